From an optimization exercise on the open Yosys and OpenROAD flow, aimed at small area, a short achievable clock period and few clock cycles per item; shortcuts taken in it are not production practice. RTL that was checked went through simulation tests only; none was proved equivalent to the original. Runs are listed by start time; runs that overlapped did not see each other's results, and the first one shown may already differ from the original design. Some runs may be left out. An edit can pass the tests and still lose a function that they never use. For runs 2 to 7 and 12, only the layout was checked, not whether the RTL still works. Power is estimated from default activity; no workload was simulated.

[design/flow/design.v]
module pcie_cap #(
    parameter [3:0]  PORT_TYPE   = 4'h0,    
    parameter        SLOT_IMPL   = 0,       
    parameter [12:0] SLOT_NUM    = 13'd0,
    parameter        FLR_HANDLER = 0,
    parameter [3:0]  MAX_SPEED   = 4'd1,
    parameter [5:0]  MAX_WIDTH   = 6'd1,
    parameter [7:0]  NEXT_PTR    = 8'h00
) (
    input  wire        clk,
    input  wire        rst,
    input  wire [3:0]  dw,
    output reg  [31:0] rd_data,
    input  wire        wr_en,
    input  wire [31:0] wr_data,
    input  wire        presence_in,
    output wire        flr_fire
);
    localparam [15:0] CAPS_REG  = {7'b0, SLOT_IMPL ? 1'b1 : 1'b0, PORT_TYPE, 4'h2};
    localparam [31:0] DEVCAP    = FLR_HANDLER ? 32'h1000_0000 : 32'h0;
    localparam [31:0] LINKCAP   = {11'b0, SLOT_IMPL ? 1'b1 : 1'b0, 10'b0, MAX_WIDTH, MAX_SPEED};
    localparam [31:0] SLOTCAP   = SLOT_IMPL ? {SLOT_NUM, 19'h00060} : 32'h0;
    localparam [15:0] SLOT_MASK = SLOT_IMPL ? 16'h1038 : 16'h0000;
    reg [15:0] devctl;
    reg [15:0] linkctl;
    reg [15:0] slotctl;
    reg [15:0] rootctl;
    reg [15:0] devctl2;
    reg [15:0] linkctl2;
    reg [3:0]  cur_speed;
    reg [15:0] slotctl2;
    reg        presence;
    wire [15:0] linksts = {6'b0, MAX_WIDTH, cur_speed};
    wire [15:0] slotsts = SLOT_IMPL ? {9'b0, presence, 6'b0} : 16'h0;
    wire [3:0] req_speed = wr_data[3:0];
    wire [3:0] new_speed = (req_speed > MAX_SPEED) ? MAX_SPEED : req_speed;
    always @(*) begin
        case (dw)
            4'd0:    rd_data = {CAPS_REG, NEXT_PTR, 8'h10};
            4'd1:    rd_data = DEVCAP;
            4'd2:    rd_data = {16'h0000, devctl};
            4'd3:    rd_data = LINKCAP;
            4'd4:    rd_data = {linksts, linkctl};
            4'd5:    rd_data = SLOTCAP;
            4'd6:    rd_data = {slotsts, slotctl};
            4'd7:    rd_data = {16'h0000, rootctl};
            4'd8:    rd_data = 32'h0;
            4'd9:    rd_data = 32'h0;
            4'd10:   rd_data = {16'h0000, devctl2};
            4'd11:   rd_data = 32'h0;
            4'd12:   rd_data = {16'h0000, linkctl2};
            4'd13:   rd_data = 32'h0;
            4'd14:   rd_data = {16'h0000, slotctl2};
            default: rd_data = 32'h0;
        endcase
    end
    assign flr_fire = (FLR_HANDLER != 0) && wr_en && (dw == 4'd2) && wr_data[15];
    always @(posedge clk)
        presence <= presence_in;
    always @(posedge clk) begin
        if (rst) begin
            devctl    <= 16'h0;
            linkctl   <= 16'h0;
            slotctl   <= 16'h0;
            rootctl   <= 16'h0;
            devctl2   <= 16'h0;
            linkctl2  <= {12'h0, MAX_SPEED};
            cur_speed <= MAX_SPEED;
            slotctl2  <= 16'h0;
        end else if (wr_en) begin
            case (dw)
                4'd2:  devctl   <= wr_data[15:0] & 16'h7FFF;
                4'd4:  linkctl  <= wr_data[15:0] & 16'hFFDF;
                4'd6:  slotctl  <= wr_data[15:0] & SLOT_MASK;
                4'd7:  rootctl  <= wr_data[15:0];
                4'd10: devctl2  <= wr_data[15:0];
                4'd12: begin
                    linkctl2  <= {wr_data[15:4], new_speed};
                    cur_speed <= new_speed;
                end
                4'd14: slotctl2 <= wr_data[15:0];
                default: ;
            endcase
        end
    end
endmodule
module pcie_type1_fn #(
    parameter [15:0] VENDOR_ID   = 16'h1414,
    parameter [15:0] DEVICE_ID   = 16'h0000,
    parameter [31:0] CLASS_REV   = 32'h0604_0000,
    parameter        MULTI_FN    = 0,
    parameter [3:0]  PORT_TYPE   = 4'h4,
    parameter        SLOT_IMPL   = 0,
    parameter [12:0] SLOT_NUM    = 13'd0,
    parameter [3:0]  MAX_SPEED   = 4'd1,
    parameter [5:0]  MAX_WIDTH   = 6'd1,
    parameter [31:0] EXT_STUB    = 32'h0
) (
    input  wire        clk,
    input  wire        rst,
    input  wire [9:0]  dw,           
    output reg  [31:0] rd_data,
    output reg         rd_err,       
    input  wire        wr_en,        
    input  wire [31:0] wr_data,
    input  wire        presence_in,
    output wire [7:0]  sec_bus,
    output wire [7:0]  sub_bus
);
    localparam [15:0] CMD_MASK = 16'h077F;
    reg [15:0] command;
    reg [7:0]  latency_timer;
    reg [7:0]  interrupt_line;
    reg [7:0]  primary_bus;
    reg [7:0]  secondary_bus;
    reg [7:0]  subordinate_bus;
    reg [15:0] mem_base, mem_limit, pf_base, pf_limit;
    reg [31:0] pf_base_upper, pf_limit_upper;
    assign sec_bus = secondary_bus;
    assign sub_bus = subordinate_bus;
    wire        cap_sel = (dw >= 10'd16) && (dw < 10'd31);
    wire [3:0]  cap_dw  = dw[3:0];           
    wire [31:0] cap_rd;
    wire        cap_flr;
    pcie_cap #(
        .PORT_TYPE(PORT_TYPE), .SLOT_IMPL(SLOT_IMPL), .SLOT_NUM(SLOT_NUM),
        .FLR_HANDLER(0), .MAX_SPEED(MAX_SPEED), .MAX_WIDTH(MAX_WIDTH),
        .NEXT_PTR(8'h00)
    ) u_cap (
        .clk(clk), .rst(rst), .dw(cap_dw), .rd_data(cap_rd),
        .wr_en(wr_en && cap_sel), .wr_data(wr_data),
        .presence_in(presence_in), .flr_fire(cap_flr)
    );
    always @(*) begin
        rd_err  = 1'b0;
        rd_data = 32'h0;
        if (cap_sel) begin
            rd_data = cap_rd;
        end else begin
            case (dw)
                10'd0:  rd_data = {DEVICE_ID, VENDOR_ID};
                10'd1:  rd_data = {16'h0010, command};
                10'd2:  rd_data = CLASS_REV;
                10'd3:  rd_data = {8'h00, MULTI_FN ? 8'h81 : 8'h01, latency_timer, 8'h00};
                10'd6:  rd_data = {8'h00, subordinate_bus, secondary_bus, primary_bus};
                10'd8:  rd_data = {mem_limit, mem_base};
                10'd9:  rd_data = {pf_limit, pf_base};
                10'd10: rd_data = pf_base_upper;
                10'd11: rd_data = pf_limit_upper;
                10'd13: rd_data = 32'h0000_0040;
                10'd15: rd_data = {24'h0, interrupt_line};
                10'd64: rd_data = EXT_STUB;
                default: begin
                    if (dw >= 10'd16)
                        rd_err = 1'b1;
                end
            endcase
        end
    end
    always @(posedge clk) begin
        if (rst) begin
            command         <= 16'h0;
            latency_timer   <= 8'h0;
            interrupt_line  <= 8'h0;
            primary_bus     <= 8'h0;
            secondary_bus   <= 8'h0;
            subordinate_bus <= 8'h0;
            mem_base        <= 16'h0;
            mem_limit       <= 16'h0;
            pf_base         <= 16'h0;
            pf_limit        <= 16'h0;
            pf_base_upper   <= 32'h0;
            pf_limit_upper  <= 32'h0;
        end else if (wr_en) begin
            case (dw)
                10'd1:  command <= wr_data[15:0] & CMD_MASK;
                10'd3:  latency_timer <= wr_data[15:8];
                10'd6: begin
                    primary_bus     <= wr_data[7:0];
                    secondary_bus   <= wr_data[15:8];
                    subordinate_bus <= wr_data[23:16];
                end
                10'd8: begin
                    mem_base  <= wr_data[15:0];
                    mem_limit <= wr_data[31:16];
                end
                10'd9: begin
                    pf_base  <= wr_data[15:0];
                    pf_limit <= wr_data[31:16];
                end
                10'd10: pf_base_upper  <= wr_data;
                10'd11: pf_limit_upper <= wr_data;
                10'd15: interrupt_line <= wr_data[7:0];
                default: ;
            endcase
        end
    end
endmodule
module pcie_type0_fn #(
    parameter [15:0] VENDOR_ID   = 16'h1414,
    parameter [15:0] DEVICE_ID   = 16'h0000,
    parameter [31:0] CLASS_REV   = 32'h0000_0000,
    parameter [31:0] SUBSYS      = 32'h0000_0000,   
    parameter [63:0] BAR_LEN0    = 64'h0,           
    parameter [63:0] BAR_LEN1    = 64'h0,
    parameter [63:0] BAR_LEN2    = 64'h0,
    parameter [2:0]  INTX_PIN    = 3'd0,            
    parameter        FLR_HANDLER = 1,
    parameter [3:0]  MAX_SPEED   = 4'd1,
    parameter [5:0]  MAX_WIDTH   = 6'd1,
    parameter        RO_CAP      = 0,               
    parameter [7:0]  RO_CAP_ID   = 8'h09,
    parameter [15:0] RO_CAP_HI   = 16'h0000,        
    parameter [31:0] RO_CAP_DW1  = 32'h0,
    parameter [31:0] EXT_STUB    = 32'h0
) (
    input  wire        clk,
    input  wire        rst,
    input  wire [9:0]  dw,
    output reg  [31:0] rd_data,
    output reg         rd_err,
    input  wire        wr_en,
    input  wire [31:0] wr_data,
    input  wire        intx_in,
    output wire        intx_out,
    output wire        mmio_en,
    output wire        flr_fire
);
    localparam [15:0] CMD_MASK = 16'h077F;
    function [63:0] pair_mask;
        input [63:0] len;
        reg   [63:0] size;
        integer      i;
        begin
            size = 64'h1000;
            for (i = 12; i < 63; i = i + 1)
                if (size < len)
                    size = size << 1;
            pair_mask = (len == 64'h0) ? 64'h0 : ~(size - 64'h1);
        end
    endfunction
    localparam [63:0] MASK01 = pair_mask(BAR_LEN0);
    localparam [63:0] MASK23 = pair_mask(BAR_LEN1);
    localparam [63:0] MASK45 = pair_mask(BAR_LEN2);
    localparam [191:0] BAR_MASKS = {MASK45, MASK23, MASK01};
    reg [15:0] command;
    reg [7:0]  latency_timer;
    reg [7:0]  interrupt_line;
    reg [31:0] bar [0:5];
    reg        intx_latched;
    wire intx_present = (INTX_PIN != 3'd0);
    assign mmio_en  = command[1];
    assign intx_out = intx_present && intx_latched && !command[10];
    always @(posedge clk)
        intx_latched <= intx_present ? intx_in : 1'b0;
    localparam [7:0] PCIE_NEXT = RO_CAP ? 8'h7C : 8'h00;
    wire        cap_sel = (dw >= 10'd16) && (dw < 10'd31);
    wire [31:0] cap_rd;
    pcie_cap #(
        .PORT_TYPE(4'h0), .SLOT_IMPL(0), .SLOT_NUM(13'd0),
        .FLR_HANDLER(FLR_HANDLER), .MAX_SPEED(MAX_SPEED), .MAX_WIDTH(MAX_WIDTH),
        .NEXT_PTR(PCIE_NEXT)
    ) u_cap (
        .clk(clk), .rst(rst), .dw(dw[3:0]), .rd_data(cap_rd),
        .wr_en(wr_en && cap_sel), .wr_data(wr_data),
        .presence_in(1'b0), .flr_fire(flr_fire)
    );
    wire [15:0] status = {12'h001, intx_latched, 3'b000};
    always @(*) begin
        rd_err  = 1'b0;
        rd_data = 32'h0;
        if (cap_sel) begin
            rd_data = cap_rd;
        end else begin
            case (dw)
                10'd0:  rd_data = {DEVICE_ID, VENDOR_ID};
                10'd1:  rd_data = {status, command};
                10'd2:  rd_data = CLASS_REV;
                10'd3:  rd_data = {16'h0000, latency_timer, 8'h00};
                10'd4:  rd_data = bar[0];
                10'd5:  rd_data = bar[1];
                10'd6:  rd_data = bar[2];
                10'd7:  rd_data = bar[3];
                10'd8:  rd_data = bar[4];
                10'd9:  rd_data = bar[5];
                10'd11: rd_data = SUBSYS;
                10'd13: rd_data = 32'h0000_0040;
                10'd15: rd_data = {16'h0000, 5'b0, INTX_PIN, interrupt_line};
                10'd31: begin
                    if (RO_CAP) rd_data = {RO_CAP_HI, 8'h00, RO_CAP_ID};
                    else        rd_err  = 1'b1;
                end
                10'd32: begin
                    if (RO_CAP) rd_data = RO_CAP_DW1;
                    else        rd_err  = 1'b1;
                end
                10'd64: rd_data = EXT_STUB;
                default: begin
                    if (dw >= 10'd16)
                        rd_err = 1'b1;
                end
            endcase
        end
    end
    integer k;
    always @(posedge clk) begin
        if (rst) begin
            command        <= 16'h0;
            latency_timer  <= 8'h0;
            interrupt_line <= 8'h0;
            for (k = 0; k < 6; k = k + 1)
                bar[k] <= 32'h0;
        end else if (wr_en) begin
            case (dw)
                10'd1:  command <= wr_data[15:0] & CMD_MASK;
                10'd3:  latency_timer <= wr_data[15:8];
                10'd15: interrupt_line <= wr_data[7:0];
                default: ;
            endcase
            if (dw >= 10'd4 && dw <= 10'd9 && !command[1]) begin
                for (k = 0; k < 6; k = k + 1) begin
                    if ({22'd0, dw} == k + 4) begin
                        if (k % 2 == 0 && BAR_MASKS[k*32 +: 32] != 32'h0)
                            bar[k] <= (wr_data & BAR_MASKS[k*32 +: 32]) | 32'h4;
                        else
                            bar[k] <= wr_data & BAR_MASKS[k*32 +: 32];
                    end
                end
            end
        end
    end
endmodule
module pcie_cfg_rc (
    input  wire        clk,
    input  wire        rst,
    input  wire        req_valid,
    output wire        req_ready,
    input  wire        req_write,
    input  wire [2:0]  req_size,      
    input  wire [27:0] req_addr,      
    input  wire [31:0] req_wdata,     
    output reg         rsp_valid,
    output reg  [31:0] rsp_rdata,
    output reg  [1:0]  rsp_err,       
    input  wire [2:0]  intx_in,       
    input  wire [3:0]  presence_in,   
    output wire [2:0]  intx_out,      
    output wire [2:0]  mmio_en,       
    output reg  [2:0]  flr            
);
    localparam [31:0] EXT_STUB = 32'h0000_0000;
    localparam RP0 = 0, RP1 = 1, USP = 2, DSP0 = 3, DSP1 = 4, EP0 = 5, EP1 = 6, EP2 = 7;
    assign req_ready = 1'b1;
    wire [7:0]  bus    = req_addr[27:20];
    wire [7:0]  dev_fn = req_addr[19:12];
    wire [11:0] regoff = req_addr[11:0];
    wire [9:0]  dw     = regoff[11:2];
    wire [1:0]  lane   = regoff[1:0];
    wire size_ok  = (req_size == 3'd1) || (req_size == 3'd2) || (req_size == 3'd4);
    wire align_ok = (req_size == 3'd2) ? (lane[0] == 1'b0) :
                    (req_size == 3'd4) ? (lane == 2'b00) : 1'b1;
    wire [7:0]  fn_wr;
    wire [31:0] merged;
    wire [31:0] fn_rd [0:7];
    wire [7:0]  fn_err;
    wire [7:0]  sec [0:4];
    wire [7:0]  sub [0:4];
    wire [2:0]  ep_flr;
    pcie_type1_fn #(.DEVICE_ID(16'hC030), .CLASS_REV(32'h0604_0001), .MULTI_FN(0),
        .PORT_TYPE(4'h4), .SLOT_IMPL(1), .SLOT_NUM(13'd1),
        .MAX_SPEED(4'd4), .MAX_WIDTH(6'd16), .EXT_STUB(EXT_STUB))
    u_rp0 (.clk(clk), .rst(rst), .dw(dw), .rd_data(fn_rd[RP0]), .rd_err(fn_err[RP0]),
        .wr_en(fn_wr[RP0]), .wr_data(merged), .presence_in(presence_in[0]),
        .sec_bus(sec[RP0]), .sub_bus(sub[RP0]));
    pcie_type1_fn #(.DEVICE_ID(16'hC030), .CLASS_REV(32'h0604_0001), .MULTI_FN(0),
        .PORT_TYPE(4'h4), .SLOT_IMPL(1), .SLOT_NUM(13'd2),
        .MAX_SPEED(4'd5), .MAX_WIDTH(6'd8), .EXT_STUB(EXT_STUB))
    u_rp1 (.clk(clk), .rst(rst), .dw(dw), .rd_data(fn_rd[RP1]), .rd_err(fn_err[RP1]),
        .wr_en(fn_wr[RP1]), .wr_data(merged), .presence_in(presence_in[1]),
        .sec_bus(sec[RP1]), .sub_bus(sub[RP1]));
    pcie_type1_fn #(.DEVICE_ID(16'hC031), .CLASS_REV(32'h0604_0002), .MULTI_FN(0),
        .PORT_TYPE(4'h5), .SLOT_IMPL(0), .SLOT_NUM(13'd0),
        .MAX_SPEED(4'd5), .MAX_WIDTH(6'd8), .EXT_STUB(EXT_STUB))
    u_usp (.clk(clk), .rst(rst), .dw(dw), .rd_data(fn_rd[USP]), .rd_err(fn_err[USP]),
        .wr_en(fn_wr[USP]), .wr_data(merged), .presence_in(1'b0),
        .sec_bus(sec[USP]), .sub_bus(sub[USP]));
    pcie_type1_fn #(.DEVICE_ID(16'hC032), .CLASS_REV(32'h0604_0002), .MULTI_FN(1),
        .PORT_TYPE(4'h6), .SLOT_IMPL(1), .SLOT_NUM(13'd3),
        .MAX_SPEED(4'd5), .MAX_WIDTH(6'd4), .EXT_STUB(EXT_STUB))
    u_dsp0 (.clk(clk), .rst(rst), .dw(dw), .rd_data(fn_rd[DSP0]), .rd_err(fn_err[DSP0]),
        .wr_en(fn_wr[DSP0]), .wr_data(merged), .presence_in(presence_in[2]),
        .sec_bus(sec[DSP0]), .sub_bus(sub[DSP0]));
    pcie_type1_fn #(.DEVICE_ID(16'hC032), .CLASS_REV(32'h0604_0002), .MULTI_FN(1),
        .PORT_TYPE(4'h6), .SLOT_IMPL(1), .SLOT_NUM(13'd4),
        .MAX_SPEED(4'd3), .MAX_WIDTH(6'd4), .EXT_STUB(EXT_STUB))
    u_dsp1 (.clk(clk), .rst(rst), .dw(dw), .rd_data(fn_rd[DSP1]), .rd_err(fn_err[DSP1]),
        .wr_en(fn_wr[DSP1]), .wr_data(merged), .presence_in(presence_in[3]),
        .sec_bus(sec[DSP1]), .sub_bus(sub[DSP1]));
    pcie_type0_fn #(.DEVICE_ID(16'h00A0), .CLASS_REV(32'h0108_0201), .SUBSYS(32'h0001_1414),
        .BAR_LEN0(64'h0000_0000_0000_1000), .BAR_LEN1(64'h0000_0000_0020_0000), .BAR_LEN2(64'h0),
        .INTX_PIN(3'd1), .FLR_HANDLER(1), .MAX_SPEED(4'd4), .MAX_WIDTH(6'd4),
        .RO_CAP(0), .EXT_STUB(EXT_STUB))
    u_ep0 (.clk(clk), .rst(rst), .dw(dw), .rd_data(fn_rd[EP0]), .rd_err(fn_err[EP0]),
        .wr_en(fn_wr[EP0]), .wr_data(merged), .intx_in(intx_in[0]), .intx_out(intx_out[0]),
        .mmio_en(mmio_en[0]), .flr_fire(ep_flr[0]));
    pcie_type0_fn #(.DEVICE_ID(16'h00B1), .CLASS_REV(32'h0200_0010), .SUBSYS(32'h0002_1414),
        .BAR_LEN0(64'h0000_0000_0000_3000), .BAR_LEN1(64'h0), .BAR_LEN2(64'h0000_0001_0000_0000),
        .INTX_PIN(3'd2), .FLR_HANDLER(1), .MAX_SPEED(4'd5), .MAX_WIDTH(6'd2),
        .RO_CAP(0), .EXT_STUB(EXT_STUB))
    u_ep1 (.clk(clk), .rst(rst), .dw(dw), .rd_data(fn_rd[EP1]), .rd_err(fn_err[EP1]),
        .wr_en(fn_wr[EP1]), .wr_data(merged), .intx_in(intx_in[1]), .intx_out(intx_out[1]),
        .mmio_en(mmio_en[1]), .flr_fire(ep_flr[1]));
    pcie_type0_fn #(.DEVICE_ID(16'h00C2), .CLASS_REV(32'h1180_0003), .SUBSYS(32'h0003_1414),
        .BAR_LEN0(64'h0000_0000_0008_0000), .BAR_LEN1(64'h0), .BAR_LEN2(64'h0),
        .INTX_PIN(3'd0), .FLR_HANDLER(0), .MAX_SPEED(4'd3), .MAX_WIDTH(6'd1),
        .RO_CAP(1), .RO_CAP_ID(8'h09), .RO_CAP_HI(16'h0108), .RO_CAP_DW1(32'h5A5A_0001),
        .EXT_STUB(EXT_STUB))
    u_ep2 (.clk(clk), .rst(rst), .dw(dw), .rd_data(fn_rd[EP2]), .rd_err(fn_err[EP2]),
        .wr_en(fn_wr[EP2]), .wr_data(merged), .intx_in(intx_in[2]), .intx_out(intx_out[2]),
        .mmio_en(mmio_en[2]), .flr_fire(ep_flr[2]));
    function in_range;
        input [7:0] s;
        input [7:0] u;
        input [7:0] b;
        begin
            in_range = (s <= u) && (s <= b) && (b <= u);
        end
    endfunction
    reg [7:0] tgt;
    always @(*) begin
        tgt = 8'h00;
        if (bus == 8'd0) begin
            if (dev_fn == 8'h00) tgt[RP0] = 1'b1;
            else if (dev_fn == 8'h08) tgt[RP1] = 1'b1;
        end else if (in_range(sec[RP0], sub[RP0], bus)) begin
            if (bus == sec[RP0] && dev_fn == 8'h00) tgt[EP0] = 1'b1;
        end else if (in_range(sec[RP1], sub[RP1], bus)) begin
            if (bus == sec[RP1]) begin
                if (dev_fn == 8'h00) tgt[USP] = 1'b1;
            end else if (in_range(sec[USP], sub[USP], bus)) begin
                if (bus == sec[USP]) begin
                    if (dev_fn == 8'h00) tgt[DSP0] = 1'b1;
                    else if (dev_fn == 8'h01) tgt[DSP1] = 1'b1;
                end else if (in_range(sec[DSP0], sub[DSP0], bus)) begin
                    if (bus == sec[DSP0] && dev_fn == 8'h00) tgt[EP1] = 1'b1;
                end else if (in_range(sec[DSP1], sub[DSP1], bus)) begin
                    if (bus == sec[DSP1] && dev_fn == 8'h00) tgt[EP2] = 1'b1;
                end
            end
        end
    end
    reg [31:0] t_rd;
    reg        t_err;
    integer    i;
    always @(*) begin
        t_rd  = 32'h0;
        t_err = 1'b0;
        for (i = 0; i < 8; i = i + 1) begin
            if (tgt[i]) begin
                t_rd  = fn_rd[i];
                t_err = fn_err[i];
            end
        end
    end
    wire        routed = |tgt;
    wire [31:0] shifted = t_rd >> {lane, 3'b000};
    reg [31:0] lane_mask;
    always @(*) begin
        case (req_size)
            3'd1:    lane_mask = 32'h0000_00FF << {lane, 3'b000};
            3'd2:    lane_mask = 32'h0000_FFFF << {lane, 3'b000};
            default: lane_mask = 32'hFFFF_FFFF;
        endcase
    end
    assign merged = (t_rd & ~lane_mask) | ((req_wdata << {lane, 3'b000}) & lane_mask);
    wire [31:0] read_val = (req_size == 3'd1) ? {24'h0, shifted[7:0]} :
                           (req_size == 3'd2) ? {16'h0, shifted[15:0]} : shifted;
    wire [31:0] ones_val = (req_size == 3'd1) ? 32'h0000_00FF :
                           (req_size == 3'd2) ? 32'h0000_FFFF : 32'hFFFF_FFFF;
    wire access_ok = req_valid && size_ok && align_ok;
    assign fn_wr = (access_ok && req_write && !t_err) ? tgt : 8'h00;
    always @(posedge clk) begin
        if (rst) begin
            rsp_valid <= 1'b0;
            rsp_rdata <= 32'h0;
            rsp_err   <= 2'd0;
            flr       <= 3'b000;
        end else begin
            rsp_valid <= req_valid;
            rsp_rdata <= 32'h0;
            rsp_err   <= 2'd0;
            flr       <= 3'b000;
            if (req_valid) begin
                if (!size_ok) begin
                    rsp_err <= 2'd2;
                end else if (!align_ok) begin
                    rsp_err <= 2'd3;
                end else if (!routed) begin
                    if (!req_write) rsp_rdata <= ones_val;
                end else if (t_err) begin
                    rsp_err <= 2'd1;
                end else begin
                    if (!req_write) rsp_rdata <= read_val;
                    flr <= {fn_wr[EP2] & ep_flr[2], fn_wr[EP1] & ep_flr[1], fn_wr[EP0] & ep_flr[0]};
                end
            end
        end
    end
endmodule
[design/flow/run.sh]
#!/bin/bash
# synth_recipe.tcl (not shown) runs the flow's synth.tcl, then flattens the netlist and writes it again
# the make line also repeats each setting of config.mk as NAME=value (left out here)
make -C /OpenROAD-flow-scripts/flow DESIGN_CONFIG=/design/flow/config.mk WORK_HOME=/design/flow/orfs CLKGATE_MAP_FILE= SYNTH_SCRIPT=/design/flow/synth_recipe.tcl finish
[design/flow/config.mk]
export PLATFORM = sky130hd
export DESIGN_NAME = pcie_cfg_rc
export DESIGN_NICKNAME = pcie_cfg_rc
export VERILOG_FILES = /design/flow/design.v
export SDC_FILE = /design/flow/constraint.sdc
export NUM_CORES = 4
export LEC_CHECK = 0
export CAP_MARGIN = 20
export CORE_MARGIN = 2
export CORE_UTILIZATION = 40
export PLACE_DENSITY = 0.6
export SLEW_MARGIN = 20
[design/flow/constraint.sdc]
create_clock -name core_clock -period 8.0 [get_ports {clk}]
set_input_delay 1.6000 -clock core_clock [delete_from_list [all_inputs] [get_ports {clk}]]
set_output_delay 1.6000 -clock core_clock [all_outputs]
set_load 0.01 [all_outputs]
==> Flow_metrics.wiki, run 1 <==
{| class="wikitable"
! Metric !! Value
|-
| Status || complete, no violations
|-
| CP required || 8830 ps
|-
| CTS root buffer || sky130_fd_sc_hd__clkbuf_16
|-
| Chip Width || 481 um
|-
| Number of design-rule violations left by the first detailed-router iteration || 17300
|-
| Leak pwr || 0.0352 uW
|-
| Sinks on Clock Net || 2005
|-
| Sequence of cells on the critical path || clkdlybuf4s50_1 > nor4_2 > buf_4 > nand3_1 > buf_4 > o21ai_0 > a2111oi_0 > a2111oi_1 > buf_4 > a41o_1 > a21oi_1 > buf_4 > a31oi_1 > buf_4 > nor2_1 > a2bb2oi_4 > buf_12 > buf_12 > a211oi_1
|-
| Post-synthesis cell type count || 122
|-
| Class of the tightest hold or removal check || flop to flop
|-
| PwrDens || 206 mW/mm2
|-
| First-pass GRT wire length || 689 mm
|-
| Worst-case clock skew || 109 ps
|-
| Average size of a mapped cell || 8.48 um2
|-
| Number of setup violations in the final report || 0
|-
| Netlist area before placement || 0.0910 mm2
|-
| GPL Wtd Cong || 1.08
|-
| Critical Path Most Common Cell || sky130_fd_sc_hd__buf_4
|-
| Rel. slew slack || 9.34%
|-
| Die height || 481 um
|-
| Combinational Power Share || 7.1%
|-
| Startpoint-to-endpoint class of the critical path || input pin to flop
|-
| Die ar. || 0.231 mm2
|-
| Clock-pin slew reported for the worst setup and hold paths after clock tree synthesis || 60 ps
|-
| IO Port Bufs || 114
|-
| Initial standard-cell utilization of the core || 40.1%
|-
| Clock latency on the worst-skew pair || 980 ps
|-
| Number of nets at the end of the flow || 11100
|-
| Int Pwr || 16400 uW
|-
| Area Overhead vs Synth || 18.6%
|-
| DP Area || 0.100 mm2
|-
| RSZ-0062 raised after global routing || no
|-
| R2R Path Start || u_usp.subordinate_bus[1]
|-
| Worst Setup End Kind || flop
|-
| Number of hold violations in the final report || 0
|-
| Total negative slack for setup checks || 0 ps
|-
| Number of buffers inserted to repair setup after CTS || 0
|-
| Final max-slew violation count || 0
|-
| Number of buffers inserted during clock tree synthesis || 215
|-
| HPWL Detailed || 357 mm
|-
| Routed via count || 94900
|-
| Count of hold-fix buffers inserted at cts || 0
|-
| Synthesized flop and latch total || 2005
|-
| # H-tree levels || 4
|-
| Placement-stage worst setup slack || 393 ps
|-
| Worst hold start || u_rp0.mem_base[7]
|-
| Number of cell rows || 175
|-
| Standard cell core area || 0.227 mm2
|-
| Initial antenna violation count || 51
|-
| Total of warnings raised by yosys || 20
|-
| Proportion of synthesized chip area in sequential cells || 44.1%
|-
| Vias per cell || 6.73
|-
| Post-Route WL || 506 mm
|-
| Total of cells resized after clock tree synthesis || 0
|-
| Net load switching power || 5800 uW
|-
| Core occupancy in the finished layout || 47.6%
|-
| Largest net degree at the start of global routing || 222
|-
| Post-route ant nets || 0
|-
| Least setup slack across all paths after layout || 694 ps
|-
| Share of power burned in the clock network || 48.0%
|-
| Filler cell count || 21800
|-
| Fmax || 137 MHz
|-
| TritonRoute pass-1 iters || 10
|-
| Top cell type by total area after synthesis || sky130_fd_sc_hd__dfxtp_1
|-
| Grt total ovfl || 0
|-
| Average routed wire per standard cell || 35.9 um
|-
| Max IR drop VDD || 0.000202 V
|-
| Maximum single-stage delay on the critical path || 790 ps
|-
| Asr flop ratio synth || 0%
|-
| Biggest fanout along the worst timing path || 27
|-
| Ratio of cells with drive above 1 in the final layout || 15.5%
|-
| Count of flip-flops with a built-in enable after synthesis || 0
|-
| Relative contribution of sequential cells to total power || 45.0%
|-
| Worst-Margin Slew || 1360 ps
|-
| Switching fraction of total power || 26.1%
|-
| Number of global-route vias before repair || 85800
|-
| Worst Path Arrival || 8140 ps
|-
| Main synth FF type || sky130_fd_sc_hd__dfxtp_1
|-
| Most frequent cells in the layout || 2005 x sky130_fd_sc_hd__dfxtp_1, 1385 x sky130_fd_sc_hd__nor2_1, 991 x sky130_fd_sc_hd__a21oi_1
|-
| CTS tree || done
|-
| Total GRT Usage || 42.0%
|-
| Buffers from clock root to sink, at most || 3
|-
| Final non-filler cell area || 0.108 mm2
|-
| DRC violation count after routing || 0
|-
| Max stage delay cell, worst path || sky130_fd_sc_hd__nand3_1
|-
| Boundary Pins || 119
|-
| Period Utilization, post-route || 91.3%
|-
| Final critical path time including I/O delays and setup || 7310 ps
|-
| Post-synthesis instance total || 10700
|-
| Startpoint class of the critical path || input pin
|-
| Critical Path Start || req_addr[8]
|-
| Max-capacitance violation count || 0
|-
| Top cell type's share of synthesized area || 44.1%
|-
| Synth area leaders || sky130_fd_sc_hd__dfxtp_1 44%, sky130_fd_sc_hd__a211oi_1 7.7%, sky130_fd_sc_hd__nor2_1 5.9%
|-
| Most common library cell in the layout ignoring fill and taps || sky130_fd_sc_hd__dfxtp_1
|}
## synth_stat cells (16+ instances only)
cell type	number
sky130_fd_sc_hd__dfxtp_1	2005
sky130_fd_sc_hd__nor2_1	1430
sky130_fd_sc_hd__a21oi_1	996
sky130_fd_sc_hd__a211oi_1	932
sky130_fd_sc_hd__nand2_1	882
sky130_fd_sc_hd__o21ai_0	754
sky130_fd_sc_hd__clkbuf_1	528
sky130_fd_sc_hd__buf_2	392
sky130_fd_sc_hd__a22oi_1	391
sky130_fd_sc_hd__nand3_1	288
sky130_fd_sc_hd__mux2i_1	204
sky130_fd_sc_hd__nor3_1	159
sky130_fd_sc_hd__a221oi_1	123
sky130_fd_sc_hd__ha_1	120
sky130_fd_sc_hd__a211oi_2	117
sky130_fd_sc_hd__buf_4	94
sky130_fd_sc_hd__a22o_1	93
sky130_fd_sc_hd__a222oi_1	76
sky130_fd_sc_hd__o22ai_1	67
sky130_fd_sc_hd__inv_1	66
sky130_fd_sc_hd__a31oi_1	60
sky130_fd_sc_hd__nand4_1	60
sky130_fd_sc_hd__o21ai_1	51
sky130_fd_sc_hd__mux2_2	49
sky130_fd_sc_hd__o211ai_1	46
sky130_fd_sc_hd__and3_1	41
sky130_fd_sc_hd__buf_1	40
sky130_fd_sc_hd__nor2_2	38
sky130_fd_sc_hd__nor2b_1	38
sky130_fd_sc_hd__buf_6	34
sky130_fd_sc_hd__o31ai_1	34
sky130_fd_sc_hd__o221ai_1	26
sky130_fd_sc_hd__a221o_1	25
sky130_fd_sc_hd__o21a_1	21
sky130_fd_sc_hd__a32oi_1	19
sky130_fd_sc_hd__nor4_1	18
sky130_fd_sc_hd__or3_1	18
sky130_fd_sc_hd__nor3b_1	17
sky130_fd_sc_hd__o2bb2ai_1	16
sky130_fd_sc_hd__o32ai_1	16
## metal layers
| layer | part of all wire [%] | wire [um] | global-route usage [%] | vias to the layer above |
|---|---|---|---|---|
| met5 | 0.045 | 230 | 0.124 | - |
| met4 | 8.6 | 43400 | 30.0 | 32 |
| met3 | 14 | 68500 | 13.9 | 1759 |
| met2 | 40 | 203000 | 58.5 | 7260 |
| met1 | 38 | 192000 | 54.0 | 46100 |
| li1 | - | - | - | 39800 |
## cell type report
| class | instances | area (um2) | share of cell area, % |
|---|---|---|---|
| timing repair buffer | 1023 | 10100 | 9.34 |
| multi-input combinational | 7569 | 46100 | 42.7 |
| sequential | 2005 | 40100 | 37.2 |
| clock buffer | 315 | 6300 | 5.83 |
| inverter | 68 | 265 | 0.246 |
| tap | 3009 | 3760 | 3.49 |
| antenna | 31 | 77.6 | 0.0718 |
| clock inverter | 83 | 1210 | 1.12 |
## worst max-delay path, delay by kind of cell
family	cells	cell delay [ps]
and+or+nand+nor	3	1220
buffers and inverters	8	2440
AOI/OAI and AO/OA	8	2810
## power groups by stage
stage / sequential, uW / combinational, uW / clock [uW]
global placement: 10200 / 1470 / 0
floorplan: 10200 / 690 / 0
finish: 9990 / 1570 / 10700
global route: 9980 / 1540 / 11000
detailed placement: 10200 / 1480 / 0
CTS: 9990 / 1480 / 10600
## kinds of logic (layout without fill, tap and decap cells)
logic type               after synthesis  count (layout)  synth area share [%]
AO/OA/AOI/OAI                       4022            4022                  29.7
other                                  2              34               0.00825
adder cells (fa/ha/maj)              120             120                  1.65
buffers and inverters               1158            1489                  5.99
AND/OR/NAND/NOR                     3161            3161                  15.5
flip-flops                          2005            2005                  44.1
multiplexers                         262             262                  3.06
XOR/XNOR                               1               1               0.00962
## state kept, by name, summed over array words and instances, names as in the netlist, 32 cells and up
register and count:
rsp_rdata 32, u_dsp0.pf_base_upper 32, u_dsp0.pf_limit_upper 32, u_dsp1.pf_base_upper 32, u_dsp1.pf_limit_upper 32, u_ep0.bar 97, u_ep1.bar 83, u_ep2.bar 46
u_rp0.pf_base_upper 32, u_rp0.pf_limit_upper 32, u_rp1.pf_base_upper 32, u_rp1.pf_limit_upper 32, u_usp.pf_base_upper 32, u_usp.pf_limit_upper 32
## stage by stage
stage | power, uW | hold WS, ps | instances
3_5_place_dp | 11700 | 444 | 13700
2_1_floorplan | 10900 | 428 | 10700
6_report | 22200 | 451 | 14100
4_1_cts | 22100 | 451 | 14100
5_1_grt | 22600 | 464 | 14100
3_3_place_gp | 11700 | 437 | 13700
## final timing paths
| path | end | slack (ps) | depth (start not counted) |
|---|---|---|---|
| hold / removal | u_rp0.mem_base[7] | 450 | 2 |
| setup / recovery | u_rp0.u_cap.slotctl2[6] | 690 | 19 |
| hold reg to reg | u_rp0.mem_base[7] | 450 | 2 |
| setup reg to reg | u_rp0.u_cap.slotctl2[6] | 1980 | 17 |
Testbench counts, summed over its fixed seeds: cycles 32,000, items 32,000.
==> inputs of run 2 (changes only) <==
==> design/flow/design.v (replaced) <==
module pcie_cap #(
    parameter [3:0]  PORT_TYPE   = 4'h0,    
    parameter        SLOT_IMPL   = 0,
    parameter [12:0] SLOT_NUM    = 13'd0,
    parameter        FLR_HANDLER = 0,
    parameter [3:0]  MAX_SPEED   = 4'd1,
    parameter [5:0]  MAX_WIDTH   = 6'd1,
    parameter [7:0]  NEXT_PTR    = 8'h00
) (
    input  wire        clk,
    input  wire        rst,
    input  wire [3:0]  dw,           
    output reg  [31:0] rd_data,
    input  wire        we,           
    input  wire [3:0]  be,
    input  wire [31:0] wd,
    input  wire        presence_in,
    output wire        flr_fire
);
    localparam [15:0] CAPS_REG  = {7'b0, SLOT_IMPL ? 1'b1 : 1'b0, PORT_TYPE, 4'h2};
    localparam [31:0] DEVCAP    = FLR_HANDLER ? 32'h1000_0000 : 32'h0;
    localparam [31:0] LINKCAP   = {11'b0, SLOT_IMPL ? 1'b1 : 1'b0, 10'b0, MAX_WIDTH, MAX_SPEED};
    localparam [31:0] SLOTCAP   = SLOT_IMPL ? {SLOT_NUM, 19'h00060} : 32'h0;
    localparam SPW = (MAX_SPEED > 4'd7) ? 4 : (MAX_SPEED > 4'd3) ? 3 : (MAX_SPEED > 4'd1) ? 2 : 1;
    reg [14:0] devctl;
    reg [4:0]  linkctl_lo;      
    reg [15:6] linkctl_hi;
    reg [3:0]  slotctl;         
    reg [15:0] rootctl;
    reg [15:0] devctl2;
    reg [15:4] linkctl2_hi;
    reg [SPW-1:0] speed;
    reg [15:0] slotctl2;
    reg        presence;
    wire [15:0] speed16   = {{(16-SPW){1'b0}}, speed};
    wire [15:0] linkctl2  = {linkctl2_hi, speed16[3:0]};
    wire [15:0] linksts   = {6'b0, MAX_WIDTH, speed16[3:0]};
    wire [15:0] slotctl16 = SLOT_IMPL ? {3'b0, slotctl[3], 6'b0, slotctl[2:0], 3'b0} : 16'h0;
    wire [15:0] slotsts   = SLOT_IMPL ? {9'b0, presence, 6'b0} : 16'h0;
    wire [3:0] req_speed = wd[3:0];
    wire [3:0] new_speed = rst ? MAX_SPEED : (req_speed > MAX_SPEED) ? MAX_SPEED : req_speed;
    always @(*) begin
        case (dw)
            4'd0:    rd_data = {CAPS_REG, NEXT_PTR, 8'h10};
            4'd1:    rd_data = DEVCAP;
            4'd2:    rd_data = {17'h0, devctl};
            4'd3:    rd_data = LINKCAP;
            4'd4:    rd_data = {linksts, linkctl_hi, 1'b0, linkctl_lo};
            4'd5:    rd_data = SLOTCAP;
            4'd6:    rd_data = {slotsts, slotctl16};
            4'd7:    rd_data = {16'h0000, rootctl};
            4'd10:   rd_data = {16'h0000, devctl2};
            4'd12:   rd_data = {16'h0000, linkctl2};
            4'd14:   rd_data = {16'h0000, slotctl2};
            default: rd_data = 32'h0;
        endcase
    end
    wire w2  = we && (dw == 4'd2);
    wire w4  = we && (dw == 4'd4);
    wire w6  = we && (dw == 4'd6);
    wire w7  = we && (dw == 4'd7);
    wire w10 = we && (dw == 4'd10);
    wire w12 = we && (dw == 4'd12);
    wire w14 = we && (dw == 4'd14);
    assign flr_fire = (FLR_HANDLER != 0) && w2 && be[1] && wd[15];
    always @(posedge clk)
        presence <= SLOT_IMPL ? presence_in : 1'b0;
    always @(posedge clk) begin
        if (rst || (w2 && be[0]))  devctl[7:0]     <= wd[7:0];
        if (rst || (w2 && be[1]))  devctl[14:8]    <= wd[14:8];
        if (rst || (w4 && be[0])) begin
            linkctl_lo       <= wd[4:0];
            linkctl_hi[7:6]  <= wd[7:6];
        end
        if (rst || (w4 && be[1]))  linkctl_hi[15:8] <= wd[15:8];
        if (rst || (w6 && be[0]))  slotctl[2:0]    <= SLOT_IMPL ? wd[5:3] : 3'b0;
        if (rst || (w6 && be[1]))  slotctl[3]      <= SLOT_IMPL ? wd[12] : 1'b0;
        if (rst || (w7 && be[0]))  rootctl[7:0]    <= wd[7:0];
        if (rst || (w7 && be[1]))  rootctl[15:8]   <= wd[15:8];
        if (rst || (w10 && be[0])) devctl2[7:0]    <= wd[7:0];
        if (rst || (w10 && be[1])) devctl2[15:8]   <= wd[15:8];
        if (rst || (w12 && be[0])) begin
            linkctl2_hi[7:4] <= wd[7:4];
            speed            <= new_speed[SPW-1:0];
        end
        if (rst || (w12 && be[1])) linkctl2_hi[15:8] <= wd[15:8];
        if (rst || (w14 && be[0])) slotctl2[7:0]   <= wd[7:0];
        if (rst || (w14 && be[1])) slotctl2[15:8]  <= wd[15:8];
    end
endmodule
module pcie_type1_fn #(
    parameter [15:0] VENDOR_ID   = 16'h1414,
    parameter [15:0] DEVICE_ID   = 16'h0000,
    parameter [31:0] CLASS_REV   = 32'h0604_0000,
    parameter        MULTI_FN    = 0,
    parameter [3:0]  PORT_TYPE   = 4'h4,
    parameter        SLOT_IMPL   = 0,
    parameter [12:0] SLOT_NUM    = 13'd0,
    parameter [3:0]  MAX_SPEED   = 4'd1,
    parameter [5:0]  MAX_WIDTH   = 6'd1,
    parameter [31:0] EXT_STUB    = 32'h0
) (
    input  wire        clk,
    input  wire        rst,
    input  wire [9:0]  dw,           
    output reg  [31:0] rd_data,
    output wire        rd_err,       
    input  wire        we,           
    input  wire [3:0]  be,
    input  wire [31:0] wd,
    input  wire        presence_in,
    output wire [7:0]  sec_bus,
    output wire [7:0]  sub_bus
);
    reg [6:0]  cmd_lo;               
    reg [2:0]  cmd_hi;               
    reg [7:0]  latency_timer;
    reg [7:0]  interrupt_line;
    reg [7:0]  primary_bus;
    reg [7:0]  secondary_bus;
    reg [7:0]  subordinate_bus;
    reg [15:0] mem_base, mem_limit, pf_base, pf_limit;
    reg [31:0] pf_base_upper, pf_limit_upper;
    assign sec_bus = secondary_bus;
    assign sub_bus = subordinate_bus;
    wire [15:0] command = {5'b0, cmd_hi, 1'b0, cmd_lo};
    wire        hdr_sel = (dw[9:4] == 6'd0);
    wire        cap_sel = (dw[9:4] == 6'd1) && (dw[3:0] != 4'd15);
    wire        stub    = (dw == 10'd64);
    wire [31:0] cap_rd;
    wire        cap_flr;
    assign rd_err = !(hdr_sel || cap_sel || stub);
    pcie_cap #(
        .PORT_TYPE(PORT_TYPE), .SLOT_IMPL(SLOT_IMPL), .SLOT_NUM(SLOT_NUM),
        .FLR_HANDLER(0), .MAX_SPEED(MAX_SPEED), .MAX_WIDTH(MAX_WIDTH),
        .NEXT_PTR(8'h00)
    ) u_cap (
        .clk(clk), .rst(rst), .dw(dw[3:0]), .rd_data(cap_rd),
        .we(we && cap_sel), .be(be), .wd(wd),
        .presence_in(presence_in), .flr_fire(cap_flr)
    );
    always @(*) begin
        rd_data = 32'h0;
        if (cap_sel) begin
            rd_data = cap_rd;
        end else if (stub) begin
            rd_data = EXT_STUB;
        end else if (hdr_sel) begin
            case (dw[3:0])
                4'd0:  rd_data = {DEVICE_ID, VENDOR_ID};
                4'd1:  rd_data = {16'h0010, command};
                4'd2:  rd_data = CLASS_REV;
                4'd3:  rd_data = {8'h00, MULTI_FN ? 8'h81 : 8'h01, latency_timer, 8'h00};
                4'd6:  rd_data = {8'h00, subordinate_bus, secondary_bus, primary_bus};
                4'd8:  rd_data = {mem_limit, mem_base};
                4'd9:  rd_data = {pf_limit, pf_base};
                4'd10: rd_data = pf_base_upper;
                4'd11: rd_data = pf_limit_upper;
                4'd13: rd_data = 32'h0000_0040;
                4'd15: rd_data = {24'h0, interrupt_line};
                default: rd_data = 32'h0;
            endcase
        end
    end
    wire hw = we && hdr_sel;
    wire w1  = hw && (dw[3:0] == 4'd1);
    wire w3  = hw && (dw[3:0] == 4'd3);
    wire w6  = hw && (dw[3:0] == 4'd6);
    wire w8  = hw && (dw[3:0] == 4'd8);
    wire w9  = hw && (dw[3:0] == 4'd9);
    wire w10 = hw && (dw[3:0] == 4'd10);
    wire w11 = hw && (dw[3:0] == 4'd11);
    wire w15 = hw && (dw[3:0] == 4'd15);
    always @(posedge clk) begin
        if (rst || (w1 && be[0]))  cmd_lo <= wd[6:0];
        if (rst || (w1 && be[1]))  cmd_hi <= wd[10:8];
        if (rst || (w3 && be[1]))  latency_timer <= wd[15:8];
        if (rst || (w6 && be[0]))  primary_bus <= wd[7:0];
        if (rst || (w6 && be[1]))  secondary_bus <= wd[15:8];
        if (rst || (w6 && be[2]))  subordinate_bus <= wd[23:16];
        if (rst || (w8 && be[0]))  mem_base[7:0]   <= wd[7:0];
        if (rst || (w8 && be[1]))  mem_base[15:8]  <= wd[15:8];
        if (rst || (w8 && be[2]))  mem_limit[7:0]  <= wd[23:16];
        if (rst || (w8 && be[3]))  mem_limit[15:8] <= wd[31:24];
        if (rst || (w9 && be[0]))  pf_base[7:0]    <= wd[7:0];
        if (rst || (w9 && be[1]))  pf_base[15:8]   <= wd[15:8];
        if (rst || (w9 && be[2]))  pf_limit[7:0]   <= wd[23:16];
        if (rst || (w9 && be[3]))  pf_limit[15:8]  <= wd[31:24];
        if (rst || (w10 && be[0])) pf_base_upper[7:0]   <= wd[7:0];
        if (rst || (w10 && be[1])) pf_base_upper[15:8]  <= wd[15:8];
        if (rst || (w10 && be[2])) pf_base_upper[23:16] <= wd[23:16];
        if (rst || (w10 && be[3])) pf_base_upper[31:24] <= wd[31:24];
        if (rst || (w11 && be[0])) pf_limit_upper[7:0]   <= wd[7:0];
        if (rst || (w11 && be[1])) pf_limit_upper[15:8]  <= wd[15:8];
        if (rst || (w11 && be[2])) pf_limit_upper[23:16] <= wd[23:16];
        if (rst || (w11 && be[3])) pf_limit_upper[31:24] <= wd[31:24];
        if (rst || (w15 && be[0])) interrupt_line <= wd[7:0];
    end
endmodule
module pcie_type0_fn #(
    parameter [15:0] VENDOR_ID   = 16'h1414,
    parameter [15:0] DEVICE_ID   = 16'h0000,
    parameter [31:0] CLASS_REV   = 32'h0000_0000,
    parameter [31:0] SUBSYS      = 32'h0000_0000,   
    parameter [63:0] BAR_LEN0    = 64'h0,           
    parameter [63:0] BAR_LEN1    = 64'h0,
    parameter [63:0] BAR_LEN2    = 64'h0,
    parameter [2:0]  INTX_PIN    = 3'd0,            
    parameter        FLR_HANDLER = 1,
    parameter [3:0]  MAX_SPEED   = 4'd1,
    parameter [5:0]  MAX_WIDTH   = 6'd1,
    parameter        RO_CAP      = 0,               
    parameter [7:0]  RO_CAP_ID   = 8'h09,
    parameter [15:0] RO_CAP_HI   = 16'h0000,        
    parameter [31:0] RO_CAP_DW1  = 32'h0,
    parameter [31:0] EXT_STUB    = 32'h0
) (
    input  wire        clk,
    input  wire        rst,
    input  wire [9:0]  dw,
    output reg  [31:0] rd_data,
    output wire        rd_err,
    input  wire        we,
    input  wire [3:0]  be,
    input  wire [31:0] wd,
    input  wire        intx_in,
    output wire        intx_out,
    output wire        mmio_en,
    output wire        flr_fire
);
    function [63:0] pair_mask;
        input [63:0] len;
        reg   [63:0] size;
        integer      i;
        begin
            size = 64'h1000;
            for (i = 12; i < 63; i = i + 1)
                if (size < len)
                    size = size << 1;
            pair_mask = (len == 64'h0) ? 64'h0 : ~(size - 64'h1);
        end
    endfunction
    localparam [63:0] MASK01 = pair_mask(BAR_LEN0);
    localparam [63:0] MASK23 = pair_mask(BAR_LEN1);
    localparam [63:0] MASK45 = pair_mask(BAR_LEN2);
    localparam [191:0] BAR_MASKS = {MASK45, MASK23, MASK01};
    reg [6:0]  cmd_lo;               
    reg [2:0]  cmd_hi;               
    reg [7:0]  latency_timer;
    reg [7:0]  interrupt_line;
    reg [191:0] bars;                
    reg [2:0]  bar_b2;               
    reg        intx_latched;
    wire [15:0] command = {5'b0, cmd_hi, 1'b0, cmd_lo};
    wire intx_present = (INTX_PIN != 3'd0);
    assign mmio_en  = cmd_lo[1];
    assign intx_out = intx_present && intx_latched && !cmd_hi[2];
    always @(posedge clk)
        intx_latched <= intx_present ? intx_in : 1'b0;
    localparam [7:0] PCIE_NEXT = RO_CAP ? 8'h7C : 8'h00;
    wire        hdr_sel = (dw[9:4] == 6'd0);
    wire        cap_sel = (dw[9:4] == 6'd1) && (dw[3:0] != 4'd15);
    wire        ro_sel  = RO_CAP && ((dw == 10'd31) || (dw == 10'd32));
    wire        stub    = (dw == 10'd64);
    wire [31:0] cap_rd;
    assign rd_err = !(hdr_sel || cap_sel || ro_sel || stub);
    pcie_cap #(
        .PORT_TYPE(4'h0), .SLOT_IMPL(0), .SLOT_NUM(13'd0),
        .FLR_HANDLER(FLR_HANDLER), .MAX_SPEED(MAX_SPEED), .MAX_WIDTH(MAX_WIDTH),
        .NEXT_PTR(PCIE_NEXT)
    ) u_cap (
        .clk(clk), .rst(rst), .dw(dw[3:0]), .rd_data(cap_rd),
        .we(we && cap_sel), .be(be), .wd(wd),
        .presence_in(1'b0), .flr_fire(flr_fire)
    );
    wire [15:0] status = {12'h001, intx_present && intx_latched, 3'b000};
    function [31:0] bar_val;
        input integer k;
        input [31:0] v;
        input        b2;
        begin
            bar_val = v & BAR_MASKS[k*32 +: 32];
            if (k % 2 == 0 && BAR_MASKS[k*32 +: 32] != 32'h0)
                bar_val[2] = b2;
        end
    endfunction
    always @(*) begin
        rd_data = 32'h0;
        if (cap_sel) begin
            rd_data = cap_rd;
        end else if (ro_sel) begin
            rd_data = dw[0] ? {RO_CAP_HI, 8'h00, RO_CAP_ID} : RO_CAP_DW1;
        end else if (stub) begin
            rd_data = EXT_STUB;
        end else if (hdr_sel) begin
            case (dw[3:0])
                4'd0:  rd_data = {DEVICE_ID, VENDOR_ID};
                4'd1:  rd_data = {status, command};
                4'd2:  rd_data = CLASS_REV;
                4'd3:  rd_data = {16'h0000, latency_timer, 8'h00};
                4'd4:  rd_data = bar_val(0, bars[0 +: 32], bar_b2[0]);
                4'd5:  rd_data = bar_val(1, bars[32 +: 32], 1'b0);
                4'd6:  rd_data = bar_val(2, bars[64 +: 32], bar_b2[1]);
                4'd7:  rd_data = bar_val(3, bars[96 +: 32], 1'b0);
                4'd8:  rd_data = bar_val(4, bars[128 +: 32], bar_b2[2]);
                4'd9:  rd_data = bar_val(5, bars[160 +: 32], 1'b0);
                4'd11: rd_data = SUBSYS;
                4'd13: rd_data = 32'h0000_0040;
                4'd15: rd_data = {16'h0000, 5'b0, INTX_PIN, interrupt_line};
                default: rd_data = 32'h0;
            endcase
        end
    end
    wire hw  = we && hdr_sel;
    wire w1  = hw && (dw[3:0] == 4'd1);
    wire w3  = hw && (dw[3:0] == 4'd3);
    wire w15 = hw && (dw[3:0] == 4'd15);
    wire wb  = hw && !cmd_lo[1];
    always @(posedge clk) begin
        if (rst || (w1 && be[0]))  cmd_lo <= wd[6:0];
        if (rst || (w1 && be[1]))  cmd_hi <= wd[10:8];
        if (rst || (w3 && be[1]))  latency_timer <= wd[15:8];
        if (rst || (w15 && be[0])) interrupt_line <= wd[7:0];
    end
    genvar k, b;
    generate
        for (k = 0; k < 6; k = k + 1) begin : g_bar
            wire wk = wb && (dw[3:0] == k + 4);
            for (b = 0; b < 4; b = b + 1) begin : g_byte
                always @(posedge clk)
                    if (rst || (wk && be[b])) bars[32*k + 8*b +: 8] <= wd[8*b +: 8];
            end
            if (k % 2 == 0) begin : g_b2
                always @(posedge clk)
                    if (rst || (wk && (|be))) bar_b2[k/2] <= !rst;
            end
        end
    endgenerate
endmodule
module pcie_cfg_rc (
    input  wire        clk,
    input  wire        rst,
    input  wire        req_valid,
    output wire        req_ready,
    input  wire        req_write,
    input  wire [2:0]  req_size,      
    input  wire [27:0] req_addr,      
    input  wire [31:0] req_wdata,     
    output reg         rsp_valid,
    output reg  [31:0] rsp_rdata,
    output reg  [1:0]  rsp_err,       
    input  wire [2:0]  intx_in,       
    input  wire [3:0]  presence_in,   
    output wire [2:0]  intx_out,      
    output wire [2:0]  mmio_en,       
    output reg  [2:0]  flr            
);
    localparam [31:0] EXT_STUB = 32'h0000_0000;
    localparam RP0 = 0, RP1 = 1, USP = 2, DSP0 = 3, DSP1 = 4, EP0 = 5, EP1 = 6, EP2 = 7;
    assign req_ready = 1'b1;
    wire [1:0]  in_lane = req_addr[1:0];
    wire in_sz1 = (req_size == 3'd1);
    wire in_sz2 = (req_size == 3'd2);
    wire in_sz4 = (req_size == 3'd4);
    wire in_size_ok  = in_sz1 || in_sz2 || in_sz4;
    wire in_align_ok = in_sz2 ? (in_lane[0] == 1'b0) :
                       in_sz4 ? (in_lane == 2'b00) : 1'b1;
    reg         q_valid, q_write, q_size_err, q_align_err, q_sz1, q_sz4;
    reg [1:0]   lane;
    reg [3:0]   be;              
    reg [31:0]  wd_lane;         
    reg [9:0]   dw;              
    reg [7:0]   bus;
    reg         bus0, df0, df1, df8;
    always @(posedge clk) begin
        q_valid     <= req_valid && !rst;
        q_write     <= req_write;
        q_size_err  <= !in_size_ok;
        q_align_err <= !in_align_ok;
        q_sz1       <= in_sz1;
        q_sz4       <= in_sz4;
        lane        <= in_lane;
        be          <= in_sz4 ? 4'b1111 :
                       in_sz2 ? (in_lane[1] ? 4'b1100 : 4'b0011) :
                       (4'b0001 << in_lane);
        wd_lane[7:0]   <= req_wdata[7:0];
        wd_lane[15:8]  <= in_lane[0] ? req_wdata[7:0] : req_wdata[15:8];
        wd_lane[23:16] <= in_lane[1] ? req_wdata[7:0] : req_wdata[23:16];
        wd_lane[31:24] <= (in_lane == 2'd3) ? req_wdata[7:0] :
                          (in_lane == 2'd2) ? req_wdata[15:8] : req_wdata[31:24];
        dw          <= req_addr[11:2];
        bus         <= req_addr[27:20];
        bus0        <= (req_addr[27:20] == 8'd0);
        df0         <= (req_addr[19:12] == 8'h00);
        df1         <= (req_addr[19:12] == 8'h01);
        df8         <= (req_addr[19:12] == 8'h08);
    end
    wire sz1 = q_sz1;
    wire sz4 = q_sz4;
    wire size_ok  = !q_size_err;
    wire align_ok = !q_align_err;
    wire [31:0] wd = rst ? 32'h0 : wd_lane;
    wire [7:0]  fn_wr;
    wire [31:0] fn_rd [0:7];
    wire [7:0]  fn_err;
    wire [7:0]  sec [0:4];
    wire [7:0]  sub [0:4];
    wire [2:0]  ep_flr;
    pcie_type1_fn #(.DEVICE_ID(16'hC030), .CLASS_REV(32'h0604_0001), .MULTI_FN(0),
        .PORT_TYPE(4'h4), .SLOT_IMPL(1), .SLOT_NUM(13'd1),
        .MAX_SPEED(4'd4), .MAX_WIDTH(6'd16), .EXT_STUB(EXT_STUB))
    u_rp0 (.clk(clk), .rst(rst), .dw(dw), .rd_data(fn_rd[RP0]), .rd_err(fn_err[RP0]),
        .we(fn_wr[RP0]), .be(be), .wd(wd), .presence_in(presence_in[0]),
        .sec_bus(sec[RP0]), .sub_bus(sub[RP0]));
    pcie_type1_fn #(.DEVICE_ID(16'hC030), .CLASS_REV(32'h0604_0001), .MULTI_FN(0),
        .PORT_TYPE(4'h4), .SLOT_IMPL(1), .SLOT_NUM(13'd2),
        .MAX_SPEED(4'd5), .MAX_WIDTH(6'd8), .EXT_STUB(EXT_STUB))
    u_rp1 (.clk(clk), .rst(rst), .dw(dw), .rd_data(fn_rd[RP1]), .rd_err(fn_err[RP1]),
        .we(fn_wr[RP1]), .be(be), .wd(wd), .presence_in(presence_in[1]),
        .sec_bus(sec[RP1]), .sub_bus(sub[RP1]));
    pcie_type1_fn #(.DEVICE_ID(16'hC031), .CLASS_REV(32'h0604_0002), .MULTI_FN(0),
        .PORT_TYPE(4'h5), .SLOT_IMPL(0), .SLOT_NUM(13'd0),
        .MAX_SPEED(4'd5), .MAX_WIDTH(6'd8), .EXT_STUB(EXT_STUB))
    u_usp (.clk(clk), .rst(rst), .dw(dw), .rd_data(fn_rd[USP]), .rd_err(fn_err[USP]),
        .we(fn_wr[USP]), .be(be), .wd(wd), .presence_in(1'b0),
        .sec_bus(sec[USP]), .sub_bus(sub[USP]));
    pcie_type1_fn #(.DEVICE_ID(16'hC032), .CLASS_REV(32'h0604_0002), .MULTI_FN(1),
        .PORT_TYPE(4'h6), .SLOT_IMPL(1), .SLOT_NUM(13'd3),
        .MAX_SPEED(4'd5), .MAX_WIDTH(6'd4), .EXT_STUB(EXT_STUB))
    u_dsp0 (.clk(clk), .rst(rst), .dw(dw), .rd_data(fn_rd[DSP0]), .rd_err(fn_err[DSP0]),
        .we(fn_wr[DSP0]), .be(be), .wd(wd), .presence_in(presence_in[2]),
        .sec_bus(sec[DSP0]), .sub_bus(sub[DSP0]));
    pcie_type1_fn #(.DEVICE_ID(16'hC032), .CLASS_REV(32'h0604_0002), .MULTI_FN(1),
        .PORT_TYPE(4'h6), .SLOT_IMPL(1), .SLOT_NUM(13'd4),
        .MAX_SPEED(4'd3), .MAX_WIDTH(6'd4), .EXT_STUB(EXT_STUB))
    u_dsp1 (.clk(clk), .rst(rst), .dw(dw), .rd_data(fn_rd[DSP1]), .rd_err(fn_err[DSP1]),
        .we(fn_wr[DSP1]), .be(be), .wd(wd), .presence_in(presence_in[3]),
        .sec_bus(sec[DSP1]), .sub_bus(sub[DSP1]));
    pcie_type0_fn #(.DEVICE_ID(16'h00A0), .CLASS_REV(32'h0108_0201), .SUBSYS(32'h0001_1414),
        .BAR_LEN0(64'h0000_0000_0000_1000), .BAR_LEN1(64'h0000_0000_0020_0000), .BAR_LEN2(64'h0),
        .INTX_PIN(3'd1), .FLR_HANDLER(1), .MAX_SPEED(4'd4), .MAX_WIDTH(6'd4),
        .RO_CAP(0), .EXT_STUB(EXT_STUB))
    u_ep0 (.clk(clk), .rst(rst), .dw(dw), .rd_data(fn_rd[EP0]), .rd_err(fn_err[EP0]),
        .we(fn_wr[EP0]), .be(be), .wd(wd), .intx_in(intx_in[0]), .intx_out(intx_out[0]),
        .mmio_en(mmio_en[0]), .flr_fire(ep_flr[0]));
    pcie_type0_fn #(.DEVICE_ID(16'h00B1), .CLASS_REV(32'h0200_0010), .SUBSYS(32'h0002_1414),
        .BAR_LEN0(64'h0000_0000_0000_3000), .BAR_LEN1(64'h0), .BAR_LEN2(64'h0000_0001_0000_0000),
        .INTX_PIN(3'd2), .FLR_HANDLER(1), .MAX_SPEED(4'd5), .MAX_WIDTH(6'd2),
        .RO_CAP(0), .EXT_STUB(EXT_STUB))
    u_ep1 (.clk(clk), .rst(rst), .dw(dw), .rd_data(fn_rd[EP1]), .rd_err(fn_err[EP1]),
        .we(fn_wr[EP1]), .be(be), .wd(wd), .intx_in(intx_in[1]), .intx_out(intx_out[1]),
        .mmio_en(mmio_en[1]), .flr_fire(ep_flr[1]));
    pcie_type0_fn #(.DEVICE_ID(16'h00C2), .CLASS_REV(32'h1180_0003), .SUBSYS(32'h0003_1414),
        .BAR_LEN0(64'h0000_0000_0008_0000), .BAR_LEN1(64'h0), .BAR_LEN2(64'h0),
        .INTX_PIN(3'd0), .FLR_HANDLER(0), .MAX_SPEED(4'd3), .MAX_WIDTH(6'd1),
        .RO_CAP(1), .RO_CAP_ID(8'h09), .RO_CAP_HI(16'h0108), .RO_CAP_DW1(32'h5A5A_0001),
        .EXT_STUB(EXT_STUB))
    u_ep2 (.clk(clk), .rst(rst), .dw(dw), .rd_data(fn_rd[EP2]), .rd_err(fn_err[EP2]),
        .we(fn_wr[EP2]), .be(be), .wd(wd), .intx_in(intx_in[2]), .intx_out(intx_out[2]),
        .mmio_en(mmio_en[2]), .flr_fire(ep_flr[2]));
    function le8;
        input [7:0] a;
        input [7:0] b;
        integer j, k;
        reg gt, eq_above;
        begin
            gt = 1'b0;
            for (j = 0; j < 8; j = j + 1) begin
                eq_above = 1'b1;
                for (k = j + 1; k < 8; k = k + 1)
                    eq_above = eq_above & ~(a[k] ^ b[k]);
                gt = gt | (a[j] & ~b[j] & eq_above);
            end
            le8 = ~gt;
        end
    endfunction
    function in_range;
        input [7:0] s;
        input [7:0] u;
        input [7:0] b;
        begin
            in_range = le8(s, u) && le8(s, b) && le8(b, u);
        end
    endfunction
    reg [7:0] tgt;
    always @(*) begin
        tgt = 8'h00;
        if (bus0) begin
            if (df0) tgt[RP0] = 1'b1;
            else if (df8) tgt[RP1] = 1'b1;
        end else if (in_range(sec[RP0], sub[RP0], bus)) begin
            if (bus == sec[RP0] && df0) tgt[EP0] = 1'b1;
        end else if (in_range(sec[RP1], sub[RP1], bus)) begin
            if (bus == sec[RP1]) begin
                if (df0) tgt[USP] = 1'b1;
            end else if (in_range(sec[USP], sub[USP], bus)) begin
                if (bus == sec[USP]) begin
                    if (df0) tgt[DSP0] = 1'b1;
                    else if (df1) tgt[DSP1] = 1'b1;
                end else if (in_range(sec[DSP0], sub[DSP0], bus)) begin
                    if (bus == sec[DSP0] && df0) tgt[EP1] = 1'b1;
                end else if (in_range(sec[DSP1], sub[DSP1], bus)) begin
                    if (bus == sec[DSP1] && df0) tgt[EP2] = 1'b1;
                end
            end
        end
    end
    reg [31:0] t_rd;
    reg        t_err;
    integer    i;
    always @(*) begin
        t_rd  = (|tgt) ? 32'h0 : 32'hFFFF_FFFF;
        t_err = 1'b0;
        for (i = 0; i < 8; i = i + 1) begin
            t_rd  = t_rd  | (tgt[i] ? fn_rd[i] : 32'h0);
            t_err = t_err | (tgt[i] & fn_err[i]);
        end
    end
    wire [31:0] read_val;
    assign read_val[7:0]   = t_rd[8*lane +: 8];
    assign read_val[15:8]  = sz1 ? 8'h00 : (lane[1] ? t_rd[31:24] : t_rd[15:8]);
    assign read_val[31:16] = sz4 ? t_rd[31:16] : 16'h0000;
    wire wr_ok = q_valid && q_write && size_ok && align_ok;
    assign fn_wr = wr_ok ? tgt : 8'h00;
    always @(posedge clk) begin
        rsp_rdata <= read_val;
        rsp_err   <= !size_ok ? 2'd2 : !align_ok ? 2'd3 : t_err ? 2'd1 : 2'd0;
        if (rst) begin
            rsp_valid <= 1'b0;
            flr       <= 3'b000;
        end else begin
            rsp_valid <= q_valid;
            flr       <= {1'b0, fn_wr[EP1] & ep_flr[1], fn_wr[EP0] & ep_flr[0]};
        end
    end
endmodule
--- a/design/flow/config.mk
+++ b/design/flow/config.mk
@@ -10,3 +10,5 @@
 export CORE_UTILIZATION = 40
 export PLACE_DENSITY = 0.6
+export SETUP_SLACK_MARGIN = 4.7
 export SLEW_MARGIN = 20
+export TNS_END_PERCENT = 20
==> run 2 against run 1 <==
  * Sequential cell count up 56
  * Register-to-register slack better by 2000 ps
  * Cell area down 3.9%
  * Final cell count down 36%
  * Global-route usage down 11 points
  * Still clean on timing, DRC and antenna
  * Total power up 12%
  * First-iteration DRC count down 34%
  * Die area down 9.0%
  * Core utilization up 3.0 points
  * Clock-buffer cell count down 50
  * Sequential power up 31%
==> Flow_metrics.wiki, run 2 <==
{| class="wikitable"
! Metric !! Value
|-
| Worst Setup End Kind || flop
|-
| Top cell type by total area after synthesis || sky130_fd_sc_hd__edfxtp_1
|-
| Synth area leaders || sky130_fd_sc_hd__edfxtp_1 71%, sky130_fd_sc_hd__a22oi_1 4.4%, sky130_fd_sc_hd__dfxtp_1 2.6%
|-
| Sinks on Clock Net || 2061 (+2.8%)
|-
| Post-route ant nets || 0 (unchanged)
|-
| Switching fraction of total power || 24.4% (-1.7 points)
|-
| HPWL Detailed || 201 mm (-44%)
|-
| Grt total ovfl || 0 (unchanged)
|-
| Standard cell core area || 0.205 mm2 (-9.5%)
|-
| Most common library cell in the layout ignoring fill and taps || sky130_fd_sc_hd__edfxtp_1
|-
| Max IR drop VDD || 0.000246 V (+22%)
|-
| PwrDens || 240 mW/mm2 (+17%)
|-
| CTS root buffer || sky130_fd_sc_hd__clkbuf_16
|-
| # H-tree levels || 4 (unchanged)
|-
| Initial antenna violation count || 25 (-51%)
|-
| Filler cell count || 16800 (-23%)
|-
| Hold-critical path depth || 1 (-1)
|-
| Average routed wire per standard cell || 37.8 um (+5.4%)
|-
| Most used standard cell by instance count after synthesis || sky130_fd_sc_hd__edfxtp_1
|-
| Total of warnings raised by yosys || 17 (-15%)
|-
| Critical Path Most Common Cell || sky130_fd_sc_hd__buf_4
|-
| Final critical path time including I/O delays and setup || 4070 ps (-3240 ps)
|-
| Pwr Total || 24900 uW (+12%)
|-
| Count of hold-fix buffers inserted at cts || 0 (unchanged)
|-
| RSZ-0062 raised after global routing || yes
|-
| Fmax || 246 MHz (+80%)
|-
| Total GRT Usage || 31.0% (-11 points)
|-
| IO Port Bufs || 114 (unchanged)
|-
| Average size of a mapped cell || 15.0 um2 (+76%)
|-
| Netlist area before placement || 0.0828 mm2 (-9.1%)
|-
| Biggest fanout along the worst timing path || 17 (-37%)
|-
| Combinational Power Share || 8.5% (+1.4 points)
|-
| Share of power burned in the clock network || 38.8% (-9.2 points)
|-
| Leak pwr || 0.0341 uW (-3.1%)
|-
| Asr flop ratio synth || 0% (unchanged)
|-
| Ratio of cells with drive above 1 in the final layout || 24.7% (+9.2 points)
|-
| Post-synthesis cell type count || 103 (-16%)
|-
| Maximum single-stage delay on the critical path || 810 ps (+20 ps)
|-
| GPL Wtd Cong || 1.01 (-6.3%)
|-
| Number of nets at the end of the flow || 6280 (-43%)
|-
| DP Area || 0.0887 mm2 (-12%)
|-
| Max stage delay cell, worst path || sky130_fd_sc_hd__a222oi_1
|-
| Registers with the most flip-flops || u_ep0.bars (95), u_ep1.bars (82), u_ep2.bars (45)
|-
| Max-capacitance violation count || 0 (unchanged)
|-
| Worst Path Arrival || 4790 ps (-3350 ps)
|-
| Number of global-route vias before repair || 56100 (-35%)
|-
| Reg with most FFs || u_ep0.bars
|-
| Relative contribution of sequential cells to total power || 52.7% (+7.7 points)
|-
| Most frequent cells in the layout || 1952 x sky130_fd_sc_hd__edfxtp_1, 486 x sky130_fd_sc_hd__a22oi_1, 429 x sky130_fd_sc_hd__buf_4
|-
| Startpoint class of the critical path || flop
|-
| Net load switching power || 6070 uW (+4.8%)
|-
| Startpoint-to-endpoint class of the critical path || flop to flop
|-
| Number of cell rows || 166 (-5.1%)
|-
| Die height || 459 um (-4.6%)
|-
| Number of setup violations in the final report || 0 (unchanged)
|-
| Post-Route WL || 340 mm (-33%)
|-
| Number of hold violations in the final report || 0 (unchanged)
|-
| Synthesized flop and latch total || 2061 (+2.8%)
|-
| Sequence of cells on the critical path || buf_12 > buf_4 > nand4_1 > nand3_1 > buf_4 > buf_4 > o2bb2ai_1 > a222oi_1 > nand4_1 > mux2i_1 > a22oi_2
|-
| Area Overhead vs Synth || 25.4%
|-
| Rel. slew slack || 17.4% (+8.1 points)
|-
| Status || complete, no violations
|-
| Period Utilization, post-route || 50.8% (-41 points)
|-
| Routed via count || 60500 (-36%)
|-
| Proportion of synthesized chip area in sequential cells || 73.4% (+29 points)
|-
| CP required || 8720 ps (-110 ps)
|-
| Clock latency on the worst-skew pair || 900 ps (-80 ps)
|-
| Buffers from clock root to sink, at most || 3 (unchanged)
|-
| Int Pwr || 18900 uW (+15%)
|-
| First-pass GRT wire length || 454 mm (-34%)
|-
| Class of the tightest hold or removal check || flop to flop
|-
| Core occupancy in the finished layout || 50.6% (+3.0 points)
|-
| Die ar. || 0.211 mm2 (-9.0%)
|-
| Number of buffers inserted during clock tree synthesis || 206 (-4.2%)
|-
| Count of flip-flops with a built-in enable after synthesis || 1952 (+1952)
|-
| TritonRoute pass-1 iters || 8 (-2)
|-
| DRC violation count after routing || 0 (unchanged)
|-
| Worst-Margin Slew || 1240 ps (-121 ps)
|-
| Initial standard-cell utilization of the core || 40.3% (+0.21 points)
|-
| Final max-slew violation count || 0 (unchanged)
|-
| Cell types with the highest counts after synthesis || 1952 x sky130_fd_sc_hd__edfxtp_1, 490 x sky130_fd_sc_hd__a22oi_1, 375 x sky130_fd_sc_hd__o21ai_0
|-
| Boundary Pins || 119 (unchanged)
|-
| Worst reg2reg path depth || 11 (-6)
|-
| CTS tree || done
|-
| Main synth FF type || sky130_fd_sc_hd__edfxtp_1
|-
| Final non-filler cell area || 0.104 mm2 (-3.9%)
|-
| Chip Width || 459 um (-4.6%)
|-
| Largest net degree at the start of global routing || 147 (-34%)
|-
| Clock-pin slew reported for the worst setup and hold paths after clock tree synthesis || 60 ps (about the same)
|-
| Worst-case clock skew || 55.5 ps (-53.3 ps)
|-
| Post-synthesis instance total || 5529 (-48%)
|-
| Total negative slack for setup checks || 0 ps (unchanged)
|-
| Top cell type's share of synthesized area || 70.8% (+27 points)
|-
| Number of flip-flops in the largest register || 95 (-2.1%)
|-
| Hold Worst Slack || 423 ps (-28.5 ps)
|-
| Number of design-rule violations left by the first detailed-router iteration || 11300 (-34%)
|-
| Vias per cell || 6.74 (+0.15%)
|}
## run 2: changes by cell type in the layout (fill, tap and decap cells not counted), sizes merged, moves of 158 or more
cell    change
nand2     -591
a211oi   -1017
o21ai     -415
buf       -284
a21oi     -685
dfxtp    -1896
nand3     -158
nor2     -1306
edfxtp   +1952
## run 2: final timing paths
check	slack [ps]	start	end
max	3930	dw[3]	rsp_rdata[2]
min	420	q_size_err	rsp_err[0]
max reg2reg	3930	dw[3]	rsp_rdata[2]
min reg2reg	420	q_size_err	rsp_err[0]
## run 2: critical path: cells and delay by family, from the launching register on
kind	cells	cell delay, ps
buffers and inverters	4	1180
flip-flops	1	480
AND/OR/NAND/NOR	3	850
multiplexers	1	260
AO/OA/AOI/OAI	3	1100
## run 2: kinds of logic after synthesis
kind of cell / count (synthesis) / synth area share [%]
AOI/OAI and AO/OA: 1864 / 15.3
xor gates and xnor gates: 1 / 0.0106
adders and majority gates: 110 / 1.66
buffers and inverters: 470 / 2.46
DFF: 2061 / 73.4
muxes: 129 / 1.67
other: 2 / 0.00907
and+or+nand+nor: 892 / 5.47
## run 2: per-layer routing
layer | wire, um | GRT usage [%] | part of all wire (%)
met5 | 863 | 2.07 | 0.25
met4 | 25000 | 18.9 | 7.4
met3 | 53200 | 12.8 | 16
met2 | 141000 | 43.3 | 41
met1 | 120000 | 39.7 | 35
## run 2: per-stage QoR
| step | setup WS [ps] | instances |
|---|---|---|
| 5_1_grt | 4030 | 8966 |
| 4_1_cts | 4210 | 8871 |
| 3_3_place_gp | 2290 | 8260 |
| 2_1_floorplan | 4170 | 5530 |
| 6_report | 3930 | 8977 |
| 3_5_place_dp | 2160 | 8268 |
## run 2: area by class of cell
type | count | area (um2) | share of cell area [%]
Sequential cell | 2061 | 60800 | 58.6
Multi-Input combinational cell | 3004 | 24300 | 23.4
Timing Repair Buffer | 761 | 8270 | 7.96
Clock buffer | 265 | 5430 | 5.23
Tap cell | 2688 | 3360 | 3.24
Clock inverter | 122 | 1290 | 1.25
Inverter | 62 | 270 | 0.260
Antenna cell | 14 | 35.0 | 0.0338
## run 2: power groups by stage
stage / sequential [uW] / clock, uW / combinational [uW]
floorplan: 13200 / 0 / 901
global placement: 13300 / 0 / 1630
detailed placement: 13400 / 0 / 1670
CTS: 13100 / 9690 / 1940
global route: 13200 / 10100 / 2170
finish: 13100 / 9690 / 2120
## run 2: timing repair
item / in CTS / in global routing
setup buffers: 193 / 82
pin swaps: 143 / 76
cloned: 23 / 8
gates resized for setup: 719 / 324
setup endpoints to repair: 1974 / 2015
==> inputs of run 3 (changes only) <==
--- a/design/flow/design.v
+++ b/design/flow/design.v
@@ -13,5 +13,5 @@
     output reg  [31:0] rd_data,
     input  wire        we,           
-    input  wire [3:0]  be,
+    input  wire [63:0] wsb,          
     input  wire [31:0] wd,
     input  wire        presence_in,
@@ -56,35 +56,28 @@
         endcase
     end
-    wire w2  = we && (dw == 4'd2);
-    wire w4  = we && (dw == 4'd4);
-    wire w6  = we && (dw == 4'd6);
-    wire w7  = we && (dw == 4'd7);
-    wire w10 = we && (dw == 4'd10);
-    wire w12 = we && (dw == 4'd12);
-    wire w14 = we && (dw == 4'd14);
-    assign flr_fire = (FLR_HANDLER != 0) && w2 && be[1] && wd[15];
+    assign flr_fire = (FLR_HANDLER != 0) && we && wsb[9] && wd[15];
     always @(posedge clk)
         presence <= SLOT_IMPL ? presence_in : 1'b0;
     always @(posedge clk) begin
-        if (rst || (w2 && be[0]))  devctl[7:0]     <= wd[7:0];
-        if (rst || (w2 && be[1]))  devctl[14:8]    <= wd[14:8];
-        if (rst || (w4 && be[0])) begin
+        if (rst || (we && wsb[8]))  devctl[7:0]     <= wd[7:0];
+        if (rst || (we && wsb[9]))  devctl[14:8]    <= wd[14:8];
+        if (rst || (we && wsb[16])) begin
             linkctl_lo       <= wd[4:0];
             linkctl_hi[7:6]  <= wd[7:6];
         end
-        if (rst || (w4 && be[1]))  linkctl_hi[15:8] <= wd[15:8];
-        if (rst || (w6 && be[0]))  slotctl[2:0]    <= SLOT_IMPL ? wd[5:3] : 3'b0;
-        if (rst || (w6 && be[1]))  slotctl[3]      <= SLOT_IMPL ? wd[12] : 1'b0;
-        if (rst || (w7 && be[0]))  rootctl[7:0]    <= wd[7:0];
-        if (rst || (w7 && be[1]))  rootctl[15:8]   <= wd[15:8];
-        if (rst || (w10 && be[0])) devctl2[7:0]    <= wd[7:0];
-        if (rst || (w10 && be[1])) devctl2[15:8]   <= wd[15:8];
-        if (rst || (w12 && be[0])) begin
+        if (rst || (we && wsb[17]))  linkctl_hi[15:8] <= wd[15:8];
+        if (rst || (we && wsb[24]))  slotctl[2:0]    <= SLOT_IMPL ? wd[5:3] : 3'b0;
+        if (rst || (we && wsb[25]))  slotctl[3]      <= SLOT_IMPL ? wd[12] : 1'b0;
+        if (rst || (we && wsb[28]))  rootctl[7:0]    <= wd[7:0];
+        if (rst || (we && wsb[29]))  rootctl[15:8]   <= wd[15:8];
+        if (rst || (we && wsb[40])) devctl2[7:0]    <= wd[7:0];
+        if (rst || (we && wsb[41])) devctl2[15:8]   <= wd[15:8];
+        if (rst || (we && wsb[48])) begin
             linkctl2_hi[7:4] <= wd[7:4];
             speed            <= new_speed[SPW-1:0];
         end
-        if (rst || (w12 && be[1])) linkctl2_hi[15:8] <= wd[15:8];
-        if (rst || (w14 && be[0])) slotctl2[7:0]   <= wd[7:0];
-        if (rst || (w14 && be[1])) slotctl2[15:8]  <= wd[15:8];
+        if (rst || (we && wsb[49])) linkctl2_hi[15:8] <= wd[15:8];
+        if (rst || (we && wsb[56])) slotctl2[7:0]   <= wd[7:0];
+        if (rst || (we && wsb[57])) slotctl2[15:8]  <= wd[15:8];
     end
 endmodule
@@ -107,5 +100,5 @@
     output wire        rd_err,       
     input  wire        we,           
-    input  wire [3:0]  be,
+    input  wire [127:0] wsb,         
     input  wire [31:0] wd,
     input  wire        presence_in,
@@ -137,5 +130,5 @@
     ) u_cap (
         .clk(clk), .rst(rst), .dw(dw[3:0]), .rd_data(cap_rd),
-        .we(we && cap_sel), .be(be), .wd(wd),
+        .we(we), .wsb(wsb[127:64]), .wd(wd),
         .presence_in(presence_in), .flr_fire(cap_flr)
     );
@@ -163,37 +156,28 @@
         end
     end
-    wire hw = we && hdr_sel;
-    wire w1  = hw && (dw[3:0] == 4'd1);
-    wire w3  = hw && (dw[3:0] == 4'd3);
-    wire w6  = hw && (dw[3:0] == 4'd6);
-    wire w8  = hw && (dw[3:0] == 4'd8);
-    wire w9  = hw && (dw[3:0] == 4'd9);
-    wire w10 = hw && (dw[3:0] == 4'd10);
-    wire w11 = hw && (dw[3:0] == 4'd11);
-    wire w15 = hw && (dw[3:0] == 4'd15);
     always @(posedge clk) begin
-        if (rst || (w1 && be[0]))  cmd_lo <= wd[6:0];
-        if (rst || (w1 && be[1]))  cmd_hi <= wd[10:8];
-        if (rst || (w3 && be[1]))  latency_timer <= wd[15:8];
-        if (rst || (w6 && be[0]))  primary_bus <= wd[7:0];
-        if (rst || (w6 && be[1]))  secondary_bus <= wd[15:8];
-        if (rst || (w6 && be[2]))  subordinate_bus <= wd[23:16];
-        if (rst || (w8 && be[0]))  mem_base[7:0]   <= wd[7:0];
-        if (rst || (w8 && be[1]))  mem_base[15:8]  <= wd[15:8];
-        if (rst || (w8 && be[2]))  mem_limit[7:0]  <= wd[23:16];
-        if (rst || (w8 && be[3]))  mem_limit[15:8] <= wd[31:24];
-        if (rst || (w9 && be[0]))  pf_base[7:0]    <= wd[7:0];
-        if (rst || (w9 && be[1]))  pf_base[15:8]   <= wd[15:8];
-        if (rst || (w9 && be[2]))  pf_limit[7:0]   <= wd[23:16];
-        if (rst || (w9 && be[3]))  pf_limit[15:8]  <= wd[31:24];
-        if (rst || (w10 && be[0])) pf_base_upper[7:0]   <= wd[7:0];
-        if (rst || (w10 && be[1])) pf_base_upper[15:8]  <= wd[15:8];
-        if (rst || (w10 && be[2])) pf_base_upper[23:16] <= wd[23:16];
-        if (rst || (w10 && be[3])) pf_base_upper[31:24] <= wd[31:24];
-        if (rst || (w11 && be[0])) pf_limit_upper[7:0]   <= wd[7:0];
-        if (rst || (w11 && be[1])) pf_limit_upper[15:8]  <= wd[15:8];
-        if (rst || (w11 && be[2])) pf_limit_upper[23:16] <= wd[23:16];
-        if (rst || (w11 && be[3])) pf_limit_upper[31:24] <= wd[31:24];
-        if (rst || (w15 && be[0])) interrupt_line <= wd[7:0];
+        if (rst || (we && wsb[4]))  cmd_lo <= wd[6:0];
+        if (rst || (we && wsb[5]))  cmd_hi <= wd[10:8];
+        if (rst || (we && wsb[13]))  latency_timer <= wd[15:8];
+        if (rst || (we && wsb[24]))  primary_bus <= wd[7:0];
+        if (rst || (we && wsb[25]))  secondary_bus <= wd[15:8];
+        if (rst || (we && wsb[26]))  subordinate_bus <= wd[23:16];
+        if (rst || (we && wsb[32]))  mem_base[7:0]   <= wd[7:0];
+        if (rst || (we && wsb[33]))  mem_base[15:8]  <= wd[15:8];
+        if (rst || (we && wsb[34]))  mem_limit[7:0]  <= wd[23:16];
+        if (rst || (we && wsb[35]))  mem_limit[15:8] <= wd[31:24];
+        if (rst || (we && wsb[36]))  pf_base[7:0]    <= wd[7:0];
+        if (rst || (we && wsb[37]))  pf_base[15:8]   <= wd[15:8];
+        if (rst || (we && wsb[38]))  pf_limit[7:0]   <= wd[23:16];
+        if (rst || (we && wsb[39]))  pf_limit[15:8]  <= wd[31:24];
+        if (rst || (we && wsb[40])) pf_base_upper[7:0]   <= wd[7:0];
+        if (rst || (we && wsb[41])) pf_base_upper[15:8]  <= wd[15:8];
+        if (rst || (we && wsb[42])) pf_base_upper[23:16] <= wd[23:16];
+        if (rst || (we && wsb[43])) pf_base_upper[31:24] <= wd[31:24];
+        if (rst || (we && wsb[44])) pf_limit_upper[7:0]   <= wd[7:0];
+        if (rst || (we && wsb[45])) pf_limit_upper[15:8]  <= wd[15:8];
+        if (rst || (we && wsb[46])) pf_limit_upper[23:16] <= wd[23:16];
+        if (rst || (we && wsb[47])) pf_limit_upper[31:24] <= wd[31:24];
+        if (rst || (we && wsb[60])) interrupt_line <= wd[7:0];
     end
 endmodule
@@ -221,6 +205,6 @@
     output reg  [31:0] rd_data,
     output wire        rd_err,
-    input  wire        we,
-    input  wire [3:0]  be,
+    input  wire        we,           
+    input  wire [127:0] wsb,         
     input  wire [31:0] wd,
     input  wire        intx_in,
@@ -271,5 +255,5 @@
     ) u_cap (
         .clk(clk), .rst(rst), .dw(dw[3:0]), .rd_data(cap_rd),
-        .we(we && cap_sel), .be(be), .wd(wd),
+        .we(we), .wsb(wsb[127:64]), .wd(wd),
         .presence_in(1'b0), .flr_fire(flr_fire)
     );
@@ -312,26 +296,21 @@
         end
     end
-    wire hw  = we && hdr_sel;
-    wire w1  = hw && (dw[3:0] == 4'd1);
-    wire w3  = hw && (dw[3:0] == 4'd3);
-    wire w15 = hw && (dw[3:0] == 4'd15);
-    wire wb  = hw && !cmd_lo[1];
+    wire wb  = we && !cmd_lo[1];
     always @(posedge clk) begin
-        if (rst || (w1 && be[0]))  cmd_lo <= wd[6:0];
-        if (rst || (w1 && be[1]))  cmd_hi <= wd[10:8];
-        if (rst || (w3 && be[1]))  latency_timer <= wd[15:8];
-        if (rst || (w15 && be[0])) interrupt_line <= wd[7:0];
+        if (rst || (we && wsb[4]))  cmd_lo <= wd[6:0];
+        if (rst || (we && wsb[5]))  cmd_hi <= wd[10:8];
+        if (rst || (we && wsb[13]))  latency_timer <= wd[15:8];
+        if (rst || (we && wsb[60])) interrupt_line <= wd[7:0];
     end
     genvar k, b;
     generate
         for (k = 0; k < 6; k = k + 1) begin : g_bar
-            wire wk = wb && (dw[3:0] == k + 4);
             for (b = 0; b < 4; b = b + 1) begin : g_byte
                 always @(posedge clk)
-                    if (rst || (wk && be[b])) bars[32*k + 8*b +: 8] <= wd[8*b +: 8];
+                    if (rst || (wb && wsb[4*(k+4)+b])) bars[32*k + 8*b +: 8] <= wd[8*b +: 8];
             end
             if (k % 2 == 0) begin : g_b2
                 always @(posedge clk)
-                    if (rst || (wk && (|be))) bar_b2[k/2] <= !rst;
+                    if (rst || (wb && (|wsb[4*(k+4) +: 4]))) bar_b2[k/2] <= !rst;
             end
         end
@@ -371,6 +350,8 @@
     reg [31:0]  wd_lane;         
     reg [9:0]   dw;              
+    reg [31:0]  wsel;            
     reg [7:0]   bus;
     reg         bus0, df0, df1, df8;
+    integer     n, m;
     always @(posedge clk) begin
         q_valid     <= req_valid && !rst;
@@ -390,4 +371,7 @@
                           (in_lane == 2'd2) ? req_wdata[15:8] : req_wdata[31:24];
         dw          <= req_addr[11:2];
+        for (n = 0; n < 32; n = n + 1)
+            wsel[n] <= req_valid && req_write && in_size_ok && in_align_ok &&
+                       (req_addr[11:2] == n) && (n != 15 + 16);
         bus         <= req_addr[27:20];
         bus0        <= (req_addr[27:20] == 8'd0);
@@ -401,4 +385,8 @@
     wire align_ok = !q_align_err;
     wire [31:0] wd = rst ? 32'h0 : wd_lane;
+    reg [127:0] wsb;
+    always @(*)
+        for (m = 0; m < 128; m = m + 1)
+            wsb[m] = wsel[m / 4] && be[m % 4];
     wire [7:0]  fn_wr;
     wire [31:0] fn_rd [0:7];
@@ -411,5 +399,5 @@
         .MAX_SPEED(4'd4), .MAX_WIDTH(6'd16), .EXT_STUB(EXT_STUB))
     u_rp0 (.clk(clk), .rst(rst), .dw(dw), .rd_data(fn_rd[RP0]), .rd_err(fn_err[RP0]),
-        .we(fn_wr[RP0]), .be(be), .wd(wd), .presence_in(presence_in[0]),
+        .we(fn_wr[RP0]), .wsb(wsb), .wd(wd), .presence_in(presence_in[0]),
         .sec_bus(sec[RP0]), .sub_bus(sub[RP0]));
     pcie_type1_fn #(.DEVICE_ID(16'hC030), .CLASS_REV(32'h0604_0001), .MULTI_FN(0),
@@ -417,5 +405,5 @@
         .MAX_SPEED(4'd5), .MAX_WIDTH(6'd8), .EXT_STUB(EXT_STUB))
     u_rp1 (.clk(clk), .rst(rst), .dw(dw), .rd_data(fn_rd[RP1]), .rd_err(fn_err[RP1]),
-        .we(fn_wr[RP1]), .be(be), .wd(wd), .presence_in(presence_in[1]),
+        .we(fn_wr[RP1]), .wsb(wsb), .wd(wd), .presence_in(presence_in[1]),
         .sec_bus(sec[RP1]), .sub_bus(sub[RP1]));
     pcie_type1_fn #(.DEVICE_ID(16'hC031), .CLASS_REV(32'h0604_0002), .MULTI_FN(0),
@@ -423,5 +411,5 @@
         .MAX_SPEED(4'd5), .MAX_WIDTH(6'd8), .EXT_STUB(EXT_STUB))
     u_usp (.clk(clk), .rst(rst), .dw(dw), .rd_data(fn_rd[USP]), .rd_err(fn_err[USP]),
-        .we(fn_wr[USP]), .be(be), .wd(wd), .presence_in(1'b0),
+        .we(fn_wr[USP]), .wsb(wsb), .wd(wd), .presence_in(1'b0),
         .sec_bus(sec[USP]), .sub_bus(sub[USP]));
     pcie_type1_fn #(.DEVICE_ID(16'hC032), .CLASS_REV(32'h0604_0002), .MULTI_FN(1),
@@ -429,5 +417,5 @@
         .MAX_SPEED(4'd5), .MAX_WIDTH(6'd4), .EXT_STUB(EXT_STUB))
     u_dsp0 (.clk(clk), .rst(rst), .dw(dw), .rd_data(fn_rd[DSP0]), .rd_err(fn_err[DSP0]),
-        .we(fn_wr[DSP0]), .be(be), .wd(wd), .presence_in(presence_in[2]),
+        .we(fn_wr[DSP0]), .wsb(wsb), .wd(wd), .presence_in(presence_in[2]),
         .sec_bus(sec[DSP0]), .sub_bus(sub[DSP0]));
     pcie_type1_fn #(.DEVICE_ID(16'hC032), .CLASS_REV(32'h0604_0002), .MULTI_FN(1),
@@ -435,5 +423,5 @@
         .MAX_SPEED(4'd3), .MAX_WIDTH(6'd4), .EXT_STUB(EXT_STUB))
     u_dsp1 (.clk(clk), .rst(rst), .dw(dw), .rd_data(fn_rd[DSP1]), .rd_err(fn_err[DSP1]),
-        .we(fn_wr[DSP1]), .be(be), .wd(wd), .presence_in(presence_in[3]),
+        .we(fn_wr[DSP1]), .wsb(wsb), .wd(wd), .presence_in(presence_in[3]),
         .sec_bus(sec[DSP1]), .sub_bus(sub[DSP1]));
     pcie_type0_fn #(.DEVICE_ID(16'h00A0), .CLASS_REV(32'h0108_0201), .SUBSYS(32'h0001_1414),
@@ -442,5 +430,5 @@
         .RO_CAP(0), .EXT_STUB(EXT_STUB))
     u_ep0 (.clk(clk), .rst(rst), .dw(dw), .rd_data(fn_rd[EP0]), .rd_err(fn_err[EP0]),
-        .we(fn_wr[EP0]), .be(be), .wd(wd), .intx_in(intx_in[0]), .intx_out(intx_out[0]),
+        .we(fn_wr[EP0]), .wsb(wsb), .wd(wd), .intx_in(intx_in[0]), .intx_out(intx_out[0]),
         .mmio_en(mmio_en[0]), .flr_fire(ep_flr[0]));
     pcie_type0_fn #(.DEVICE_ID(16'h00B1), .CLASS_REV(32'h0200_0010), .SUBSYS(32'h0002_1414),
@@ -449,5 +437,5 @@
         .RO_CAP(0), .EXT_STUB(EXT_STUB))
     u_ep1 (.clk(clk), .rst(rst), .dw(dw), .rd_data(fn_rd[EP1]), .rd_err(fn_err[EP1]),
-        .we(fn_wr[EP1]), .be(be), .wd(wd), .intx_in(intx_in[1]), .intx_out(intx_out[1]),
+        .we(fn_wr[EP1]), .wsb(wsb), .wd(wd), .intx_in(intx_in[1]), .intx_out(intx_out[1]),
         .mmio_en(mmio_en[1]), .flr_fire(ep_flr[1]));
     pcie_type0_fn #(.DEVICE_ID(16'h00C2), .CLASS_REV(32'h1180_0003), .SUBSYS(32'h0003_1414),
@@ -457,5 +445,5 @@
         .EXT_STUB(EXT_STUB))
     u_ep2 (.clk(clk), .rst(rst), .dw(dw), .rd_data(fn_rd[EP2]), .rd_err(fn_err[EP2]),
-        .we(fn_wr[EP2]), .be(be), .wd(wd), .intx_in(intx_in[2]), .intx_out(intx_out[2]),
+        .we(fn_wr[EP2]), .wsb(wsb), .wd(wd), .intx_in(intx_in[2]), .intx_out(intx_out[2]),
         .mmio_en(mmio_en[2]), .flr_fire(ep_flr[2]));
     function le8;
@@ -521,6 +509,5 @@
     assign read_val[15:8]  = sz1 ? 8'h00 : (lane[1] ? t_rd[31:24] : t_rd[15:8]);
     assign read_val[31:16] = sz4 ? t_rd[31:16] : 16'h0000;
-    wire wr_ok = q_valid && q_write && size_ok && align_ok;
-    assign fn_wr = wr_ok ? tgt : 8'h00;
+    assign fn_wr = tgt;
     always @(posedge clk) begin
         rsp_rdata <= read_val;
==> run 3 against run 2 <==
  * Still clean
  * Total power barely moved
  * Die area decreased by 1.2%
  * Via count shrank 3.6%
  * Synthesized cell count fell by 3.9%
  * Clock power is essentially flat
  * Final cell count fell by 2.1%
  * Cell area decreased by 2.1%
  * Largest cell class unchanged
  * Largest power group unchanged
==> Flow_metrics.wiki, run 3 <==
{| class="wikitable"
! Metric !! Value
|-
| Least setup slack across all paths after layout || 3840 ps (-89.7 ps)
|-
| Number of flip-flops in the largest register || 95 (unchanged)
|-
| Number of hold violations in the final report || 0 (unchanged)
|-
| DR WL met2 || 143 mm (+1.4%)
|-
| Class of the tightest hold or removal check || flop to flop
|-
| Number of global-route vias before repair || 54400 (-3.1%)
|-
| Hold-critical path depth || 1 (unchanged)
|-
| Standard cell core area || 0.203 mm2 (-1.2%)
|-
| Worst Path Arrival || 4930 ps (+140 ps)
|-
| Die height || 456 um (-0.61%)
|-
| Number of setup violations in the final report || 0 (unchanged)
|-
| Area Overhead vs Synth || 24.2%
|-
| CTS tree || done
|-
| Cell types with the highest counts after synthesis || 1952 x sky130_fd_sc_hd__edfxtp_1, 586 x sky130_fd_sc_hd__a22oi_1, 315 x sky130_fd_sc_hd__o21ai_0
|-
| Met1 layer wirelength in the final routing || 115 mm (-4.5%)
|-
| IO Port Bufs || 114 (unchanged)
|-
| Worst-Margin Slew || 1280 ps (+46.1 ps)
|-
| Met3 routed wirelength || 45.1 mm (-15%)
|-
| TritonRoute pass-1 iters || 8 (unchanged)
|-
| Worst-case clock skew || 67.0 ps (+11.5 ps)
|-
| CTS root buffer || sky130_fd_sc_hd__clkbuf_16
|-
| # H-tree levels || 4 (unchanged)
|-
| Startpoint-to-endpoint class of the critical path || flop to flop
|-
| Total negative slack for setup checks || 0 ps (unchanged)
|-
| Total of warnings raised by yosys || 17 (unchanged)
|-
| RSZ-0062 raised after global routing || yes
|-
| Count of flip-flops with a built-in enable after synthesis || 1952 (unchanged)
|-
| Minimum setup slack among reg-to-reg paths || 3840 ps (-90 ps)
|-
| Number of design-rule violations left by the first detailed-router iteration || 10400 (-8.7%)
|-
| Max IR drop VDD || 0.000235 V (-4.5%)
|-
| Final non-filler cell area || 0.102 mm2 (-2.1%)
|-
| Top cell type by total area after synthesis || sky130_fd_sc_hd__edfxtp_1
|-
| Registers with the most flip-flops || u_ep0.bars (95), u_ep1.bars (82), u_ep2.bars (45)
|-
| Post-synthesis instance total || 5316 (-3.9%)
|-
| Vias per cell || 6.64 (-1.5%)
|-
| CP required || 8770 ps (+50 ps)
|-
| Final critical path time including I/O delays and setup || 4160 ps (+89.7 ps)
|-
| Min-Delay Endpoint || rsp_err[0]
|-
| Filler cell count || 16800 (-0.14%)
|-
| Biggest fanout along the worst timing path || 5 (-12)
|-
| PwrDens || 246 mW/mm2 (+2.2%)
|-
| Worst reg2reg path depth || 14 (+3)
|-
| Clock latency on the worst-skew pair || 890 ps (about the same)
|-
| Worst Setup End Kind || flop
|-
| Die ar. || 0.208 mm2 (-1.2%)
|-
| R2R Path Start || u_usp.secondary_bus[6]
|-
| Average size of a mapped cell || 15.4 um2 (+2.7%)
|-
| First-pass GRT wire length || 443 mm (-2.6%)
|-
| Routed via count || 58300 (-3.6%)
|-
| Most used standard cell by instance count after synthesis || sky130_fd_sc_hd__edfxtp_1
|-
| Leak pwr || 0.0334 uW (-2.1%)
|-
| Buffers from clock root to sink, at most || 3 (unchanged)
|-
| Synthesized flop and latch total || 2078 (+0.82%)
|-
| Post-Route WL || 330 mm (-2.9%)
|-
| Most common library cell in the layout ignoring fill and taps || sky130_fd_sc_hd__edfxtp_1
|-
| Highest signal layer in the routed design || met5
|-
| Ratio of cells with drive above 1 in the final layout || 23.6% (-1.1 points)
|-
| Average routed wire per standard cell || 37.5 um (-0.81%)
|-
| Total GRT Usage || 30.3% (-0.64 points)
|-
| Grt total ovfl || 0 (unchanged)
|-
| Status || complete, no violations
|-
| Reg with most FFs || u_ep0.bars
|-
| Post-route ant nets || 0 (unchanged)
|-
| Rel. slew slack || 13.8% (-3.6 points)
|-
| Chip Width || 456 um (-0.61%)
|-
| GPL Wtd Cong || 1.03 (+1.5%)
|-
| Top cell type's share of synthesized area || 71.7% (+0.88 points)
|-
| Endpoint of the lowest-slack register-to-register path || rsp_rdata[5]
|-
| Max-capacitance violation count || 0 (unchanged)
|-
| DRC violation count after routing || 0 (unchanged)
|-
| Placement-stage worst setup slack || 2160 ps (+4.71 ps)
|-
| Count of hold-fix buffers inserted at cts || 0 (unchanged)
|-
| DP Area || 0.0877 mm2 (-1.1%)
|-
| Main synth FF type || sky130_fd_sc_hd__edfxtp_1
|-
| Number of buffers inserted during clock tree synthesis || 200 (-2.9%)
|-
| Boundary Pins || 119 (unchanged)
|-
| Asr flop ratio synth || 0% (unchanged)
|-
| Initial standard-cell utilization of the core || 40.3% (about the same)
|-
| Sinks on Clock Net || 2078 (+0.82%)
|-
| Clock-pin slew reported for the worst setup and hold paths after clock tree synthesis || 70 ps (about the same)
|-
| Netlist area before placement || 0.0818 mm2 (-1.2%)
|-
| Largest net degree at the start of global routing || 117 (-20%)
|-
| Fmax || 241 MHz (-2.2%)
|-
| Period Utilization, post-route || 51.9% (+1.1 points)
|-
| Startpoint class of the critical path || flop
|-
| Most frequent cells in the layout || 1952 x sky130_fd_sc_hd__edfxtp_1, 581 x sky130_fd_sc_hd__a22oi_1, 459 x sky130_fd_sc_hd__buf_4
|-
| Proportion of synthesized chip area in sequential cells || 74.8% (+1.3 points)
|-
| Initial antenna violation count || 25 (unchanged)
|-
| HPWL Detailed || 198 mm (-1.3%)
|-
| Final max-slew violation count || 0 (unchanged)
|-
| Worst hold start || q_size_err
|-
| Synth area leaders || sky130_fd_sc_hd__edfxtp_1 72%, sky130_fd_sc_hd__a22oi_1 5.4%, sky130_fd_sc_hd__dfxtp_1 3.1%
|-
| Post-synthesis cell type count || 95 (-7.8%)
|-
| Number of nets at the end of the flow || 6105 (-2.8%)
|-
| Number of cell rows || 165 (-0.60%)
|}
## run 3: cell count changes in the layout (fill, tap and decap cells not counted), sizes merged, moves of 19 or more
cell	delta
a21oi	-83
a222oi	+24
a22o	-29
a22oi	+96
clkinv	-19
mux2	-22
mux2i	-59
nand2	-72
nand3	+57
nor2	-29
o21ai	-76
o22ai	-45
## run 3: repair_timing
action | CTS | global route
setup buffers | 233 | 73
gates resized for setup | 583 | 222
cloned | 24 | 8
setup endpoints to repair | 1591 | 1385
pin swaps | 138 | 97
## run 3: how the worst max path moves through the flow
stage	startpoint	end	slack (ps)	cells past startpoint
after floorplan	rst	u_dsp0.cmd_lo[2]	4160	3
after global placement	bus[5]	u_ep2.u_cap.rootctl[4]	2230	10
after detailed placement	bus[3]	u_ep2.latency_timer[5]	2160	10
after CTS	rsp_rdata[19]	rsp_rdata[19]	4250	1
after global routing	u_usp.secondary_bus[6]	rsp_rdata[5]	3830	14
final	u_usp.secondary_bus[6]	rsp_rdata[5]	3840	14
## run 3: where the power goes
part	internal (uW)	leakage [uW]	switching, uW
clock network	5490	0.00325	4240
registers	12900	0.0199	319
logic	649	0.0103	1360
## run 3: worst max-delay path, stage by stage (launching register included)
cell                       delay [ps]
sky130_fd_sc_hd__edfxtp_1         530
sky130_fd_sc_hd__ha_4             290
sky130_fd_sc_hd__o2111a_2         290
sky130_fd_sc_hd__a2bb2o_4         220
sky130_fd_sc_hd__nor4_4           250
sky130_fd_sc_hd__buf_4            180
sky130_fd_sc_hd__nand3b_1          90
sky130_fd_sc_hd__buf_6            150
sky130_fd_sc_hd__buf_8            130
sky130_fd_sc_hd__or3_4            350
sky130_fd_sc_hd__buf_12           150
sky130_fd_sc_hd__or3_4            380
sky130_fd_sc_hd__nand4_1          610
sky130_fd_sc_hd__o31ai_2          180
sky130_fd_sc_hd__a22oi_1          250
## run 3: cell type report
type	count	area (um2)	area share, %
well taps	2672	3340	3.29
flip-flops and latches	2078	61200	60.2
multi-input cells	2801	22000	21.7
clock inverters	116	1370	1.35
clock buffers	252	5330	5.25
inverters	65	280	0.276
repair buffers	775	7970	7.85
diodes	25	62.6	0.0616
## run 3: layer usage
| layer | up-vias | track usage [%] |
|---|---|---|
| met5 | - | 0.620 |
| met4 | 22 | 19.9 |
| met3 | 1198 | 10.6 |
| met2 | 4625 | 45.0 |
| met1 | 29300 | 37.5 |
| li1 | 23100 | - |
## run 3: per-stage QoR
stage	util, %	total power, uW	instances	hold slack (ps)
global route	50.1	25500	8765	421
floorplan	-	14100	5317	381
CTS	49.2	24800	8676	402
global placement	43.2	14900	8049	390
detailed placement	43.3	15000	8051	390
finish	50.1	24900	8784	400
## run 3: cells by family after synthesis
group | synth area share [%]
buffers and inverters | 2.29
xor gates and xnor gates | 0.0321
AOI/OAI and AO/OA | 15.0
and+or+nand+nor | 5.56
DFF | 74.8
other | 0.00918
muxes | 0.693
adders and majority gates | 1.68
==> inputs of run 4 (changes only) <==
==> design/flow/design.v (replaced) <==
module pcie_cap #(
    parameter [3:0]  PORT_TYPE   = 4'h0,    
    parameter        SLOT_IMPL   = 0,
    parameter [12:0] SLOT_NUM    = 13'd0,
    parameter        FLR_HANDLER = 0,
    parameter [3:0]  MAX_SPEED   = 4'd1,
    parameter [5:0]  MAX_WIDTH   = 6'd1,
    parameter [7:0]  NEXT_PTR    = 8'h00
) (
    input  wire        clk,
    input  wire        rst,
    input  wire [14:0] rsel,
    output reg  [31:0] rd_data,
    input  wire        we,           
    input  wire [59:0] wsb,
    input  wire [31:0] wd,
    input  wire        presence_in,
    output wire        flr_fire
);
    localparam [15:0] CAPS_REG  = {7'b0, SLOT_IMPL ? 1'b1 : 1'b0, PORT_TYPE, 4'h2};
    localparam [31:0] DEVCAP    = FLR_HANDLER ? 32'h1000_0000 : 32'h0;
    localparam [31:0] LINKCAP   = {11'b0, SLOT_IMPL ? 1'b1 : 1'b0, 10'b0, MAX_WIDTH, MAX_SPEED};
    localparam [31:0] SLOTCAP   = SLOT_IMPL ? {SLOT_NUM, 19'h00060} : 32'h0;
    localparam SPW = (MAX_SPEED > 4'd7) ? 4 : (MAX_SPEED > 4'd3) ? 3 : (MAX_SPEED > 4'd1) ? 2 : 1;
    reg [14:0]    devctl;          
    reg [4:0]     linkctl_lo;      
    reg [15:6]    linkctl_hi;
    reg [3:0]     slotctl;         
    reg [15:0]    rootctl;
    reg [15:0]    devctl2;
    reg [15:4]    linkctl2_hi;
    reg [SPW-1:0] speed;           
    reg [15:0]    slotctl2;
    reg           presence;
    wire [15:0] speed16   = {{(16-SPW){1'b0}}, speed};
    wire [15:0] linkctl   = {linkctl_hi, 1'b0, linkctl_lo};
    wire [15:0] linkctl2  = {linkctl2_hi, speed16[3:0]};
    wire [15:0] linksts   = {6'b0, MAX_WIDTH, speed16[3:0]};
    wire [15:0] slotctl16 = SLOT_IMPL ? {3'b0, slotctl[3], 6'b0, slotctl[2:0], 3'b0} : 16'h0;
    wire [15:0] slotsts   = SLOT_IMPL ? {9'b0, presence, 6'b0} : 16'h0;
    wire [3:0] req_speed = wd[3:0];
    wire [3:0] new_speed = rst ? MAX_SPEED : (req_speed > MAX_SPEED) ? MAX_SPEED : req_speed;
    always @(*) begin
        rd_data = ({32{rsel[0]}}  & {CAPS_REG, NEXT_PTR, 8'h10})
                | ({32{rsel[1]}}  & DEVCAP)
                | ({32{rsel[2]}}  & {17'h0, devctl})
                | ({32{rsel[3]}}  & LINKCAP)
                | ({32{rsel[4]}}  & {linksts, linkctl})
                | ({32{rsel[5]}}  & SLOTCAP)
                | ({32{rsel[6]}}  & {slotsts, slotctl16})
                | ({32{rsel[7]}}  & {16'h0, rootctl})
                | ({32{rsel[10]}} & {16'h0, devctl2})
                | ({32{rsel[12]}} & {16'h0, linkctl2})
                | ({32{rsel[14]}} & {16'h0, slotctl2});
    end
    assign flr_fire = (FLR_HANDLER != 0) && we && wsb[4*2+1] && wd[15];
    always @(posedge clk)
        presence <= SLOT_IMPL ? presence_in : 1'b0;
    always @(posedge clk) begin
        if (rst || (we && wsb[4*2+0]))  devctl[7:0]  <= wd[7:0];
        if (rst || (we && wsb[4*2+1]))  devctl[14:8] <= wd[14:8];
        if (rst || (we && wsb[4*4+0])) begin
            linkctl_lo      <= wd[4:0];
            linkctl_hi[7:6] <= wd[7:6];
        end
        if (rst || (we && wsb[4*4+1]))  linkctl_hi[15:8] <= wd[15:8];
        if (rst || (we && wsb[4*6+0]))  slotctl[2:0] <= SLOT_IMPL ? wd[5:3] : 3'b0;
        if (rst || (we && wsb[4*6+1]))  slotctl[3]   <= SLOT_IMPL ? wd[12] : 1'b0;
        if (rst || (we && wsb[4*7+0]))  rootctl[7:0]  <= wd[7:0];
        if (rst || (we && wsb[4*7+1]))  rootctl[15:8] <= wd[15:8];
        if (rst || (we && wsb[4*10+0])) devctl2[7:0]  <= wd[7:0];
        if (rst || (we && wsb[4*10+1])) devctl2[15:8] <= wd[15:8];
        if (rst || (we && wsb[4*12+0])) begin
            linkctl2_hi[7:4] <= wd[7:4];
            speed            <= new_speed[SPW-1:0];
        end
        if (rst || (we && wsb[4*12+1])) linkctl2_hi[15:8] <= wd[15:8];
        if (rst || (we && wsb[4*14+0])) slotctl2[7:0]  <= wd[7:0];
        if (rst || (we && wsb[4*14+1])) slotctl2[15:8] <= wd[15:8];
    end
endmodule
module pcie_type1_fn #(
    parameter [15:0] VENDOR_ID   = 16'h1414,
    parameter [15:0] DEVICE_ID   = 16'h0000,
    parameter [31:0] CLASS_REV   = 32'h0604_0000,
    parameter        MULTI_FN    = 0,
    parameter [3:0]  PORT_TYPE   = 4'h4,
    parameter        SLOT_IMPL   = 0,
    parameter [12:0] SLOT_NUM    = 13'd0,
    parameter [3:0]  MAX_SPEED   = 4'd1,
    parameter [5:0]  MAX_WIDTH   = 6'd1
) (
    input  wire         clk,
    input  wire         rst,
    input  wire [32:0]  rsel,
    output wire [31:0]  rd_data,
    input  wire         we,           
    input  wire [123:0] wsb,          
    input  wire [31:0]  wd,
    input  wire         presence_in,
    output wire [7:0]   sec_bus,
    output wire [7:0]   sub_bus
);
    reg [6:0]  cmd_lo;               
    reg [2:0]  cmd_hi;               
    reg [7:0]  latency_timer;
    reg [7:0]  interrupt_line;
    reg [7:0]  primary_bus;
    reg [7:0]  secondary_bus;
    reg [7:0]  subordinate_bus;
    reg [15:0] mem_base, mem_limit, pf_base, pf_limit;
    reg [31:0] pf_base_upper, pf_limit_upper;
    assign sec_bus = secondary_bus;
    assign sub_bus = subordinate_bus;
    wire [15:0] command = {5'b0, cmd_hi, 1'b0, cmd_lo};
    wire [31:0] cap_rd;
    wire        cap_flr;
    pcie_cap #(
        .PORT_TYPE(PORT_TYPE), .SLOT_IMPL(SLOT_IMPL), .SLOT_NUM(SLOT_NUM),
        .FLR_HANDLER(0), .MAX_SPEED(MAX_SPEED), .MAX_WIDTH(MAX_WIDTH),
        .NEXT_PTR(8'h00)
    ) u_cap (
        .clk(clk), .rst(rst), .rsel(rsel[30:16]), .rd_data(cap_rd),
        .we(we), .wsb(wsb[123:64]), .wd(wd),
        .presence_in(presence_in), .flr_fire(cap_flr)
    );
    assign rd_data = cap_rd
                   | ({32{rsel[0]}}  & {DEVICE_ID, VENDOR_ID})
                   | ({32{rsel[1]}}  & {16'h0010, command})
                   | ({32{rsel[2]}}  & CLASS_REV)
                   | ({32{rsel[3]}}  & {8'h00, MULTI_FN ? 8'h81 : 8'h01, latency_timer, 8'h00})
                   | ({32{rsel[6]}}  & {8'h00, subordinate_bus, secondary_bus, primary_bus})
                   | ({32{rsel[8]}}  & {mem_limit, mem_base})
                   | ({32{rsel[9]}}  & {pf_limit, pf_base})
                   | ({32{rsel[10]}} & pf_base_upper)
                   | ({32{rsel[11]}} & pf_limit_upper)
                   | ({32{rsel[13]}} & 32'h0000_0040)
                   | ({32{rsel[15]}} & {24'h0, interrupt_line});
    always @(posedge clk) begin
        if (rst || (we && wsb[4*1+0]))  cmd_lo <= wd[6:0];
        if (rst || (we && wsb[4*1+1]))  cmd_hi <= wd[10:8];
        if (rst || (we && wsb[4*3+1]))  latency_timer <= wd[15:8];
        if (rst || (we && wsb[4*6+0]))  primary_bus <= wd[7:0];
        if (rst || (we && wsb[4*6+1]))  secondary_bus <= wd[15:8];
        if (rst || (we && wsb[4*6+2]))  subordinate_bus <= wd[23:16];
        if (rst || (we && wsb[4*8+0]))  mem_base[7:0]   <= wd[7:0];
        if (rst || (we && wsb[4*8+1]))  mem_base[15:8]  <= wd[15:8];
        if (rst || (we && wsb[4*8+2]))  mem_limit[7:0]  <= wd[23:16];
        if (rst || (we && wsb[4*8+3]))  mem_limit[15:8] <= wd[31:24];
        if (rst || (we && wsb[4*9+0]))  pf_base[7:0]    <= wd[7:0];
        if (rst || (we && wsb[4*9+1]))  pf_base[15:8]   <= wd[15:8];
        if (rst || (we && wsb[4*9+2]))  pf_limit[7:0]   <= wd[23:16];
        if (rst || (we && wsb[4*9+3]))  pf_limit[15:8]  <= wd[31:24];
        if (rst || (we && wsb[4*10+0])) pf_base_upper[7:0]    <= wd[7:0];
        if (rst || (we && wsb[4*10+1])) pf_base_upper[15:8]   <= wd[15:8];
        if (rst || (we && wsb[4*10+2])) pf_base_upper[23:16]  <= wd[23:16];
        if (rst || (we && wsb[4*10+3])) pf_base_upper[31:24]  <= wd[31:24];
        if (rst || (we && wsb[4*11+0])) pf_limit_upper[7:0]   <= wd[7:0];
        if (rst || (we && wsb[4*11+1])) pf_limit_upper[15:8]  <= wd[15:8];
        if (rst || (we && wsb[4*11+2])) pf_limit_upper[23:16] <= wd[23:16];
        if (rst || (we && wsb[4*11+3])) pf_limit_upper[31:24] <= wd[31:24];
        if (rst || (we && wsb[4*15+0])) interrupt_line <= wd[7:0];
    end
endmodule
module pcie_type0_fn #(
    parameter [15:0] VENDOR_ID   = 16'h1414,
    parameter [15:0] DEVICE_ID   = 16'h0000,
    parameter [31:0] CLASS_REV   = 32'h0000_0000,
    parameter [31:0] SUBSYS      = 32'h0000_0000,   
    parameter [63:0] BAR_LEN0    = 64'h0,           
    parameter [63:0] BAR_LEN1    = 64'h0,
    parameter [63:0] BAR_LEN2    = 64'h0,
    parameter [2:0]  INTX_PIN    = 3'd0,            
    parameter        FLR_HANDLER = 1,
    parameter [3:0]  MAX_SPEED   = 4'd1,
    parameter [5:0]  MAX_WIDTH   = 6'd1,
    parameter        RO_CAP      = 0,               
    parameter [7:0]  RO_CAP_ID   = 8'h09,
    parameter [15:0] RO_CAP_HI   = 16'h0000,        
    parameter [31:0] RO_CAP_DW1  = 32'h0
) (
    input  wire         clk,
    input  wire         rst,
    input  wire [32:0]  rsel,
    output wire [31:0]  rd_data,
    input  wire         we,           
    input  wire [123:0] wsb,          
    input  wire [31:0]  wd,
    input  wire         intx_in,
    output wire         intx_out,
    output wire         mmio_en,
    output wire         flr_fire
);
    function [63:0] pair_mask;
        input [63:0] len;
        reg   [63:0] size;
        integer      i;
        begin
            size = 64'h1000;
            for (i = 12; i < 63; i = i + 1)
                if (size < len)
                    size = size << 1;
            pair_mask = (len == 64'h0) ? 64'h0 : ~(size - 64'h1);
        end
    endfunction
    localparam [63:0] MASK01 = pair_mask(BAR_LEN0);
    localparam [63:0] MASK23 = pair_mask(BAR_LEN1);
    localparam [63:0] MASK45 = pair_mask(BAR_LEN2);
    localparam [191:0] BAR_MASKS = {MASK45, MASK23, MASK01};
    reg [6:0]   cmd_lo;              
    reg [2:0]   cmd_hi;              
    reg [7:0]   latency_timer;
    reg [7:0]   interrupt_line;
    reg [191:0] bars;                
    reg [2:0]   bar_b2;              
    reg         intx_latched;
    wire [15:0] command = {5'b0, cmd_hi, 1'b0, cmd_lo};
    wire intx_present = (INTX_PIN != 3'd0);
    assign mmio_en  = cmd_lo[1];
    assign intx_out = intx_present && intx_latched && !cmd_hi[2];
    always @(posedge clk)
        intx_latched <= intx_present ? intx_in : 1'b0;
    localparam [7:0] PCIE_NEXT = RO_CAP ? 8'h7C : 8'h00;
    wire [31:0] cap_rd;
    pcie_cap #(
        .PORT_TYPE(4'h0), .SLOT_IMPL(0), .SLOT_NUM(13'd0),
        .FLR_HANDLER(FLR_HANDLER), .MAX_SPEED(MAX_SPEED), .MAX_WIDTH(MAX_WIDTH),
        .NEXT_PTR(PCIE_NEXT)
    ) u_cap (
        .clk(clk), .rst(rst), .rsel(rsel[30:16]), .rd_data(cap_rd),
        .we(we), .wsb(wsb[123:64]), .wd(wd),
        .presence_in(1'b0), .flr_fire(flr_fire)
    );
    wire [15:0] status = {12'h001, intx_present && intx_latched, 3'b000};
    function [31:0] bar_val;
        input integer k;
        input [31:0] v;
        input        b2;
        begin
            bar_val = v & BAR_MASKS[k*32 +: 32];
            if (k % 2 == 0 && BAR_MASKS[k*32 +: 32] != 32'h0)
                bar_val[2] = b2;
        end
    endfunction
    assign rd_data = cap_rd
                   | ({32{rsel[0]}}  & {DEVICE_ID, VENDOR_ID})
                   | ({32{rsel[1]}}  & {status, command})
                   | ({32{rsel[2]}}  & CLASS_REV)
                   | ({32{rsel[3]}}  & {16'h0000, latency_timer, 8'h00})
                   | ({32{rsel[4]}}  & bar_val(0, bars[0 +: 32],   bar_b2[0]))
                   | ({32{rsel[5]}}  & bar_val(1, bars[32 +: 32],  1'b0))
                   | ({32{rsel[6]}}  & bar_val(2, bars[64 +: 32],  bar_b2[1]))
                   | ({32{rsel[7]}}  & bar_val(3, bars[96 +: 32],  1'b0))
                   | ({32{rsel[8]}}  & bar_val(4, bars[128 +: 32], bar_b2[2]))
                   | ({32{rsel[9]}}  & bar_val(5, bars[160 +: 32], 1'b0))
                   | ({32{rsel[11]}} & SUBSYS)
                   | ({32{rsel[13]}} & 32'h0000_0040)
                   | ({32{rsel[15]}} & {16'h0000, 5'b0, INTX_PIN, interrupt_line})
                   | ({32{RO_CAP && rsel[31]}} & {RO_CAP_HI, 8'h00, RO_CAP_ID})
                   | ({32{RO_CAP && rsel[32]}} & RO_CAP_DW1);
    wire wb = we && !cmd_lo[1];
    always @(posedge clk) begin
        if (rst || (we && wsb[4*1+0]))  cmd_lo <= wd[6:0];
        if (rst || (we && wsb[4*1+1]))  cmd_hi <= wd[10:8];
        if (rst || (we && wsb[4*3+1]))  latency_timer <= wd[15:8];
        if (rst || (we && wsb[4*15+0])) interrupt_line <= wd[7:0];
    end
    genvar k, b;
    generate
        for (k = 0; k < 6; k = k + 1) begin : g_bar
            for (b = 0; b < 4; b = b + 1) begin : g_byte
                always @(posedge clk)
                    if (rst || (wb && wsb[4*(k+4)+b])) bars[32*k + 8*b +: 8] <= wd[8*b +: 8];
            end
            if (k % 2 == 0) begin : g_b2
                always @(posedge clk)
                    if (rst || (wb && (|wsb[4*(k+4) +: 4]))) bar_b2[k/2] <= !rst;
            end
        end
    endgenerate
endmodule
module pcie_cfg_rc (
    input  wire        clk,
    input  wire        rst,
    input  wire        req_valid,
    output wire        req_ready,
    input  wire        req_write,
    input  wire [2:0]  req_size,      
    input  wire [27:0] req_addr,      
    input  wire [31:0] req_wdata,     
    output reg         rsp_valid,
    output reg  [31:0] rsp_rdata,
    output reg  [1:0]  rsp_err,       
    input  wire [2:0]  intx_in,       
    input  wire [3:0]  presence_in,   
    output wire [2:0]  intx_out,      
    output wire [2:0]  mmio_en,       
    output reg  [2:0]  flr            
);
    localparam RP0 = 0, RP1 = 1, USP = 2, DSP0 = 3, DSP1 = 4, EP0 = 5, EP1 = 6, EP2 = 7;
    assign req_ready = 1'b1;
    wire [1:0]  in_lane = req_addr[1:0];
    wire [9:0]  in_dw   = req_addr[11:2];
    wire in_sz1 = (req_size == 3'd1);
    wire in_sz2 = (req_size == 3'd2);
    wire in_sz4 = (req_size == 3'd4);
    wire in_size_ok  = in_sz1 || in_sz2 || in_sz4;
    wire in_align_ok = in_sz2 ? (in_lane[0] == 1'b0) :
                       in_sz4 ? (in_lane == 2'b00) : 1'b1;
    reg         q_valid, q_size_err, q_align_err, q_sz1, q_sz4;
    reg [1:0]   lane;
    reg [3:0]   be;              
    reg [31:0]  wd_lane;         
    reg [32:0]  rsel;            
    reg         err_a;           
    reg         err_b;           
    reg [30:0]  wsel;            
    reg [7:0]   bus;
    reg         bus0, df0, df1, df8;
    integer     n, m;
    always @(posedge clk) begin
        q_valid     <= req_valid && !rst;
        q_size_err  <= !in_size_ok;
        q_align_err <= !in_align_ok;
        q_sz1       <= in_sz1;
        q_sz4       <= in_sz4;
        lane        <= in_lane;
        be          <= in_sz4 ? 4'b1111 :
                       in_sz2 ? (in_lane[1] ? 4'b1100 : 4'b0011) :
                       (4'b0001 << in_lane);
        wd_lane[7:0]   <= req_wdata[7:0];
        wd_lane[15:8]  <= in_lane[0] ? req_wdata[7:0] : req_wdata[15:8];
        wd_lane[23:16] <= in_lane[1] ? req_wdata[7:0] : req_wdata[23:16];
        wd_lane[31:24] <= (in_lane == 2'd3) ? req_wdata[7:0] :
                          (in_lane == 2'd2) ? req_wdata[15:8] : req_wdata[31:24];
        for (n = 0; n < 33; n = n + 1)
            rsel[n] <= (in_dw == n);
        err_a       <= !((in_dw <= 10'd30) || (in_dw == 10'd64));
        err_b       <= !((in_dw <= 10'd32) || (in_dw == 10'd64));
        for (n = 0; n < 31; n = n + 1)
            wsel[n] <= req_valid && req_write && in_size_ok && in_align_ok && (in_dw == n);
        bus         <= req_addr[27:20];
        bus0        <= (req_addr[27:20] == 8'd0);
        df0         <= (req_addr[19:12] == 8'h00);
        df1         <= (req_addr[19:12] == 8'h01);
        df8         <= (req_addr[19:12] == 8'h08);
    end
    wire [31:0] wd = rst ? 32'h0 : wd_lane;
    reg [123:0] wsb;
    always @(*)
        for (m = 0; m < 124; m = m + 1)
            wsb[m] = wsel[m / 4] && be[m % 4];
    wire [7:0]  fn_wr;
    wire [31:0] fn_rd [0:7];
    wire [7:0]  sec [0:4];
    wire [7:0]  sub [0:4];
    wire [2:0]  ep_flr;
    pcie_type1_fn #(.DEVICE_ID(16'hC030), .CLASS_REV(32'h0604_0001), .MULTI_FN(0),
        .PORT_TYPE(4'h4), .SLOT_IMPL(1), .SLOT_NUM(13'd1),
        .MAX_SPEED(4'd4), .MAX_WIDTH(6'd16))
    u_rp0 (.clk(clk), .rst(rst), .rsel(rsel), .rd_data(fn_rd[RP0]),
        .we(fn_wr[RP0]), .wsb(wsb), .wd(wd), .presence_in(presence_in[0]),
        .sec_bus(sec[RP0]), .sub_bus(sub[RP0]));
    pcie_type1_fn #(.DEVICE_ID(16'hC030), .CLASS_REV(32'h0604_0001), .MULTI_FN(0),
        .PORT_TYPE(4'h4), .SLOT_IMPL(1), .SLOT_NUM(13'd2),
        .MAX_SPEED(4'd5), .MAX_WIDTH(6'd8))
    u_rp1 (.clk(clk), .rst(rst), .rsel(rsel), .rd_data(fn_rd[RP1]),
        .we(fn_wr[RP1]), .wsb(wsb), .wd(wd), .presence_in(presence_in[1]),
        .sec_bus(sec[RP1]), .sub_bus(sub[RP1]));
    pcie_type1_fn #(.DEVICE_ID(16'hC031), .CLASS_REV(32'h0604_0002), .MULTI_FN(0),
        .PORT_TYPE(4'h5), .SLOT_IMPL(0), .SLOT_NUM(13'd0),
        .MAX_SPEED(4'd5), .MAX_WIDTH(6'd8))
    u_usp (.clk(clk), .rst(rst), .rsel(rsel), .rd_data(fn_rd[USP]),
        .we(fn_wr[USP]), .wsb(wsb), .wd(wd), .presence_in(1'b0),
        .sec_bus(sec[USP]), .sub_bus(sub[USP]));
    pcie_type1_fn #(.DEVICE_ID(16'hC032), .CLASS_REV(32'h0604_0002), .MULTI_FN(1),
        .PORT_TYPE(4'h6), .SLOT_IMPL(1), .SLOT_NUM(13'd3),
        .MAX_SPEED(4'd5), .MAX_WIDTH(6'd4))
    u_dsp0 (.clk(clk), .rst(rst), .rsel(rsel), .rd_data(fn_rd[DSP0]),
        .we(fn_wr[DSP0]), .wsb(wsb), .wd(wd), .presence_in(presence_in[2]),
        .sec_bus(sec[DSP0]), .sub_bus(sub[DSP0]));
    pcie_type1_fn #(.DEVICE_ID(16'hC032), .CLASS_REV(32'h0604_0002), .MULTI_FN(1),
        .PORT_TYPE(4'h6), .SLOT_IMPL(1), .SLOT_NUM(13'd4),
        .MAX_SPEED(4'd3), .MAX_WIDTH(6'd4))
    u_dsp1 (.clk(clk), .rst(rst), .rsel(rsel), .rd_data(fn_rd[DSP1]),
        .we(fn_wr[DSP1]), .wsb(wsb), .wd(wd), .presence_in(presence_in[3]),
        .sec_bus(sec[DSP1]), .sub_bus(sub[DSP1]));
    pcie_type0_fn #(.DEVICE_ID(16'h00A0), .CLASS_REV(32'h0108_0201), .SUBSYS(32'h0001_1414),
        .BAR_LEN0(64'h0000_0000_0000_1000), .BAR_LEN1(64'h0000_0000_0020_0000), .BAR_LEN2(64'h0),
        .INTX_PIN(3'd1), .FLR_HANDLER(1), .MAX_SPEED(4'd4), .MAX_WIDTH(6'd4),
        .RO_CAP(0))
    u_ep0 (.clk(clk), .rst(rst), .rsel(rsel), .rd_data(fn_rd[EP0]),
        .we(fn_wr[EP0]), .wsb(wsb), .wd(wd), .intx_in(intx_in[0]), .intx_out(intx_out[0]),
        .mmio_en(mmio_en[0]), .flr_fire(ep_flr[0]));
    pcie_type0_fn #(.DEVICE_ID(16'h00B1), .CLASS_REV(32'h0200_0010), .SUBSYS(32'h0002_1414),
        .BAR_LEN0(64'h0000_0000_0000_3000), .BAR_LEN1(64'h0), .BAR_LEN2(64'h0000_0001_0000_0000),
        .INTX_PIN(3'd2), .FLR_HANDLER(1), .MAX_SPEED(4'd5), .MAX_WIDTH(6'd2),
        .RO_CAP(0))
    u_ep1 (.clk(clk), .rst(rst), .rsel(rsel), .rd_data(fn_rd[EP1]),
        .we(fn_wr[EP1]), .wsb(wsb), .wd(wd), .intx_in(intx_in[1]), .intx_out(intx_out[1]),
        .mmio_en(mmio_en[1]), .flr_fire(ep_flr[1]));
    pcie_type0_fn #(.DEVICE_ID(16'h00C2), .CLASS_REV(32'h1180_0003), .SUBSYS(32'h0003_1414),
        .BAR_LEN0(64'h0000_0000_0008_0000), .BAR_LEN1(64'h0), .BAR_LEN2(64'h0),
        .INTX_PIN(3'd0), .FLR_HANDLER(0), .MAX_SPEED(4'd3), .MAX_WIDTH(6'd1),
        .RO_CAP(1), .RO_CAP_ID(8'h09), .RO_CAP_HI(16'h0108), .RO_CAP_DW1(32'h5A5A_0001))
    u_ep2 (.clk(clk), .rst(rst), .rsel(rsel), .rd_data(fn_rd[EP2]),
        .we(fn_wr[EP2]), .wsb(wsb), .wd(wd), .intx_in(intx_in[2]), .intx_out(intx_out[2]),
        .mmio_en(mmio_en[2]), .flr_fire(ep_flr[2]));
    function le8;
        input [7:0] a;
        input [7:0] b;
        integer j, k;
        reg gt, eq_above;
        begin
            gt = 1'b0;
            for (j = 0; j < 8; j = j + 1) begin
                eq_above = 1'b1;
                for (k = j + 1; k < 8; k = k + 1)
                    eq_above = eq_above & ~(a[k] ^ b[k]);
                gt = gt | (a[j] & ~b[j] & eq_above);
            end
            le8 = ~gt;
        end
    endfunction
    function in_range;
        input [7:0] s;
        input [7:0] u;
        input [7:0] b;
        begin
            in_range = le8(s, u) && le8(s, b) && le8(b, u);
        end
    endfunction
    reg [7:0] tgt;
    always @(*) begin
        tgt = 8'h00;
        if (bus0) begin
            if (df0) tgt[RP0] = 1'b1;
            else if (df8) tgt[RP1] = 1'b1;
        end else if (in_range(sec[RP0], sub[RP0], bus)) begin
            if (bus == sec[RP0] && df0) tgt[EP0] = 1'b1;
        end else if (in_range(sec[RP1], sub[RP1], bus)) begin
            if (bus == sec[RP1]) begin
                if (df0) tgt[USP] = 1'b1;
            end else if (in_range(sec[USP], sub[USP], bus)) begin
                if (bus == sec[USP]) begin
                    if (df0) tgt[DSP0] = 1'b1;
                    else if (df1) tgt[DSP1] = 1'b1;
                end else if (in_range(sec[DSP0], sub[DSP0], bus)) begin
                    if (bus == sec[DSP0] && df0) tgt[EP1] = 1'b1;
                end else if (in_range(sec[DSP1], sub[DSP1], bus)) begin
                    if (bus == sec[DSP1] && df0) tgt[EP2] = 1'b1;
                end
            end
        end
    end
    reg [31:0] t_rd;
    reg        t_err;
    integer    i;
    always @(*) begin
        t_rd  = (|tgt) ? 32'h0 : 32'hFFFF_FFFF;
        t_err = (tgt[EP2] & err_b) | ((|tgt[EP1:RP0]) & err_a);
        for (i = 0; i < 8; i = i + 1)
            t_rd  = t_rd  | (tgt[i] ? fn_rd[i] : 32'h0);
    end
    wire        sz1 = q_sz1;
    wire        sz4 = q_sz4;
    wire [31:0] read_val;
    assign read_val[7:0]   = t_rd[8*lane +: 8];
    assign read_val[15:8]  = sz1 ? 8'h00 : (lane[1] ? t_rd[31:24] : t_rd[15:8]);
    assign read_val[31:16] = sz4 ? t_rd[31:16] : 16'h0000;
    assign fn_wr = tgt;
    always @(posedge clk) begin
        rsp_rdata <= read_val;
        rsp_err   <= q_size_err ? 2'd2 : q_align_err ? 2'd3 : t_err ? 2'd1 : 2'd0;
        if (rst) begin
            rsp_valid <= 1'b0;
            flr       <= 3'b000;
        end else begin
            rsp_valid <= q_valid;
            flr       <= {1'b0, fn_wr[EP1] & ep_flr[1], fn_wr[EP0] & ep_flr[0]};
        end
    end
endmodule
--- a/design/flow/config.mk
+++ b/design/flow/config.mk
@@ -8,7 +8,7 @@
 export CAP_MARGIN = 20
 export CORE_MARGIN = 2
-export CORE_UTILIZATION = 40
-export PLACE_DENSITY = 0.6
-export SETUP_SLACK_MARGIN = 4.7
+export CORE_UTILIZATION = 55
+export PLACE_DENSITY = 0.7
+export SETUP_SLACK_MARGIN = 4.8
 export SLEW_MARGIN = 20
 export TNS_END_PERCENT = 20
==> run 4 against run 3 <==
  * Synthesized area is 2.2% lower
  * Sequential share of layout area grew 3.9 points
  * Still clean
  * Non-clock buffer count fell by 163
  * Largest power group unchanged
  * Combinational power decreased by 37%
  * Via count fell by 6.8%
  * Cell area decreased by 5.4%
  * Sequential cell count is 19 higher
  * Hold slack gained 10 ps
==> Flow_metrics.wiki, run 4 <==
{| class="wikitable"
! Metric !! Value
|-
| Status || complete, no violations
|-
| CP required || 8720 ps (-50 ps)
|-
| Post-Route WL || 272 mm (-17%)
|-
| Total GRT Usage || 35.3% (+5.0 points)
|-
| Minimum setup slack among reg-to-reg paths || 4200 ps (+350 ps)
|-
| Number of global-route vias before repair || 50500 (-7.2%)
|-
| Grt total ovfl || 0 (unchanged)
|-
| Endpoint of the lowest-slack register-to-register path || rsp_rdata[2]
|-
| Final non-filler cell area || 0.0961 mm2 (-5.4%)
|-
| Min-Delay Endpoint || rsp_err[0]
|-
| Filler cell count || 9448 (-44%)
|-
| Top cell type's share of synthesized area || 73.3% (+1.6 points)
|-
| Clock latency on the worst-skew pair || 860 ps (-30 ps)
|-
| Boundary Pins || 119 (unchanged)
|-
| Ratio of cells with drive above 1 in the final layout || 20.9% (-2.7 points)
|-
| IO Port Bufs || 114 (unchanged)
|-
| Startpoint-to-endpoint class of the critical path || flop to flop
|-
| Synthesized flop and latch total || 2097 (+0.91%)
|-
| Die ar. || 0.148 mm2 (-29%)
|-
| Crit path depth || 9 (-5)
|-
| Combinational Power Share || 5.3% (-2.8 points)
|-
| Reg with most FFs || u_ep0.bars
|-
| Max stage delay cell, worst path || sky130_fd_sc_hd__dfxtp_4
|-
| Sequential cell area || 0.0616 mm2 (+0.69%)
|-
| Initial standard-cell utilization of the core || 55.5% (+15 points)
|-
| Final max-slew violation count || 0 (unchanged)
|-
| Rel. slew slack || 24.8% (+11 points)
|-
| Average routed wire per standard cell || 36.2 um (-3.5%)
|-
| Most frequent cells in the layout || 1952 x sky130_fd_sc_hd__edfxtp_1, 376 x sky130_fd_sc_hd__buf_4, 334 x sky130_fd_sc_hd__a22oi_1
|-
| Standard cell core area || 0.144 mm2 (-29%)
|-
| Share of power burned in the clock network || 39.3% (+0.3 points)
|-
| Main synth FF type || sky130_fd_sc_hd__edfxtp_1
|-
| TritonRoute pass-1 iters || 9 (+1)
|-
| Post-synthesis cell type count || 83 (-13%)
|-
| Proportion of synthesized chip area in sequential cells || 76.9% (+2.2 points)
|-
| Hold-critical path depth || 1 (unchanged)
|-
| Net load switching power || 5350 uW (-9.6%)
|-
| Number of hold violations in the final report || 0 (unchanged)
|-
| Average size of a mapped cell || 16.1 um2 (+4.9%)
|-
| Startpoint class of the critical path || flop
|-
| First-pass GRT wire length || 370 mm (-17%)
|-
| Sequence of cells on the critical path || buf_6 > a22o_1 > a221oi_1 > nand3_1 > a221oi_2 > o21ai_0 > a221oi_1 > o2bb2ai_1 > a211oi_2
|-
| Buffers & Inverters on Critical Path || 1 (-3)
|-
| Int Pwr || 18700 uW (-1.9%)
|-
| Worst Path Arrival || 4520 ps (-410 ps)
|-
| Area Overhead vs Synth || 20.2%
|-
| Most used standard cell by instance count after synthesis || sky130_fd_sc_hd__edfxtp_1
|-
| Least setup slack across all paths after layout || 4200 ps (+354 ps)
|-
| R2R Path Start || rsel[18]
|-
| Count of flip-flops with a built-in enable after synthesis || 1952 (unchanged)
|-
| PwrDens || 250 mW/mm2 (+1.7%)
|-
| Cell types with the highest counts after synthesis || 1952 x sky130_fd_sc_hd__edfxtp_1, 336 x sky130_fd_sc_hd__a22oi_1, 302 x sky130_fd_sc_hd__o21ai_0
|-
| Switching fraction of total power || 22.3% (-1.5 points)
|-
| Largest net degree at the start of global routing || 134 (+15%)
|-
| Post-route ant nets || 0 (unchanged)
|-
| Placement-stage worst setup slack || 2670 ps (+507 ps)
|-
| Post-synthesis instance total || 4958 (-6.7%)
|-
| Initial antenna violation count || 27 (+8.0%)
|-
| Number of design-rule violations left by the first detailed-router iteration || 9989 (-3.5%)
|-
| Number of cell rows || 139 (-16%)
|-
| Synth area leaders || sky130_fd_sc_hd__edfxtp_1 73%, sky130_fd_sc_hd__dfxtp_1 3.6%, sky130_fd_sc_hd__a22oi_1 3.2%
|-
| Total of warnings raised by yosys || 17 (unchanged)
|-
| Critical Path Most Common Cell || sky130_fd_sc_hd__a221oi_1
|-
| Clock-pin slew reported for the worst setup and hold paths after clock tree synthesis || 60 ps (about the same)
|-
| Worst Setup End Kind || flop
|-
| Worst-case clock skew || 65.3 ps (-1.71 ps)
|-
| Die height || 385 um (-16%)
|-
| Routed via count || 54300 (-6.8%)
|-
| GPL Wtd Cong || 0.961 (-6.3%)
|-
| Total negative slack for setup checks || 0 ps (unchanged)
|-
| Most common library cell in the layout ignoring fill and taps || sky130_fd_sc_hd__edfxtp_1
|-
| Registers with the most flip-flops || u_ep0.bars (95), u_ep1.bars (82), u_ep2.bars (45)
|-
| Period Utilization, post-route || 47.5% (-4.4 points)
|-
| DP Area || 0.0847 mm2 (-3.4%)
|-
| Max IR drop VDD || 0.000232 V (-1.5%)
|-
| Max-capacitance violation count || 0 (unchanged)
|-
| Biggest fanout along the worst timing path || 39 (+34)
|-
| Asr flop ratio synth || 0% (unchanged)
|-
| Number of nets at the end of the flow || 5614 (-8.0%)
|-
| Area taken by multi-input logic gates || 0.0195 mm2 (-12%)
|-
| DRC violation count after routing || 0 (unchanged)
|-
| Core occupancy in the finished layout || 66.8% (+17 points)
|-
| Worst reg2reg path depth || 9 (-5)
|-
| Relative contribution of sequential cells to total power || 55.4% (+2.5 points)
|-
| Final critical path time including I/O delays and setup || 3800 ps (-354 ps)
|-
| Delay-heaviest family, CP || compound AO/OA/AOI/OAI gates
|-
| Number of setup violations in the final report || 0 (unchanged)
|-
| Netlist area before placement || 0.0800 mm2 (-2.2%)
|-
| Leak pwr || 0.0321 uW (-4.0%)
|-
| CTS root buffer || sky130_fd_sc_hd__clkbuf_16
|-
| Vias per cell || 7.23 (+8.9%)
|-
| Class of the tightest hold or removal check || flop to flop
|-
| Sinks on Clock Net || 2097 (+0.91%)
|-
| Chip Width || 385 um (-16%)
|-
| HPWL Detailed || 159 mm (-20%)
|-
| # H-tree levels || 4 (unchanged)
|-
| Fmax || 263 MHz (+9.3%)
|-
| Maximum single-stage delay on the critical path || 550 ps (-60 ps)
|-
| Worst hold start || q_size_err
|-
| Buffers from clock root to sink, at most || 3 (unchanged)
|-
| CTS tree || done
|-
| RSZ-0062 raised after global routing || yes
|-
| Number of buffers inserted during clock tree synthesis || 198 (-1.0%)
|-
| Number of flip-flops in the largest register || 95 (unchanged)
|-
| Worst-Margin Slew || 1130 ps (-157 ps)
|-
| Top cell type by total area after synthesis || sky130_fd_sc_hd__edfxtp_1
|}
==> run 4: cell type report <==
type / instances / share of cell area [%]
diodes: 14 / 0.0364
clock inverters: 127 / 1.42
multi-input cells: 2463 / 20.3
repair buffers: 612 / 6.08
flip-flops and latches: 2097 / 64.1
well taps: 1903 / 2.48
inverters: 58 / 0.275
clock buffers: 241 / 5.35
==> run 4: kinds of logic (layout without fill, tap and decap cells) <==
| logic type | count (synthesis) | in the layout | synth area share [%] |
|---|---|---|---|
| flip-flops | 2097 | 2097 | 76.9 |
| adder cells (fa/ha/maj) | 110 | 110 | 1.72 |
| other | 2 | 17 | 0.00939 |
| XOR/XNOR | 1 | 1 | 0.0110 |
| AO/OA/AOI/OAI | 1606 | 1606 | 14.6 |
| buffers and inverters | 407 | 1038 | 1.97 |
| AND/OR/NAND/NOR | 716 | 724 | 4.52 |
| multiplexers | 19 | 19 | 0.263 |
==> run 4: power by group through the flow <==
| stage | Combinational [uW] | Clock, uW | Sequential (uW) |
|---|---|---|---|
| finish | 1270 | 9440 | 13300 |
| global route | 1320 | 9870 | 13400 |
| CTS | 1140 | 9430 | 13300 |
| detailed placement | 1000 | 0 | 13500 |
| global placement | 970 | 0 | 13500 |
| floorplan | 504 | 0 | 13400 |
==> run 4: per-stage QoR <==
step                cells  power [uW]  hold WS, ps
detailed placement   6917       14500          406
finish               7515       24000          411
CTS                  7409       23800          415
global route         7507       24500          421
floorplan            4959       13900          381
global placement     6914       14400          406
==> run 4: metal layers <==
layer / global-route usage [%] / part of all wire (%) / vias up
met4: 17.6 / 6.6 / 18
met3: 12.0 / 16 / 994
met5: 0 / 0.096 / -
li1: - / - / 21500
met2: 52.4 / 44 / 4980
met1: 46.6 / 34 / 26800
==> run 4: how the worst max path moves through the flow <==
stage,from,endpoint,slack [ps]
2_1_floorplan,rst,u_dsp0.cmd_hi[0],4260
3_3_place_gp,bus[6],u_dsp0.pf_limit[7],2680
3_5_place_dp,bus[4],u_ep1.bars[56],2670
4_1_cts,u_ep0.cmd_hi[2],intx_out[0],4440
5_1_grt,bus[4],rsp_rdata[6],4210
6_report,rsel[18],rsp_rdata[2],4200
==> run 4: worst reg2reg max path: stages, from the launching register on <==
cell                        delay (ps)
sky130_fd_sc_hd__dfxtp_4           550
sky130_fd_sc_hd__buf_6             330
sky130_fd_sc_hd__a22o_1            320
sky130_fd_sc_hd__a221oi_1          440
sky130_fd_sc_hd__nand3_1           250
sky130_fd_sc_hd__a221oi_2          510
sky130_fd_sc_hd__o21ai_0           450
sky130_fd_sc_hd__a221oi_1          450
sky130_fd_sc_hd__o2bb2ai_1         250
sky130_fd_sc_hd__a211oi_2          140
==> run 4: what timing repair did <==
item	in CTS	in global routing
hold buffers	0	0
cloned	10	6
resized for setup	383	283
setup buffers	114	86
setup endpoints to repair	1604	2035
pin swaps	61	93
==> inputs of run 5 (changes only) <==
--- a/design/flow/design.v
+++ b/design/flow/design.v
@@ -316,6 +316,6 @@
     reg         err_b;           
     reg [30:0]  wsel;            
-    reg [7:0]   bus;
-    reg         bus0, df0, df1, df8;
+    reg [7:0]   tgt;             
+    reg [7:0]   in_tgt;          
     integer     n, m;
     always @(posedge clk) begin
@@ -340,9 +340,5 @@
         for (n = 0; n < 31; n = n + 1)
             wsel[n] <= req_valid && req_write && in_size_ok && in_align_ok && (in_dw == n);
-        bus         <= req_addr[27:20];
-        bus0        <= (req_addr[27:20] == 8'd0);
-        df0         <= (req_addr[19:12] == 8'h00);
-        df1         <= (req_addr[19:12] == 8'h01);
-        df8         <= (req_addr[19:12] == 8'h08);
+        tgt         <= in_tgt;
     end
     wire [31:0] wd = rst ? 32'h0 : wd_lane;
@@ -431,23 +427,37 @@
         end
     endfunction
-    reg [7:0] tgt;
+    wire       w_sec = wsel[6] && be[1];
+    wire       w_sub = wsel[6] && be[2];
+    reg  [7:0] nsec [0:4];
+    reg  [7:0] nsub [0:4];
+    integer    f;
+    always @(*)
+        for (f = 0; f < 5; f = f + 1) begin
+            nsec[f] = rst ? 8'h00 : (tgt[f] && w_sec) ? wd_lane[15:8]  : sec[f];
+            nsub[f] = rst ? 8'h00 : (tgt[f] && w_sub) ? wd_lane[23:16] : sub[f];
+        end
+    wire [7:0] bus  = req_addr[27:20];
+    wire       bus0 = (req_addr[27:20] == 8'd0);
+    wire       df0  = (req_addr[19:12] == 8'h00);
+    wire       df1  = (req_addr[19:12] == 8'h01);
+    wire       df8  = (req_addr[19:12] == 8'h08);
     always @(*) begin
-        tgt = 8'h00;
+        in_tgt = 8'h00;
         if (bus0) begin
-            if (df0) tgt[RP0] = 1'b1;
-            else if (df8) tgt[RP1] = 1'b1;
-        end else if (in_range(sec[RP0], sub[RP0], bus)) begin
-            if (bus == sec[RP0] && df0) tgt[EP0] = 1'b1;
-        end else if (in_range(sec[RP1], sub[RP1], bus)) begin
-            if (bus == sec[RP1]) begin
-                if (df0) tgt[USP] = 1'b1;
-            end else if (in_range(sec[USP], sub[USP], bus)) begin
-                if (bus == sec[USP]) begin
-                    if (df0) tgt[DSP0] = 1'b1;
-                    else if (df1) tgt[DSP1] = 1'b1;
-                end else if (in_range(sec[DSP0], sub[DSP0], bus)) begin
-                    if (bus == sec[DSP0] && df0) tgt[EP1] = 1'b1;
-                end else if (in_range(sec[DSP1], sub[DSP1], bus)) begin
-                    if (bus == sec[DSP1] && df0) tgt[EP2] = 1'b1;
+            if (df0) in_tgt[RP0] = 1'b1;
+            else if (df8) in_tgt[RP1] = 1'b1;
+        end else if (in_range(nsec[RP0], nsub[RP0], bus)) begin
+            if (bus == nsec[RP0] && df0) in_tgt[EP0] = 1'b1;
+        end else if (in_range(nsec[RP1], nsub[RP1], bus)) begin
+            if (bus == nsec[RP1]) begin
+                if (df0) in_tgt[USP] = 1'b1;
+            end else if (in_range(nsec[USP], nsub[USP], bus)) begin
+                if (bus == nsec[USP]) begin
+                    if (df0) in_tgt[DSP0] = 1'b1;
+                    else if (df1) in_tgt[DSP1] = 1'b1;
+                end else if (in_range(nsec[DSP0], nsub[DSP0], bus)) begin
+                    if (bus == nsec[DSP0] && df0) in_tgt[EP1] = 1'b1;
+                end else if (in_range(nsec[DSP1], nsub[DSP1], bus)) begin
+                    if (bus == nsec[DSP1] && df0) in_tgt[EP2] = 1'b1;
                 end
             end
==> run 5 against run 4 <==
  * Combinational power shrank 18%
  * Clock skew shrank 4.1 ps
  * Critical path type unchanged
  * Register-to-register slack improved by 330 ps
  * Largest cell class unchanged
  * Sequential power about the same
  * Routed wire length decreased by 1.6%
  * Critical endpoint unchanged
  * Maximum frequency rose by 9.6%
  * Die area grew 0.94%
  * Non-clock buffer count decreased by 280
  * Sequential share of layout area rose by 2.1 points
==> Flow_metrics.wiki, run 5 <==
{| class="wikitable"
! Metric !! Value
|-
| Status || complete, no violations
|-
| Chip Width || 387 um (+0.47%)
|-
| Average routed wire per standard cell || 36.0 um (-0.48%)
|-
| Buffers from clock root to sink, at most || 3 (unchanged)
|-
| Clock latency on the worst-skew pair || 860 ps (about the same)
|-
| Standard cell core area || 0.146 mm2 (+1.2%)
|-
| Sinks on Clock Net || 2093 (-0.19%)
|-
| Most used standard cell by instance count after synthesis || sky130_fd_sc_hd__edfxtp_1
|-
| Number of design-rule violations left by the first detailed-router iteration || 10200 (+2.0%)
|-
| Startpoint-to-endpoint class of the critical path || flop to flop
|-
| Count of flip-flops with a built-in enable after synthesis || 1952 (unchanged)
|-
| Placement-stage worst setup slack || 2750 ps (+87.4 ps)
|-
| Worst-Margin Slew || 1270 ps (+141 ps)
|-
| Most common library cell in the layout ignoring fill and taps || sky130_fd_sc_hd__edfxtp_1
|-
| CTS root buffer || sky130_fd_sc_hd__clkbuf_16
|-
| Post-route ant nets || 0 (unchanged)
|-
| Top cell type's share of synthesized area || 72.6% (-0.69 points)
|-
| Initial antenna violation count || 16 (-41%)
|-
| Worst-case clock skew || 61.2 ps (-4.11 ps)
|-
| Largest net degree at the start of global routing || 144 (+7.5%)
|-
| Final max-slew violation count || 0 (unchanged)
|-
| Synth area leaders || sky130_fd_sc_hd__edfxtp_1 73%, sky130_fd_sc_hd__a22oi_1 3.7%, sky130_fd_sc_hd__dfxtp_1 3.5%
|-
| Post-Route WL || 268 mm (-1.6%)
|-
| Top cell type by total area after synthesis || sky130_fd_sc_hd__edfxtp_1
|-
| GPL Wtd Cong || 0.922 (-4.1%)
|-
| CTS tree || done
|-
| Most frequent cells in the layout || 1952 x sky130_fd_sc_hd__edfxtp_1, 487 x sky130_fd_sc_hd__nand2_1, 398 x sky130_fd_sc_hd__a22oi_1
|-
| Post-synthesis cell type count || 67 (-19%)
|-
| Final critical path time including I/O delays and setup || 3470 ps (-333 ps)
|-
| Worst Path Arrival || 4180 ps (-340 ps)
|-
| Die ar. || 0.150 mm2 (+0.94%)
|-
| Number of buffers inserted during clock tree synthesis || 197 (-0.51%)
|-
| Fmax || 288 MHz (+9.6%)
|-
| Number of nets at the end of the flow || 5518 (-1.7%)
|-
| Netlist area before placement || 0.0807 mm2 (+0.95%)
|-
| First-pass GRT wire length || 364 mm (-1.5%)
|-
| Worst Setup End Kind || flop
|-
| RSZ-0062 raised after global routing || yes
|-
| Number of cell rows || 140 (+0.72%)
|-
| Area Overhead vs Synth || 15.1%
|-
| Registers with the most flip-flops || u_ep0.bars (95), u_ep1.bars (82), u_ep2.bars (45)
|-
| Leak pwr || 0.0312 uW (-2.7%)
|-
| Rel. slew slack || 15.3% (-9.5 points)
|-
| Total negative slack for setup checks || 0 ps (unchanged)
|-
| Total of warnings raised by yosys || 21 (+4)
|-
| Initial standard-cell utilization of the core || 55.4% (-0.14 points)
|-
| Pwr Total || 23600 uW (-1.9%)
|-
| DRC violation count after routing || 0 (unchanged)
|-
| Max-capacitance violation count || 0 (unchanged)
|-
| Cell types with the highest counts after synthesis || 1952 x sky130_fd_sc_hd__edfxtp_1, 488 x sky130_fd_sc_hd__nand2_1, 398 x sky130_fd_sc_hd__a22oi_1
|-
| Clock-pin slew reported for the worst setup and hold paths after clock tree synthesis || 60 ps (about the same)
|-
| # H-tree levels || 4 (unchanged)
|-
| Maximum single-stage delay on the critical path || 530 ps (-20 ps)
|-
| Max IR drop VDD || 0.000228 V (-1.5%)
|-
| Vias per cell || 7.18 (-0.63%)
|-
| Period Utilization, post-route || 43.3% (-4.2 points)
|-
| Post-route non-filler standard cell count || 7434 (-1.1%)
|-
| HPWL Detailed || 150 mm (-5.4%)
|-
| Class of the tightest hold or removal check || flop to flop
|-
| Ratio of cells with drive above 1 in the final layout || 13.1% (-7.8 points)
|-
| Main synth FF type || sky130_fd_sc_hd__edfxtp_1
|-
| Synthesized flop and latch total || 2093 (-0.19%)
|-
| Number of flip-flops in the largest register || 95 (unchanged)
|-
| Max stage delay cell, worst path || sky130_fd_sc_hd__dfxtp_4
|-
| R2R Path Start || rsel[10]
|-
| Startpoint class of the critical path || flop
|-
| Routed via count || 53400 (-1.7%)
|-
| Boundary Pins || 119 (unchanged)
|-
| Proportion of synthesized chip area in sequential cells || 76.1% (-0.82 points)
|-
| Worst hold start || q_size_err
|-
| CP required || 8710 ps (about the same)
|-
| Reg with most FFs || u_ep0.bars
|-
| Biggest fanout along the worst timing path || 60 (+54%)
|-
| Sequence of cells on the critical path || bufbuf_16 > a22o_1 > a221oi_1 > nand3_1 > a21oi_1 > nand4_1 > and3_2
|-
| Number of global-route vias before repair || 50000 (-0.97%)
|-
| Asr flop ratio synth || 0% (unchanged)
|-
| Total GRT Usage || 34.1% (-1.2 points)
|-
| Number of setup violations in the final report || 0 (unchanged)
|-
| Grt total ovfl || 0 (unchanged)
|-
| Least setup slack across all paths after layout || 4530 ps (+333 ps)
|-
| Count of placed standard cells including taps || 6940 (+0.33%)
|-
| Post-synthesis instance total || 5206 (+5.0%)
|-
| Die height || 387 um (+0.47%)
|-
| PwrDens || 254 mW/mm2 (+1.5%)
|-
| Number of hold violations in the final report || 0 (unchanged)
|-
| TritonRoute pass-1 iters || 9 (unchanged)
|-
| Critical Path Start || rsel[10]
|-
| Core occupancy in the finished layout || 63.8% (-3.0 points)
|-
| Average size of a mapped cell || 15.5 um2 (-3.9%)
|-
| IO Port Bufs || 114 (unchanged)
|-
| Count of hold-fix buffers inserted at cts || 0 (unchanged)
|}
run 5: changes by cell type after synthesis, sizes merged, moves of 20 or more:
cell    previous run  this run
o22ai             15        39
buf              112       199
a221oi           229       186
nand2            183       488
clkbuf           237       210
o22a               0        36
a22oi            336       398
o21ai            303        75
nand3            145       239
and2              15        35
a22o             180       160
run 5: final timing paths:
| check | end | slack [ps] | cells after the start |
|---|---|---|---|
| min | rsp_err[0] | 420 | 1 |
| max reg2reg | rsp_rdata[2] | 4530 | 7 |
| max | rsp_rdata[2] | 4530 | 7 |
| min reg2reg | rsp_err[0] | 420 | 1 |
run 5: cells by family after synthesis:
group | after synthesis | synth area share, %
DFF | 2093 | 76.1
AOI/OAI and AO/OA | 1388 | 13.0
and+or+nand+nor | 1133 | 6.55
buffers and inverters | 450 | 2.28
adders and majority gates | 111 | 1.72
muxes | 28 | 0.386
other | 2 | 0.00930
xor gates and xnor gates | 1 | 0.0108
run 5: area by class of cell:
| cell class | instances | area, um2 |
|---|---|---|
| antenna | 12 | 30.0 |
| clock buffer | 259 | 5400 |
| clock inverter | 111 | 1020 |
| fill | 10200 | 52800 |
| inverter | 41 | 185 |
| multi-input combinational | 2669 | 18400 |
| sequential | 2093 | 61500 |
| tap | 1917 | 2400 |
| timing repair buffer | 332 | 3940 |
run 5: what timing repair did:
item                       4_1_cts  5_1_grt
pin swaps                       16       31
setup buffers                   33       52
gates cloned                    15       12
setup endpoints to repair     1802      118
resized for setup              172      115
run 5: report_power, final:
part           leakage, uW  switching (uW)  total (uW)  internal [uW]
logic              0.00806             750        1040            286
clock network      0.00312            4120        9280           5160
registers           0.0200             298       13200          12900
total               0.0312            5160       23600          18400
run 5: critical path: cells and delay by family, from the launching register on:
family                 cells  cell delay [ps]
buffers and inverters      1              470
flip-flops                 1              530
AO/OA/AOI/OAI              3             1120
AND/OR/NAND/NOR            3             1140
run 5: through the flow:
step / hold slack, ps / area, um2
2_1_floorplan: 384 / 81100
3_3_place_gp: 410 / 83900
3_5_place_dp: 406 / 83900
4_1_cts: 419 / 91700
5_1_grt: 432 / 92900
6_report: 415 / 92900
run 5: routing by layer:
layer  wire, um  vias up  global-route usage, %
met5         38        -                      0
met4      15600        6                   17.4
met3      43600      774                   11.0
met2     117000     4822                   49.9
met1      91700    26400                   46.0
li1           -    21400                      -
==> inputs of run 6 (changes only) <==
--- a/design/flow/design.v
+++ b/design/flow/design.v
@@ -188,6 +188,6 @@
     input  wire [31:0]  wd,
     input  wire         intx_in,
-    output wire         intx_out,
-    output wire         mmio_en,
+    output wire         intx_out,     
+    output wire         mmio_en,      
     output wire         flr_fire
 );
@@ -217,6 +217,6 @@
     wire [15:0] command = {5'b0, cmd_hi, 1'b0, cmd_lo};
     wire intx_present = (INTX_PIN != 3'd0);
-    assign mmio_en  = cmd_lo[1];
-    assign intx_out = intx_present && intx_latched && !cmd_hi[2];
+    assign mmio_en  = cmd_lo[1] && !rst;
+    assign intx_out = intx_present && intx_in && (rst || !cmd_hi[2]);
     always @(posedge clk)
         intx_latched <= intx_present ? intx_in : 1'b0;
@@ -352,4 +352,5 @@
     wire [7:0]  sub [0:4];
     wire [2:0]  ep_flr;
+    wire [2:0]  ep_intx, ep_mmio;    
     pcie_type1_fn #(.DEVICE_ID(16'hC030), .CLASS_REV(32'h0604_0001), .MULTI_FN(0),
         .PORT_TYPE(4'h4), .SLOT_IMPL(1), .SLOT_NUM(13'd1),
@@ -387,6 +388,6 @@
         .RO_CAP(0))
     u_ep0 (.clk(clk), .rst(rst), .rsel(rsel), .rd_data(fn_rd[EP0]),
-        .we(fn_wr[EP0]), .wsb(wsb), .wd(wd), .intx_in(intx_in[0]), .intx_out(intx_out[0]),
-        .mmio_en(mmio_en[0]), .flr_fire(ep_flr[0]));
+        .we(fn_wr[EP0]), .wsb(wsb), .wd(wd), .intx_in(intx_in[0]), .intx_out(ep_intx[0]),
+        .mmio_en(ep_mmio[0]), .flr_fire(ep_flr[0]));
     pcie_type0_fn #(.DEVICE_ID(16'h00B1), .CLASS_REV(32'h0200_0010), .SUBSYS(32'h0002_1414),
         .BAR_LEN0(64'h0000_0000_0000_3000), .BAR_LEN1(64'h0), .BAR_LEN2(64'h0000_0001_0000_0000),
@@ -394,6 +395,6 @@
         .RO_CAP(0))
     u_ep1 (.clk(clk), .rst(rst), .rsel(rsel), .rd_data(fn_rd[EP1]),
-        .we(fn_wr[EP1]), .wsb(wsb), .wd(wd), .intx_in(intx_in[1]), .intx_out(intx_out[1]),
-        .mmio_en(mmio_en[1]), .flr_fire(ep_flr[1]));
+        .we(fn_wr[EP1]), .wsb(wsb), .wd(wd), .intx_in(intx_in[1]), .intx_out(ep_intx[1]),
+        .mmio_en(ep_mmio[1]), .flr_fire(ep_flr[1]));
     pcie_type0_fn #(.DEVICE_ID(16'h00C2), .CLASS_REV(32'h1180_0003), .SUBSYS(32'h0003_1414),
         .BAR_LEN0(64'h0000_0000_0008_0000), .BAR_LEN1(64'h0), .BAR_LEN2(64'h0),
@@ -401,6 +402,6 @@
         .RO_CAP(1), .RO_CAP_ID(8'h09), .RO_CAP_HI(16'h0108), .RO_CAP_DW1(32'h5A5A_0001))
     u_ep2 (.clk(clk), .rst(rst), .rsel(rsel), .rd_data(fn_rd[EP2]),
-        .we(fn_wr[EP2]), .wsb(wsb), .wd(wd), .intx_in(intx_in[2]), .intx_out(intx_out[2]),
-        .mmio_en(mmio_en[2]), .flr_fire(ep_flr[2]));
+        .we(fn_wr[EP2]), .wsb(wsb), .wd(wd), .intx_in(intx_in[2]), .intx_out(ep_intx[2]),
+        .mmio_en(ep_mmio[2]), .flr_fire(ep_flr[2]));
     function le8;
         input [7:0] a;
@@ -473,20 +474,41 @@
             t_rd  = t_rd  | (tgt[i] ? fn_rd[i] : 32'h0);
     end
-    wire        sz1 = q_sz1;
-    wire        sz4 = q_sz4;
-    wire [31:0] read_val;
-    assign read_val[7:0]   = t_rd[8*lane +: 8];
-    assign read_val[15:8]  = sz1 ? 8'h00 : (lane[1] ? t_rd[31:24] : t_rd[15:8]);
-    assign read_val[31:16] = sz4 ? t_rd[31:16] : 16'h0000;
     assign fn_wr = tgt;
+    reg [31:0] r_rd;
+    reg [1:0]  r_lane, r_err;
+    reg        r_sz1, r_sz4, r_valid;
+    reg [1:0]  r_flr;
+    always @(posedge clk) begin
+        r_rd   <= t_rd;
+        r_lane <= lane;
+        r_sz1  <= q_sz1;
+        r_sz4  <= q_sz4;
+        r_err  <= q_size_err ? 2'd2 : q_align_err ? 2'd3 : t_err ? 2'd1 : 2'd0;
+        if (rst) begin
+            r_valid <= 1'b0;
+            r_flr   <= 2'b00;
+        end else begin
+            r_valid <= q_valid;
+            r_flr   <= {fn_wr[EP1] & ep_flr[1], fn_wr[EP0] & ep_flr[0]};
+        end
+    end
+    wire [31:0] read_val;
+    assign read_val[7:0]   = r_rd[8*r_lane +: 8];
+    assign read_val[15:8]  = r_sz1 ? 8'h00 : (r_lane[1] ? r_rd[31:24] : r_rd[15:8]);
+    assign read_val[31:16] = r_sz4 ? r_rd[31:16] : 16'h0000;
+    reg [2:0] intx_q, mmio_q;
+    assign intx_out = intx_q;
+    assign mmio_en  = mmio_q;
     always @(posedge clk) begin
+        intx_q    <= ep_intx;
+        mmio_q    <= ep_mmio;
         rsp_rdata <= read_val;
-        rsp_err   <= q_size_err ? 2'd2 : q_align_err ? 2'd3 : t_err ? 2'd1 : 2'd0;
+        rsp_err   <= r_err;
         if (rst) begin
             rsp_valid <= 1'b0;
             flr       <= 3'b000;
         end else begin
-            rsp_valid <= q_valid;
-            flr       <= {1'b0, fn_wr[EP1] & ep_flr[1], fn_wr[EP0] & ep_flr[0]};
+            rsp_valid <= r_valid;
+            flr       <= {1'b0, r_flr};
         end
     end
==> run 6 against run 5 <==
  * Still clean
  * Non-clock buffer count fell by 22
  * Synthesized cell count rose by 0.23%
  * Sequential share of layout area rose by 0.69 points
  * Hold slack got worse by 85 ps
  * Global-route usage fell by 0.35 points
  * Critical path type is now input pin to flop
  * Highest routed layer unchanged
==> Flow_metrics.wiki, run 6 <==
{| class="wikitable"
! Metric !! Value
|-
| Status || complete, no violations
|-
| Boundary Pins || 119 (unchanged)
|-
| Number of global-route vias before repair || 49200 (-1.6%)
|-
| Final critical path time including I/O delays and setup || 3500 ps (+36.2 ps)
|-
| Endpoint of the lowest-slack register-to-register path || r_rd[3]
|-
| Registers with the most flip-flops || u_ep0.bars (95), u_ep1.bars (82), u_ep2.bars (45)
|-
| Top cell type's share of synthesized area || 71.8% (-0.80 points)
|-
| Clock-pin slew reported for the worst setup and hold paths after clock tree synthesis || 60 ps (about the same)
|-
| Maximum single-stage delay on the critical path || 570 ps (+40 ps)
|-
| Buffers & Inverters on Critical Path || 3 (+2)
|-
| Cell types with the highest counts after synthesis || 1952 x sky130_fd_sc_hd__edfxtp_1, 544 x sky130_fd_sc_hd__nand2_1, 360 x sky130_fd_sc_hd__a22oi_1
|-
| Average routed wire per standard cell || 35.9 um (-0.33%)
|-
| Die height || 389 um (+0.55%)
|-
| Main synth FF type || sky130_fd_sc_hd__edfxtp_1
|-
| GPL Wtd Cong || 0.892 (-3.2%)
|-
| Worst reg2reg path depth || 7 (unchanged)
|-
| HPWL Detailed || 151 mm (+0.34%)
|-
| TritonRoute pass-1 iters || 8 (-1)
|-
| Relative contribution of sequential cells to total power || 56.2% (about the same)
|-
| Clock latency on the worst-skew pair || 850 ps (about the same)
|-
| Biggest fanout along the worst timing path || 5 (-92%)
|-
| Startpoint class of the critical path || input pin
|-
| Total negative slack for setup checks || 0 ps (unchanged)
|-
| Number of design-rule violations left by the first detailed-router iteration || 9776 (-4.0%)
|-
| Post-route ant nets || 0 (unchanged)
|-
| R2R Path Start || rsel[22]
|-
| First-pass GRT wire length || 363 mm (-0.30%)
|-
| # H-tree levels || 4 (unchanged)
|-
| Int Pwr || 18800 uW (+2.1%)
|-
| Routed via count || 52800 (-1.1%)
|-
| Most used standard cell by instance count after synthesis || sky130_fd_sc_hd__edfxtp_1
|-
| Proportion of synthesized chip area in sequential cells || 76.4% (+0.29 points)
|-
| PwrDens || 257 mW/mm2 (+1.4%)
|-
| Worst-case clock skew || 48.1 ps (-13.1 ps)
|-
| Vias per cell || 7.11 (-0.99%)
|-
| CTS root buffer || sky130_fd_sc_hd__clkbuf_16
|-
| DRC violation count after routing || 0 (unchanged)
|-
| Count of flip-flops with a built-in enable after synthesis || 1952 (unchanged)
|-
| Class of the tightest hold or removal check || flop to flop
|-
| Synthesized flop and latch total || 2139 (+2.2%)
|-
| Fmax || 285 MHz (-1.0%)
|-
| Startpoint-to-endpoint class of the critical path || input pin to flop
|-
| Period Utilization, post-route || 43.8% (+0.45 points)
|-
| IO Port Bufs || 114 (unchanged)
|-
| Max-capacitance violation count || 0 (unchanged)
|-
| Reg with most FFs || u_ep0.bars
|-
| Combinational Power Share || 4.4% (about the same)
|-
| Post-synthesis instance total || 5218 (+0.23%)
|-
| Initial antenna violation count || 13 (-3)
|-
| Asr flop ratio synth || 0% (unchanged)
|-
| Number of nets at the end of the flow || 5510 (-0.14%)
|-
| Number of cell rows || 141 (+0.71%)
|-
| Count of hold-fix buffers inserted at cts || 0 (unchanged)
|-
| Max stage delay cell, worst path || sky130_fd_sc_hd__or4_4
|-
| Initial standard-cell utilization of the core || 55.4% (about the same)
|-
| Delay-heaviest family, CP || simple AND/OR/NAND/NOR gates
|-
| RSZ-0062 raised after global routing || yes
|-
| Number of setup violations in the final report || 0 (unchanged)
|-
| Hold-critical path depth || 0 (-1)
|-
| Chip Width || 389 um (+0.55%)
|-
| Critical Path Most Common Cell || sky130_fd_sc_hd__buf_16
|-
| Most frequent cells in the layout || 1952 x sky130_fd_sc_hd__edfxtp_1, 544 x sky130_fd_sc_hd__nand2_1, 359 x sky130_fd_sc_hd__a22oi_1
|-
| Grt total ovfl || 0 (unchanged)
|-
| Leak pwr || 0.0324 uW (+3.9%)
|-
| Top cell type by total area after synthesis || sky130_fd_sc_hd__edfxtp_1
|-
| Netlist area before placement || 0.0816 mm2 (+1.1%)
|-
| Max IR drop VDD || 0.000211 V (-7.4%)
|-
| Die ar. || 0.152 mm2 (+1.1%)
|-
| Most common library cell in the layout ignoring fill and taps || sky130_fd_sc_hd__edfxtp_1
|-
| Worst-Margin Slew || 1190 ps (-76.2 ps)
|-
| Minimum setup slack among reg-to-reg paths || 4500 ps (-40 ps)
|-
| Average size of a mapped cell || 15.6 um2 (+0.88%)
|-
| Sequence of cells on the critical path || buf_16 > buf_16 > nor2b_4 > buf_12 > o22ai_4 > ha_1 > a22o_1 > nor4_2 > o2111a_1 > nand4_1 > or4_4 > nor4b_4
|-
| Total of warnings raised by yosys || 21 (unchanged)
|-
| Worst Path Arrival || 4220 ps (+40 ps)
|-
| Rel. slew slack || 20.4% (+5.1 points)
|-
| Number of buffers inserted during clock tree synthesis || 198 (+0.51%)
|-
| Sinks on Clock Net || 2139 (+2.2%)
|-
| Ratio of cells with drive above 1 in the final layout || 11.6% (-1.5 points)
|-
| Number of flip-flops in the largest register || 95 (unchanged)
|-
| Worst Setup End Kind || flop
|-
| Share of power burned in the clock network || 39.4% (about the same)
|-
| Total GRT Usage || 33.7% (-0.35 points)
|-
| Filler cell count || 10300 (+1.4%)
|-
| CTS tree || done
|-
| Post-Route WL || 267 mm (-0.41%)
|-
| Area Overhead vs Synth || 14.3%
|-
| Final max-slew violation count || 0 (unchanged)
|-
| Min-Delay Endpoint || r_sz1
|-
| CP required || 8710 ps (about the same)
|-
| Net load switching power || 5210 uW (+0.84%)
|-
| Largest net degree at the start of global routing || 140 (-2.8%)
|-
| Number of hold violations in the final report || 0 (unchanged)
|-
| Standard cell core area || 0.147 mm2 (+1.2%)
|-
| Buffers from clock root to sink, at most || 3 (unchanged)
|-
| Hold Worst Slack || 330 ps (-85.2 ps)
|-
| Worst hold start || q_sz1
|-
| Switching fraction of total power || 21.7% (-0.22 points)
|-
| Post-synthesis cell type count || 71 (+6.0%)
|-
| Synth area leaders || sky130_fd_sc_hd__edfxtp_1 72%, sky130_fd_sc_hd__dfxtp_1 4.6%, sky130_fd_sc_hd__a22oi_1 3.3%
|}
==> run 6: changes by cell type after synthesis, sizes merged, moves of 56 or more <==
cell | before | now
nand2 | 488 | 544
a31oi | 66 | 4
buf | 199 | 97
a21oi | 210 | 150
clkbuf | 210 | 310
a221oi | 186 | 248
==> run 6: worst max-delay path by stage <==
stage,start,endpoint,slack (ps),depth (start not counted)
floorplan,rst,tgt[3],3770,12
global placement,rst,tgt[3],2570,12
detailed placement,rst,tgt[3],2560,12
CTS,tgt[4],tgt[7],4510,10
global route,rst,tgt[4],4460,13
finish,rst,tgt[4],4500,12
==> run 6: worst register-to-register path, stage by stage, from the launching register on <==
cell and delay [ps]:
sky130_fd_sc_hd__dfxtp_1 680, sky130_fd_sc_hd__buf_4 420, sky130_fd_sc_hd__a222oi_1 420, sky130_fd_sc_hd__nand3_1 110, sky130_fd_sc_hd__o21ai_1 260, sky130_fd_sc_hd__nand2_1 170
sky130_fd_sc_hd__a221oi_1 740, sky130_fd_sc_hd__nand3_1 440
==> run 6: repair_timing <==
action	CTS	global route
setup buffers	40	29
gates cloned	18	8
setup endpoints to repair	1029	513
resized for setup	107	74
pin swaps	8	17
==> run 6: area by class of cell <==
class | count | area [um2] | area share (%)
repair buffers | 310 | 3620 | 3.88
inverters | 31 | 136 | 0.146
clock inverters | 105 | 1070 | 1.14
clock buffers | 262 | 5410 | 5.80
flip-flops and latches | 2139 | 62400 | 66.9
diodes | 5 | 12.5 | 0.0134
well taps | 1930 | 2410 | 2.59
multi-input cells | 2646 | 18200 | 19.5
==> run 6: logic make-up after synthesis <==
group,synth area share (%)
xor+xnor,0.0107
flops,76.4
compound gates,12.4
mux,0.664
other cells,0.00920
buf+inv,2.06
fa+ha+maj,1.69
simple gates,6.78
==> run 6: power groups by stage <==
stage	Clock (uW)	Combinational, uW	Sequential [uW]
global placement	0	858	13700
global route	9850	1100	13500
detailed placement	0	879	13700
CTS	9440	985	13500
floorplan	0	495	13600
finish	9450	1050	13500
==> run 6: metrics by stage <==
stage / worst slack (ps) / instances / power [uW] / util (%) / cell area [um2]
final: 4500 / 7428 / 24000 / 63.3 / 93300
after global routing: 4460 / 7426 / 24500 / 63.3 / 93300
after CTS: 4510 / 7386 / 23900 / 62.7 / 92500
after detailed placement: 2560 / 6961 / 14600 / 57.5 / 84800
after global placement: 2570 / 6961 / 14500 / 57.5 / 84800
after floorplan: 3770 / 5219 / 14100 / - / 82000
==> run 6: routing by layer <==
metal / GRT usage, % / part of all wire [%] / wire, um
met5: 0 / 0.025 / 67
met4: 17.9 / 6.1 / 16200
met3: 8.75 / 14 / 38200
met2: 50.8 / 45 / 120000
met1: 45.4 / 35 / 92700
==> inputs of run 7 (changes only) <==
==> design/flow/design.v: back to that of run 5 <==
--- a/design/flow/config.mk
+++ b/design/flow/config.mk
@@ -9,4 +9,6 @@
 export CORE_MARGIN = 2
 export CORE_UTILIZATION = 55
+export CTS_CLUSTER_DIAMETER = 120
+export CTS_CLUSTER_SIZE = 30
 export PLACE_DENSITY = 0.7
 export SETUP_SLACK_MARGIN = 4.8
==> run 7 against run 6 <==
  * Core utilization is 1.9 points lower
  * Hold slack better by 95 ps
  * Total power is 19% lower
  * Clock power is 45% lower
  * Combinational power hardly changed
  * Non-clock buffer count is 33 higher
  * Register-to-register slack better by 160 ps
  * Worst setup slack better by 130 ps
==> Flow_metrics.wiki, run 7 <==
{| class="wikitable"
! Metric !! Value
|-
| CP required || 8690 ps (-20 ps)
|-
| Worst-Margin Slew || 1300 ps (+111 ps)
|-
| Worst Path Arrival || 4070 ps (-150 ps)
|-
| Count of hold-fix buffers inserted at cts || 0 (unchanged)
|-
| Buffers & Inverters on Critical Path || 3 (unchanged)
|-
| Filler cell count || 10600 (+2.7%)
|-
| Max-capacitance violation count || 0 (unchanged)
|-
| Cell types with the highest counts after synthesis || 1952 x sky130_fd_sc_hd__edfxtp_1, 488 x sky130_fd_sc_hd__nand2_1, 398 x sky130_fd_sc_hd__a22oi_1
|-
| Final critical path time including I/O delays and setup || 3380 ps (-126 ps)
|-
| Crit path depth || 10 (-2)
|-
| Top cell type's share of synthesized area || 72.6% (+0.80 points)
|-
| Synth area leaders || sky130_fd_sc_hd__edfxtp_1 73%, sky130_fd_sc_hd__a22oi_1 3.7%, sky130_fd_sc_hd__dfxtp_1 3.5%
|-
| Class of the tightest hold or removal check || flop to flop
|-
| Number of hold violations in the final report || 0 (unchanged)
|-
| DR WL met2 || 115 mm (-3.5%)
|-
| Number of cell rows || 140 (-0.71%)
|-
| Int Pwr || 15200 uW (-19%)
|-
| Vias per cell || 7.28 (+2.4%)
|-
| Worst reg2reg path depth || 7 (unchanged)
|-
| Total of warnings raised by yosys || 21 (unchanged)
|-
| Buffers from clock root to sink, at most || 3 (unchanged)
|-
| Relative contribution of sequential cells to total power || 67.8% (+12 points)
|-
| Die ar. || 0.150 mm2 (-1.1%)
|-
| Share of power burned in the clock network || 26.6% (-13 points)
|-
| Number of buffers inserted during clock tree synthesis || 80 (-60%)
|-
| Number of flip-flops in the largest register || 95 (unchanged)
|-
| Final non-filler cell area || 0.0894 mm2 (-4.2%)
|-
| Leak pwr || 0.0294 uW (-9.4%)
|-
| Clock latency on the worst-skew pair || 740 ps (-110 ps)
|-
| Asr flop ratio synth || 0% (unchanged)
|-
| DRC violation count after routing || 0 (unchanged)
|-
| Maximum single-stage delay on the critical path || 450 ps (-120 ps)
|-
| Final max-slew violation count || 0 (unchanged)
|-
| Worst Setup End Kind || flop
|-
| Synthesized flop and latch total || 2093 (-2.2%)
|-
| Chip Width || 387 um (-0.55%)
|-
| Status || complete, no violations
|-
| Net load switching power || 4300 uW (-17%)
|-
| Initial antenna violation count || 21 (+8)
|-
| Number of design-rule violations left by the first detailed-router iteration || 9968 (+2.0%)
|-
| Average routed wire per standard cell || 36.7 um (+2.2%)
|-
| Hold Worst Slack || 425 ps (+95.0 ps)
|-
| Startpoint-to-endpoint class of the critical path || input pin to flop
|-
| Post-synthesis instance total || 5206 (-0.23%)
|-
| Proportion of synthesized chip area in sequential cells || 76.1% (-0.29 points)
|-
| Registers with the most flip-flops || u_ep0.bars (95), u_ep1.bars (82), u_ep2.bars (45)
|-
| Post-route ant nets || 0 (unchanged)
|-
| Switching fraction of total power || 22.1% (+0.35 points)
|-
| CTS root buffer || sky130_fd_sc_hd__clkbuf_16
|-
| Most frequent cells in the layout || 1952 x sky130_fd_sc_hd__edfxtp_1, 463 x sky130_fd_sc_hd__nand2_1, 397 x sky130_fd_sc_hd__a22oi_1
|-
| Sequence of cells on the critical path || buf_16 > buf_16 > nor2b_4 > buf_4 > mux2_2 > o21bai_1 > a211oi_2 > o211ai_1 > nor4_2 > and4_1
|-
| Met3 routed wirelength || 42.3 mm (+11%)
|-
| Least setup slack across all paths after layout || 4620 ps (+126 ps)
|-
| Biggest fanout along the worst timing path || 18 (+13)
|-
| Rel. slew slack || 13.0% (-7.4 points)
|-
| HPWL Detailed || 150 mm (-0.34%)
|-
| Main synth FF type || sky130_fd_sc_hd__edfxtp_1
|-
| Max stage delay cell, worst path || sky130_fd_sc_hd__nor2b_4
|-
| # H-tree levels || 3 (-1)
|-
| GPL Wtd Cong || 0.922 (+3.3%)
|-
| Combinational Power Share || 5.5% (+1.1 points)
|-
| CTS tree || done
|-
| Sinks on Clock Net || 2093 (-2.2%)
|-
| Netlist area before placement || 0.0807 mm2 (-1.1%)
|-
| PwrDens || 218 mW/mm2 (-15%)
|-
| IO Port Bufs || 114 (unchanged)
|-
| Count of flip-flops with a built-in enable after synthesis || 1952 (unchanged)
|-
| Period Utilization, post-route || 42.2% (-1.6 points)
|-
| Post-Route WL || 265 mm (-0.79%)
|-
| Minimum setup slack among reg-to-reg paths || 4660 ps (+160 ps)
|-
| Reg with most FFs || u_ep0.bars
|-
| Die height || 387 um (-0.55%)
|-
| Number of setup violations in the final report || 0 (unchanged)
|-
| Endpoint of the lowest-slack register-to-register path || rsp_rdata[6]
|-
| Met1 layer wirelength in the final routing || 91.7 mm (-1.1%)
|-
| End of the critical path || tgt[6]
|-
| Placement-stage worst setup slack || 2750 ps (+198 ps)
|-
| Initial standard-cell utilization of the core || 55.4% (about the same)
|-
| Total negative slack for setup checks || 0 ps (unchanged)
|-
| DP Area || 0.0839 mm2 (-1.0%)
|-
| Boundary Pins || 119 (unchanged)
|-
| Area Overhead vs Synth || 10.7%
|-
| Max IR drop VDD || 0.000202 V (-4.3%)
|-
| Startpoint class of the critical path || input pin
|-
| Number of nets at the end of the flow || 5412 (-1.8%)
|-
| Highest signal layer in the routed design || met5
|-
| Worst-case clock skew || 31.8 ps (-16.3 ps)
|-
| Clock-pin slew reported for the worst setup and hold paths after clock tree synthesis || 110 ps (+50 ps)
|-
| Standard cell core area || 0.146 mm2 (-1.2%)
|-
| Most common library cell in the layout ignoring fill and taps || sky130_fd_sc_hd__edfxtp_1
|-
| Number of global-route vias before repair || 48600 (-1.2%)
|-
| Most used standard cell by instance count after synthesis || sky130_fd_sc_hd__edfxtp_1
|-
| Grt total ovfl || 0 (unchanged)
|-
| TritonRoute pass-1 iters || 10 (+2)
|-
| First-pass GRT wire length || 360 mm (-0.82%)
|-
| Critical Path Most Common Cell || sky130_fd_sc_hd__buf_16
|-
| Post-synthesis cell type count || 67 (-5.6%)
|-
| Ratio of cells with drive above 1 in the final layout || 10.8% (-0.79 points)
|-
| Fmax || 296 MHz (+3.7%)
|-
| Total GRT Usage || 33.7% (about the same)
|-
| R2R Path Start || rsel[1]
|-
| Delay-heaviest family, CP || simple AND/OR/NAND/NOR gates
|-
| Critical Path Start || rst
|-
| RSZ-0062 raised after global routing || yes
|-
| Average size of a mapped cell || 15.5 um2 (-0.87%)
|-
| Top cell type by total area after synthesis || sky130_fd_sc_hd__edfxtp_1
|-
| Routed via count || 52500 (-0.61%)
|-
| Largest net degree at the start of global routing || 144 (+2.9%)
|}
## run 7: final cells by class
cell class	instances	area, um2	area share (%)
inverter	41	189	0.211
clock inverter	9	133	0.148
tap	1917	2400	2.68
antenna	14	35.0	0.0392
sequential	2093	61500	68.8
multi-input combinational	2669	18700	20.9
clock buffer	122	2180	2.44
timing repair buffer	343	4270	4.78
## run 7: through the flow
stage / cells / utilization [%] / total power [uW]
6_report: 7208 / 61.4 / 19500
5_1_grt: 7199 / 61.3 / 19900
4_1_cts: 7160 / 60.6 / 19400
3_5_place_dp: 6940 / 57.6 / 14300
3_3_place_gp: 6940 / 57.6 / 14200
2_1_floorplan: 5207 / - / 13800
## run 7: timing repair
action | 4_1_cts | 5_1_grt
setup buffers | 64 | 27
setup endpoints to repair | 1979 | 595
endpoints found under the hold margin | 0 | 0
pin swaps | 25 | 42
cloned | 25 | 6
resized for setup | 213 | 116
## run 7: worst min path at each step
| stage | start | endpoint | slack (ps) | cells after the start |
|---|---|---|---|---|
| after floorplan | q_size_err | rsp_err[0] | 380 | 1 |
| after global placement | q_size_err | rsp_err[0] | 410 | 1 |
| after detailed placement | q_size_err | rsp_err[0] | 410 | 1 |
| after CTS | q_size_err | rsp_err[0] | 430 | 1 |
| after global routing | q_size_err | rsp_err[0] | 450 | 1 |
| final | q_size_err | rsp_err[0] | 420 | 1 |
## run 7: metal layers
metal,global-route usage (%),vias up
met2,49.6,4622
met3,10.2,735
met1,45.9,26100
met5,0,-
li1,-,21000
met4,16.8,18
## run 7: cells by family (layout without fill, tap and decap cells)
kind of cell / count (synthesis) / in the layout / share of synthesized area (%)
compound gates: 1388 / 1388 / 13.0
xor+xnor: 1 / 1 / 0.0108
fa+ha+maj: 111 / 111 / 1.72
buf+inv: 450 / 515 / 2.28
flops: 2093 / 2093 / 76.1
mux: 28 / 28 / 0.386
other cells: 2 / 17 / 0.00930
simple gates: 1133 / 1138 / 6.55
## run 7: power groups by stage
| stage | Combinational (uW) | Clock [uW] | Sequential [uW] |
|---|---|---|---|
| floorplan | 489 | 0 | 13300 |
| global placement | 845 | 0 | 13400 |
| detailed placement | 863 | 0 | 13500 |
| CTS | 1010 | 5160 | 13200 |
| global route | 1130 | 5480 | 13300 |
| finish | 1080 | 5190 | 13200 |
==> inputs of run 8 (changes only) <==
--- a/design/flow/design.v
+++ b/design/flow/design.v
@@ -58,24 +58,24 @@
         presence <= SLOT_IMPL ? presence_in : 1'b0;
     always @(posedge clk) begin
-        if (rst || (we && wsb[4*2+0]))  devctl[7:0]  <= wd[7:0];
-        if (rst || (we && wsb[4*2+1]))  devctl[14:8] <= wd[14:8];
-        if (rst || (we && wsb[4*4+0])) begin
+        if (we && wsb[4*2+0])  devctl[7:0]  <= wd[7:0];
+        if (we && wsb[4*2+1])  devctl[14:8] <= wd[14:8];
+        if (we && wsb[4*4+0]) begin
             linkctl_lo      <= wd[4:0];
             linkctl_hi[7:6] <= wd[7:6];
         end
-        if (rst || (we && wsb[4*4+1]))  linkctl_hi[15:8] <= wd[15:8];
-        if (rst || (we && wsb[4*6+0]))  slotctl[2:0] <= SLOT_IMPL ? wd[5:3] : 3'b0;
-        if (rst || (we && wsb[4*6+1]))  slotctl[3]   <= SLOT_IMPL ? wd[12] : 1'b0;
-        if (rst || (we && wsb[4*7+0]))  rootctl[7:0]  <= wd[7:0];
-        if (rst || (we && wsb[4*7+1]))  rootctl[15:8] <= wd[15:8];
-        if (rst || (we && wsb[4*10+0])) devctl2[7:0]  <= wd[7:0];
-        if (rst || (we && wsb[4*10+1])) devctl2[15:8] <= wd[15:8];
-        if (rst || (we && wsb[4*12+0])) begin
+        if (we && wsb[4*4+1])  linkctl_hi[15:8] <= wd[15:8];
+        if (we && wsb[4*6+0])  slotctl[2:0] <= SLOT_IMPL ? wd[5:3] : 3'b0;
+        if (we && wsb[4*6+1])  slotctl[3]   <= SLOT_IMPL ? wd[12] : 1'b0;
+        if (we && wsb[4*7+0])  rootctl[7:0]  <= wd[7:0];
+        if (we && wsb[4*7+1])  rootctl[15:8] <= wd[15:8];
+        if (we && wsb[4*10+0]) devctl2[7:0]  <= wd[7:0];
+        if (we && wsb[4*10+1]) devctl2[15:8] <= wd[15:8];
+        if (we && wsb[4*12+0]) begin
             linkctl2_hi[7:4] <= wd[7:4];
             speed            <= new_speed[SPW-1:0];
         end
-        if (rst || (we && wsb[4*12+1])) linkctl2_hi[15:8] <= wd[15:8];
-        if (rst || (we && wsb[4*14+0])) slotctl2[7:0]  <= wd[7:0];
-        if (rst || (we && wsb[4*14+1])) slotctl2[15:8] <= wd[15:8];
+        if (we && wsb[4*12+1]) linkctl2_hi[15:8] <= wd[15:8];
+        if (we && wsb[4*14+0]) slotctl2[7:0]  <= wd[7:0];
+        if (we && wsb[4*14+1]) slotctl2[15:8] <= wd[15:8];
     end
 endmodule
@@ -138,27 +138,27 @@
                    | ({32{rsel[15]}} & {24'h0, interrupt_line});
     always @(posedge clk) begin
-        if (rst || (we && wsb[4*1+0]))  cmd_lo <= wd[6:0];
-        if (rst || (we && wsb[4*1+1]))  cmd_hi <= wd[10:8];
-        if (rst || (we && wsb[4*3+1]))  latency_timer <= wd[15:8];
-        if (rst || (we && wsb[4*6+0]))  primary_bus <= wd[7:0];
-        if (rst || (we && wsb[4*6+1]))  secondary_bus <= wd[15:8];
-        if (rst || (we && wsb[4*6+2]))  subordinate_bus <= wd[23:16];
-        if (rst || (we && wsb[4*8+0]))  mem_base[7:0]   <= wd[7:0];
-        if (rst || (we && wsb[4*8+1]))  mem_base[15:8]  <= wd[15:8];
-        if (rst || (we && wsb[4*8+2]))  mem_limit[7:0]  <= wd[23:16];
-        if (rst || (we && wsb[4*8+3]))  mem_limit[15:8] <= wd[31:24];
-        if (rst || (we && wsb[4*9+0]))  pf_base[7:0]    <= wd[7:0];
-        if (rst || (we && wsb[4*9+1]))  pf_base[15:8]   <= wd[15:8];
-        if (rst || (we && wsb[4*9+2]))  pf_limit[7:0]   <= wd[23:16];
-        if (rst || (we && wsb[4*9+3]))  pf_limit[15:8]  <= wd[31:24];
-        if (rst || (we && wsb[4*10+0])) pf_base_upper[7:0]    <= wd[7:0];
-        if (rst || (we && wsb[4*10+1])) pf_base_upper[15:8]   <= wd[15:8];
-        if (rst || (we && wsb[4*10+2])) pf_base_upper[23:16]  <= wd[23:16];
-        if (rst || (we && wsb[4*10+3])) pf_base_upper[31:24]  <= wd[31:24];
-        if (rst || (we && wsb[4*11+0])) pf_limit_upper[7:0]   <= wd[7:0];
-        if (rst || (we && wsb[4*11+1])) pf_limit_upper[15:8]  <= wd[15:8];
-        if (rst || (we && wsb[4*11+2])) pf_limit_upper[23:16] <= wd[23:16];
-        if (rst || (we && wsb[4*11+3])) pf_limit_upper[31:24] <= wd[31:24];
-        if (rst || (we && wsb[4*15+0])) interrupt_line <= wd[7:0];
+        if (we && wsb[4*1+0])  cmd_lo <= wd[6:0];
+        if (we && wsb[4*1+1])  cmd_hi <= wd[10:8];
+        if (we && wsb[4*3+1])  latency_timer <= wd[15:8];
+        if (we && wsb[4*6+0])  primary_bus <= wd[7:0];
+        if (we && wsb[4*6+1])  secondary_bus <= wd[15:8];
+        if (we && wsb[4*6+2])  subordinate_bus <= wd[23:16];
+        if (we && wsb[4*8+0])  mem_base[7:0]   <= wd[7:0];
+        if (we && wsb[4*8+1])  mem_base[15:8]  <= wd[15:8];
+        if (we && wsb[4*8+2])  mem_limit[7:0]  <= wd[23:16];
+        if (we && wsb[4*8+3])  mem_limit[15:8] <= wd[31:24];
+        if (we && wsb[4*9+0])  pf_base[7:0]    <= wd[7:0];
+        if (we && wsb[4*9+1])  pf_base[15:8]   <= wd[15:8];
+        if (we && wsb[4*9+2])  pf_limit[7:0]   <= wd[23:16];
+        if (we && wsb[4*9+3])  pf_limit[15:8]  <= wd[31:24];
+        if (we && wsb[4*10+0]) pf_base_upper[7:0]    <= wd[7:0];
+        if (we && wsb[4*10+1]) pf_base_upper[15:8]   <= wd[15:8];
+        if (we && wsb[4*10+2]) pf_base_upper[23:16]  <= wd[23:16];
+        if (we && wsb[4*10+3]) pf_base_upper[31:24]  <= wd[31:24];
+        if (we && wsb[4*11+0]) pf_limit_upper[7:0]   <= wd[7:0];
+        if (we && wsb[4*11+1]) pf_limit_upper[15:8]  <= wd[15:8];
+        if (we && wsb[4*11+2]) pf_limit_upper[23:16] <= wd[23:16];
+        if (we && wsb[4*11+3]) pf_limit_upper[31:24] <= wd[31:24];
+        if (we && wsb[4*15+0]) interrupt_line <= wd[7:0];
     end
 endmodule
@@ -188,6 +188,6 @@
     input  wire [31:0]  wd,
     input  wire         intx_in,
-    output wire         intx_out,
-    output wire         mmio_en,
+    output wire         intx_out,     
+    output wire         mmio_en,      
     output wire         flr_fire
 );
@@ -217,6 +217,6 @@
     wire [15:0] command = {5'b0, cmd_hi, 1'b0, cmd_lo};
     wire intx_present = (INTX_PIN != 3'd0);
-    assign mmio_en  = cmd_lo[1];
-    assign intx_out = intx_present && intx_latched && !cmd_hi[2];
+    assign mmio_en  = cmd_lo[1] && !rst;
+    assign intx_out = intx_present && intx_in && (rst || !cmd_hi[2]);
     always @(posedge clk)
         intx_latched <= intx_present ? intx_in : 1'b0;
@@ -259,10 +259,10 @@
                    | ({32{RO_CAP && rsel[31]}} & {RO_CAP_HI, 8'h00, RO_CAP_ID})
                    | ({32{RO_CAP && rsel[32]}} & RO_CAP_DW1);
-    wire wb = we && !cmd_lo[1];
+    wire wb = we && (!cmd_lo[1] || rst);
     always @(posedge clk) begin
-        if (rst || (we && wsb[4*1+0]))  cmd_lo <= wd[6:0];
-        if (rst || (we && wsb[4*1+1]))  cmd_hi <= wd[10:8];
-        if (rst || (we && wsb[4*3+1]))  latency_timer <= wd[15:8];
-        if (rst || (we && wsb[4*15+0])) interrupt_line <= wd[7:0];
+        if (we && wsb[4*1+0])  cmd_lo <= wd[6:0];
+        if (we && wsb[4*1+1])  cmd_hi <= wd[10:8];
+        if (we && wsb[4*3+1])  latency_timer <= wd[15:8];
+        if (we && wsb[4*15+0]) interrupt_line <= wd[7:0];
     end
     genvar k, b;
@@ -271,9 +271,9 @@
             for (b = 0; b < 4; b = b + 1) begin : g_byte
                 always @(posedge clk)
-                    if (rst || (wb && wsb[4*(k+4)+b])) bars[32*k + 8*b +: 8] <= wd[8*b +: 8];
+                    if (wb && wsb[4*(k+4)+b]) bars[32*k + 8*b +: 8] <= wd[8*b +: 8];
             end
             if (k % 2 == 0) begin : g_b2
                 always @(posedge clk)
-                    if (rst || (wb && (|wsb[4*(k+4) +: 4]))) bar_b2[k/2] <= !rst;
+                    if (wb && (|wsb[4*(k+4) +: 4])) bar_b2[k/2] <= !rst;
             end
         end
@@ -308,4 +308,8 @@
     wire in_align_ok = in_sz2 ? (in_lane[0] == 1'b0) :
                        in_sz4 ? (in_lane == 2'b00) : 1'b1;
+    wire [3:0] in_be = in_sz4 ? 4'b1111 :
+                       in_sz2 ? (in_lane[1] ? 4'b1100 : 4'b0011) :
+                       (4'b0001 << in_lane);
+    wire in_w6 = req_valid && req_write && in_size_ok && in_align_ok && (in_dw == 10'd6);
     reg         q_valid, q_size_err, q_align_err, q_sz1, q_sz4;
     reg [1:0]   lane;
@@ -318,4 +322,6 @@
     reg [7:0]   tgt;             
     reg [7:0]   in_tgt;          
+    reg [4:0]   fwd_sec;         
+    reg [4:0]   fwd_sub;         
     integer     n, m;
     always @(posedge clk) begin
@@ -326,7 +332,5 @@
         q_sz4       <= in_sz4;
         lane        <= in_lane;
-        be          <= in_sz4 ? 4'b1111 :
-                       in_sz2 ? (in_lane[1] ? 4'b1100 : 4'b0011) :
-                       (4'b0001 << in_lane);
+        be          <= in_be;
         wd_lane[7:0]   <= req_wdata[7:0];
         wd_lane[15:8]  <= in_lane[0] ? req_wdata[7:0] : req_wdata[15:8];
@@ -341,4 +345,6 @@
             wsel[n] <= req_valid && req_write && in_size_ok && in_align_ok && (in_dw == n);
         tgt         <= in_tgt;
+        fwd_sec     <= in_tgt[4:0] & {5{in_w6 && in_be[1] && !rst}};
+        fwd_sub     <= in_tgt[4:0] & {5{in_w6 && in_be[2] && !rst}};
     end
     wire [31:0] wd = rst ? 32'h0 : wd_lane;
@@ -346,15 +352,17 @@
     always @(*)
         for (m = 0; m < 124; m = m + 1)
-            wsb[m] = wsel[m / 4] && be[m % 4];
+            wsb[m] = (wsel[m / 4] && be[m % 4]) || rst;
     wire [7:0]  fn_wr;
+    wire [7:0]  fn_we = fn_wr | {8{rst}};    
     wire [31:0] fn_rd [0:7];
     wire [7:0]  sec [0:4];
     wire [7:0]  sub [0:4];
     wire [2:0]  ep_flr;
+    wire [2:0]  ep_intx, ep_mmio;    
     pcie_type1_fn #(.DEVICE_ID(16'hC030), .CLASS_REV(32'h0604_0001), .MULTI_FN(0),
         .PORT_TYPE(4'h4), .SLOT_IMPL(1), .SLOT_NUM(13'd1),
         .MAX_SPEED(4'd4), .MAX_WIDTH(6'd16))
     u_rp0 (.clk(clk), .rst(rst), .rsel(rsel), .rd_data(fn_rd[RP0]),
-        .we(fn_wr[RP0]), .wsb(wsb), .wd(wd), .presence_in(presence_in[0]),
+        .we(fn_we[RP0]), .wsb(wsb), .wd(wd), .presence_in(presence_in[0]),
         .sec_bus(sec[RP0]), .sub_bus(sub[RP0]));
     pcie_type1_fn #(.DEVICE_ID(16'hC030), .CLASS_REV(32'h0604_0001), .MULTI_FN(0),
@@ -362,5 +370,5 @@
         .MAX_SPEED(4'd5), .MAX_WIDTH(6'd8))
     u_rp1 (.clk(clk), .rst(rst), .rsel(rsel), .rd_data(fn_rd[RP1]),
-        .we(fn_wr[RP1]), .wsb(wsb), .wd(wd), .presence_in(presence_in[1]),
+        .we(fn_we[RP1]), .wsb(wsb), .wd(wd), .presence_in(presence_in[1]),
         .sec_bus(sec[RP1]), .sub_bus(sub[RP1]));
     pcie_type1_fn #(.DEVICE_ID(16'hC031), .CLASS_REV(32'h0604_0002), .MULTI_FN(0),
@@ -368,5 +376,5 @@
         .MAX_SPEED(4'd5), .MAX_WIDTH(6'd8))
     u_usp (.clk(clk), .rst(rst), .rsel(rsel), .rd_data(fn_rd[USP]),
-        .we(fn_wr[USP]), .wsb(wsb), .wd(wd), .presence_in(1'b0),
+        .we(fn_we[USP]), .wsb(wsb), .wd(wd), .presence_in(1'b0),
         .sec_bus(sec[USP]), .sub_bus(sub[USP]));
     pcie_type1_fn #(.DEVICE_ID(16'hC032), .CLASS_REV(32'h0604_0002), .MULTI_FN(1),
@@ -374,5 +382,5 @@
         .MAX_SPEED(4'd5), .MAX_WIDTH(6'd4))
     u_dsp0 (.clk(clk), .rst(rst), .rsel(rsel), .rd_data(fn_rd[DSP0]),
-        .we(fn_wr[DSP0]), .wsb(wsb), .wd(wd), .presence_in(presence_in[2]),
+        .we(fn_we[DSP0]), .wsb(wsb), .wd(wd), .presence_in(presence_in[2]),
         .sec_bus(sec[DSP0]), .sub_bus(sub[DSP0]));
     pcie_type1_fn #(.DEVICE_ID(16'hC032), .CLASS_REV(32'h0604_0002), .MULTI_FN(1),
@@ -380,5 +388,5 @@
         .MAX_SPEED(4'd3), .MAX_WIDTH(6'd4))
     u_dsp1 (.clk(clk), .rst(rst), .rsel(rsel), .rd_data(fn_rd[DSP1]),
-        .we(fn_wr[DSP1]), .wsb(wsb), .wd(wd), .presence_in(presence_in[3]),
+        .we(fn_we[DSP1]), .wsb(wsb), .wd(wd), .presence_in(presence_in[3]),
         .sec_bus(sec[DSP1]), .sub_bus(sub[DSP1]));
     pcie_type0_fn #(.DEVICE_ID(16'h00A0), .CLASS_REV(32'h0108_0201), .SUBSYS(32'h0001_1414),
@@ -387,6 +395,6 @@
         .RO_CAP(0))
     u_ep0 (.clk(clk), .rst(rst), .rsel(rsel), .rd_data(fn_rd[EP0]),
-        .we(fn_wr[EP0]), .wsb(wsb), .wd(wd), .intx_in(intx_in[0]), .intx_out(intx_out[0]),
-        .mmio_en(mmio_en[0]), .flr_fire(ep_flr[0]));
+        .we(fn_we[EP0]), .wsb(wsb), .wd(wd), .intx_in(intx_in[0]), .intx_out(ep_intx[0]),
+        .mmio_en(ep_mmio[0]), .flr_fire(ep_flr[0]));
     pcie_type0_fn #(.DEVICE_ID(16'h00B1), .CLASS_REV(32'h0200_0010), .SUBSYS(32'h0002_1414),
         .BAR_LEN0(64'h0000_0000_0000_3000), .BAR_LEN1(64'h0), .BAR_LEN2(64'h0000_0001_0000_0000),
@@ -394,6 +402,6 @@
         .RO_CAP(0))
     u_ep1 (.clk(clk), .rst(rst), .rsel(rsel), .rd_data(fn_rd[EP1]),
-        .we(fn_wr[EP1]), .wsb(wsb), .wd(wd), .intx_in(intx_in[1]), .intx_out(intx_out[1]),
-        .mmio_en(mmio_en[1]), .flr_fire(ep_flr[1]));
+        .we(fn_we[EP1]), .wsb(wsb), .wd(wd), .intx_in(intx_in[1]), .intx_out(ep_intx[1]),
+        .mmio_en(ep_mmio[1]), .flr_fire(ep_flr[1]));
     pcie_type0_fn #(.DEVICE_ID(16'h00C2), .CLASS_REV(32'h1180_0003), .SUBSYS(32'h0003_1414),
         .BAR_LEN0(64'h0000_0000_0008_0000), .BAR_LEN1(64'h0), .BAR_LEN2(64'h0),
@@ -401,6 +409,6 @@
         .RO_CAP(1), .RO_CAP_ID(8'h09), .RO_CAP_HI(16'h0108), .RO_CAP_DW1(32'h5A5A_0001))
     u_ep2 (.clk(clk), .rst(rst), .rsel(rsel), .rd_data(fn_rd[EP2]),
-        .we(fn_wr[EP2]), .wsb(wsb), .wd(wd), .intx_in(intx_in[2]), .intx_out(intx_out[2]),
-        .mmio_en(mmio_en[2]), .flr_fire(ep_flr[2]));
+        .we(fn_we[EP2]), .wsb(wsb), .wd(wd), .intx_in(intx_in[2]), .intx_out(ep_intx[2]),
+        .mmio_en(ep_mmio[2]), .flr_fire(ep_flr[2]));
     function le8;
         input [7:0] a;
@@ -419,22 +427,6 @@
         end
     endfunction
-    function in_range;
-        input [7:0] s;
-        input [7:0] u;
-        input [7:0] b;
-        begin
-            in_range = le8(s, u) && le8(s, b) && le8(b, u);
-        end
-    endfunction
-    wire       w_sec = wsel[6] && be[1];
-    wire       w_sub = wsel[6] && be[2];
-    reg  [7:0] nsec [0:4];
-    reg  [7:0] nsub [0:4];
-    integer    f;
-    always @(*)
-        for (f = 0; f < 5; f = f + 1) begin
-            nsec[f] = rst ? 8'h00 : (tgt[f] && w_sec) ? wd_lane[15:8]  : sec[f];
-            nsub[f] = rst ? 8'h00 : (tgt[f] && w_sub) ? wd_lane[23:16] : sub[f];
-        end
+    wire [7:0] w1  = wd_lane[15:8];
+    wire [7:0] w2  = wd_lane[23:16];
     wire [7:0] bus  = req_addr[27:20];
     wire       bus0 = (req_addr[27:20] == 8'd0);
@@ -442,25 +434,28 @@
     wire       df1  = (req_addr[19:12] == 8'h01);
     wire       df8  = (req_addr[19:12] == 8'h08);
-    always @(*) begin
-        in_tgt = 8'h00;
-        if (bus0) begin
-            if (df0) in_tgt[RP0] = 1'b1;
-            else if (df8) in_tgt[RP1] = 1'b1;
-        end else if (in_range(nsec[RP0], nsub[RP0], bus)) begin
-            if (bus == nsec[RP0] && df0) in_tgt[EP0] = 1'b1;
-        end else if (in_range(nsec[RP1], nsub[RP1], bus)) begin
-            if (bus == nsec[RP1]) begin
-                if (df0) in_tgt[USP] = 1'b1;
-            end else if (in_range(nsec[USP], nsub[USP], bus)) begin
-                if (bus == nsec[USP]) begin
-                    if (df0) in_tgt[DSP0] = 1'b1;
-                    else if (df1) in_tgt[DSP1] = 1'b1;
-                end else if (in_range(nsec[DSP0], nsub[DSP0], bus)) begin
-                    if (bus == nsec[DSP0] && df0) in_tgt[EP1] = 1'b1;
-                end else if (in_range(nsec[DSP1], nsub[DSP1], bus)) begin
-                    if (bus == nsec[DSP1] && df0) in_tgt[EP2] = 1'b1;
-                end
-            end
+    wire       w1_le_b = le8(w1, bus);
+    wire       b_le_w2 = le8(bus, w2);
+    wire       b_eq_w1 = (bus == w1);
+    reg  [4:0] rng;              
+    reg  [4:0] is_sec;           
+    integer    f;
+    always @(*)
+        for (f = 0; f < 5; f = f + 1) begin
+            rng[f] = (fwd_sec[f] ? w1_le_b : le8(sec[f], bus))
+                   & (fwd_sub[f] ? b_le_w2 : le8(bus, sub[f]));
+            is_sec[f] = fwd_sec[f] ? b_eq_w1 : (bus == sec[f]);
         end
+    wire p_rp1  = !bus0 && !rng[RP0] && rng[RP1] && !is_sec[RP1];
+    wire p_usp  = p_rp1 && rng[USP] && !is_sec[USP];
+    always @(*) begin
+        in_tgt       = 8'h00;
+        in_tgt[RP0]  = bus0 && df0;
+        in_tgt[RP1]  = bus0 && df8;
+        in_tgt[EP0]  = !bus0 && rng[RP0] && is_sec[RP0] && df0;
+        in_tgt[USP]  = !bus0 && !rng[RP0] && rng[RP1] && is_sec[RP1] && df0;
+        in_tgt[DSP0] = p_rp1 && rng[USP] && is_sec[USP] && df0;
+        in_tgt[DSP1] = p_rp1 && rng[USP] && is_sec[USP] && df1;
+        in_tgt[EP1]  = p_usp && rng[DSP0] && is_sec[DSP0] && df0;
+        in_tgt[EP2]  = p_usp && !rng[DSP0] && rng[DSP1] && is_sec[DSP1] && df0;
     end
     reg [31:0] t_rd;
@@ -473,20 +468,41 @@
             t_rd  = t_rd  | (tgt[i] ? fn_rd[i] : 32'h0);
     end
-    wire        sz1 = q_sz1;
-    wire        sz4 = q_sz4;
-    wire [31:0] read_val;
-    assign read_val[7:0]   = t_rd[8*lane +: 8];
-    assign read_val[15:8]  = sz1 ? 8'h00 : (lane[1] ? t_rd[31:24] : t_rd[15:8]);
-    assign read_val[31:16] = sz4 ? t_rd[31:16] : 16'h0000;
     assign fn_wr = tgt;
+    reg [31:0] r_rd;
+    reg [1:0]  r_lane, r_err;
+    reg        r_sz1, r_sz4, r_valid;
+    reg [1:0]  r_flr;
+    always @(posedge clk) begin
+        r_rd   <= t_rd;
+        r_lane <= lane;
+        r_sz1  <= q_sz1;
+        r_sz4  <= q_sz4;
+        r_err  <= q_size_err ? 2'd2 : q_align_err ? 2'd3 : t_err ? 2'd1 : 2'd0;
+        if (rst) begin
+            r_valid <= 1'b0;
+            r_flr   <= 2'b00;
+        end else begin
+            r_valid <= q_valid;
+            r_flr   <= {fn_wr[EP1] & ep_flr[1], fn_wr[EP0] & ep_flr[0]};
+        end
+    end
+    wire [31:0] read_val;
+    assign read_val[7:0]   = r_rd[8*r_lane +: 8];
+    assign read_val[15:8]  = r_sz1 ? 8'h00 : (r_lane[1] ? r_rd[31:24] : r_rd[15:8]);
+    assign read_val[31:16] = r_sz4 ? r_rd[31:16] : 16'h0000;
+    reg [2:0] intx_q, mmio_q;
+    assign intx_out = intx_q;
+    assign mmio_en  = mmio_q;
     always @(posedge clk) begin
+        intx_q    <= ep_intx;
+        mmio_q    <= ep_mmio;
         rsp_rdata <= read_val;
-        rsp_err   <= q_size_err ? 2'd2 : q_align_err ? 2'd3 : t_err ? 2'd1 : 2'd0;
+        rsp_err   <= r_err;
         if (rst) begin
             rsp_valid <= 1'b0;
             flr       <= 3'b000;
         end else begin
-            rsp_valid <= q_valid;
-            flr       <= {1'b0, fn_wr[EP1] & ep_flr[1], fn_wr[EP0] & ep_flr[0]};
+            rsp_valid <= r_valid;
+            flr       <= {1'b0, r_flr};
         end
     end
--- a/design/flow/config.mk
+++ b/design/flow/config.mk
@@ -9,6 +9,4 @@
 export CORE_MARGIN = 2
 export CORE_UTILIZATION = 55
-export CTS_CLUSTER_DIAMETER = 120
-export CTS_CLUSTER_SIZE = 30
 export PLACE_DENSITY = 0.7
 export SETUP_SLACK_MARGIN = 4.8
==> run 8 against run 7 <==
  * Still clean on timing, DRC and antenna
  * Sequential cell count rose by 56
  * Worst setup slack got worse by 120 ps
  * Global-route usage fell by 1.4 points
  * Final cell count fell by 1.4%
  * Clock-buffer cell count rose by 162
  * Cell area rose by 1.5%
  * Synthesized area fell by 1.0%
  * Routed wire length fell by 7.7%
  * Via count fell by 5.0%
  * Die area fell by 1.0%
  * Register-to-register slack got worse by 160 ps
  * Sequential power barely moved
  * Largest cell class unchanged
  * Highest routed layer unchanged
==> Flow_metrics.wiki, run 8 <==
{| class="wikitable"
! Metric !! Value
|-
| Status || complete, no violations
|-
| IO Port Bufs || 114 (unchanged)
|-
| Sinks on Clock Net || 2149 (+2.7%)
|-
| HPWL Detailed || 146 mm (-2.8%)
|-
| Total negative slack for setup checks || 0 ps (unchanged)
|-
| Worst Path Arrival || 4020 ps (-50 ps)
|-
| DRC violation count after routing || 0 (unchanged)
|-
| Number of design-rule violations left by the first detailed-router iteration || 9182 (-7.9%)
|-
| CTS root buffer || sky130_fd_sc_hd__clkbuf_16
|-
| Buffers from clock root to sink, at most || 3 (unchanged)
|-
| Number of buffers inserted during clock tree synthesis || 199 (+150%)
|-
| Leak pwr || 0.0317 uW (+7.9%)
|-
| Post-synthesis cell type count || 67 (unchanged)
|-
| Count of placed standard cells including taps || 6681 (-3.7%)
|-
| Total of warnings raised by yosys || 17 (-19%)
|-
| Registers with the most flip-flops || u_ep0.bars (95), u_ep1.bars (82), u_ep2.bars (45)
|-
| Die ar. || 0.148 mm2 (-1.0%)
|-
| Total GRT Usage || 32.3% (-1.4 points)
|-
| Cell types with the highest counts after synthesis || 1952 x sky130_fd_sc_hd__edfxtp_1, 437 x sky130_fd_sc_hd__a22oi_1, 331 x sky130_fd_sc_hd__nor2_1
|-
| Netlist area before placement || 0.0799 mm2 (-1.0%)
|-
| Number of hold violations in the final report || 0 (unchanged)
|-
| Worst-case clock skew || 29.1 ps (-2.67 ps)
|-
| Max stage delay cell, worst path || sky130_fd_sc_hd__nor2_4
|-
| Top cell type's share of synthesized area || 73.4% (+0.77 points)
|-
| Top cell type by total area after synthesis || sky130_fd_sc_hd__edfxtp_1
|-
| Buffers & Inverters on Critical Path || 1 (-2)
|-
| Sequence of cells on the critical path || buf_4 > nor2_4 > nand4_1 > o21ai_0 > and4_1 > nand4_1
|-
| Clock-pin slew reported for the worst setup and hold paths after clock tree synthesis || 60 ps (-50 ps)
|-
| Routed via count || 49900 (-5.0%)
|-
| Number of setup violations in the final report || 0 (unchanged)
|-
| Sequential cell area || 0.0626 mm2 (+1.8%)
|-
| Max-capacitance violation count || 0 (unchanged)
|-
| Proportion of synthesized chip area in sequential cells || 78.3% (+2.2 points)
|-
| Average routed wire per standard cell || 34.4 um (-6.4%)
|-
| GPL Wtd Cong || 0.929 (+0.85%)
|-
| Number of flip-flops in the largest register || 95 (unchanged)
|-
| Worst-Margin Slew || 1260 ps (-46.0 ps)
|-
| Pwr Total || 23200 uW (+19%)
|-
| Main synth FF type || sky130_fd_sc_hd__edfxtp_1
|-
| # H-tree levels || 4 (+1)
|-
| Reg with most FFs || u_ep0.bars
|-
| Ratio of cells with drive above 1 in the final layout || 13.0% (+2.2 points)
|-
| Max IR drop VDD || 0.000217 V (+7.2%)
|-
| Rel. slew slack || 16.2% (+3.2 points)
|-
| Die height || 385 um (-0.52%)
|-
| Boundary Pins || 119 (unchanged)
|-
| Worst Setup End Kind || flop
|-
| First-pass GRT wire length || 340 mm (-5.6%)
|-
| Grt total ovfl || 0 (unchanged)
|-
| Biggest fanout along the worst timing path || 31 (+13)
|-
| Count of hold-fix buffers inserted at cts || 0 (unchanged)
|-
| PwrDens || 255 mW/mm2 (+17%)
|-
| Clock latency on the worst-skew pair || 840 ps (+100 ps)
|-
| Area taken by multi-input logic gates || 0.0166 mm2 (-11%)
|-
| Startpoint class of the critical path || flop
|-
| Area Overhead vs Synth || 13.6%
|-
| Average size of a mapped cell || 16.4 um2 (+5.5%)
|-
| Fmax || 286 MHz (-3.5%)
|-
| Initial standard-cell utilization of the core || 55.6% (+0.15 points)
|-
| Most common library cell in the layout ignoring fill and taps || sky130_fd_sc_hd__edfxtp_1
|-
| Standard cell core area || 0.144 mm2 (-1.3%)
|-
| Class of the tightest hold or removal check || flop to flop
|-
| Vias per cell || 7.02 (-3.6%)
|-
| CP required || 8520 ps (-170 ps)
|-
| Final max-slew violation count || 0 (unchanged)
|-
| Delay-heaviest family, CP || simple AND/OR/NAND/NOR gates
|-
| Largest net degree at the start of global routing || 107 (-26%)
|-
| Synth area leaders || sky130_fd_sc_hd__edfxtp_1 73%, sky130_fd_sc_hd__dfxtp_1 4.9%, sky130_fd_sc_hd__a22oi_1 4.1%
|-
| Post-route ant nets || 0 (unchanged)
|-
| Initial antenna violation count || 14 (-33%)
|-
| Final critical path time including I/O delays and setup || 3500 ps (+122 ps)
|-
| Filler cell count || 9929 (-6.5%)
|-
| Number of cell rows || 139 (-0.71%)
|-
| Most used standard cell by instance count after synthesis || sky130_fd_sc_hd__edfxtp_1
|-
| Number of nets at the end of the flow || 5182 (-4.2%)
|-
| CTS tree || done
|-
| Synthesized flop and latch total || 2149 (+2.7%)
|-
| Most frequent cells in the layout || 1952 x sky130_fd_sc_hd__edfxtp_1, 436 x sky130_fd_sc_hd__a22oi_1, 241 x sky130_fd_sc_hd__nor2_1
|-
| Post-Route WL || 244 mm (-7.7%)
|-
| Count of flip-flops with a built-in enable after synthesis || 1952 (unchanged)
|-
| Critical Path Most Common Cell || sky130_fd_sc_hd__nand4_1
|-
| TritonRoute pass-1 iters || 7 (-3)
|-
| Post-route non-filler standard cell count || 7108 (-1.4%)
|-
| Post-synthesis instance total || 4885 (-6.2%)
|-
| Chip Width || 385 um (-0.52%)
|-
| Number of global-route vias before repair || 46800 (-3.9%)
|-
| RSZ-0062 raised after global routing || yes
|-
| Asr flop ratio synth || 0% (unchanged)
|-
| Startpoint-to-endpoint class of the critical path || flop to flop
|-
| Maximum single-stage delay on the critical path || 640 ps (+190 ps)
|-
| Period Utilization, post-route || 43.8% (+1.5 points)
|}
run 8: area by class of cell:
cell class	count	area share, %
clock inverters	88	0.959
repair buffers	256	2.66
inverters	66	0.302
clock buffers	284	6.16
flip-flops and latches	2149	69.0
well taps	1903	2.62
diodes	16	0.0441
multi-input cells	2346	18.3
run 8: worst paths after layout:
check          start        end  slack [ps]  cells after the start
max reg2reg  rsel[0]    r_rd[4]        4500                      6
max          rsel[0]    r_rd[4]        4500                      6
min          lane[0]  r_lane[0]         320                      0
min reg2reg  lane[0]  r_lane[0]         320                      0
run 8: cells by family (layout without fill, tap and decap cells):
| kind of cell | after synthesis | count (layout) | share of synthesized area, % |
|---|---|---|---|
| multiplexers | 40 | 40 | 0.664 |
| AND/OR/NAND/NOR | 948 | 948 | 5.58 |
| XOR/XNOR | 1 | 1 | 0.0110 |
| other | 2 | 19 | 0.00940 |
| flip-flops | 2149 | 2149 | 78.3 |
| adder cells (fa/ha/maj) | 90 | 90 | 1.41 |
| buffers and inverters | 391 | 694 | 1.85 |
| AO/OA/AOI/OAI | 1264 | 1264 | 12.2 |
run 8: worst reg2reg max path: stages (launching register included):
cell and delay (ps):
sky130_fd_sc_hd__dfxtp_2 550, sky130_fd_sc_hd__buf_4 480, sky130_fd_sc_hd__nor2_4 660, sky130_fd_sc_hd__nand4_1 180, sky130_fd_sc_hd__o21ai_0 530, sky130_fd_sc_hd__and4_1 410, sky130_fd_sc_hd__nand4_1 380
run 8: what timing repair did:
item                       in CTS  in global routing
gates resized for setup       113                 68
pin swaps                       7                  3
setup endpoints to repair    1255               1209
setup buffers                  23                 15
run 8: per-stage QoR:
stage	hold slack, ps	setup slack (ps)	util (%)	area (um2)
after global placement	311	2890	57.9	83300
after detailed placement	312	2840	57.9	83300
after CTS	322	4520	62.7	90200
after floorplan	310	4280	-	80100
final	323	4500	63.1	90800
after global routing	327	4560	63.1	90800
run 8: layer usage:
layer  vias up  wire length, um  GRT usage (%)
li1      20200                -              -
met1     24900            87400           44.2
met2      4102           108000           47.8
met3       643            34700           9.09
met4        16            13900           16.3
met5         -              143              0
run 8: report_power, final:
part / switching [uW] / internal (uW) / total (uW)
Combinational: 693 / 179 / 873
Clock: 4050 / 5340 / 9400
Sequential: 151 / 12700 / 12900
Testbench counts for the RTL of run 8, summed over its fixed seeds: cycles 32,016, items 32,000.
==> inputs of run 9 (changes only) <==
--- a/design/flow/config.mk
+++ b/design/flow/config.mk
@@ -9,4 +9,6 @@
 export CORE_MARGIN = 2
 export CORE_UTILIZATION = 55
+export CTS_CLUSTER_DIAMETER = 100
+export CTS_CLUSTER_SIZE = 24
 export PLACE_DENSITY = 0.7
 export SETUP_SLACK_MARGIN = 4.8
==> run 9 against run 8 <==
  * Largest cell class unchanged
  * Synthesized area unchanged
  * Synthesized cell count unchanged
  * Final cell count decreased by 3.2%
  * Clock power decreased by 39%
  * Hold slack improved by 9.0 ps
  * Global-route usage decreased by 0.59 points
  * Largest power group unchanged
==> Flow_metrics.wiki, run 9 <==
{| class="wikitable"
! Metric !! Value
|-
| Initial standard-cell utilization of the core || 55.6% (unchanged)
|-
| Buffers from clock root to sink, at most || 3 (unchanged)
|-
| Grt total ovfl || 0 (unchanged)
|-
| First-pass GRT wire length || 334 mm (-1.7%)
|-
| Vias per cell || 7.03 (+0.20%)
|-
| Largest net degree at the start of global routing || 107 (unchanged)
|-
| Ratio of cells with drive above 1 in the final layout || 9.91% (-3.1 points)
|-
| Clock-pin slew reported for the worst setup and hold paths after clock tree synthesis || 90 ps (+30 ps)
|-
| Number of flip-flops in the largest register || 95 (unchanged)
|-
| Least setup slack across all paths after layout || 4510 ps (+11.3 ps)
|-
| Number of cell rows || 139 (unchanged)
|-
| Sequential cell area || 0.0626 mm2 (about the same)
|-
| Average size of a mapped cell || 16.4 um2 (unchanged)
|-
| Leak pwr || 0.0298 uW (-6.2%)
|-
| DRC violation count after routing || 0 (unchanged)
|-
| Final non-filler cell area || 0.0869 mm2 (-4.3%)
|-
| Synth area leaders || sky130_fd_sc_hd__edfxtp_1 73%, sky130_fd_sc_hd__dfxtp_1 4.9%, sky130_fd_sc_hd__a22oi_1 4.1%
|-
| Endpoint of the lowest-slack register-to-register path || r_rd[15]
|-
| Worst Setup End Kind || flop
|-
| Total GRT Usage || 31.7% (-0.59 points)
|-
| DP Area || 0.0833 mm2 (unchanged)
|-
| Number of nets at the end of the flow || 5063 (-2.3%)
|-
| Routed via count || 48400 (-3.0%)
|-
| Placement-stage worst setup slack || 2840 ps (unchanged)
|-
| Boundary Pins || 119 (unchanged)
|-
| Status || complete, no violations
|-
| Hold Worst Slack || 332 ps (+9.01 ps)
|-
| Startpoint-to-endpoint class of the critical path || flop to flop
|-
| Worst-case clock skew || 36.5 ps (+7.33 ps)
|-
| Fraction of the mapped netlist area in simple logic gates || 5.58% (unchanged)
|-
| Count of flip-flops with a built-in enable after synthesis || 1952 (unchanged)
|-
| Die ar. || 0.148 mm2 (unchanged)
|-
| GPL Wtd Cong || 0.929 (unchanged)
|-
| Post-route ant nets || 0 (unchanged)
|-
| Period Utilization, post-route || 43.6% (-0.14 points)
|-
| Worst-Margin Slew || 1340 ps (+79.7 ps)
|-
| Final max-slew violation count || 0 (unchanged)
|-
| Number of design-rule violations left by the first detailed-router iteration || 8882 (-3.3%)
|-
| R2R Path Start || tgt[5]
|-
| Worst Path Arrival || 3910 ps (-110 ps)
|-
| HPWL Detailed || 146 mm (unchanged)
|-
| Post-synthesis instance total || 4885 (unchanged)
|-
| Registers with the most flip-flops || u_ep0.bars (95), u_ep1.bars (82), u_ep2.bars (45)
|-
| Final critical path time including I/O delays and setup || 3490 ps (-11.3 ps)
|-
| Most frequent cells in the layout || 1952 x sky130_fd_sc_hd__edfxtp_1, 436 x sky130_fd_sc_hd__a22oi_1, 218 x sky130_fd_sc_hd__nor2_1
|-
| Mux contribution to synthesized area || 0.664% (unchanged)
|-
| CTS root buffer || sky130_fd_sc_hd__clkbuf_16
|-
| Main synth FF type || sky130_fd_sc_hd__edfxtp_1
|-
| Number of setup violations in the final report || 0 (unchanged)
|-
| Asr flop ratio synth || 0% (unchanged)
|-
| CP required || 8420 ps (-100 ps)
|-
| Sinks on Clock Net || 2149 (unchanged)
|-
| Xor/xnor cell area share of the yosys netlist || 0.0110% (unchanged)
|-
| IO Port Bufs || 114 (unchanged)
|-
| CTS tree || done
|-
| Biggest fanout along the worst timing path || 35 (+13%)
|-
| Top cell type's share of synthesized area || 73.4% (unchanged)
|-
| Number of global-route vias before repair || 45300 (-3.2%)
|-
| Min-Delay Endpoint || rsp_err[1]
|-
| Hold-critical path depth || 0 (unchanged)
|-
| Worst reg2reg path depth || 7 (+1)
|-
| Rel. slew slack || 10.9% (-5.3 points)
|-
| Synthesized flop and latch total || 2149 (unchanged)
|-
| Cell types with the highest counts after synthesis || 1952 x sky130_fd_sc_hd__edfxtp_1, 437 x sky130_fd_sc_hd__a22oi_1, 331 x sky130_fd_sc_hd__nor2_1
|-
| Area taken by multi-input logic gates || 0.0166 mm2 (+0.17%)
|-
| Class of the tightest hold or removal check || flop to flop
|-
| Startpoint class of the critical path || flop
|-
| Post-synthesis cell type count || 67 (unchanged)
|-
| Proportion of synthesized chip area in sequential cells || 78.3% (unchanged)
|-
| Most common library cell in the layout ignoring fill and taps || sky130_fd_sc_hd__edfxtp_1
|-
| # H-tree levels || 3 (-1)
|-
| Post-Route WL || 239 mm (-2.4%)
|-
| Number of hold violations in the final report || 0 (unchanged)
|-
| Total of warnings raised by yosys || 17 (unchanged)
|-
| Netlist area before placement || 0.0799 mm2 (unchanged)
|-
| PwrDens || 225 mW/mm2 (-12%)
|-
| Worst hold start || r_err[1]
|-
| Chip Width || 385 um (unchanged)
|-
| Initial antenna violation count || 11 (-3)
|-
| Fmax || 287 MHz (+0.32%)
|-
| Area Overhead vs Synth || 8.79%
|-
| TritonRoute pass-1 iters || 10 (+3)
|-
| Adder and majority cell fraction of the synthesized area || 1.41% (unchanged)
|-
| Max-capacitance violation count || 0 (unchanged)
|-
| Filler cell count || 10400 (+4.7%)
|-
| RSZ-0062 raised after global routing || yes
|-
| Combinational family with the most area after synthesis || compound AO/OA/AOI/OAI gates
|-
| Standard cell core area || 0.144 mm2 (unchanged)
|-
| Minimum setup slack among reg-to-reg paths || 4510 ps (about the same)
|-
| Synthesized-area fraction occupied by ao, oa, aoi and oai cells || 12.2% (unchanged)
|-
| Total negative slack for setup checks || 0 ps (unchanged)
|-
| Average routed wire per standard cell || 34.7 um (+0.83%)
|-
| Max IR drop VDD || 0.000171 V (-21%)
|-
| Number of buffers inserted during clock tree synthesis || 99 (-50%)
|-
| Reg with most FFs || u_ep0.bars
|-
| Die height || 385 um (unchanged)
|-
| Clock latency on the worst-skew pair || 790 ps (-50 ps)
|-
| Top cell type by total area after synthesis || sky130_fd_sc_hd__edfxtp_1
|-
| Most used standard cell by instance count after synthesis || sky130_fd_sc_hd__edfxtp_1
|}
==> run 9: worst max-delay path, cell delays in order, from the launching register on <==
cell	delay, ps
sky130_fd_sc_hd__dfxtp_2	330
sky130_fd_sc_hd__buf_4	510
sky130_fd_sc_hd__nor4_1	180
sky130_fd_sc_hd__a21oi_2	720
sky130_fd_sc_hd__buf_4	370
sky130_fd_sc_hd__a41oi_1	130
sky130_fd_sc_hd__a21oi_1	330
sky130_fd_sc_hd__nand4_1	540
==> run 9: cell families (layout without fill, tap and decap cells) <==
| group | after synthesis | after routing |
|---|---|---|
| buf+inv | 391 | 479 |
| simple gates | 948 | 948 |
| mux | 40 | 40 |
| xor+xnor | 1 | 1 |
| compound gates | 1264 | 1264 |
| flops | 2149 | 2149 |
| other cells | 2 | 7 |
| fa+ha+maj | 90 | 90 |
==> run 9: power by group <==
part / switching, uW / internal, uW
combinational: 689 / 181
clock: 3400 / 2380
sequential: 150 / 12700
==> run 9: how the worst max path moves through the flow <==
stage | from | to | slack (ps)
final | tgt[5] | r_rd[15] | 4510
after global routing | tgt[5] | r_rd[15] | 4530
after CTS | rst | u_ep1.bars[41] | 4530
after detailed placement | req_addr[22] | tgt[6] | 2840
after global placement | req_addr[22] | tgt[6] | 2890
after floorplan | req_addr[21] | tgt[7] | 4280
==> run 9: metrics by stage <==
stage	utilization [%]	power, uW	instances
after global placement	57.9	13900	6681
after floorplan	-	13500	4886
final	60.4	19500	6881
after CTS	60.2	19500	6876
after global routing	60.4	19900	6877
after detailed placement	57.9	13900	6681
==> run 9: layer usage <==
layer	share of wire (%)	global-route usage [%]	vias to the layer above
li1	-	-	19800
met1	36	43.7	24400
met2	45	47.6	3711
met3	14	8.36	514
met4	5.2	14.6	14
met5	0.046	0	-
==> run 9: area by class of cell <==
type | count | area share, %
clock inverter | 8 | 0.143
sequential | 2149 | 72.1
timing repair buffer | 237 | 2.46
clock buffer | 168 | 3.15
antenna | 4 | 0.0115
tap | 1903 | 2.74
inverter | 66 | 0.315
multi-input combinational | 2346 | 19.1
==> run 9: what timing repair did <==
item | 4_1_cts | 5_1_grt
hold buffers | 0 | 0
endpoints found under the hold margin | 0 | 0
setup buffers | 19 | 0
setup endpoints to repair | 1281 | 1378
pin swaps | 9 | 2
gates resized for setup | 142 | 59
==> inputs of run 10 (changes only) <==
==> design/flow/flow/run.sh (new file) <==
#!/bin/bash
# Layout flow: the standard flow (standard.sh), with the input and
# output ports buffered by sky130_fd_sc_hd__buf_4 cells instead of the
# default choice of buffer_ports (a clkdlybuf4s50 delay buffer).
# Every tool's full output stays in the ORFS logs under orfs/logs; the
# output of standard.sh itself goes to standard.log.
cp standard.sh standard.sh.txt
export BUFFER_PORTS_ARGS="-buffer_cell sky130_fd_sc_hd__buf_4"
bash standard.sh > standard.log 2>&1
==> design/flow/standard.sh (new file) <==
#!/bin/bash
# synth_recipe.tcl (not shown) runs the flow's synth.tcl, then flattens the netlist and writes it again
# the make line also repeats each setting of config.mk as NAME=value (left out here)
make -C /OpenROAD-flow-scripts/flow DESIGN_CONFIG=/design/flow/config.mk WORK_HOME=/design/flow/orfs CLKGATE_MAP_FILE= SYNTH_SCRIPT=/design/flow/synth_recipe.tcl "${@:-finish}"
--- a/design/flow/config.mk
+++ b/design/flow/config.mk
@@ -6,5 +6,5 @@
 export NUM_CORES = 4
 export LEC_CHECK = 0
-export CAP_MARGIN = 20
+export CAP_MARGIN = 30
 export CORE_MARGIN = 2
 export CORE_UTILIZATION = 55
@@ -12,5 +12,5 @@
 export CTS_CLUSTER_SIZE = 24
 export PLACE_DENSITY = 0.7
-export SETUP_SLACK_MARGIN = 4.8
+export SETUP_SLACK_MARGIN = 5.0
 export SLEW_MARGIN = 20
 export TNS_END_PERCENT = 20
removed: design/flow/run.sh
==> run 10 against run 9 <==
  * Final cell count up 1.0%
  * Combinational power up 6.1%
  * Die area unchanged
  * Synthesized area unchanged
  * Total power up 0.24%
  * Sequential cell count unchanged
  * Sequential share of layout area down 0.96 points
  * Maximum frequency up 6.2%
  * Non-clock buffer count up 73
  * First-iteration DRC count up 11%
  * Routed wire length up 4.3%
  * Cell area up 1.4%
==> Flow_metrics.wiki, run 10 <==
{| class="wikitable"
! Metric !! Value
|-
| Status || complete, no violations
|-
| Clock latency on the worst-skew pair || 780 ps (about the same)
|-
| Synth area leaders || sky130_fd_sc_hd__edfxtp_1 73%, sky130_fd_sc_hd__dfxtp_1 4.9%, sky130_fd_sc_hd__a22oi_1 4.1%
|-
| CP required || 8460 ps (+40 ps)
|-
| IO Port Bufs || 114 (unchanged)
|-
| Number of design-rule violations left by the first detailed-router iteration || 9872 (+11%)
|-
| First-pass GRT wire length || 344 mm (+3.0%)
|-
| DRC violation count after routing || 0 (unchanged)
|-
| Post-synthesis instance total || 4885 (unchanged)
|-
| TritonRoute pass-1 iters || 8 (-2)
|-
| Top cell type by total area after synthesis || sky130_fd_sc_hd__edfxtp_1
|-
| Sinks on Clock Net || 2149 (unchanged)
|-
| GPL Wtd Cong || 0.901 (-3.1%)
|-
| Total GRT Usage || 32.9% (+1.2 points)
|-
| Final critical path time including I/O delays and setup || 3280 ps (-205 ps)
|-
| Number of nets at the end of the flow || 5136 (+1.4%)
|-
| Total of warnings raised by yosys || 17 (unchanged)
|-
| Area Overhead vs Synth || 10.3%
|-
| Post-route ant nets || 0 (unchanged)
|-
| HPWL Detailed || 148 mm (+1.4%)
|-
| Most common library cell in the layout ignoring fill and taps || sky130_fd_sc_hd__edfxtp_1
|-
| Post-synthesis cell type count || 67 (unchanged)
|-
| Ratio of cells with drive above 1 in the final layout || 14.0% (+4.1 points)
|-
| Vias per cell || 7.14 (+1.5%)
|-
| Initial antenna violation count || 20 (+9)
|-
| Number of cell rows || 139 (unchanged)
|-
| Least setup slack across all paths after layout || 4720 ps (+205 ps)
|-
| Max IR drop VDD || 0.000206 V (+20%)
|-
| Asr flop ratio synth || 0% (unchanged)
|-
| Count of flip-flops with a built-in enable after synthesis || 1952 (unchanged)
|-
| RSZ-0062 raised after global routing || yes
|-
| Hold Worst Slack || 330 ps (-1.51 ps)
|-
| CTS tree || done
|-
| Largest net degree at the start of global routing || 99 (-7.5%)
|-
| Final max-slew violation count || 0 (unchanged)
|-
| Total negative slack for setup checks || 0 ps (unchanged)
|-
| Area taken by multi-input logic gates || 0.0169 mm2 (+1.8%)
|-
| Placement-stage worst setup slack || 3320 ps (+482 ps)
|-
| Class of the tightest hold or removal check || flop to flop
|-
| Biggest fanout along the worst timing path || 38 (+8.6%)
|-
| Filler cell count || 10200 (-2.0%)
|-
| Combinational family with the most area after synthesis || compound AO/OA/AOI/OAI gates
|-
| Maximum single-stage delay on the critical path || 690 ps (-30 ps)
|-
| Fraction of the mapped netlist area in simple logic gates || 5.58% (unchanged)
|-
| Sequential cell area || 0.0626 mm2 (about the same)
|-
| Clock-pin slew reported for the worst setup and hold paths after clock tree synthesis || 100 ps (about the same)
|-
| Reg with most FFs || u_ep0.bars
|-
| Max stage delay cell, worst path || sky130_fd_sc_hd__a222oi_1
|-
| Top cell type's share of synthesized area || 73.4% (unchanged)
|-
| Buffers & Inverters on Critical Path || 1 (-1)
|-
| Proportion of synthesized chip area in sequential cells || 78.3% (unchanged)
|-
| Number of flip-flops in the largest register || 95 (unchanged)
|-
| Initial standard-cell utilization of the core || 55.6% (unchanged)
|-
| Rel. slew slack || 21.0% (+10 points)
|-
| Xor/xnor cell area share of the yosys netlist || 0.0110% (unchanged)
|-
| Registers with the most flip-flops || u_ep0.bars (95), u_ep1.bars (82), u_ep2.bars (45)
|-
| Number of hold violations in the final report || 0 (unchanged)
|-
| Number of setup violations in the final report || 0 (unchanged)
|-
| Chip Width || 385 um (unchanged)
|-
| CTS root buffer || sky130_fd_sc_hd__clkbuf_16
|-
| Grt total ovfl || 0 (unchanged)
|-
| Worst-Margin Slew || 1190 ps (-151 ps)
|-
| Number of buffers inserted during clock tree synthesis || 99 (unchanged)
|-
| Worst Setup End Kind || flop
|-
| Die height || 385 um (unchanged)
|-
| Number of global-route vias before repair || 46400 (+2.5%)
|-
| Period Utilization, post-route || 41.1% (-2.6 points)
|-
| Max-capacitance violation count || 0 (unchanged)
|-
| Startpoint-to-endpoint class of the critical path || flop to flop
|-
| Die ar. || 0.148 mm2 (unchanged)
|-
| Most used standard cell by instance count after synthesis || sky130_fd_sc_hd__edfxtp_1
|-
| Sequence of cells on the critical path || buf_8 > a21oi_1 > nand2_1 > a221oi_1 > nand3_1 > a222oi_1 > nand4_1
|-
| Average size of a mapped cell || 16.4 um2 (unchanged)
|-
| Leak pwr || 0.0305 uW (+2.4%)
|-
| Main synth FF type || sky130_fd_sc_hd__edfxtp_1
|-
| Fmax || 304 MHz (+6.2%)
|-
| Average routed wire per standard cell || 35.8 um (+3.3%)
|-
| Cell types with the highest counts after synthesis || 1952 x sky130_fd_sc_hd__edfxtp_1, 437 x sky130_fd_sc_hd__a22oi_1, 331 x sky130_fd_sc_hd__nor2_1
|-
| Buffers from clock root to sink, at most || 3 (unchanged)
|-
| Post-Route WL || 249 mm (+4.3%)
|-
| Netlist area before placement || 0.0799 mm2 (unchanged)
|-
| Routed via count || 49600 (+2.5%)
|-
| PwrDens || 222 mW/mm2 (-1.1%)
|-
| Most frequent cells in the layout || 1952 x sky130_fd_sc_hd__edfxtp_1, 432 x sky130_fd_sc_hd__a22oi_1, 240 x sky130_fd_sc_hd__buf_4
|-
| Standard cell core area || 0.144 mm2 (unchanged)
|-
| Worst Path Arrival || 3740 ps (-170 ps)
|-
| Worst-case clock skew || 42.8 ps (+6.37 ps)
|-
| # H-tree levels || 3 (unchanged)
|-
| Synthesized flop and latch total || 2149 (unchanged)
|-
| Synthesized-area fraction occupied by ao, oa, aoi and oai cells || 12.2% (unchanged)
|-
| Mux contribution to synthesized area || 0.664% (unchanged)
|-
| Adder and majority cell fraction of the synthesized area || 1.41% (unchanged)
|-
| Startpoint class of the critical path || flop
|-
| Boundary Pins || 119 (unchanged)
|-
| Delay-heaviest family, CP || compound AO/OA/AOI/OAI gates
|}
==> run 10: changes by cell type in the layout (fill, tap and decap cells not counted), moves of 6 or more <==
cell / before / now
sky130_fd_sc_hd__buf_4: 118 / 240
sky130_fd_sc_hd__clkdlybuf4s50_1: 104 / 0
sky130_fd_sc_hd__buf_6: 3 / 23
sky130_fd_sc_hd__buf_12: 5 / 24
sky130_fd_sc_hd__a221oi_1: 210 / 200
sky130_fd_sc_hd__a221oi_2: 1 / 10
sky130_fd_sc_hd__clkbuf_1: 69 / 60
sky130_fd_sc_hd__buf_16: 1 / 9
sky130_fd_sc_hd__buf_8: 2 / 10
sky130_fd_sc_hd__diode_2: 4 / 12
sky130_fd_sc_hd__nor2b_2: 2 / 9
sky130_fd_sc_hd__nor2_2: 87 / 81
sky130_fd_sc_hd__nor2b_4: 23 / 17
==> run 10: where the power goes <==
group          leakage, uW  internal (uW)  total, uW  switching, uW
Combinational      0.00784            208        923            715
Sequential          0.0213          12700      12900            154
Clock              0.00135           2380       5770           3380
Total               0.0305          15300      19600           4250
==> run 10: per-stage QoR <==
step	utilization, %	cells	area, um2	power, uW
finish	61.3	6953	88100	19600
global route	61.2	6941	88100	20000
CTS	60.6	6900	87200	19500
detailed placement	57.8	6692	83200	13900
global placement	57.7	6676	83000	13900
floorplan	-	4886	80100	13500
==> run 10: path summary, 6_finish.rpt <==
check | from | slack (ps) | end | depth (start not counted)
setup / recovery | rsel[26] | 4720 | r_rd[8] | 7
hold reg to reg | r_err[1] | 330 | rsp_err[1] | 0
setup reg to reg | rsel[26] | 4720 | r_rd[8] | 7
hold / removal | r_err[1] | 330 | rsp_err[1] | 0
==> run 10: worst reg2reg max path, cell delays in order, from the launching register on <==
cell	delay, ps
sky130_fd_sc_hd__dfxtp_4	480
sky130_fd_sc_hd__buf_8	280
sky130_fd_sc_hd__a21oi_1	230
sky130_fd_sc_hd__nand2_1	90
sky130_fd_sc_hd__a221oi_1	410
sky130_fd_sc_hd__nand3_1	230
sky130_fd_sc_hd__a222oi_1	690
sky130_fd_sc_hd__nand4_1	560
==> run 10: timing repair <==
item / in CTS / in global routing
resized for setup: 161 / 98
pin swaps: 24 / 16
gates cloned: 2 / 0
setup buffers: 39 / 23
endpoints found under the setup margin: 1683 / 1448
hold buffers: 0 / 0
==> run 10: logic make-up (layout without fill, tap and decap cells) <==
| logic type | after synthesis | after routing |
|---|---|---|
| simple gates | 948 | 948 |
| mux | 40 | 40 |
| xor+xnor | 1 | 1 |
| compound gates | 1264 | 1264 |
| buf+inv | 391 | 543 |
| flops | 2149 | 2149 |
| fa+ha+maj | 90 | 90 |
| other cells | 2 | 15 |
==> run 10: cell type report <==
class	instances	area share, %
Sequential cell	2149	71.1
Clock inverter	6	0.0852
Multi-Input combinational cell	2346	19.2
Timing Repair Buffer	310	3.44
Clock buffer	161	3.12
Antenna cell	12	0.0341
Inverter	66	0.315
Tap cell	1903	2.70
==> run 10: per-layer routing <==
metal | global-route usage, % | part of all wire, % | up-vias
met1 | 44.4 | 35 | 24800
met5 | 0 | 0.053 | -
met2 | 49.3 | 45 | 4170
li1 | - | - | 20000
met3 | 9.27 | 15 | 666
met4 | 16.5 | 5.6 | 18
==> inputs of run 11 (changes only) <==
--- a/design/flow/design.v
+++ b/design/flow/design.v
@@ -459,20 +459,24 @@
         in_tgt[EP2]  = p_usp && !rng[DSP0] && rng[DSP1] && is_sec[DSP1] && df0;
     end
-    reg [31:0] t_rd;
+    reg [31:0] t_rd0, t_rd1;
     reg        t_err;
     integer    i;
     always @(*) begin
-        t_rd  = (|tgt) ? 32'h0 : 32'hFFFF_FFFF;
+        t_rd0 = (|tgt) ? 32'h0 : 32'hFFFF_FFFF;
+        t_rd1 = 32'h0;
         t_err = (tgt[EP2] & err_b) | ((|tgt[EP1:RP0]) & err_a);
-        for (i = 0; i < 8; i = i + 1)
-            t_rd  = t_rd  | (tgt[i] ? fn_rd[i] : 32'h0);
+        for (i = 0; i < 5; i = i + 1)
+            t_rd1 = t_rd1 | (tgt[i] ? fn_rd[i] : 32'h0);
+        for (i = 5; i < 8; i = i + 1)
+            t_rd0 = t_rd0 | (tgt[i] ? fn_rd[i] : 32'h0);
     end
     assign fn_wr = tgt;
-    reg [31:0] r_rd;
+    reg [31:0] r_rd0, r_rd1;
     reg [1:0]  r_lane, r_err;
     reg        r_sz1, r_sz4, r_valid;
     reg [1:0]  r_flr;
     always @(posedge clk) begin
-        r_rd   <= t_rd;
+        r_rd0  <= t_rd0;
+        r_rd1  <= t_rd1;
         r_lane <= lane;
         r_sz1  <= q_sz1;
@@ -487,4 +491,5 @@
         end
     end
+    wire [31:0] r_rd = r_rd0 | r_rd1;
     wire [31:0] read_val;
     assign read_val[7:0]   = r_rd[8*r_lane +: 8];
==> run 11 against run 10 <==
  * Still clean
  * Die area grew 0.76%
  * Core utilization shrank 0.26 points
  * Non-clock buffer count shrank 33
  * Worst setup slack gained 83 ps
  * Register-to-register slack gained 80 ps
  * Hold slack lost 2.8 ps
  * Via count shrank 1.1%
  * Combinational power grew 5.7%
  * Clock power grew 1%
  * Critical path type unchanged
  * Critical endpoint is now r_rd1[9]
==> Flow_metrics.wiki, run 11 <==
{| class="wikitable"
! Metric !! Value
|-
| Status || complete, no violations
|-
| Startpoint-to-endpoint class of the critical path || flop to flop
|-
| CP required || 8610 ps (+150 ps)
|-
| Clock latency on the worst-skew pair || 770 ps (about the same)
|-
| Biggest fanout along the worst timing path || 40 (+5.3%)
|-
| Startpoint class of the critical path || flop
|-
| Die ar. || 0.149 mm2 (+0.76%)
|-
| Most used standard cell by instance count after synthesis || sky130_fd_sc_hd__edfxtp_1
|-
| Top cell type by total area after synthesis || sky130_fd_sc_hd__edfxtp_1
|-
| Netlist area before placement || 0.0805 mm2 (+0.77%)
|-
| Period Utilization, post-route || 40.0% (-1.0 points)
|-
| Fmax || 312 MHz (+2.6%)
|-
| GPL Wtd Cong || 0.905 (+0.48%)
|-
| TritonRoute pass-1 iters || 8 (unchanged)
|-
| Core occupancy in the finished layout || 61.0% (-0.26 points)
|-
| Sinks on Clock Net || 2181 (+1.5%)
|-
| Grt total ovfl || 0 (unchanged)
|-
| Number of setup violations in the final report || 0 (unchanged)
|-
| Total negative slack for setup checks || 0 ps (unchanged)
|-
| Number of global-route vias before repair || 46300 (-0.23%)
|-
| Number of design-rule violations left by the first detailed-router iteration || 8958 (-9.3%)
|-
| Worst Path Arrival || 3810 ps (+70 ps)
|-
| Most Crowded Layer GR || met2
|-
| CTS root buffer || sky130_fd_sc_hd__clkbuf_16
|-
| Count of flip-flops with a built-in enable after synthesis || 1952 (unchanged)
|-
| HPWL Detailed || 149 mm (+0.58%)
|-
| Most common library cell in the layout ignoring fill and taps || sky130_fd_sc_hd__edfxtp_1
|-
| Class of the tightest hold or removal check || flop to flop
|-
| Total of warnings raised by yosys || 17 (unchanged)
|-
| Final critical path time including I/O delays and setup || 3200 ps (-83.0 ps)
|-
| Routing usage on met3 || 7.24% (-2.0 points)
|-
| Vias per cell || 7.00 (-1.9%)
|-
| Boundary Pins || 119 (unchanged)
|-
| Post-route non-filler standard cell count || 7012 (+0.85%)
|-
| Average size of a mapped cell || 16.2 um2 (-0.77%)
|-
| Fraction of met1 tracks used by global routing || 43.0% (-1.5 points)
|-
| Reg with most FFs || u_ep0.bars
|-
| Leak pwr || 0.0305 uW (+0.26%)
|-
| Clock-pin slew reported for the worst setup and hold paths after clock tree synthesis || 90 ps (about the same)
|-
| Max-capacitance violation count || 0 (unchanged)
|-
| Total GRT Usage || 31.6% (-1.2 points)
|-
| Routed via count || 49100 (-1.1%)
|-
| Number of hold violations in the final report || 0 (unchanged)
|-
| Max IR drop VDD || 0.000182 V (-11%)
|-
| Number of buffers inserted during clock tree synthesis || 101 (+2.0%)
|-
| Average routed wire per standard cell || 34.5 um (-3.7%)
|-
| Initial standard-cell utilization of the core || 55.3% (-0.24 points)
|-
| Post-synthesis cell type count || 61 (-9.0%)
|-
| Post-route ant nets || 0 (unchanged)
|-
| Largest net degree at the start of global routing || 129 (+30%)
|-
| Worst-Margin Slew || 1230 ps (+40.2 ps)
|-
| Top cell type's share of synthesized area || 72.8% (-0.56 points)
|-
| Global routing met2 resource utilization || 48.2% (-1.0 points)
|-
| Synth area leaders || sky130_fd_sc_hd__edfxtp_1 73%, sky130_fd_sc_hd__dfxtp_1 5.7%, sky130_fd_sc_hd__a22oi_1 3.6%
|-
| # H-tree levels || 3 (unchanged)
|-
| Standard cell core area || 0.146 mm2 (+1.2%)
|-
| Area Overhead vs Synth || 10.3% (about the same)
|-
| Ratio of cells with drive above 1 in the final layout || 14.1% (+0.056 points)
|-
| Worst Setup End Kind || flop
|-
| First-pass GRT wire length || 340 mm (-1.2%)
|-
| Proportion of synthesized chip area in sequential cells || 78.5% (+0.20 points)
|-
| Number of cell rows || 140 (+0.72%)
|-
| Post-Route WL || 242 mm (-2.9%)
|-
| Rel. slew slack || 18.3% (-2.7 points)
|-
| Die height || 387 um (+0.38%)
|-
| PwrDens || 224 mW/mm2 (+0.67%)
|-
| Synthesized flop and latch total || 2181 (+1.5%)
|-
| Most frequent cells in the layout || 1952 x sky130_fd_sc_hd__edfxtp_1, 387 x sky130_fd_sc_hd__a22oi_1, 230 x sky130_fd_sc_hd__buf_4
|-
| Worst-case clock skew || 44.6 ps (+1.72 ps)
|-
| Count of hold-fix buffers inserted at cts || 0 (unchanged)
|-
| Initial antenna violation count || 10 (-50%)
|-
| CTS tree || done
|-
| Post-synthesis instance total || 4961 (+1.6%)
|-
| Number of flip-flops in the largest register || 95 (unchanged)
|-
| Main synth FF type || sky130_fd_sc_hd__edfxtp_1
|-
| RSZ-0062 raised after global routing || yes
|-
| Number of nets at the end of the flow || 5178 (+0.82%)
|-
| Registers with the most flip-flops || u_ep0.bars (95), u_ep1.bars (82), u_ep2.bars (45)
|-
| Final max-slew violation count || 0 (unchanged)
|-
| Asr flop ratio synth || 0% (unchanged)
|-
| DRC violation count after routing || 0 (unchanged)
|-
| Count of placed standard cells including taps || 6780 (+1.3%)
|-
| Chip Width || 387 um (+0.38%)
|-
| Cell types with the highest counts after synthesis || 1952 x sky130_fd_sc_hd__edfxtp_1, 387 x sky130_fd_sc_hd__a22oi_1, 355 x sky130_fd_sc_hd__nor2_1
|-
| Buffers from clock root to sink, at most || 3 (unchanged)
|-
| IO Port Bufs || 114 (unchanged)
|}
## run 11: changes by cell type in the layout (fill, tap and decap cells not counted), moves of 17 or more
cell / delta
sky130_fd_sc_hd__and2_1: -18
sky130_fd_sc_hd__a22oi_1: -45
sky130_fd_sc_hd__nor2_1: -42
sky130_fd_sc_hd__nor2_2: -25
sky130_fd_sc_hd__nand2_1: -19
sky130_fd_sc_hd__nor2_4: +91
sky130_fd_sc_hd__a22o_1: +17
sky130_fd_sc_hd__a21oi_1: +25
sky130_fd_sc_hd__o21ai_0: +25
sky130_fd_sc_hd__nand3_1: +27
sky130_fd_sc_hd__dfxtp_1: +35
## run 11: final timing paths
path,start,end,slack [ps],depth (start not counted)
max,rsel[20],r_rd1[9],4800,7
max reg2reg,rsel[20],r_rd1[9],4800,7
min reg2reg,r_err[0],rsp_err[0],330,0
min,r_err[0],rsp_err[0],330,0
## run 11: cells by family after synthesis
logic type	Yosys count	share of synthesized area (%)
fa+ha+maj	90	1.40
xor+xnor	1	0.0109
flops	2181	78.5
simple gates	957	5.47
mux	24	0.336
other cells	2	0.00933
compound gates	1310	12.4
buf+inv	396	1.87
## run 11: worst max-delay path, cell delays in order, from the launching register on
cell	delay (ps)
sky130_fd_sc_hd__dfxtp_4	570
sky130_fd_sc_hd__buf_4	460
sky130_fd_sc_hd__buf_4	380
sky130_fd_sc_hd__a22o_1	270
sky130_fd_sc_hd__a221oi_1	510
sky130_fd_sc_hd__nand3_1	190
sky130_fd_sc_hd__a222oi_1	470
sky130_fd_sc_hd__nand3_1	150
## run 11: stage by stage
step / instance area (um2) / hold slack, ps / setup WS (ps) / power [uW]
after floorplan: 80800 / 310 / 4420 / 13700
after global placement: 83700 / 310 / 3520 / 14100
after detailed placement: 83900 / 312 / 3600 / 14100
after CTS: 87700 / 328 / 4750 / 19800
after global routing: 88800 / 331 / 4770 / 20300
final: 88800 / 328 / 4800 / 19900
## run 11: power breakdown
| group | switching [uW] | internal (uW) | total, uW | leakage (uW) |
|---|---|---|---|---|
| Clock | 3380 | 2460 | 5840 | 0.00138 |
| Sequential | 154 | 12900 | 13000 | 0.0215 |
| Combinational | 749 | 227 | 976 | 0.00763 |
## run 11: cell type report
| type | instances | area [um2] |
|---|---|---|
| clock buffers | 174 | 2820 |
| flip-flops and latches | 2181 | 63300 |
| repair buffers | 277 | 2460 |
| fillers | 10400 | 56800 |
| inverters | 68 | 284 |
| multi-input cells | 2385 | 17500 |
| clock inverters | 4 | 80.1 |
| diodes | 6 | 15.0 |
| well taps | 1917 | 2400 |
## run 11: timing repair
item / in CTS / in global routing
endpoints found under the setup margin: 1348 / 1447
hold endpoints to repair: 0 / 0
resized for setup: 208 / 163
setup buffers: 15 / 10
pin swaps: 15 / 19
## run 11: per-layer routing
layer / vias up / share of wire, %
li1: 20100 / -
met1: 24700 / 36
met2: 3729 / 46
met3: 569 / 13
met4: 10 / 5.5
met5: - / 0.097
Testbench counts for the RTL of run 11, summed over its fixed seeds: cycles 32,016, items 32,000.
==> inputs of run 12 (changes only) <==
--- a/design/flow/design.v
+++ b/design/flow/design.v
@@ -317,4 +317,5 @@
     reg [31:0]  wd_lane;         
     reg [32:0]  rsel;            
+    reg [32:0]  rsel_ep;         
     reg         err_a;           
     reg         err_b;           
@@ -340,4 +341,6 @@
         for (n = 0; n < 33; n = n + 1)
             rsel[n] <= (in_dw == n);
+        for (n = 0; n < 33; n = n + 1)
+            rsel_ep[n] <= (in_dw == n) && (req_addr[27:20] != 8'd0);
         err_a       <= !((in_dw <= 10'd30) || (in_dw == 10'd64));
         err_b       <= !((in_dw <= 10'd32) || (in_dw == 10'd64));
@@ -394,5 +397,5 @@
         .INTX_PIN(3'd1), .FLR_HANDLER(1), .MAX_SPEED(4'd4), .MAX_WIDTH(6'd4),
         .RO_CAP(0))
-    u_ep0 (.clk(clk), .rst(rst), .rsel(rsel), .rd_data(fn_rd[EP0]),
+    u_ep0 (.clk(clk), .rst(rst), .rsel(rsel_ep), .rd_data(fn_rd[EP0]),
         .we(fn_we[EP0]), .wsb(wsb), .wd(wd), .intx_in(intx_in[0]), .intx_out(ep_intx[0]),
         .mmio_en(ep_mmio[0]), .flr_fire(ep_flr[0]));
@@ -401,5 +404,5 @@
         .INTX_PIN(3'd2), .FLR_HANDLER(1), .MAX_SPEED(4'd5), .MAX_WIDTH(6'd2),
         .RO_CAP(0))
-    u_ep1 (.clk(clk), .rst(rst), .rsel(rsel), .rd_data(fn_rd[EP1]),
+    u_ep1 (.clk(clk), .rst(rst), .rsel(rsel_ep), .rd_data(fn_rd[EP1]),
         .we(fn_we[EP1]), .wsb(wsb), .wd(wd), .intx_in(intx_in[1]), .intx_out(ep_intx[1]),
         .mmio_en(ep_mmio[1]), .flr_fire(ep_flr[1]));
@@ -408,5 +411,5 @@
         .INTX_PIN(3'd0), .FLR_HANDLER(0), .MAX_SPEED(4'd3), .MAX_WIDTH(6'd1),
         .RO_CAP(1), .RO_CAP_ID(8'h09), .RO_CAP_HI(16'h0108), .RO_CAP_DW1(32'h5A5A_0001))
-    u_ep2 (.clk(clk), .rst(rst), .rsel(rsel), .rd_data(fn_rd[EP2]),
+    u_ep2 (.clk(clk), .rst(rst), .rsel(rsel_ep), .rd_data(fn_rd[EP2]),
         .we(fn_we[EP2]), .wsb(wsb), .wd(wd), .intx_in(intx_in[2]), .intx_out(ep_intx[2]),
         .mmio_en(ep_mmio[2]), .flr_fire(ep_flr[2]));
==> design/flow/flow/run.sh (replaced) <==
#!/bin/bash
# Layout flow: the standard flow (standard.sh), with two changes:
#  - the input and output ports are buffered by sky130_fd_sc_hd__buf_4
#    cells instead of the default choice of buffer_ports (a clkdlybuf4s50
#    delay buffer);
#  - MATCH_CELL_FOOTPRINT=0, so timing repair may resize gates to any cell
#    of the same function, not only one of the same footprint.
# Every tool's full output stays in the ORFS logs under orfs/logs; the
# output of standard.sh itself goes to standard.log.
cp standard.sh standard.sh.txt
export BUFFER_PORTS_ARGS="-buffer_cell sky130_fd_sc_hd__buf_4"
bash standard.sh MATCH_CELL_FOOTPRINT=0 finish > standard.log 2>&1
--- a/design/flow/config.mk
+++ b/design/flow/config.mk
@@ -8,8 +8,8 @@
 export CAP_MARGIN = 30
 export CORE_MARGIN = 2
-export CORE_UTILIZATION = 55
+export CORE_UTILIZATION = 62
 export CTS_CLUSTER_DIAMETER = 100
 export CTS_CLUSTER_SIZE = 24
-export PLACE_DENSITY = 0.7
+export PLACE_DENSITY = 0.75
 export SETUP_SLACK_MARGIN = 5.0
 export SLEW_MARGIN = 20
==> run 12 against run 11 <==
  * Still clean
  * Die area fell by 11%
  * Register-to-register slack worse by 160 ps
  * Combinational power is 0.7% higher
  * Sequential cell count is 17 higher
  * Synthesized area increased by 0.63%
  * Worst setup slack worse by 160 ps
  * Global-route usage is 3.7 points higher
  * Final cell count down 1.6%
  * Sequential share of layout area grew 0.31 points
  * Clock-buffer cell count down 6
  * Largest cell class unchanged
==> Flow_metrics.wiki, run 12 <==
{| class="wikitable"
! Metric !! Value
|-
| Min-Delay Endpoint || rsp_err[0]
|-
| PwrDens || 224 mW/mm2 (+0.35%)
|-
| Fmax || 298 MHz (-4.7%)
|-
| Maximum single-stage delay on the critical path || 760 ps (+190 ps)
|-
| Post-route ant nets || 0 (unchanged)
|-
| Synth area leaders || sky130_fd_sc_hd__edfxtp_1 72%, sky130_fd_sc_hd__dfxtp_1 6.1%, sky130_fd_sc_hd__a22oi_1 3.8%
|-
| Chip Width || 365 um (-5.5%)
|-
| CTS root buffer || sky130_fd_sc_hd__clkbuf_16
|-
| Post-Route WL || 241 mm (-0.38%)
|-
| Startpoint class of the critical path || flop
|-
| Most Crowded Layer GR || met2
|-
| Sequence of cells on the critical path || buf_6 > a22o_1 > a221oi_1 > nand3_1 > a222oi_1 > nand2_2
|-
| Least setup slack across all paths after layout || 4640 ps (-159 ps)
|-
| Synthesized flop and latch total || 2198 (+0.78%)
|-
| Boundary Pins || 119 (unchanged)
|-
| Largest net degree at the start of global routing || 95 (-26%)
|-
| RSZ-0062 raised after global routing || yes
|-
| R2R Path Start || rsel[30]
|-
| Average size of a mapped cell || 16.2 um2 (-0.46%)
|-
| Proportion of synthesized chip area in sequential cells || 78.4% (about the same)
|-
| Initial standard-cell utilization of the core || 62.5% (+7.2 points)
|-
| Max-capacitance violation count || 0 (unchanged)
|-
| GPL Wtd Cong || 0.948 (+4.7%)
|-
| HPWL Detailed || 147 mm (-1.2%)
|-
| Fraction of met1 tracks used by global routing || 48.4% (+5.4 points)
|-
| Max stage delay cell, worst path || sky130_fd_sc_hd__a222oi_1
|-
| Hold-critical path depth || 0 (unchanged)
|-
| Ratio of cells with drive above 1 in the final layout || 14.0% (-0.028 points)
|-
| Buffers from clock root to sink, at most || 3 (unchanged)
|-
| Area Overhead vs Synth || 9.73%
|-
| Count of placed standard cells including taps || 6663 (-1.7%)
|-
| Routing usage on met3 || 9.76% (+2.5 points)
|-
| Clock-pin slew reported for the worst setup and hold paths after clock tree synthesis || 90 ps (about the same)
|-
| Standard cell core area || 0.130 mm2 (-11%)
|-
| Main synth FF type || sky130_fd_sc_hd__edfxtp_1
|-
| Reg with most FFs || u_ep0.bars
|-
| Worst-case clock skew || 31.3 ps (-13.3 ps)
|-
| Number of nets at the end of the flow || 5244 (+1.3%)
|-
| Total of warnings raised by yosys || 17 (unchanged)
|-
| Top cell type's share of synthesized area || 72.3% (-0.45 points)
|-
| Worst Path Arrival || 3890 ps (+80 ps)
|-
| Registers with the most flip-flops || u_ep0.bars (95), u_ep1.bars (82), u_ep2.bars (45)
|-
| Worst-Margin Slew || 1070 ps (-161 ps)
|-
| Class of the tightest hold or removal check || flop to flop
|-
| Pwr Total || 19900 uW (+0.47%)
|-
| Delay-heaviest family, CP || compound AO/OA/AOI/OAI gates
|-
| Average routed wire per standard cell || 34.9 um (+1.3%)
|-
| Worst hold start || r_err[0]
|-
| Worst reg2reg path depth || 6 (-1)
|-
| Netlist area before placement || 0.0810 mm2 (+0.63%)
|-
| First-pass GRT wire length || 335 mm (-1.5%)
|-
| Sinks on Clock Net || 2198 (+0.78%)
|-
| Startpoint-to-endpoint class of the critical path || flop to flop
|-
| Die ar. || 0.134 mm2 (-11%)
|-
| Total negative slack for setup checks || 0 ps (unchanged)
|-
| Die height || 365 um (-5.5%)
|-
| Number of flip-flops in the largest register || 95 (unchanged)
|-
| Post-synthesis cell type count || 64 (+4.9%)
|-
| DRC violation count after routing || 0 (unchanged)
|-
| Max IR drop VDD || 0.000172 V (-5.8%)
|-
| Count of hold-fix buffers inserted at cts || 0 (unchanged)
|-
| Most used standard cell by instance count after synthesis || sky130_fd_sc_hd__edfxtp_1
|-
| Number of buffers inserted during clock tree synthesis || 101 (unchanged)
|-
| Most frequent cells in the layout || 1952 x sky130_fd_sc_hd__edfxtp_1, 405 x sky130_fd_sc_hd__a22oi_1, 245 x sky130_fd_sc_hd__buf_4
|-
| Buffers & Inverters on Critical Path || 1 (-1)
|-
| Minimum setup slack among reg-to-reg paths || 4640 ps (-160 ps)
|-
| Cell types with the highest counts after synthesis || 1952 x sky130_fd_sc_hd__edfxtp_1, 405 x sky130_fd_sc_hd__a22oi_1, 365 x sky130_fd_sc_hd__nor2_1
|-
| Total GRT Usage || 35.4% (+3.7 points)
|-
| Number of setup violations in the final report || 0 (unchanged)
|-
| Worst Setup End Kind || flop
|-
| Final critical path time including I/O delays and setup || 3360 ps (+159 ps)
|-
| Crit path depth || 6 (-1)
|-
| # H-tree levels || 3 (unchanged)
|-
| Number of design-rule violations left by the first detailed-router iteration || 9671 (+8.0%)
|-
| Count of flip-flops with a built-in enable after synthesis || 1952 (unchanged)
|-
| Leak pwr || 0.0308 uW (+0.85%)
|-
| Initial antenna violation count || 9 (-1)
|-
| Post-synthesis instance total || 5015 (+1.1%)
|-
| CTS tree || done
|-
| Top cell type by total area after synthesis || sky130_fd_sc_hd__edfxtp_1
|-
| Number of hold violations in the final report || 0 (unchanged)
|-
| Routed via count || 50400 (+2.6%)
|-
| Most common library cell in the layout ignoring fill and taps || sky130_fd_sc_hd__edfxtp_1
|-
| Period Utilization, post-route || 42.0% (+2.0 points)
|-
| Final max-slew violation count || 0 (unchanged)
|-
| IO Port Bufs || 114 (unchanged)
|-
| Grt total ovfl || 0 (unchanged)
|-
| Biggest fanout along the worst timing path || 42 (+5.0%)
|-
| Asr flop ratio synth || 0% (unchanged)
|-
| Rel. slew slack || 29.0% (+11 points)
|-
| Status || complete, no violations
|-
| CP required || 8530 ps (-80 ps)
|-
| Placement-stage worst setup slack || 3530 ps (-64.5 ps)
|-
| Global routing met2 resource utilization || 52.8% (+4.5 points)
|-
| Number of cell rows || 132 (-5.7%)
|-
| Endpoint of the lowest-slack register-to-register path || r_rd1[14]
|-
| Number of global-route vias before repair || 46400 (+0.34%)
|-
| Clock latency on the worst-skew pair || 760 ps (about the same)
|-
| Post-route non-filler standard cell count || 6898 (-1.6%)
|-
| TritonRoute pass-1 iters || 14 (+6)
|-
| Vias per cell || 7.30 (+4.3%)
|}
[run 12: cell type report]
cell class | instances | area, um2
clock buffer | 168 | 2840
sequential | 2198 | 63600
clock inverter | 4 | 57.6
multi-input combinational | 2419 | 17400
timing repair buffer | 289 | 2540
fill | 8246 | 40800
antenna | 7 | 17.5
inverter | 71 | 300
tap | 1742 | 2180
[run 12: kinds of logic (layout without fill, tap and decap cells)]
family	after synthesis	count (layout)	share of synthesized area (%)
compound gates	1311	1311	12.3
flops	2198	2198	78.4
other cells	2	10	0.00927
mux	16	16	0.222
buf+inv	401	532	1.89
xor+xnor	2	2	0.0216
simple gates	995	997	5.75
fa+ha+maj	90	90	1.39
[run 12: worst reg2reg max path: cells and delay by family (launching register included)]
family | cells | cell delay (ps)
buf+inv | 1 | 470
simple gates | 2 | 550
flops | 1 | 570
compound gates | 3 | 1540
[run 12: how the worst max path moves through the flow]
stage	from	to	slack, ps
after floorplan	rst	r_flr[0]	4630
final	rsel[30]	r_rd1[14]	4640
after CTS	rst	u_ep0.bars[54]	4760
after global placement	rst	u_rp1.pf_limit_upper[3]	3560
after detailed placement	rst	u_usp.pf_base[14]	3530
after global routing	rsel[30]	r_rd1[14]	4790
[run 12: repair_timing]
item,CTS,global route
pin swaps,1,24
setup buffers,1,41
cloned,1,1
endpoints found under the setup margin,1939,1632
gates resized for setup,177,157
[run 12: where the power goes]
group	internal, uW	switching [uW]	leakage, uW	total, uW
Combinational	219	764	0.00776	983
Clock	2450	3400	0.00138	5850
Sequential	13000	143	0.0217	13100
Total	15600	4310	0.0308	19900
[run 12: metal layers]
| metal | part of all wire, % | up-vias |
|---|---|---|
| met5 | 0.024 | - |
| met3 | 15 | 683 |
| met1 | 34 | 24900 |
| li1 | - | 20300 |
| met2 | 45 | 4495 |
| met4 | 5.9 | 8 |
[run 12: per-stage QoR]
step	instance area, um2	utilization (%)	hold WS (ps)
floorplan	81200	-	310
CTS	87600	67.6	333
global placement	83900	64.7	310
detailed placement	84100	64.9	318
finish	88900	68.6	328
global route	88900	68.6	341
==> inputs of run 13 (changes only) <==
--- a/design/flow/design.v
+++ b/design/flow/design.v
@@ -317,5 +317,4 @@
     reg [31:0]  wd_lane;         
     reg [32:0]  rsel;            
-    reg [32:0]  rsel_ep;         
     reg         err_a;           
     reg         err_b;           
@@ -341,6 +340,4 @@
         for (n = 0; n < 33; n = n + 1)
             rsel[n] <= (in_dw == n);
-        for (n = 0; n < 33; n = n + 1)
-            rsel_ep[n] <= (in_dw == n) && (req_addr[27:20] != 8'd0);
         err_a       <= !((in_dw <= 10'd30) || (in_dw == 10'd64));
         err_b       <= !((in_dw <= 10'd32) || (in_dw == 10'd64));
@@ -397,5 +394,5 @@
         .INTX_PIN(3'd1), .FLR_HANDLER(1), .MAX_SPEED(4'd4), .MAX_WIDTH(6'd4),
         .RO_CAP(0))
-    u_ep0 (.clk(clk), .rst(rst), .rsel(rsel_ep), .rd_data(fn_rd[EP0]),
+    u_ep0 (.clk(clk), .rst(rst), .rsel(rsel), .rd_data(fn_rd[EP0]),
         .we(fn_we[EP0]), .wsb(wsb), .wd(wd), .intx_in(intx_in[0]), .intx_out(ep_intx[0]),
         .mmio_en(ep_mmio[0]), .flr_fire(ep_flr[0]));
@@ -404,5 +401,5 @@
         .INTX_PIN(3'd2), .FLR_HANDLER(1), .MAX_SPEED(4'd5), .MAX_WIDTH(6'd2),
         .RO_CAP(0))
-    u_ep1 (.clk(clk), .rst(rst), .rsel(rsel_ep), .rd_data(fn_rd[EP1]),
+    u_ep1 (.clk(clk), .rst(rst), .rsel(rsel), .rd_data(fn_rd[EP1]),
         .we(fn_we[EP1]), .wsb(wsb), .wd(wd), .intx_in(intx_in[1]), .intx_out(ep_intx[1]),
         .mmio_en(ep_mmio[1]), .flr_fire(ep_flr[1]));
@@ -411,5 +408,5 @@
         .INTX_PIN(3'd0), .FLR_HANDLER(0), .MAX_SPEED(4'd3), .MAX_WIDTH(6'd1),
         .RO_CAP(1), .RO_CAP_ID(8'h09), .RO_CAP_HI(16'h0108), .RO_CAP_DW1(32'h5A5A_0001))
-    u_ep2 (.clk(clk), .rst(rst), .rsel(rsel_ep), .rd_data(fn_rd[EP2]),
+    u_ep2 (.clk(clk), .rst(rst), .rsel(rsel), .rd_data(fn_rd[EP2]),
         .we(fn_we[EP2]), .wsb(wsb), .wd(wd), .intx_in(intx_in[2]), .intx_out(ep_intx[2]),
         .mmio_en(ep_mmio[2]), .flr_fire(ep_flr[2]));
--- a/design/flow/config.mk
+++ b/design/flow/config.mk
@@ -8,9 +8,9 @@
 export CAP_MARGIN = 30
 export CORE_MARGIN = 2
-export CORE_UTILIZATION = 62
+export CORE_UTILIZATION = 55
 export CTS_CLUSTER_DIAMETER = 100
 export CTS_CLUSTER_SIZE = 24
-export PLACE_DENSITY = 0.75
+export PLACE_DENSITY = 0.7
 export SETUP_SLACK_MARGIN = 5.0
 export SLEW_MARGIN = 20
-export TNS_END_PERCENT = 20
+export TNS_END_PERCENT = 40
==> run 13 against run 12 <==
  * Synthesized cell count fell by 1.1%
  * Sequential cell count fell by 17
  * Combinational power fell by 2.5%
  * Sequential power barely moved
  * Clock-buffer cell count rose by 12
  * Via count fell by 2.1%
  * Hold slack improved by 5.4 ps
  * Critical path type is now input pin to flop
==> Flow_metrics.wiki, run 13 <==
{| class="wikitable"
! Metric !! Value
|-
| Number of nets at the end of the flow || 5169 (-1.4%)
|-
| Clock-pin slew reported for the worst setup and hold paths after clock tree synthesis || 90 ps (about the same)
|-
| HPWL Detailed || 148 mm (+0.46%)
|-
| Int Pwr || 15600 uW (-0.37%)
|-
| Maximum single-stage delay on the critical path || 720 ps (-40 ps)
|-
| TritonRoute pass-1 iters || 7 (-7)
|-
| Reg with most FFs || u_ep0.bars
|-
| Synthesized flop and latch total || 2181 (-0.77%)
|-
| Top cell type by total area after synthesis || sky130_fd_sc_hd__edfxtp_1
|-
| Startpoint class of the critical path || input pin
|-
| Cell types with the highest counts after synthesis || 1952 x sky130_fd_sc_hd__edfxtp_1, 387 x sky130_fd_sc_hd__a22oi_1, 355 x sky130_fd_sc_hd__nor2_1
|-
| Synth area leaders || sky130_fd_sc_hd__edfxtp_1 73%, sky130_fd_sc_hd__dfxtp_1 5.7%, sky130_fd_sc_hd__a22oi_1 3.6%
|-
| CP required || 8400 ps (-130 ps)
|-
| Rel. slew slack || 18.7% (-10 points)
|-
| # H-tree levels || 3 (unchanged)
|-
| GPL Wtd Cong || 0.912 (-3.7%)
|-
| Die height || 387 um (+5.8%)
|-
| Post-synthesis instance total || 4961 (-1.1%)
|-
| Chip Width || 387 um (+5.8%)
|-
| Proportion of synthesized chip area in sequential cells || 78.5% (about the same)
|-
| Least setup slack across all paths after layout || 4780 ps (+138 ps)
|-
| Worst Setup End Kind || flop
|-
| Number of hold violations in the final report || 0 (unchanged)
|-
| Worst-Margin Slew || 1210 ps (+144 ps)
|-
| Sequence of cells on the critical path || clkbuf_8 > buf_16 > nor2_4 > buf_4 > nor2_1
|-
| Standard cell core area || 0.146 mm2 (+12%)
|-
| Registers with the most flip-flops || u_ep0.bars (95), u_ep1.bars (82), u_ep2.bars (45)
|-
| Share of power burned in the clock network || 29.7% (+0.4 points)
|-
| Routed via count || 49300 (-2.1%)
|-
| Top cell type's share of synthesized area || 72.8% (+0.45 points)
|-
| Grt total ovfl || 0 (unchanged)
|-
| Clock latency on the worst-skew pair || 780 ps (+20 ps)
|-
| Initial standard-cell utilization of the core || 55.3% (-7.2 points)
|-
| CTS tree || done
|-
| Filler cell count || 10500 (+27%)
|-
| Average size of a mapped cell || 16.2 um2 (+0.46%)
|-
| Number of global-route vias before repair || 46500 (+0.075%)
|-
| Most used standard cell by instance count after synthesis || sky130_fd_sc_hd__edfxtp_1
|-
| Total of warnings raised by yosys || 17 (unchanged)
|-
| Netlist area before placement || 0.0805 mm2 (-0.62%)
|-
| Count of flip-flops with a built-in enable after synthesis || 1952 (unchanged)
|-
| Class of the tightest hold or removal check || flop to flop
|-
| Met3 routed wirelength || 32.5 mm (-12%)
|-
| PwrDens || 225 mW/mm2 (+0.29%)
|-
| Max IR drop VDD || 0.000167 V (-2.5%)
|-
| Post-route ant nets || 0 (unchanged)
|-
| Combinational Power Share || 4.8% (about the same)
|-
| CTS root buffer || sky130_fd_sc_hd__clkbuf_16
|-
| Initial antenna violation count || 20 (+11)
|-
| Placement-stage worst setup slack || 3540 ps (+4.01 ps)
|-
| Startpoint-to-endpoint class of the critical path || input pin to flop
|-
| Period Utilization, post-route || 40.3% (-1.7 points)
|-
| Number of buffers inserted during clock tree synthesis || 101 (unchanged)
|-
| DR WL met2 || 113 mm (+4.7%)
|-
| Minimum setup slack among reg-to-reg paths || 4880 ps (+240 ps)
|-
| Number of flip-flops in the largest register || 95 (unchanged)
|-
| Biggest fanout along the worst timing path || 42 (unchanged)
|-
| Relative contribution of sequential cells to total power || 65.5% (-0.2 points)
|-
| Main synth FF type || sky130_fd_sc_hd__edfxtp_1
|-
| Number of cell rows || 140 (+6.1%)
|-
| Post-synthesis cell type count || 61 (-4.7%)
|-
| Buffers & Inverters on Critical Path || 3 (+2)
|-
| Worst-case clock skew || 53.3 ps (+22.0 ps)
|-
| Ratio of cells with drive above 1 in the final layout || 14.4% (+0.40 points)
|-
| Worst Path Arrival || 3620 ps (-270 ps)
|-
| Boundary Pins || 119 (unchanged)
|-
| Vias per cell || 7.03 (-3.7%)
|-
| RSZ-0062 raised after global routing || yes
|-
| Number of design-rule violations left by the first detailed-router iteration || 9212 (-4.7%)
|-
| Sinks on Clock Net || 2181 (-0.77%)
|-
| Max-capacitance violation count || 0 (unchanged)
|-
| Buffers from clock root to sink, at most || 3 (unchanged)
|-
| Number of setup violations in the final report || 0 (unchanged)
|-
| Max stage delay cell, worst path || sky130_fd_sc_hd__nor2_1
|-
| Switching fraction of total power || 21.8% (+0.16 points)
|-
| Asr flop ratio synth || 0% (unchanged)
|-
| Delay-heaviest family, CP || buffers and inverters
|-
| Die ar. || 0.149 mm2 (+12%)
|-
| Largest net degree at the start of global routing || 99 (+4.2%)
|-
| DRC violation count after routing || 0 (unchanged)
|-
| Final critical path time including I/O delays and setup || 3220 ps (-138 ps)
|-
| Most common library cell in the layout ignoring fill and taps || sky130_fd_sc_hd__edfxtp_1
|-
| IO Port Bufs || 114 (unchanged)
|-
| Fmax || 310 MHz (+4.3%)
|-
| Most frequent cells in the layout || 1952 x sky130_fd_sc_hd__edfxtp_1, 387 x sky130_fd_sc_hd__a22oi_1, 219 x sky130_fd_sc_hd__buf_4
|-
| Net load switching power || 4330 uW (+0.59%)
|-
| Total negative slack for setup checks || 0 ps (unchanged)
|-
| Post-Route WL || 244 mm (+1.3%)
|-
| Average routed wire per standard cell || 34.7 um (-0.43%)
|-
| Leak pwr || 0.0305 uW (-1.1%)
|-
| Highest signal layer in the routed design || met5
|-
| Status || complete, no violations
|-
| Hold Worst Slack || 333 ps (+5.39 ps)
|-
| Total GRT Usage || 31.9% (-3.5 points)
|-
| Met1 layer wirelength in the final routing || 85.0 mm (+3.5%)
|-
| First-pass GRT wire length || 341 mm (+1.9%)
|-
| Area Overhead vs Synth || 9.91%
|-
| Final max-slew violation count || 0 (unchanged)
|}
==> run 13: changes by cell type after synthesis, sizes merged, moves of 8 or more <==
| cell | change |
|---|---|
| a21oi | +8 |
| clkbuf | -9 |
| nor3 | -12 |
| dfxtp | -17 |
| mux2 | +8 |
| a22oi | -18 |
| nor4 | -8 |
| a221oi | +11 |
| nor2 | -10 |
==> run 13: kinds of logic (layout without fill, tap and decap cells) <==
kind of cell / after synthesis / count (layout) / synth area share (%)
simple gates: 957 / 958 / 5.47
buf+inv: 396 / 522 / 1.87
fa+ha+maj: 90 / 90 / 1.40
compound gates: 1310 / 1310 / 12.4
mux: 24 / 24 / 0.336
other cells: 2 / 13 / 0.00933
flops: 2181 / 2181 / 78.5
xor+xnor: 1 / 1 / 0.0109
==> run 13: worst register-to-register path: cells and delay by family (launching register included) <==
kind	cells	cell delay [ps]
AOI/OAI and AO/OA	3	1300
buffers and inverters	2	800
DFF	1	460
and+or+nand+nor	2	390
==> run 13: final cells by class <==
type | instances | area [um2] | area share, %
timing repair buffer | 267 | 2360 | 2.66
multi-input combinational | 2386 | 17200 | 19.5
antenna | 10 | 25.0 | 0.0283
clock inverter | 7 | 113 | 0.127
clock buffer | 180 | 2850 | 3.22
sequential | 2181 | 63300 | 71.5
inverter | 68 | 282 | 0.318
tap | 1917 | 2400 | 2.71
==> run 13: final timing paths <==
path / start / end / cells after the start
setup / recovery: rst / u_rp1.u_cap.linkctl_lo[0] / 5
setup reg to reg: rsel[26] / r_rd1[12] / 7
hold / removal: lane[0] / r_lane[0] / 0
hold reg to reg: lane[0] / r_lane[0] / 0
==> run 13: metrics by stage <==
step	instances	cell area, um2	total power, uW	utilization [%]
2_1_floorplan	4962	80900	13700	-
3_3_place_gp	6759	83800	14100	57.5
3_5_place_dp	6769	83900	14100	57.6
4_1_cts	6983	87800	19800	60.3
5_1_grt	7006	88500	20300	60.8
6_report	7016	88500	19900	60.8
==> run 13: routing by layer <==
layer | up-vias | track usage, %
li1 | 20100 | -
met1 | 24900 | 42.3
met5 | - | 0
met2 | 3749 | 49.6
met3 | 590 | 7.71
met4 | 18 | 15.8
==> run 13: power by group through the flow <==
stage | logic, uW | registers, uW | clock network (uW)
global placement | 819 | 13300 | 0
CTS | 905 | 13000 | 5900
detailed placement | 845 | 13300 | 0
global route | 1000 | 13100 | 6280
floorplan | 439 | 13200 | 0
finish | 958 | 13000 | 5920
==> run 13: repair_timing <==
item / CTS / global route
setup buffers: 26 / 5
pin swaps: 17 / 4
hold buffers: 0 / 0
cloned: 1 / 0
resized for setup: 212 / 90
endpoints found under the setup margin: 1944 / 1460
Testbench counts for the RTL of run 13, summed over its fixed seeds: cycles 32,016, items 32,000.
==> inputs of run 14 (changes only) <==
--- a/design/flow/config.mk
+++ b/design/flow/config.mk
@@ -14,3 +14,3 @@
 export SETUP_SLACK_MARGIN = 5.0
 export SLEW_MARGIN = 20
-export TNS_END_PERCENT = 40
+export TNS_END_PERCENT = 20
==> run 14 against run 13 <==
  * Via count decreased by 0.19%
  * First-iteration DRC count decreased by 1.0%
  * Critical path type is now flop to flop
  * Clock power is essentially flat
  * Clock skew grew 1.6 ps
  * Total power about the same
  * Combinational power down 0.9%
  * Hold slack got worse by 1.5 ps
  * Sequential power hardly changed
  * Still clean
  * Die area stayed put
  * Sequential share of layout area is 0.25 points higher
==> Flow_metrics.wiki, run 14 <==
{| class="wikitable"
! Metric !! Value
|-
| Post-synthesis instance total || 4961 (unchanged)
|-
| Post-route non-filler standard cell count || 7030 (+0.20%)
|-
| Reg with most FFs || u_ep0.bars
|-
| Critical Path Most Common Cell || sky130_fd_sc_hd__nand3_1
|-
| Startpoint-to-endpoint class of the critical path || flop to flop
|-
| Total GRT Usage || 31.9% (about the same)
|-
| # H-tree levels || 3 (unchanged)
|-
| Main synth FF type || sky130_fd_sc_hd__edfxtp_1
|-
| Fmax || 312 MHz (+0.48%)
|-
| Initial standard-cell utilization of the core || 55.3% (unchanged)
|-
| Top cell type by total area after synthesis || sky130_fd_sc_hd__edfxtp_1
|-
| CTS tree || done
|-
| PwrDens || 226 mW/mm2 (+0.24%)
|-
| Number of nets at the end of the flow || 5192 (+0.44%)
|-
| Die height || 387 um (unchanged)
|-
| DRC violation count after routing || 0 (unchanged)
|-
| Cell types with the highest counts after synthesis || 1952 x sky130_fd_sc_hd__edfxtp_1, 387 x sky130_fd_sc_hd__a22oi_1, 355 x sky130_fd_sc_hd__nor2_1
|-
| Final critical path time including I/O delays and setup || 3210 ps (-15.2 ps)
|-
| IO Port Bufs || 114 (unchanged)
|-
| DP Area || 0.0839 mm2 (about the same)
|-
| Total negative slack for setup checks || 0 ps (unchanged)
|-
| Top cell type's share of synthesized area || 72.8% (unchanged)
|-
| CP required || 8610 ps (+210 ps)
|-
| Hold Worst Slack || 332 ps (-1.47 ps)
|-
| Sequence of cells on the critical path || buf_4 > a22oi_1 > nand2_1 > a221oi_1 > nand3_1 > a222oi_1 > nand3_1
|-
| Count of placed standard cells including taps || 6787 (+0.27%)
|-
| Asr flop ratio synth || 0% (unchanged)
|-
| Count of flip-flops with a built-in enable after synthesis || 1952 (unchanged)
|-
| Die ar. || 0.149 mm2 (unchanged)
|-
| Post-synthesis cell type count || 61 (unchanged)
|-
| Worst hold start || r_err[1]
|-
| Area Overhead vs Synth || 9.54%
|-
| Worst Path Arrival || 3820 ps (+200 ps)
|-
| Fraction of met1 tracks used by global routing || 42.8% (+0.48 points)
|-
| Critical Path Start || rsel[11]
|-
| First-pass GRT wire length || 341 mm (about the same)
|-
| Registers with the most flip-flops || u_ep0.bars (95), u_ep1.bars (82), u_ep2.bars (45)
|-
| Worst-case clock skew || 54.9 ps (+1.60 ps)
|-
| Total of warnings raised by yosys || 17 (unchanged)
|-
| Leak pwr || 0.0306 uW (+0.25%)
|-
| Biggest fanout along the worst timing path || 50 (+19%)
|-
| Global routing met2 resource utilization || 48.5% (-1.1 points)
|-
| Vias per cell || 7.00 (-0.39%)
|-
| Number of design-rule violations left by the first detailed-router iteration || 9116 (-1.0%)
|-
| Number of cell rows || 140 (unchanged)
|-
| Grt total ovfl || 0 (unchanged)
|-
| Number of hold violations in the final report || 0 (unchanged)
|-
| HPWL Detailed || 147 mm (-0.32%)
|-
| Max-capacitance violation count || 0 (unchanged)
|-
| Clock latency on the worst-skew pair || 800 ps (+20 ps)
|-
| Number of setup violations in the final report || 0 (unchanged)
|-
| Largest net degree at the start of global routing || 121 (+22%)
|-
| TritonRoute pass-1 iters || 7 (unchanged)
|-
| CTS root buffer || sky130_fd_sc_hd__clkbuf_16
|-
| Number of global-route vias before repair || 46200 (-0.49%)
|-
| Most Crowded Layer GR || met2
|-
| Routing usage on met3 || 8.10% (+0.39 points)
|-
| Final non-filler cell area || 0.0882 mm2 (-0.34%)
|-
| Routed via count || 49200 (-0.19%)
|-
| Clock-pin slew reported for the worst setup and hold paths after clock tree synthesis || 100 ps (about the same)
|-
| Most used standard cell by instance count after synthesis || sky130_fd_sc_hd__edfxtp_1
|-
| GPL Wtd Cong || 0.897 (-1.7%)
|-
| Most frequent cells in the layout || 1952 x sky130_fd_sc_hd__edfxtp_1, 387 x sky130_fd_sc_hd__a22oi_1, 262 x sky130_fd_sc_hd__nor2_1
|-
| Initial antenna violation count || 13 (-35%)
|-
| Max IR drop VDD || 0.000200 V (+19%)
|-
| Class of the tightest hold or removal check || flop to flop
|-
| Standard cell core area || 0.146 mm2 (unchanged)
|-
| Rel. slew slack || 21.1% (+2.3 points)
|-
| Netlist area before placement || 0.0805 mm2 (unchanged)
|-
| Worst-Margin Slew || 1180 ps (-34.3 ps)
|-
| Synth area leaders || sky130_fd_sc_hd__edfxtp_1 73%, sky130_fd_sc_hd__dfxtp_1 5.7%, sky130_fd_sc_hd__a22oi_1 3.6%
|-
| RSZ-0062 raised after global routing || yes
|-
| Chip Width || 387 um (unchanged)
|-
| Average size of a mapped cell || 16.2 um2 (unchanged)
|-
| Sinks on Clock Net || 2181 (unchanged)
|-
| Post-route ant nets || 0 (unchanged)
|-
| Maximum single-stage delay on the critical path || 670 ps (-50 ps)
|-
| Most common library cell in the layout ignoring fill and taps || sky130_fd_sc_hd__edfxtp_1
|-
| Startpoint class of the critical path || flop
|-
| R2R Path Start || rsel[11]
|-
| Period Utilization, post-route || 40.1% (-0.19 points)
|-
| Average routed wire per standard cell || 34.7 um (about the same)
|-
| Status || complete, no violations
|-
| Post-Route WL || 244 mm (+0.16%)
|-
| Max stage delay cell, worst path || sky130_fd_sc_hd__a222oi_1
|-
| Buffers from clock root to sink, at most || 3 (unchanged)
|-
| Synthesized flop and latch total || 2181 (unchanged)
|-
| Number of buffers inserted during clock tree synthesis || 101 (unchanged)
|-
| Count of hold-fix buffers inserted at cts || 0 (unchanged)
|-
| Number of flip-flops in the largest register || 95 (unchanged)
|-
| Final max-slew violation count || 0 (unchanged)
|-
| Worst Setup End Kind || flop
|-
| Ratio of cells with drive above 1 in the final layout || 12.5% (-1.9 points)
|-
| Boundary Pins || 119 (unchanged)
|-
| Proportion of synthesized chip area in sequential cells || 78.5% (unchanged)
|}
[run 14: cell counts after synthesis]
Identical to the previous run, type by type.
[run 14: layout make-up]
type,count,area [um2]
multi-input cells,2387,16700
fillers,10400,57400
well taps,1917,2400
inverters,68,284
repair buffers,289,2550
clock buffers,173,2820
clock inverters,10,130
flip-flops and latches,2181,63300
diodes,5,12.5
[run 14: per-layer routing]
metal	share of wire [%]	routed length [um]	vias to the layer above
li1	-	-	20200
met1	35	85400	24700
met2	45	111000	3766
met3	14	33500	611
met4	5.8	14100	12
met5	0.030	73	-
[run 14: logic make-up after synthesis]
| family | count (synthesis) | share of synthesized area, % |
|---|---|---|
| other | 2 | 0.00933 |
| AND/OR/NAND/NOR | 957 | 5.47 |
| buffers and inverters | 396 | 1.87 |
| XOR/XNOR | 1 | 0.0109 |
| AO/OA/AOI/OAI | 1310 | 12.4 |
| multiplexers | 24 | 0.336 |
| flip-flops | 2181 | 78.5 |
| adder cells (fa/ha/maj) | 90 | 1.40 |
[run 14: final timing paths]
check,cells after the start,to,slack [ps]
worst max-delay path,7,r_rd1[9],4790
worst max register to register,7,r_rd1[9],4790
worst min register to register,0,rsp_err[1],330
worst min-delay path,0,rsp_err[1],330
[run 14: critical path, delay by kind of cell (launching register included)]
family | cells | cell delay (ps)
compound gates | 3 | 1340
simple gates | 3 | 440
buf+inv | 1 | 500
flops | 1 | 650
[run 14: timing repair]
action	in CTS	in global routing
cloned	2	1
pin swaps	13	20
setup buffers	22	13
setup endpoints to repair	1966	699
resized for setup	135	51
[run 14: where the power goes]
group / internal [uW] / total [uW] / switching (uW)
sequential: 12900 / 13000 / 150
combinational: 213 / 949 / 736
clock: 2450 / 5910 / 3460
total: 15500 / 19900 / 4350
[run 14: per-stage QoR]
step	power, uW	utilization (%)	setup WS, ps
floorplan	13700	-	4420
global placement	14100	57.5	3480
detailed placement	14100	57.7	3420
CTS	19800	60.2	4840
global route	20300	60.6	4810
finish	19900	60.6	4790

==> port drivers added, routing unchanged <==
The results above use ideal ports. As a check the final layouts listed here were re-extracted and re-timed, cells and wires unchanged.
Step 1 sets driving cells, clkbuf_16 on the clock port and buf_2 on the other inputs (assumed; they add their load-dependent delay and slew).
Step 2 moves the port delays by t, midway between the first and last clock arrival at a register: inputs arrive t later, outputs are due t later. That takes back most of the time a late clock gives input paths.
Slacks: ideal / step 1 / step 2; pairs: ideal / step 1.
run | shift t [ns] | setup slack, ns | worst hold slack (ns) | worst setup path at the end
run 1 | 1.030 | 0.694 / 0.764 / -0.266 | 0.451 / 0.451 / 0.451 | input to register
run 2 | 0.970 | 3.934 / 3.934 / 3.400 | 0.423 / 0.423 / 0.423 | input to register
run 3 | 0.947 | 3.845 / 3.845 / 3.453 | 0.400 / 0.400 / 0.400 | input to register
run 4 | 0.912 | 4.199 / 4.199 / 3.667 | 0.411 / 0.411 / 0.411 | input to register
run 5 | 0.906 | 4.532 / 4.521 / 3.615 | 0.415 / 0.415 / 0.415 | input to register
run 6 | 0.912 | 4.496 / 4.269 / 3.357 | 0.330 / 0.330 / 0.330 | input to register
run 7 | 0.812 | 4.622 / 4.458 / 3.646 | 0.425 / 0.425 / 0.425 | input to register
run 8 | 0.905 | 4.500 / 4.500 / 3.635 | 0.323 / 0.323 / 0.323 | input to register
run 9 | 0.855 | 4.511 / 4.511 / 3.721 | 0.332 / 0.332 / 0.332 | input to register
run 10 | 0.847 | 4.716 / 4.716 / 3.997 | 0.330 / 0.330 / 0.330 | input to register
run 11 | 0.826 | 4.799 / 4.799 / 4.015 | 0.328 / 0.328 / 0.328 | input to register
run 12 | 0.826 | 4.640 / 4.640 / 4.027 | 0.328 / 0.328 / 0.328 | input to register
run 13 | 0.836 | 4.778 / 4.825 / 3.989 | 0.333 / 0.333 / 0.333 | input to register
run 14 | 0.851 | 4.793 / 4.793 / 3.976 | 0.332 / 0.332 / 0.332 | input to register
Met with ideal ports but missed after step 2: setup timing in run 1. The setup slack of run 6, which loses most, moves by -0.227 ns with the drivers and by -1.139 ns with both steps.
